This is an optimization exercise on Yosys and OpenROAD, whose aim is small area and a short achievable clock period, not a production implementation. At most, simulation tests tie the RTL to the original design; equivalence was not proved. The runs stand in the order in which they began. Some may have run side by side, so a run need not build on the results above it, and the first need not be the original design. Some runs may be left out. An edit can pass the tests and still lose a function that they never use. No functional check of the RTL was part of runs 3 to 8.

===== design/flow/design.v =====
module osc_bank #(
    parameter N      = 16,
    parameter D      = 4,
    parameter ADDR_W = 5
) (
    input  wire              clk,
    input  wire              rst,            
    input  wire [ADDR_W-1:0] address,
    input  wire              select,         
    input  wire [3:0]        mask,
    input  wire [15:0]       data_in,
    input  wire              write_enable,
    input  wire              update,
    output reg  [15:0]       data_out,
    output wire              write_error,
    output wire              read_error
);
    localparam IDX_W = (N > 1) ? $clog2(N) : 1;
    localparam [1:0] W_RAMP = 2'b00, W_SQUARE = 2'b01, W_TRI = 2'b10, W_SINE = 2'b11;
    localparam [15:0] ONE     = 16'h4000;
    localparam [15:0] NEG_ONE = 16'hC000;
    reg [15:0] inc_r   [0:N-1];
    reg [15:0] acc_r   [0:N-1];
    reg [1:0]  wave_r  [0:N-1];
    reg        dir_r   [0:N-1];
    reg [15:0] sin_r   [0:N-1];
    reg [15:0] cos_r   [0:N-1];
    reg [3:0]  pval_r  [0:N-1];
    reg [3:0]  pmask_r [0:N-1];
    reg             p_en  [0:D-1];
    reg [15:0]      p_sp  [0:D-1];
    reg [15:0]      p_cp  [0:D-1];
    reg [IDX_W-1:0] p_tgt [0:D-1];
    reg             active;
    reg [IDX_W-1:0] cursor;
    wire             wb_en  = p_en[D-1];
    wire [IDX_W-1:0] wb_tgt = p_tgt[D-1];
    wire [15:0]      wb_sp  = p_sp[D-1];
    wire [15:0]      wb_cp  = p_cp[D-1];
    wire             svc     = active | update;
    wire [IDX_W-1:0] svc_idx = active ? cursor : {IDX_W{1'b0}};
    wire [15:0] s_inc  = inc_r[svc_idx];
    wire [15:0] s_acc  = acc_r[svc_idx];
    wire [1:0]  s_wave = wave_r[svc_idx];
    wire        s_dir  = dir_r[svc_idx];
    wire [3:0]  s_pv   = pval_r[svc_idx];
    wire [3:0]  s_pm   = pmask_r[svc_idx];
    wire        s_fwd = wb_en && (wb_tgt == svc_idx);
    wire [15:0] s_sin = s_fwd ? (sin_r[svc_idx] + wb_sp) : sin_r[svc_idx];
    wire [15:0] s_cos = s_fwd ? (cos_r[svc_idx] + wb_cp) : cos_r[svc_idx];
    wire        s_tri  = (s_wave == W_TRI);
    wire [16:0] step   = s_tri ? {s_inc, 1'b0} : {1'b0, s_inc};
    wire [17:0] sum    = {2'b00, s_acc} + {1'b0, step};
    wire        ovf    = sum[16];
    wire [15:0] acc1   = sum[15:0];
    wire        dir1   = s_dir ^ (ovf & s_tri);
    wire        rr     = s_pm[0] & s_pv[0];
    wire [1:0]  wave2  = (s_wave & ~s_pm[3:2]) | (s_pv[3:2] & s_pm[3:2]);
    wire        dir2   = s_pm[1] ? s_pv[1] : dir1;
    wire [15:0] acc2   = rr ? 16'h0000 : acc1;
    wire [15:0] sin2   = rr ? 16'h0000 : s_sin;
    wire [15:0] cos2   = rr ? (dir2 ? NEG_ONE : ONE) : s_cos;
    wire               issue   = svc && (s_wave == W_SINE) && !rr;
    wire signed [32:0] prod_s  = $signed(s_cos) * $signed({1'b0, s_inc});
    wire signed [32:0] prod_c  = $signed(s_sin) * $signed({1'b0, s_inc});
    wire signed [32:0] nprod_c = -prod_c;
    wire [15:0]        mul_sp  = prod_s[31:16];
    wire [15:0]        mul_cp  = nprod_c[31:16];
    wire addr_ok = (address < N);
    wire wr_ok   = write_enable && addr_ok;
    assign write_error = write_enable && !addr_ok;
    assign read_error  = !addr_ok;
    genvar x;
    generate
        for (x = 0; x < N; x = x + 1) begin : g_osc
            wire serviced = svc && (svc_idx == x);
            wire wb_here  = wb_en && (wb_tgt == x);
            wire wr_here  = wr_ok && (address == x);
            always @(posedge clk) begin
                if (rst) begin
                    inc_r[x]   <= 16'h0000;
                    acc_r[x]   <= 16'h0000;
                    wave_r[x]  <= W_RAMP;
                    dir_r[x]   <= 1'b0;
                    sin_r[x]   <= 16'h0000;
                    cos_r[x]   <= ONE;
                    pval_r[x]  <= 4'b0000;
                    pmask_r[x] <= 4'b0000;
                end else begin
                    if (serviced) begin
                        sin_r[x] <= sin2;
                        cos_r[x] <= cos2;
                    end else if (wb_here) begin
                        sin_r[x] <= sin_r[x] + wb_sp;
                        cos_r[x] <= cos_r[x] + wb_cp;
                    end
                    if (serviced) begin
                        acc_r[x]  <= acc2;
                        dir_r[x]  <= dir2;
                        wave_r[x] <= wave2;
                    end
                    if (wr_here && select) begin
                        pval_r[x]  <= (pval_r[x] & ~mask) | (data_in[3:0] & mask);
                        pmask_r[x] <= (serviced ? 4'b0000 : pmask_r[x]) | mask;
                    end else if (serviced) begin
                        pmask_r[x] <= 4'b0000;
                    end
                    if (wr_here && !select)
                        inc_r[x] <= data_in;
                end
            end
        end
    endgenerate
    integer k;
    always @(posedge clk) begin
        if (rst) begin
            for (k = 0; k < D; k = k + 1) begin
                p_en[k]  <= 1'b0;
                p_sp[k]  <= 16'h0000;
                p_cp[k]  <= 16'h0000;
                p_tgt[k] <= {IDX_W{1'b0}};
            end
        end else begin
            for (k = D - 1; k > 0; k = k - 1) begin
                p_en[k]  <= p_en[k-1];
                p_sp[k]  <= p_sp[k-1];
                p_cp[k]  <= p_cp[k-1];
                p_tgt[k] <= p_tgt[k-1];
            end
            p_en[0]  <= issue;
            p_sp[0]  <= issue ? mul_sp : 16'h0000;
            p_cp[0]  <= issue ? mul_cp : 16'h0000;
            p_tgt[0] <= issue ? svc_idx : {IDX_W{1'b0}};
        end
    end
    always @(posedge clk) begin
        if (rst) begin
            active <= 1'b0;
            cursor <= {IDX_W{1'b0}};
        end else if (svc) begin
            if (svc_idx == N - 1) begin
                active <= 1'b0;
                cursor <= {IDX_W{1'b0}};
            end else begin
                active <= 1'b1;
                cursor <= svc_idx + 1'b1;
            end
        end
    end
    wire [IDX_W-1:0] r_idx  = address[IDX_W-1:0];
    wire [15:0]      r_acc  = acc_r[r_idx];
    wire             r_dir  = dir_r[r_idx];
    wire [1:0]       r_wave = wave_r[r_idx];
    wire [15:0]      r_sin  = sin_r[r_idx];
    always @(*) begin
        case (r_wave)
            W_RAMP, W_TRI: data_out = (r_acc ^ {16{r_dir}}) + {15'b0, r_dir};
            W_SQUARE:      data_out = {r_acc[15] ^ r_dir, 15'b0};
            default:       data_out = r_sin;
        endcase
    end
endmodule

===== design/flow/run.sh =====
#!/bin/bash
# synth_recipe.tcl (not shown) runs the flow's synth.tcl, then flattens the netlist and writes it again
# the make line also repeats each setting of config.mk as NAME=value (left out here)
make -C /OpenROAD-flow-scripts/flow DESIGN_CONFIG=/design/flow/config.mk WORK_HOME=/design/flow/orfs CLKGATE_MAP_FILE= SYNTH_SCRIPT=/design/flow/synth_recipe.tcl finish

===== design/flow/config.mk =====
export PLATFORM = sky130hd
export DESIGN_NAME = osc_bank
export DESIGN_NICKNAME = osc_bank
export VERILOG_FILES = /design/flow/design.v
export SDC_FILE = /design/flow/constraint.sdc
export NUM_CORES = 4
export LEC_CHECK = 0
export CAP_MARGIN = 20
export CELL_PAD_IN_SITES_DETAIL_PLACEMENT = 1
export CELL_PAD_IN_SITES_GLOBAL_PLACEMENT = 2
export CORE_MARGIN = 2
export CORE_UTILIZATION = 25
export PLACE_DENSITY = 0.4
export SLEW_MARGIN = 20

===== design/flow/constraint.sdc =====
create_clock -name core_clock -period 13.0 [get_ports {clk}]
set_input_delay 2.6000 -clock core_clock [delete_from_list [all_inputs] [get_ports {clk}]]
set_output_delay 2.6000 -clock core_clock [all_outputs]
set_load 0.01 [all_outputs]

==> results of run 1 <==
-- routing by layer --
layer	part of all wire	GRT usage	wire length, um
met1	0.47	0.429	300000
met5	0.00015	0	96
met4	0.034	0.0921	21500
met3	0.057	0.0469	36800
met2	0.44	0.481	284000
-- final cells by class --
class,instances,share of cell area
multi-input combinational,9870,0.595
sequential,1353,0.236
tap,5287,0.0575
clock buffer,288,0.0501
timing repair buffer,461,0.0323
inverter,720,0.0235
clock inverter,62,0.00540
antenna,25,0.000544
-- kinds of logic (layout without fill, tap and decap cells) --
| logic type | after synthesis | after routing |
|---|---|---|
| AO/OA/AOI/OAI | 3608 | 3608 |
| XOR/XNOR | 461 | 461 |
| adder cells (fa/ha/maj) | 1200 | 1200 |
| buffers and inverters | 1659 | 1531 |
| flip-flops | 1353 | 1353 |
| multiplexers | 70 | 70 |
| other | 0 | 25 |
| AND/OR/NAND/NOR | 4531 | 4531 |
-- synthesized netlist by cell type (88+ instances only) --
| cell | n | share of area |
|---|---|---|
| nand2_1 | 1719 | 0.064 |
| nor2_1 | 1359 | 0.051 |
| dfxtp_1 | 1353 | 0.27 |
| a21oi_1 | 1106 | 0.055 |
| ha_1 | 772 | 0.096 |
| clkbuf_1 | 726 | 0.027 |
| inv_1 | 715 | 0.027 |
| o21ai_0 | 433 | 0.021 |
| fa_1 | 428 | 0.085 |
| a22oi_1 | 379 | 0.028 |
| a211oi_1 | 364 | 0.027 |
| nand3_1 | 348 | 0.017 |
| xnor2_1 | 329 | 0.029 |
| nor3_1 | 310 | 0.015 |
| a221oi_1 | 213 | 0.018 |
| nor2b_1 | 213 | 0.013 |
| a21o_1 | 194 | 0.014 |
| a22o_1 | 132 | 0.011 |
| xor2_1 | 132 | 0.011 |
| nand2b_1 | 124 | 0.0077 |
| o211ai_1 | 122 | 0.0091 |
| buf_1 | 104 | 0.0039 |
| buf_2 | 98 | 0.0049 |
| a222oi_1 | 88 | 0.0087 |
-- worst register-to-register path: cells and delay by family, from the launching register on --
kind / cells / cell delay (ps)
AO/OA/AOI/OAI: 11 / 3780
XOR/XNOR: 1 / 210
adder cells (fa/ha/maj): 9 / 4050
buffers and inverters: 6 / 1270
flip-flops: 1 / 530
AND/OR/NAND/NOR: 11 / 2420
-- sequential cells by signal, summed over array words and instances, names as in the netlist, 16 cells and up, named ones only --
register / cells
acc_r: 256
cos_r: 256
p_tgt: 16
inc_r: 256
p_sp: 64
sin_r: 256
dir_r: 16
wave_r: 32
pmask_r: 64
p_cp: 64
-- stage by stage --
| stage | hold slack [ps] | instances |
|---|---|---|
| floorplan | 414 | 12900 |
| global placement | 419 | 17700 |
| detailed placement | 426 | 17700 |
| CTS | 411 | 18000 |
| global route | 436 | 18000 |
| finish | 435 | 18100 |
-- path summary, 6_finish.rpt --
kind                                             start                      to  slack, ps
worst min register to register  p_cp[1][15]$_SDFF_PP0_  p_cp[2][15]$_SDFF_PP0_        430
worst max register to register     active$_SDFFE_PP0N_  p_cp[0][15]$_SDFF_PP0_        730
worst max-delay path               active$_SDFFE_PP0N_  p_cp[0][15]$_SDFF_PP0_        730
worst min-delay path            p_cp[1][15]$_SDFF_PP0_  p_cp[2][15]$_SDFF_PP0_        430
==> flow_metrics.env, run 1 <==
export IMPL_worstSetupStartpointType="register"
export IMPL_synth_compound_area_frac=0.240
export IMPL_htreeDepth=4
export IMPL_first_pass_iters=7
export IMPL_utilization=0.286
export IMPL_holdCritPathClass="register to register"
export IMPL_synth_seq_area_share=0.268
export IMPL_vias=103000
export IMPL_cts_root_buf="clkbuf_16"
export IMPL_synth_xor_area_frac=0.0400
export IMPL_grt_max_degree=180
export IMPL_outcome="no timing/DRC/antenna violations"
export IMPL_cpMostUsedCell="fa_1"
export IMPL_slowest_stage="fa_1"
export IMPL_max_freq_mhz=81.5
export IMPL_die_area_mm2=0.409
export IMPL_postCtsSetupBuffers=0
export IMPL_yosysWarnings=13
export IMPL_netlist_area_mm2=0.101
export IMPL_tightestPinTransition_ps=1310
export IMPL_overflow=0
export IMPL_seqCellArea_mm2=0.0271
export IMPL_critPathKind="register to register"
export IMPL_skew_ps=87.1
export IMPL_crit_family="adder cells"
export IMPL_endpoint_kind="register"
export IMPL_synth_edff_count=0
export IMPL_hold_path_depth=1
export IMPL_synth_nets=14100
export IMPL_ys_ff_latch=1353
export IMPL_via_per_inst=5.70
export IMPL_setup_tns_ps=0
export IMPL_postCtsHoldBufs=0
export IMPL_relSlewSlack=0.115
export IMPL_worstPathRequired_ps=13880
export IMPL_grt_util_all_layers=0.306
export IMPL_min_period_over_period=0.944
export IMPL_cp_depth=38
export IMPL_synth_cell_types=97
export IMPL_hpwlAfterDp_um=455000
export IMPL_finalHoldViolCount=0
export IMPL_synth_main_ff_cell="dfxtp_1"
export IMPL_crit_fanout=22
export IMPL_cts_tree="done"
export IMPL_dpl_cell_area_mm2=0.108
export IMPL_drc_errors=0
export IMPL_rows=233
export IMPL_cap_violations=0
export IMPL_ios=48
export IMPL_yosys_area_share_simple=0.200
export IMPL_report_final_slew_viol_count=0
export IMPL_ant_nets=0
export IMPL_cpPeakStageDelay_ps=580
export IMPL_synthArstFlopShare=0
export IMPL_die_h_um=639
export IMPL_critPathBufInv=6
export IMPL_reg2reg_depth=38
export IMPL_pre_cts_ws_ps=644
export IMPL_arrival_ps=13150
export IMPL_grt_pass1_wl_um=881000
export IMPL_synth_fa_ha_area_frac=0.181
export IMPL_final_area_mm2=0.115
export IMPL_synthMuxAreaShare=0.00733
export IMPL_portBuffers=47
export IMPL_nFillCells=47300
export IMPL_synth_comb_area_leader="compound AO/OA/AOI/OAI gates"
export IMPL_gp_congestion=0.885
export IMPL_setup_viol=0
export IMPL_wl_per_cell_um=35.6
export IMPL_fp_dieW_um=639
export IMPL_coreArea_mm2=0.402
export IMPL_clkLatencyLatePin_ps=980
export IMPL_first_iter_violations=9469
export IMPL_cts_buffers=195
export IMPL_synthesis_area_per_instance_um2=7.83
export IMPL_start_util=0.251
export IMPL_cts_resized=0
export IMPL_drive_gt1_frac=0.0780
export IMPL_min_period_ps=12270
export IMPL_path_clk_slew_ps=60
export IMPL_netlist_instances=12900
export IMPL_area_delta_synth_final_pct=14.0
export IMPL_final_cell_mix="nand2_1 (1703), dfxtp_1 (1344), nor2_1 (1319), a21oi_1 (1098), ha_1 (769)"
export IMPL_fin_nets=13800
export IMPL_grt_pass1_vias=104000
export IMPL_final_common_cell="nand2_1"
export IMPL_multi_input_area_mm2=0.0684
export IMPL_routed_wl_um=643000
export IMPL_cts_sink_count=1353
export IMPL_rsz0062_at_grt="false"
export IMPL_cts_buffer_depth=4
export IMPL_antenna_found_initial=65
export IMPL_fin_ws_ps=727
Power of run 1 is not shown: the default activity estimate is doubtful for this run.
==> run 2, diff against run 1 <==
==> design/flow/design.v (replaced) <==
module osc_bank #(
    parameter N      = 16,
    parameter D      = 4,
    parameter ADDR_W = 5
) (
    input  wire              clk,
    input  wire              rst,            
    input  wire [ADDR_W-1:0] address,
    input  wire              select,         
    input  wire [3:0]        mask,
    input  wire [15:0]       data_in,
    input  wire              write_enable,
    input  wire              update,
    output reg  [15:0]       data_out,
    output wire              write_error,
    output wire              read_error
);
    localparam [1:0] W_RAMP = 2'b00, W_SQUARE = 2'b01, W_TRI = 2'b10, W_SINE = 2'b11;
    reg [15:0] inc_r   [0:15];
    reg [15:0] acc_r   [0:15];
    reg [1:0]  wave_r  [0:15];
    reg        dir_r   [0:15];
    reg [15:0] sin_r   [0:15];
    reg [15:0] cos_r   [0:15];
    reg        zr_r    [0:15];    
    reg        zs_r    [0:15];
    reg [3:0]  pval_r  [0:15];
    reg [3:0]  pmask_r [0:15];
    reg [3:0] cursor;
    reg        p0_v, p1_v, p2_v, p3_v;
    reg [3:0]  p0_t, p1_t, p2_t, p3_t;
    reg [15:0] p0_inc, p0_sin, p0_cos;
    reg [15:0] p1_s, p1_c, p2_s, p2_c, p3_s, p3_c;
    wire        busy   = (cursor != 4'd0);
    wire        svc    = busy | update;
    wire [15:0] s_inc  = inc_r[cursor];
    wire [15:0] s_acc  = acc_r[cursor];
    wire [1:0]  s_wave = wave_r[cursor];
    wire        s_dir  = dir_r[cursor];
    wire [3:0]  s_pv   = pval_r[cursor];
    wire [3:0]  s_pm   = pmask_r[cursor];
    wire        s_zr   = zr_r[cursor];
    wire        s_zs   = zs_r[cursor];
    wire [15:0] s_sin  = s_zr ? 16'h0000 : sin_r[cursor];
    wire [15:0] s_cos  = s_zr ? {s_zs, 15'h4000} : cos_r[cursor];
    wire        s_tri  = (s_wave == W_TRI);
    wire [16:0] step   = s_tri ? {s_inc, 1'b0} : {1'b0, s_inc};
    wire [16:0] sum    = {1'b0, s_acc} + step;
    wire        ovf    = sum[16];
    wire        dir1   = s_dir ^ (ovf & s_tri);
    wire        rr     = s_pm[0] & s_pv[0];
    wire [1:0]  wave2  = (s_wave & ~s_pm[3:2]) | (s_pv[3:2] & s_pm[3:2]);
    wire        dir2   = s_pm[1] ? s_pv[1] : dir1;
    wire [15:0] acc2   = rr ? 16'h0000 : sum[15:0];
    wire        issue  = svc & (s_wave == W_SINE) & ~rr;
    wire [15:0] ld_acc  = rst ? 16'h0000 : acc2;
    wire [1:0]  ld_wave = rst ? W_RAMP : wave2;
    wire        ld_dir  = ~rst & dir2;
    wire        ld_zs   = ~rst & dir2;
    wire [15:0] new_sin, new_cos;
    osc_mac_s u_mac_s (.x(p0_cos),  .y(p0_inc), .a(p0_sin), .r(new_sin));
    osc_mac_c u_mac_c (.x(~p0_sin), .y(p0_inc), .a(p0_cos), .r(new_cos));
    wire addr_ok = ~address[4];
    wire wr_ok   = write_enable & addr_ok;
    assign write_error = write_enable & ~addr_ok;
    assign read_error  = ~addr_ok;
    wire [15:0] ld_inc = rst ? 16'h0000 : data_in;
    genvar x;
    generate
        for (x = 0; x < 16; x = x + 1) begin : g_osc
            wire serviced = (cursor == x) & ((x != 0) | update);
            wire wb_here  = p3_v & (p3_t == x);
            wire wr_here  = wr_ok & (address[3:0] == x);
            always @(posedge clk) begin
                if (rst | serviced) begin
                    acc_r[x]  <= ld_acc;
                    wave_r[x] <= ld_wave;
                    dir_r[x]  <= ld_dir;
                end
                if (rst | (serviced & rr)) begin
                    zr_r[x] <= 1'b1;
                    zs_r[x] <= ld_zs;
                end else if (wb_here) begin
                    zr_r[x] <= 1'b0;
                end
                if (wb_here) begin
                    sin_r[x] <= p3_s;
                    cos_r[x] <= p3_c;
                end
                if (rst | (wr_here & ~select))
                    inc_r[x] <= ld_inc;
                if (rst) begin
                    pval_r[x]  <= 4'b0000;
                    pmask_r[x] <= 4'b0000;
                end else if (wr_here & select) begin
                    pval_r[x]  <= (pval_r[x] & ~mask) | (data_in[3:0] & mask);
                    pmask_r[x] <= (serviced ? 4'b0000 : pmask_r[x]) | mask;
                end else if (serviced) begin
                    pmask_r[x] <= 4'b0000;
                end
            end
        end
    endgenerate
    always @(posedge clk) begin
        p0_v <= ~rst & issue;
        p1_v <= ~rst & p0_v;
        p2_v <= ~rst & p1_v;
        p3_v <= ~rst & p2_v;
        p0_t   <= cursor;
        p0_inc <= s_inc;
        p0_sin <= s_sin;
        p0_cos <= s_cos;
        p1_t <= p0_t;  p1_s <= new_sin; p1_c <= new_cos;
        p2_t <= p1_t;  p2_s <= p1_s;    p2_c <= p1_c;
        p3_t <= p2_t;  p3_s <= p2_s;    p3_c <= p2_c;
    end
    always @(posedge clk) begin
        if (rst)
            cursor <= 4'd0;
        else if (svc)
            cursor <= cursor + 4'd1;
    end
    wire [3:0]  r_idx  = address[3:0];
    wire [15:0] r_acc  = acc_r[r_idx];
    wire        r_dir  = dir_r[r_idx];
    wire [1:0]  r_wave = wave_r[r_idx];
    wire [15:0] r_sin  = zr_r[r_idx] ? 16'h0000 : sin_r[r_idx];
    always @(*) begin
        case (r_wave)
            W_RAMP, W_TRI: data_out = (r_acc ^ {16{r_dir}}) + {15'b0, r_dir};
            W_SQUARE:      data_out = {r_acc[15] ^ r_dir, 15'b0};
            default:       data_out = r_sin;
        endcase
    end
endmodule
module osc_mac_s (
    input  wire [15:0] x,
    input  wire [15:0] y,
    input  wire [15:0] a,
    output wire [15:0] r
);
    wire t1, t2, t3, t4, t5, t6, t7, t8, t9, t10, t11, t12, t13, t14, t15, t16, t17, t18, t19, t20, t21, t22, t23, t24, t25, t26, t27, t28, t29, t30, t31, t32, t33, t34, t35, t36, t37, t38, t39, t40, t41, t42, t43, t44, t45, t46, t47, t48, t49, t50, t51, t52, t53, t54, t55, t56, t57, t58, t59, t60, t61, t62, t63, t64, t65, t66, t67, t68, t69, t70, t71, t72, t73, t74, t75, t76, t77, t78, t79, t80, t81, t82, t83, t84, t85, t86, t87, t88, t89, t90, t91, t92, t93, t94, t95, t96, t97, t98, t99, t100, t101, t102, t103, t104, t105, t106, t107, t108, t109, t110, t111, t112, t113, t114, t115, t116, t117, t118, t119, t120, t121, t122, t123, t124, t125, t126, t127, t128, t129, t130, t131, t132, t133, t134, t135, t136, t137, t138, t139, t140, t141, t142, t143, t144, t145, t146, t147, t148, t149, t150, t151, t152, t153, t154, t155, t156, t157, t158, t159, t160, t161, t162, t163, t164, t165, t166, t167, t168, t169, t170, t171, t172, t173, t174, t175, t176, t177, t178, t179, t180, t181, t182, t183, t184, t185, t186, t187, t188, t189, t190, t191, t192, t193, t194, t195, t196, t197, t198, t199, t200, t201, t202, t203, t204, t205, t206, t207, t208, t209, t210, t211, t212, t213, t214, t215, t216, t217, t218, t219, t220, t221, t222, t223, t224, t225, t226, t227, t228, t229, t230, t231, t232, t233, t234, t235, t236, t237, t238, t239, t240, t241, t242, t243, t244, t245, t246, t247, t248, t249, t250, t251, t252, t253, t254, t255, t256, t257, t258, t259, t260, t261, t262, t263, t264, t265, t266, t267, t268, t269, t270, t271, t272, t273, t274, t275, t276, t277, t278, t279, t280, t281, t282, t283, t284, t285, t286, t287, t288, t289, t290, t291, t292, t293, t294, t295, t296, t297, t298, t299, t300, t301, t302, t303, t304, t305, t306, t307, t308, t309, t310, t311, t312, t313, t314, t315, t316, t317, t318, t319, t320, t321, t322, t323, t324, t325, t326, t327, t328, t329, t330, t331, t332, t333, t334, t335, t336, t337, t338, t339, t340, t341, t342, t343, t344, t345, t346, t347, t348, t349, t350, t351, t352, t353, t354, t355, t356, t357, t358, t359, t360, t361, t362, t363, t364, t365, t366, t367, t368, t369, t370, t371, t372, t373, t374, t375, t376, t377, t378, t379, t380, t381, t382, t383, t384, t385, t386, t387, t388, t389, t390, t391, t392, t393, t394, t395, t396, t397, t398, t399, t400, t401, t402, t403, t404, t405, t406, t407, t408, t409, t410, t411, t412, t413, t414, t415, t416, t417, t418, t419, t420, t421, t422, t423, t424, t425, t426, t427, t428, t429, t430, t431, t432, t433, t434, t435, t436, t437, t438, t439, t440, t441, t442, t443, t444, t445, t446, t447, t448, t449, t450, t451, t452, t453, t454, t455, t456, t457, t458, t459, t460, t461, t462, t463, t464, t465, t466, t467, t468, t469, t470, t471, t472, t473, t474, t475, t476, t477, t478, t479, t480, t481, t482, t483, t484, t485, t486, t487, t488, t489, t490, t491, t492, t493, t494, t495, t496, t497, t498, t499, t500, t501, t502, t503, t504, t505, t506, t507, t508, t509, t510, t511, t512, t513, t514, t515, t516, t517, t518, t519, t520, t521, t522, t523, t524, t525, t526, t527, t528, t529, t530, t531, t532, t533, t534, t535, t536, t537, t538, t539, t540, t541, t542, t543, t544, t545, t546, t547, t548, t549, t550, t551, t552, t553, t554, t555, t556, t557, t558, t559, t560, t561, t562, t563, t564, t565, t566, t567, t568, t569, t570, t571, t572, t573, t574, t575, t576, t577, t578, t579, t580, t581, t582, t583, t584, t585, t586, t587, t588, t589, t590, t591, t592, t593, t594, t595, t596, t597, t598, t599, t600, t601, t602, t603, t604, t605, t606, t607, t608, t609, t610, t611, t612, t613, t614, t615, t616, t617, t618, t619, t620, t621, t622, t623, t624, t625, t626, t627, t628, t629, t630, t631, t632, t633, t634, t635, t636, t637, t638, t639, t640, t641, t642, t643, t644, t645, t646, t647, t648, t649, t650, t651, t652, t653, t654, t655, t656, t657, t658, t659, t660, t661, t662, t663, t664, t665, t666, t667, t668, t669, t670, t671, t672, t673, t674, t675, t676, t677, t678, t679, t680, t681, t682, t683, t684, t685, t686, t687, t688, t689, t690, t691, t692, t693, t694, t695, t696, t697, t698, t699, t700, t701, t702, t703, t704, t705, t706, t707, t708, t709, t710, t711, t712, t713, t714, t715, t716, t717, t718, t719, t720, t721, t722;
    assign t1 = (x[0] & y[0]);
    assign t2 = (x[1] & y[0]);
    assign t3 = (x[0] & y[1]);
    assign t4 = (x[2] & y[0]);
    assign t5 = (x[1] & y[1]);
    assign t6 = (x[0] & y[2]);
    assign t7 = (x[3] & y[0]);
    assign t8 = (x[2] & y[1]);
    assign t9 = (x[1] & y[2]);
    assign t10 = (x[0] & y[3]);
    assign t11 = (x[4] & y[0]);
    assign t12 = (x[3] & y[1]);
    assign t13 = (x[2] & y[2]);
    assign t14 = (x[1] & y[3]);
    assign t15 = (x[0] & y[4]);
    assign t16 = (x[5] & y[0]);
    assign t17 = (x[4] & y[1]);
    assign t18 = (x[3] & y[2]);
    assign t19 = (x[2] & y[3]);
    assign t20 = (x[1] & y[4]);
    assign t21 = (x[0] & y[5]);
    assign t22 = (x[6] & y[0]);
    assign t23 = (x[5] & y[1]);
    assign t24 = (x[4] & y[2]);
    assign t25 = (x[3] & y[3]);
    assign t26 = (x[2] & y[4]);
    assign t27 = (x[1] & y[5]);
    assign t28 = (x[0] & y[6]);
    assign t29 = (x[7] & y[0]);
    assign t30 = (x[6] & y[1]);
    assign t31 = (x[5] & y[2]);
    assign t32 = (x[4] & y[3]);
    assign t33 = (x[3] & y[4]);
    assign t34 = (x[2] & y[5]);
    assign t35 = (x[1] & y[6]);
    assign t36 = (x[0] & y[7]);
    assign t37 = (x[8] & y[0]);
    assign t38 = (x[7] & y[1]);
    assign t39 = (x[6] & y[2]);
    assign t40 = (x[5] & y[3]);
    assign t41 = (x[4] & y[4]);
    assign t42 = (x[3] & y[5]);
    assign t43 = (x[2] & y[6]);
    assign t44 = (x[1] & y[7]);
    assign t45 = (x[0] & y[8]);
    assign t46 = (x[9] & y[0]);
    assign t47 = (x[8] & y[1]);
    assign t48 = (x[7] & y[2]);
    assign t49 = (x[6] & y[3]);
    assign t50 = (x[5] & y[4]);
    assign t51 = (x[4] & y[5]);
    assign t52 = (x[3] & y[6]);
    assign t53 = (x[2] & y[7]);
    assign t54 = (x[1] & y[8]);
    assign t55 = (x[0] & y[9]);
    assign t56 = (x[10] & y[0]);
    assign t57 = (x[9] & y[1]);
    assign t58 = (x[8] & y[2]);
    assign t59 = (x[7] & y[3]);
    assign t60 = (x[6] & y[4]);
    assign t61 = (x[5] & y[5]);
    assign t62 = (x[4] & y[6]);
    assign t63 = (x[3] & y[7]);
    assign t64 = (x[2] & y[8]);
    assign t65 = (x[1] & y[9]);
    assign t66 = (x[0] & y[10]);
    assign t67 = (x[11] & y[0]);
    assign t68 = (x[10] & y[1]);
    assign t69 = (x[9] & y[2]);
    assign t70 = (x[8] & y[3]);
    assign t71 = (x[7] & y[4]);
    assign t72 = (x[6] & y[5]);
    assign t73 = (x[5] & y[6]);
    assign t74 = (x[4] & y[7]);
    assign t75 = (x[3] & y[8]);
    assign t76 = (x[2] & y[9]);
    assign t77 = (x[1] & y[10]);
    assign t78 = (x[0] & y[11]);
    assign t79 = (x[12] & y[0]);
    assign t80 = (x[11] & y[1]);
    assign t81 = (x[10] & y[2]);
    assign t82 = (x[9] & y[3]);
    assign t83 = (x[8] & y[4]);
    assign t84 = (x[7] & y[5]);
    assign t85 = (x[6] & y[6]);
    assign t86 = (x[5] & y[7]);
    assign t87 = (x[4] & y[8]);
    assign t88 = (x[3] & y[9]);
    assign t89 = (x[2] & y[10]);
    assign t90 = (x[1] & y[11]);
    assign t91 = (x[0] & y[12]);
    assign t92 = (x[13] & y[0]);
    assign t93 = (x[12] & y[1]);
    assign t94 = (x[11] & y[2]);
    assign t95 = (x[10] & y[3]);
    assign t96 = (x[9] & y[4]);
    assign t97 = (x[8] & y[5]);
    assign t98 = (x[7] & y[6]);
    assign t99 = (x[6] & y[7]);
    assign t100 = (x[5] & y[8]);
    assign t101 = (x[4] & y[9]);
    assign t102 = (x[3] & y[10]);
    assign t103 = (x[2] & y[11]);
    assign t104 = (x[1] & y[12]);
    assign t105 = (x[0] & y[13]);
    assign t106 = (x[14] & y[0]);
    assign t107 = (x[13] & y[1]);
    assign t108 = (x[12] & y[2]);
    assign t109 = (x[11] & y[3]);
    assign t110 = (x[10] & y[4]);
    assign t111 = (x[9] & y[5]);
    assign t112 = (x[8] & y[6]);
    assign t113 = (x[7] & y[7]);
    assign t114 = (x[6] & y[8]);
    assign t115 = (x[5] & y[9]);
    assign t116 = (x[4] & y[10]);
    assign t117 = (x[3] & y[11]);
    assign t118 = (x[2] & y[12]);
    assign t119 = (x[1] & y[13]);
    assign t120 = (x[0] & y[14]);
    assign t121 = ~(x[15] & y[0]);
    assign t122 = (x[14] & y[1]);
    assign t123 = (x[13] & y[2]);
    assign t124 = (x[12] & y[3]);
    assign t125 = (x[11] & y[4]);
    assign t126 = (x[10] & y[5]);
    assign t127 = (x[9] & y[6]);
    assign t128 = (x[8] & y[7]);
    assign t129 = (x[7] & y[8]);
    assign t130 = (x[6] & y[9]);
    assign t131 = (x[5] & y[10]);
    assign t132 = (x[4] & y[11]);
    assign t133 = (x[3] & y[12]);
    assign t134 = (x[2] & y[13]);
    assign t135 = (x[1] & y[14]);
    assign t136 = (x[0] & y[15]);
    assign t137 = ~(x[15] & y[1]);
    assign t138 = (x[14] & y[2]);
    assign t139 = (x[13] & y[3]);
    assign t140 = (x[12] & y[4]);
    assign t141 = (x[11] & y[5]);
    assign t142 = (x[10] & y[6]);
    assign t143 = (x[9] & y[7]);
    assign t144 = (x[8] & y[8]);
    assign t145 = (x[7] & y[9]);
    assign t146 = (x[6] & y[10]);
    assign t147 = (x[5] & y[11]);
    assign t148 = (x[4] & y[12]);
    assign t149 = (x[3] & y[13]);
    assign t150 = (x[2] & y[14]);
    assign t151 = (x[1] & y[15]);
    assign t152 = a[0];
    assign t153 = ~(x[15] & y[2]);
    assign t154 = (x[14] & y[3]);
    assign t155 = (x[13] & y[4]);
    assign t156 = (x[12] & y[5]);
    assign t157 = (x[11] & y[6]);
    assign t158 = (x[10] & y[7]);
    assign t159 = (x[9] & y[8]);
    assign t160 = (x[8] & y[9]);
    assign t161 = (x[7] & y[10]);
    assign t162 = (x[6] & y[11]);
    assign t163 = (x[5] & y[12]);
    assign t164 = (x[4] & y[13]);
    assign t165 = (x[3] & y[14]);
    assign t166 = (x[2] & y[15]);
    assign t167 = a[1];
    assign t168 = ~(x[15] & y[3]);
    assign t169 = (x[14] & y[4]);
    assign t170 = (x[13] & y[5]);
    assign t171 = (x[12] & y[6]);
    assign t172 = (x[11] & y[7]);
    assign t173 = (x[10] & y[8]);
    assign t174 = (x[9] & y[9]);
    assign t175 = (x[8] & y[10]);
    assign t176 = (x[7] & y[11]);
    assign t177 = (x[6] & y[12]);
    assign t178 = (x[5] & y[13]);
    assign t179 = (x[4] & y[14]);
    assign t180 = (x[3] & y[15]);
    assign t181 = a[2];
    assign t182 = ~(x[15] & y[4]);
    assign t183 = (x[14] & y[5]);
    assign t184 = (x[13] & y[6]);
    assign t185 = (x[12] & y[7]);
    assign t186 = (x[11] & y[8]);
    assign t187 = (x[10] & y[9]);
    assign t188 = (x[9] & y[10]);
    assign t189 = (x[8] & y[11]);
    assign t190 = (x[7] & y[12]);
    assign t191 = (x[6] & y[13]);
    assign t192 = (x[5] & y[14]);
    assign t193 = (x[4] & y[15]);
    assign t194 = a[3];
    assign t195 = ~(x[15] & y[5]);
    assign t196 = (x[14] & y[6]);
    assign t197 = (x[13] & y[7]);
    assign t198 = (x[12] & y[8]);
    assign t199 = (x[11] & y[9]);
    assign t200 = (x[10] & y[10]);
    assign t201 = (x[9] & y[11]);
    assign t202 = (x[8] & y[12]);
    assign t203 = (x[7] & y[13]);
    assign t204 = (x[6] & y[14]);
    assign t205 = (x[5] & y[15]);
    assign t206 = a[4];
    assign t207 = ~(x[15] & y[6]);
    assign t208 = (x[14] & y[7]);
    assign t209 = (x[13] & y[8]);
    assign t210 = (x[12] & y[9]);
    assign t211 = (x[11] & y[10]);
    assign t212 = (x[10] & y[11]);
    assign t213 = (x[9] & y[12]);
    assign t214 = (x[8] & y[13]);
    assign t215 = (x[7] & y[14]);
    assign t216 = (x[6] & y[15]);
    assign t217 = a[5];
    assign t218 = ~(x[15] & y[7]);
    assign t219 = (x[14] & y[8]);
    assign t220 = (x[13] & y[9]);
    assign t221 = (x[12] & y[10]);
    assign t222 = (x[11] & y[11]);
    assign t223 = (x[10] & y[12]);
    assign t224 = (x[9] & y[13]);
    assign t225 = (x[8] & y[14]);
    assign t226 = (x[7] & y[15]);
    assign t227 = a[6];
    assign t228 = ~(x[15] & y[8]);
    assign t229 = (x[14] & y[9]);
    assign t230 = (x[13] & y[10]);
    assign t231 = (x[12] & y[11]);
    assign t232 = (x[11] & y[12]);
    assign t233 = (x[10] & y[13]);
    assign t234 = (x[9] & y[14]);
    assign t235 = (x[8] & y[15]);
    assign t236 = a[7];
    assign t237 = ~(x[15] & y[9]);
    assign t238 = (x[14] & y[10]);
    assign t239 = (x[13] & y[11]);
    assign t240 = (x[12] & y[12]);
    assign t241 = (x[11] & y[13]);
    assign t242 = (x[10] & y[14]);
    assign t243 = (x[9] & y[15]);
    assign t244 = a[8];
    assign t245 = ~(x[15] & y[10]);
    assign t246 = (x[14] & y[11]);
    assign t247 = (x[13] & y[12]);
    assign t248 = (x[12] & y[13]);
    assign t249 = (x[11] & y[14]);
    assign t250 = (x[10] & y[15]);
    assign t251 = a[9];
    assign t252 = ~(x[15] & y[11]);
    assign t253 = (x[14] & y[12]);
    assign t254 = (x[13] & y[13]);
    assign t255 = (x[12] & y[14]);
    assign t256 = (x[11] & y[15]);
    assign t257 = a[10];
    assign t258 = ~(x[15] & y[12]);
    assign t259 = (x[14] & y[13]);
    assign t260 = (x[13] & y[14]);
    assign t261 = (x[12] & y[15]);
    assign t262 = a[11];
    assign t263 = ~(x[15] & y[13]);
    assign t264 = (x[14] & y[14]);
    assign t265 = (x[13] & y[15]);
    assign t266 = a[12];
    assign t267 = ~(x[15] & y[14]);
    assign t268 = (x[14] & y[15]);
    assign t269 = a[13];
    assign t270 = ~(x[15] & y[15]);
    assign t271 = a[14];
    assign t272 = a[15];
    assign t273 = t92 ^ t93;
    assign t274 = t92 & t93;
    assign t275 = t106 ^ t107 ^ t108;
    assign t276 = (t106 & t107) | (t106 & t108) | (t107 & t108);
    assign t277 = t109 ^ t110;
    assign t278 = t109 & t110;
    assign t279 = t121 ^ t122 ^ t123;
    assign t280 = (t121 & t122) | (t121 & t123) | (t122 & t123);
    assign t281 = t124 ^ t125 ^ t126;
    assign t282 = (t124 & t125) | (t124 & t126) | (t125 & t126);
    assign t283 = t127 ^ t128 ^ t129;
    assign t284 = (t127 & t128) | (t127 & t129) | (t128 & t129);
    assign t285 = t137 ^ t138 ^ t139;
    assign t286 = (t137 & t138) | (t137 & t139) | (t138 & t139);
    assign t287 = t140 ^ t141 ^ t142;
    assign t288 = (t140 & t141) | (t140 & t142) | (t141 & t142);
    assign t289 = t143 ^ t144 ^ t145;
    assign t290 = (t143 & t144) | (t143 & t145) | (t144 & t145);
    assign t291 = t153 ^ t154 ^ t155;
    assign t292 = (t153 & t154) | (t153 & t155) | (t154 & t155);
    assign t293 = t156 ^ t157 ^ t158;
    assign t294 = (t156 & t157) | (t156 & t158) | (t157 & t158);
    assign t295 = t159 ^ t160;
    assign t296 = t159 & t160;
    assign t297 = t168 ^ t169 ^ t170;
    assign t298 = (t168 & t169) | (t168 & t170) | (t169 & t170);
    assign t299 = t171 ^ t172 ^ t173;
    assign t300 = (t171 & t172) | (t171 & t173) | (t172 & t173);
    assign t301 = t182 ^ t183 ^ t184;
    assign t302 = (t182 & t183) | (t182 & t184) | (t183 & t184);
    assign t303 = t46 ^ t47;
    assign t304 = t46 & t47;
    assign t305 = t56 ^ t57 ^ t58;
    assign t306 = (t56 & t57) | (t56 & t58) | (t57 & t58);
    assign t307 = t59 ^ t60;
    assign t308 = t59 & t60;
    assign t309 = t67 ^ t68 ^ t69;
    assign t310 = (t67 & t68) | (t67 & t69) | (t68 & t69);
    assign t311 = t70 ^ t71 ^ t72;
    assign t312 = (t70 & t71) | (t70 & t72) | (t71 & t72);
    assign t313 = t73 ^ t74;
    assign t314 = t73 & t74;
    assign t315 = t79 ^ t80 ^ t81;
    assign t316 = (t79 & t80) | (t79 & t81) | (t80 & t81);
    assign t317 = t82 ^ t83 ^ t84;
    assign t318 = (t82 & t83) | (t82 & t84) | (t83 & t84);
    assign t319 = t85 ^ t86 ^ t87;
    assign t320 = (t85 & t86) | (t85 & t87) | (t86 & t87);
    assign t321 = t88 ^ t89;
    assign t322 = t88 & t89;
    assign t323 = t273 ^ t94 ^ t95;
    assign t324 = (t273 & t94) | (t273 & t95) | (t94 & t95);
    assign t325 = t96 ^ t97 ^ t98;
    assign t326 = (t96 & t97) | (t96 & t98) | (t97 & t98);
    assign t327 = t99 ^ t100 ^ t101;
    assign t328 = (t99 & t100) | (t99 & t101) | (t100 & t101);
    assign t329 = t102 ^ t103 ^ t104;
    assign t330 = (t102 & t103) | (t102 & t104) | (t103 & t104);
    assign t331 = t275 ^ t277 ^ t111;
    assign t332 = (t275 & t277) | (t275 & t111) | (t277 & t111);
    assign t333 = t112 ^ t113 ^ t114;
    assign t334 = (t112 & t113) | (t112 & t114) | (t113 & t114);
    assign t335 = t115 ^ t116 ^ t117;
    assign t336 = (t115 & t116) | (t115 & t117) | (t116 & t117);
    assign t337 = t118 ^ t119 ^ t120;
    assign t338 = (t118 & t119) | (t118 & t120) | (t119 & t120);
    assign t339 = t279 ^ t281 ^ t283;
    assign t340 = (t279 & t281) | (t279 & t283) | (t281 & t283);
    assign t341 = t130 ^ t131 ^ t132;
    assign t342 = (t130 & t131) | (t130 & t132) | (t131 & t132);
    assign t343 = t133 ^ t134 ^ t135;
    assign t344 = (t133 & t134) | (t133 & t135) | (t134 & t135);
    assign t345 = t136 ^ 1'b1 ^ t276;
    assign t346 = (t136 & 1'b1) | (t136 & t276) | (1'b1 & t276);
    assign t347 = t285 ^ t287 ^ t289;
    assign t348 = (t285 & t287) | (t285 & t289) | (t287 & t289);
    assign t349 = t146 ^ t147 ^ t148;
    assign t350 = (t146 & t147) | (t146 & t148) | (t147 & t148);
    assign t351 = t149 ^ t150 ^ t151;
    assign t352 = (t149 & t150) | (t149 & t151) | (t150 & t151);
    assign t353 = t152 ^ t280 ^ t282;
    assign t354 = (t152 & t280) | (t152 & t282) | (t280 & t282);
    assign t355 = t291 ^ t293 ^ t295;
    assign t356 = (t291 & t293) | (t291 & t295) | (t293 & t295);
    assign t357 = t161 ^ t162 ^ t163;
    assign t358 = (t161 & t162) | (t161 & t163) | (t162 & t163);
    assign t359 = t164 ^ t165 ^ t166;
    assign t360 = (t164 & t165) | (t164 & t166) | (t165 & t166);
    assign t361 = t167 ^ t286 ^ t288;
    assign t362 = (t167 & t286) | (t167 & t288) | (t286 & t288);
    assign t363 = t297 ^ t299 ^ t174;
    assign t364 = (t297 & t299) | (t297 & t174) | (t299 & t174);
    assign t365 = t175 ^ t176 ^ t177;
    assign t366 = (t175 & t176) | (t175 & t177) | (t176 & t177);
    assign t367 = t178 ^ t179 ^ t180;
    assign t368 = (t178 & t179) | (t178 & t180) | (t179 & t180);
    assign t369 = t181 ^ t292 ^ t294;
    assign t370 = (t181 & t292) | (t181 & t294) | (t292 & t294);
    assign t371 = t301 ^ t185 ^ t186;
    assign t372 = (t301 & t185) | (t301 & t186) | (t185 & t186);
    assign t373 = t187 ^ t188 ^ t189;
    assign t374 = (t187 & t188) | (t187 & t189) | (t188 & t189);
    assign t375 = t190 ^ t191 ^ t192;
    assign t376 = (t190 & t191) | (t190 & t192) | (t191 & t192);
    assign t377 = t193 ^ t194 ^ t298;
    assign t378 = (t193 & t194) | (t193 & t298) | (t194 & t298);
    assign t379 = t195 ^ t196 ^ t197;
    assign t380 = (t195 & t196) | (t195 & t197) | (t196 & t197);
    assign t381 = t198 ^ t199 ^ t200;
    assign t382 = (t198 & t199) | (t198 & t200) | (t199 & t200);
    assign t383 = t201 ^ t202 ^ t203;
    assign t384 = (t201 & t202) | (t201 & t203) | (t202 & t203);
    assign t385 = t204 ^ t205 ^ t206;
    assign t386 = (t204 & t205) | (t204 & t206) | (t205 & t206);
    assign t387 = t207 ^ t208 ^ t209;
    assign t388 = (t207 & t208) | (t207 & t209) | (t208 & t209);
    assign t389 = t210 ^ t211 ^ t212;
    assign t390 = (t210 & t211) | (t210 & t212) | (t211 & t212);
    assign t391 = t213 ^ t214 ^ t215;
    assign t392 = (t213 & t214) | (t213 & t215) | (t214 & t215);
    assign t393 = t218 ^ t219 ^ t220;
    assign t394 = (t218 & t219) | (t218 & t220) | (t219 & t220);
    assign t395 = t221 ^ t222 ^ t223;
    assign t396 = (t221 & t222) | (t221 & t223) | (t222 & t223);
    assign t397 = t228 ^ t229 ^ t230;
    assign t398 = (t228 & t229) | (t228 & t230) | (t229 & t230);
    assign t399 = t22 ^ t23;
    assign t400 = t22 & t23;
    assign t401 = t29 ^ t30 ^ t31;
    assign t402 = (t29 & t30) | (t29 & t31) | (t30 & t31);
    assign t403 = t32 ^ t33;
    assign t404 = t32 & t33;
    assign t405 = t37 ^ t38 ^ t39;
    assign t406 = (t37 & t38) | (t37 & t39) | (t38 & t39);
    assign t407 = t40 ^ t41 ^ t42;
    assign t408 = (t40 & t41) | (t40 & t42) | (t41 & t42);
    assign t409 = t43 ^ t44;
    assign t410 = t43 & t44;
    assign t411 = t303 ^ t48 ^ t49;
    assign t412 = (t303 & t48) | (t303 & t49) | (t48 & t49);
    assign t413 = t50 ^ t51 ^ t52;
    assign t414 = (t50 & t51) | (t50 & t52) | (t51 & t52);
    assign t415 = t53 ^ t54 ^ t55;
    assign t416 = (t53 & t54) | (t53 & t55) | (t54 & t55);
    assign t417 = t305 ^ t307 ^ t61;
    assign t418 = (t305 & t307) | (t305 & t61) | (t307 & t61);
    assign t419 = t62 ^ t63 ^ t64;
    assign t420 = (t62 & t63) | (t62 & t64) | (t63 & t64);
    assign t421 = t65 ^ t66 ^ t304;
    assign t422 = (t65 & t66) | (t65 & t304) | (t66 & t304);
    assign t423 = t309 ^ t311 ^ t313;
    assign t424 = (t309 & t311) | (t309 & t313) | (t311 & t313);
    assign t425 = t75 ^ t76 ^ t77;
    assign t426 = (t75 & t76) | (t75 & t77) | (t76 & t77);
    assign t427 = t78 ^ t306 ^ t308;
    assign t428 = (t78 & t306) | (t78 & t308) | (t306 & t308);
    assign t429 = t315 ^ t317 ^ t319;
    assign t430 = (t315 & t317) | (t315 & t319) | (t317 & t319);
    assign t431 = t321 ^ t90 ^ t91;
    assign t432 = (t321 & t90) | (t321 & t91) | (t90 & t91);
    assign t433 = t310 ^ t312 ^ t314;
    assign t434 = (t310 & t312) | (t310 & t314) | (t312 & t314);
    assign t435 = t323 ^ t325 ^ t327;
    assign t436 = (t323 & t325) | (t323 & t327) | (t325 & t327);
    assign t437 = t329 ^ t105 ^ t316;
    assign t438 = (t329 & t105) | (t329 & t316) | (t105 & t316);
    assign t439 = t318 ^ t320 ^ t322;
    assign t440 = (t318 & t320) | (t318 & t322) | (t320 & t322);
    assign t441 = t331 ^ t333 ^ t335;
    assign t442 = (t331 & t333) | (t331 & t335) | (t333 & t335);
    assign t443 = t337 ^ t274 ^ t324;
    assign t444 = (t337 & t274) | (t337 & t324) | (t274 & t324);
    assign t445 = t326 ^ t328 ^ t330;
    assign t446 = (t326 & t328) | (t326 & t330) | (t328 & t330);
    assign t447 = t339 ^ t341 ^ t343;
    assign t448 = (t339 & t341) | (t339 & t343) | (t341 & t343);
    assign t449 = t345 ^ t278 ^ t332;
    assign t450 = (t345 & t278) | (t345 & t332) | (t278 & t332);
    assign t451 = t334 ^ t336 ^ t338;
    assign t452 = (t334 & t336) | (t334 & t338) | (t336 & t338);
    assign t453 = t347 ^ t349 ^ t351;
    assign t454 = (t347 & t349) | (t347 & t351) | (t349 & t351);
    assign t455 = t353 ^ t284 ^ t340;
    assign t456 = (t353 & t284) | (t353 & t340) | (t284 & t340);
    assign t457 = t342 ^ t344 ^ t346;
    assign t458 = (t342 & t344) | (t342 & t346) | (t344 & t346);
    assign t459 = t355 ^ t357 ^ t359;
    assign t460 = (t355 & t357) | (t355 & t359) | (t357 & t359);
    assign t461 = t361 ^ t290 ^ t348;
    assign t462 = (t361 & t290) | (t361 & t348) | (t290 & t348);
    assign t463 = t350 ^ t352 ^ t354;
    assign t464 = (t350 & t352) | (t350 & t354) | (t352 & t354);
    assign t465 = t363 ^ t365 ^ t367;
    assign t466 = (t363 & t365) | (t363 & t367) | (t365 & t367);
    assign t467 = t369 ^ t296 ^ t356;
    assign t468 = (t369 & t296) | (t369 & t356) | (t296 & t356);
    assign t469 = t358 ^ t360 ^ t362;
    assign t470 = (t358 & t360) | (t358 & t362) | (t360 & t362);
    assign t471 = t371 ^ t373 ^ t375;
    assign t472 = (t371 & t373) | (t371 & t375) | (t373 & t375);
    assign t473 = t377 ^ t300 ^ t364;
    assign t474 = (t377 & t300) | (t377 & t364) | (t300 & t364);
    assign t475 = t366 ^ t368 ^ t370;
    assign t476 = (t366 & t368) | (t366 & t370) | (t368 & t370);
    assign t477 = t379 ^ t381 ^ t383;
    assign t478 = (t379 & t381) | (t379 & t383) | (t381 & t383);
    assign t479 = t385 ^ t302 ^ t372;
    assign t480 = (t385 & t302) | (t385 & t372) | (t302 & t372);
    assign t481 = t374 ^ t376 ^ t378;
    assign t482 = (t374 & t376) | (t374 & t378) | (t376 & t378);
    assign t483 = t387 ^ t389 ^ t391;
    assign t484 = (t387 & t389) | (t387 & t391) | (t389 & t391);
    assign t485 = t216 ^ t217 ^ t380;
    assign t486 = (t216 & t217) | (t216 & t380) | (t217 & t380);
    assign t487 = t382 ^ t384 ^ t386;
    assign t488 = (t382 & t384) | (t382 & t386) | (t384 & t386);
    assign t489 = t393 ^ t395 ^ t224;
    assign t490 = (t393 & t395) | (t393 & t224) | (t395 & t224);
    assign t491 = t225 ^ t226 ^ t227;
    assign t492 = (t225 & t226) | (t225 & t227) | (t226 & t227);
    assign t493 = t388 ^ t390 ^ t392;
    assign t494 = (t388 & t390) | (t388 & t392) | (t390 & t392);
    assign t495 = t397 ^ t231 ^ t232;
    assign t496 = (t397 & t231) | (t397 & t232) | (t231 & t232);
    assign t497 = t233 ^ t234 ^ t235;
    assign t498 = (t233 & t234) | (t233 & t235) | (t234 & t235);
    assign t499 = t236 ^ t394 ^ t396;
    assign t500 = (t236 & t394) | (t236 & t396) | (t394 & t396);
    assign t501 = t237 ^ t238 ^ t239;
    assign t502 = (t237 & t238) | (t237 & t239) | (t238 & t239);
    assign t503 = t240 ^ t241 ^ t242;
    assign t504 = (t240 & t241) | (t240 & t242) | (t241 & t242);
    assign t505 = t243 ^ t244 ^ t398;
    assign t506 = (t243 & t244) | (t243 & t398) | (t244 & t398);
    assign t507 = t245 ^ t246 ^ t247;
    assign t508 = (t245 & t246) | (t245 & t247) | (t246 & t247);
    assign t509 = t248 ^ t249 ^ t250;
    assign t510 = (t248 & t249) | (t248 & t250) | (t249 & t250);
    assign t511 = t252 ^ t253 ^ t254;
    assign t512 = (t252 & t253) | (t252 & t254) | (t253 & t254);
    assign t513 = t11 ^ t12;
    assign t514 = t11 & t12;
    assign t515 = t16 ^ t17 ^ t18;
    assign t516 = (t16 & t17) | (t16 & t18) | (t17 & t18);
    assign t517 = t19 ^ t20;
    assign t518 = t19 & t20;
    assign t519 = t399 ^ t24 ^ t25;
    assign t520 = (t399 & t24) | (t399 & t25) | (t24 & t25);
    assign t521 = t26 ^ t27 ^ t28;
    assign t522 = (t26 & t27) | (t26 & t28) | (t27 & t28);
    assign t523 = t401 ^ t403 ^ t34;
    assign t524 = (t401 & t403) | (t401 & t34) | (t403 & t34);
    assign t525 = t35 ^ t36 ^ t400;
    assign t526 = (t35 & t36) | (t35 & t400) | (t36 & t400);
    assign t527 = t405 ^ t407 ^ t409;
    assign t528 = (t405 & t407) | (t405 & t409) | (t407 & t409);
    assign t529 = t45 ^ t402 ^ t404;
    assign t530 = (t45 & t402) | (t45 & t404) | (t402 & t404);
    assign t531 = t411 ^ t413 ^ t415;
    assign t532 = (t411 & t413) | (t411 & t415) | (t413 & t415);
    assign t533 = t406 ^ t408 ^ t410;
    assign t534 = (t406 & t408) | (t406 & t410) | (t408 & t410);
    assign t535 = t417 ^ t419 ^ t421;
    assign t536 = (t417 & t419) | (t417 & t421) | (t419 & t421);
    assign t537 = t412 ^ t414 ^ t416;
    assign t538 = (t412 & t414) | (t412 & t416) | (t414 & t416);
    assign t539 = t423 ^ t425 ^ t427;
    assign t540 = (t423 & t425) | (t423 & t427) | (t425 & t427);
    assign t541 = t418 ^ t420 ^ t422;
    assign t542 = (t418 & t420) | (t418 & t422) | (t420 & t422);
    assign t543 = t429 ^ t431 ^ t433;
    assign t544 = (t429 & t431) | (t429 & t433) | (t431 & t433);
    assign t545 = t424 ^ t426 ^ t428;
    assign t546 = (t424 & t426) | (t424 & t428) | (t426 & t428);
    assign t547 = t435 ^ t437 ^ t439;
    assign t548 = (t435 & t437) | (t435 & t439) | (t437 & t439);
    assign t549 = t430 ^ t432 ^ t434;
    assign t550 = (t430 & t432) | (t430 & t434) | (t432 & t434);
    assign t551 = t441 ^ t443 ^ t445;
    assign t552 = (t441 & t443) | (t441 & t445) | (t443 & t445);
    assign t553 = t436 ^ t438 ^ t440;
    assign t554 = (t436 & t438) | (t436 & t440) | (t438 & t440);
    assign t555 = t447 ^ t449 ^ t451;
    assign t556 = (t447 & t449) | (t447 & t451) | (t449 & t451);
    assign t557 = t442 ^ t444 ^ t446;
    assign t558 = (t442 & t444) | (t442 & t446) | (t444 & t446);
    assign t559 = t453 ^ t455 ^ t457;
    assign t560 = (t453 & t455) | (t453 & t457) | (t455 & t457);
    assign t561 = t448 ^ t450 ^ t452;
    assign t562 = (t448 & t450) | (t448 & t452) | (t450 & t452);
    assign t563 = t459 ^ t461 ^ t463;
    assign t564 = (t459 & t461) | (t459 & t463) | (t461 & t463);
    assign t565 = t454 ^ t456 ^ t458;
    assign t566 = (t454 & t456) | (t454 & t458) | (t456 & t458);
    assign t567 = t465 ^ t467 ^ t469;
    assign t568 = (t465 & t467) | (t465 & t469) | (t467 & t469);
    assign t569 = t460 ^ t462 ^ t464;
    assign t570 = (t460 & t462) | (t460 & t464) | (t462 & t464);
    assign t571 = t471 ^ t473 ^ t475;
    assign t572 = (t471 & t473) | (t471 & t475) | (t473 & t475);
    assign t573 = t466 ^ t468 ^ t470;
    assign t574 = (t466 & t468) | (t466 & t470) | (t468 & t470);
    assign t575 = t477 ^ t479 ^ t481;
    assign t576 = (t477 & t479) | (t477 & t481) | (t479 & t481);
    assign t577 = t472 ^ t474 ^ t476;
    assign t578 = (t472 & t474) | (t472 & t476) | (t474 & t476);
    assign t579 = t483 ^ t485 ^ t487;
    assign t580 = (t483 & t485) | (t483 & t487) | (t485 & t487);
    assign t581 = t478 ^ t480 ^ t482;
    assign t582 = (t478 & t480) | (t478 & t482) | (t480 & t482);
    assign t583 = t489 ^ t491 ^ t493;
    assign t584 = (t489 & t491) | (t489 & t493) | (t491 & t493);
    assign t585 = t484 ^ t486 ^ t488;
    assign t586 = (t484 & t486) | (t484 & t488) | (t486 & t488);
    assign t587 = t495 ^ t497 ^ t499;
    assign t588 = (t495 & t497) | (t495 & t499) | (t497 & t499);
    assign t589 = t490 ^ t492 ^ t494;
    assign t590 = (t490 & t492) | (t490 & t494) | (t492 & t494);
    assign t591 = t501 ^ t503 ^ t505;
    assign t592 = (t501 & t503) | (t501 & t505) | (t503 & t505);
    assign t593 = t496 ^ t498 ^ t500;
    assign t594 = (t496 & t498) | (t496 & t500) | (t498 & t500);
    assign t595 = t507 ^ t509 ^ t251;
    assign t596 = (t507 & t509) | (t507 & t251) | (t509 & t251);
    assign t597 = t502 ^ t504 ^ t506;
    assign t598 = (t502 & t504) | (t502 & t506) | (t504 & t506);
    assign t599 = t511 ^ t255 ^ t256;
    assign t600 = (t511 & t255) | (t511 & t256) | (t255 & t256);
    assign t601 = t257 ^ t508 ^ t510;
    assign t602 = (t257 & t508) | (t257 & t510) | (t508 & t510);
    assign t603 = t258 ^ t259 ^ t260;
    assign t604 = (t258 & t259) | (t258 & t260) | (t259 & t260);
    assign t605 = t261 ^ t262 ^ t512;
    assign t606 = (t261 & t262) | (t261 & t512) | (t262 & t512);
    assign t607 = t263 ^ t264 ^ t265;
    assign t608 = (t263 & t264) | (t263 & t265) | (t264 & t265);
    assign t609 = t7 ^ t8;
    assign t610 = t7 & t8;
    assign t611 = t513 ^ t13 ^ t14;
    assign t612 = (t513 & t13) | (t513 & t14) | (t13 & t14);
    assign t613 = t515 ^ t517 ^ t21;
    assign t614 = (t515 & t517) | (t515 & t21) | (t517 & t21);
    assign t615 = t519 ^ t521 ^ t516;
    assign t616 = (t519 & t521) | (t519 & t516) | (t521 & t516);
    assign t617 = t523 ^ t525 ^ t520;
    assign t618 = (t523 & t525) | (t523 & t520) | (t525 & t520);
    assign t619 = t527 ^ t529 ^ t524;
    assign t620 = (t527 & t529) | (t527 & t524) | (t529 & t524);
    assign t621 = t531 ^ t533 ^ t528;
    assign t622 = (t531 & t533) | (t531 & t528) | (t533 & t528);
    assign t623 = t535 ^ t537 ^ t532;
    assign t624 = (t535 & t537) | (t535 & t532) | (t537 & t532);
    assign t625 = t539 ^ t541 ^ t536;
    assign t626 = (t539 & t541) | (t539 & t536) | (t541 & t536);
    assign t627 = t543 ^ t545 ^ t540;
    assign t628 = (t543 & t545) | (t543 & t540) | (t545 & t540);
    assign t629 = t547 ^ t549 ^ t544;
    assign t630 = (t547 & t549) | (t547 & t544) | (t549 & t544);
    assign t631 = t551 ^ t553 ^ t548;
    assign t632 = (t551 & t553) | (t551 & t548) | (t553 & t548);
    assign t633 = t555 ^ t557 ^ t552;
    assign t634 = (t555 & t557) | (t555 & t552) | (t557 & t552);
    assign t635 = t559 ^ t561 ^ t556;
    assign t636 = (t559 & t561) | (t559 & t556) | (t561 & t556);
    assign t637 = t563 ^ t565 ^ t560;
    assign t638 = (t563 & t565) | (t563 & t560) | (t565 & t560);
    assign t639 = t567 ^ t569 ^ t564;
    assign t640 = (t567 & t569) | (t567 & t564) | (t569 & t564);
    assign t641 = t571 ^ t573 ^ t568;
    assign t642 = (t571 & t573) | (t571 & t568) | (t573 & t568);
    assign t643 = t575 ^ t577 ^ t572;
    assign t644 = (t575 & t577) | (t575 & t572) | (t577 & t572);
    assign t645 = t579 ^ t581 ^ t576;
    assign t646 = (t579 & t581) | (t579 & t576) | (t581 & t576);
    assign t647 = t583 ^ t585 ^ t580;
    assign t648 = (t583 & t585) | (t583 & t580) | (t585 & t580);
    assign t649 = t587 ^ t589 ^ t584;
    assign t650 = (t587 & t589) | (t587 & t584) | (t589 & t584);
    assign t651 = t591 ^ t593 ^ t588;
    assign t652 = (t591 & t593) | (t591 & t588) | (t593 & t588);
    assign t653 = t595 ^ t597 ^ t592;
    assign t654 = (t595 & t597) | (t595 & t592) | (t597 & t592);
    assign t655 = t599 ^ t601 ^ t596;
    assign t656 = (t599 & t601) | (t599 & t596) | (t601 & t596);
    assign t657 = t603 ^ t605 ^ t600;
    assign t658 = (t603 & t605) | (t603 & t600) | (t605 & t600);
    assign t659 = t607 ^ t266 ^ t604;
    assign t660 = (t607 & t266) | (t607 & t604) | (t266 & t604);
    assign t661 = t267 ^ t268 ^ t269;
    assign t662 = (t267 & t268) | (t267 & t269) | (t268 & t269);
    assign t663 = t4 ^ t5;
    assign t664 = t4 & t5;
    assign t665 = t609 ^ t9 ^ t10;
    assign t666 = (t609 & t9) | (t609 & t10) | (t9 & t10);
    assign t667 = t611 ^ t15 ^ t610;
    assign t668 = (t611 & t15) | (t611 & t610) | (t15 & t610);
    assign t669 = t613 ^ t514 ^ t612;
    assign t670 = (t613 & t514) | (t613 & t612) | (t514 & t612);
    assign t671 = t615 ^ t518 ^ t614;
    assign t672 = (t615 & t518) | (t615 & t614) | (t518 & t614);
    assign t673 = t617 ^ t522 ^ t616;
    assign t674 = (t617 & t522) | (t617 & t616) | (t522 & t616);
    assign t675 = t619 ^ t526 ^ t618;
    assign t676 = (t619 & t526) | (t619 & t618) | (t526 & t618);
    assign t677 = t621 ^ t530 ^ t620;
    assign t678 = (t621 & t530) | (t621 & t620) | (t530 & t620);
    assign t679 = t623 ^ t534 ^ t622;
    assign t680 = (t623 & t534) | (t623 & t622) | (t534 & t622);
    assign t681 = t625 ^ t538 ^ t624;
    assign t682 = (t625 & t538) | (t625 & t624) | (t538 & t624);
    assign t683 = t627 ^ t542 ^ t626;
    assign t684 = (t627 & t542) | (t627 & t626) | (t542 & t626);
    assign t685 = t629 ^ t546 ^ t628;
    assign t686 = (t629 & t546) | (t629 & t628) | (t546 & t628);
    assign t687 = t631 ^ t550 ^ t630;
    assign t688 = (t631 & t550) | (t631 & t630) | (t550 & t630);
    assign t689 = t633 ^ t554 ^ t632;
    assign t690 = (t633 & t554) | (t633 & t632) | (t554 & t632);
    assign t691 = t635 ^ t558 ^ t634;
    assign t692 = (t635 & t558) | (t635 & t634) | (t558 & t634);
    assign t693 = t637 ^ t562 ^ t636;
    assign t694 = (t637 & t562) | (t637 & t636) | (t562 & t636);
    assign t695 = t639 ^ t566 ^ t638;
    assign t696 = (t639 & t566) | (t639 & t638) | (t566 & t638);
    assign t697 = t641 ^ t570 ^ t640;
    assign t698 = (t641 & t570) | (t641 & t640) | (t570 & t640);
    assign t699 = t643 ^ t574 ^ t642;
    assign t700 = (t643 & t574) | (t643 & t642) | (t574 & t642);
    assign t701 = t645 ^ t578 ^ t644;
    assign t702 = (t645 & t578) | (t645 & t644) | (t578 & t644);
    assign t703 = t647 ^ t582 ^ t646;
    assign t704 = (t647 & t582) | (t647 & t646) | (t582 & t646);
    assign t705 = t649 ^ t586 ^ t648;
    assign t706 = (t649 & t586) | (t649 & t648) | (t586 & t648);
    assign t707 = t651 ^ t590 ^ t650;
    assign t708 = (t651 & t590) | (t651 & t650) | (t590 & t650);
    assign t709 = t653 ^ t594 ^ t652;
    assign t710 = (t653 & t594) | (t653 & t652) | (t594 & t652);
    assign t711 = t655 ^ t598 ^ t654;
    assign t712 = (t655 & t598) | (t655 & t654) | (t598 & t654);
    assign t713 = t657 ^ t602 ^ t656;
    assign t714 = (t657 & t602) | (t657 & t656) | (t602 & t656);
    assign t715 = t659 ^ t606 ^ t658;
    assign t716 = (t659 & t606) | (t659 & t658) | (t606 & t658);
    assign t717 = t661 ^ t608 ^ t660;
    assign t718 = (t661 & t608) | (t661 & t660) | (t608 & t660);
    assign t719 = t270 ^ t271 ^ t662;
    assign t720 = (t270 & t271) | (t270 & t662) | (t271 & t662);
    assign t721 = 1'b1 ^ t272;
    assign t722 = 1'b1 & t272;
    wire [31:0] sa = {t721, t719, t717, t715, t713, t711, t709, t707, t705, t703, t701, t699, t697, t695, t693, t691, t689, t687, t685, t683, t681, t679, t677, t675, t673, t671, t669, t667, t665, t663, t2, t1};
    wire [31:0] sb = {t720, t718, t716, t714, t712, t710, t708, t706, t704, t702, t700, t698, t696, t694, t692, t690, t688, t686, t684, t682, t680, t678, t676, t674, t672, t670, t668, t666, t664, t6, t3, 1'b0};
    wire [31:0] sum = sa + sb;
    assign r = sum[31:16];
endmodule
module osc_mac_c (
    input  wire [15:0] x,
    input  wire [15:0] y,
    input  wire [15:0] a,
    output wire [15:0] r
);
    wire t1, t2, t3, t4, t5, t6, t7, t8, t9, t10, t11, t12, t13, t14, t15, t16, t17, t18, t19, t20, t21, t22, t23, t24, t25, t26, t27, t28, t29, t30, t31, t32, t33, t34, t35, t36, t37, t38, t39, t40, t41, t42, t43, t44, t45, t46, t47, t48, t49, t50, t51, t52, t53, t54, t55, t56, t57, t58, t59, t60, t61, t62, t63, t64, t65, t66, t67, t68, t69, t70, t71, t72, t73, t74, t75, t76, t77, t78, t79, t80, t81, t82, t83, t84, t85, t86, t87, t88, t89, t90, t91, t92, t93, t94, t95, t96, t97, t98, t99, t100, t101, t102, t103, t104, t105, t106, t107, t108, t109, t110, t111, t112, t113, t114, t115, t116, t117, t118, t119, t120, t121, t122, t123, t124, t125, t126, t127, t128, t129, t130, t131, t132, t133, t134, t135, t136, t137, t138, t139, t140, t141, t142, t143, t144, t145, t146, t147, t148, t149, t150, t151, t152, t153, t154, t155, t156, t157, t158, t159, t160, t161, t162, t163, t164, t165, t166, t167, t168, t169, t170, t171, t172, t173, t174, t175, t176, t177, t178, t179, t180, t181, t182, t183, t184, t185, t186, t187, t188, t189, t190, t191, t192, t193, t194, t195, t196, t197, t198, t199, t200, t201, t202, t203, t204, t205, t206, t207, t208, t209, t210, t211, t212, t213, t214, t215, t216, t217, t218, t219, t220, t221, t222, t223, t224, t225, t226, t227, t228, t229, t230, t231, t232, t233, t234, t235, t236, t237, t238, t239, t240, t241, t242, t243, t244, t245, t246, t247, t248, t249, t250, t251, t252, t253, t254, t255, t256, t257, t258, t259, t260, t261, t262, t263, t264, t265, t266, t267, t268, t269, t270, t271, t272, t273, t274, t275, t276, t277, t278, t279, t280, t281, t282, t283, t284, t285, t286, t287, t288, t289, t290, t291, t292, t293, t294, t295, t296, t297, t298, t299, t300, t301, t302, t303, t304, t305, t306, t307, t308, t309, t310, t311, t312, t313, t314, t315, t316, t317, t318, t319, t320, t321, t322, t323, t324, t325, t326, t327, t328, t329, t330, t331, t332, t333, t334, t335, t336, t337, t338, t339, t340, t341, t342, t343, t344, t345, t346, t347, t348, t349, t350, t351, t352, t353, t354, t355, t356, t357, t358, t359, t360, t361, t362, t363, t364, t365, t366, t367, t368, t369, t370, t371, t372, t373, t374, t375, t376, t377, t378, t379, t380, t381, t382, t383, t384, t385, t386, t387, t388, t389, t390, t391, t392, t393, t394, t395, t396, t397, t398, t399, t400, t401, t402, t403, t404, t405, t406, t407, t408, t409, t410, t411, t412, t413, t414, t415, t416, t417, t418, t419, t420, t421, t422, t423, t424, t425, t426, t427, t428, t429, t430, t431, t432, t433, t434, t435, t436, t437, t438, t439, t440, t441, t442, t443, t444, t445, t446, t447, t448, t449, t450, t451, t452, t453, t454, t455, t456, t457, t458, t459, t460, t461, t462, t463, t464, t465, t466, t467, t468, t469, t470, t471, t472, t473, t474, t475, t476, t477, t478, t479, t480, t481, t482, t483, t484, t485, t486, t487, t488, t489, t490, t491, t492, t493, t494, t495, t496, t497, t498, t499, t500, t501, t502, t503, t504, t505, t506, t507, t508, t509, t510, t511, t512, t513, t514, t515, t516, t517, t518, t519, t520, t521, t522, t523, t524, t525, t526, t527, t528, t529, t530, t531, t532, t533, t534, t535, t536, t537, t538, t539, t540, t541, t542, t543, t544, t545, t546, t547, t548, t549, t550, t551, t552, t553, t554, t555, t556, t557, t558, t559, t560, t561, t562, t563, t564, t565, t566, t567, t568, t569, t570, t571, t572, t573, t574, t575, t576, t577, t578, t579, t580, t581, t582, t583, t584, t585, t586, t587, t588, t589, t590, t591, t592, t593, t594, t595, t596, t597, t598, t599, t600, t601, t602, t603, t604, t605, t606, t607, t608, t609, t610, t611, t612, t613, t614, t615, t616, t617, t618, t619, t620, t621, t622, t623, t624, t625, t626, t627, t628, t629, t630, t631, t632, t633, t634, t635, t636, t637, t638, t639, t640, t641, t642, t643, t644, t645, t646, t647, t648, t649, t650, t651, t652, t653, t654, t655, t656, t657, t658, t659, t660, t661, t662, t663, t664, t665, t666, t667, t668, t669, t670, t671, t672, t673, t674, t675, t676, t677, t678, t679, t680, t681, t682, t683, t684, t685, t686, t687, t688, t689, t690, t691, t692, t693, t694, t695, t696, t697, t698, t699, t700, t701, t702, t703, t704, t705, t706, t707, t708, t709, t710, t711, t712, t713, t714, t715, t716, t717, t718, t719, t720, t721, t722, t723, t724, t725, t726, t727, t728, t729, t730, t731, t732, t733, t734, t735, t736, t737, t738, t739, t740, t741, t742, t743, t744, t745, t746, t747, t748, t749, t750, t751, t752, t753, t754, t755, t756, t757, t758, t759, t760, t761, t762, t763, t764, t765, t766, t767, t768, t769, t770;
    assign t1 = (x[0] & y[0]);
    assign t2 = y[0];
    assign t3 = (x[1] & y[0]);
    assign t4 = (x[0] & y[1]);
    assign t5 = y[1];
    assign t6 = (x[2] & y[0]);
    assign t7 = (x[1] & y[1]);
    assign t8 = (x[0] & y[2]);
    assign t9 = y[2];
    assign t10 = (x[3] & y[0]);
    assign t11 = (x[2] & y[1]);
    assign t12 = (x[1] & y[2]);
    assign t13 = (x[0] & y[3]);
    assign t14 = y[3];
    assign t15 = (x[4] & y[0]);
    assign t16 = (x[3] & y[1]);
    assign t17 = (x[2] & y[2]);
    assign t18 = (x[1] & y[3]);
    assign t19 = (x[0] & y[4]);
    assign t20 = y[4];
    assign t21 = (x[5] & y[0]);
    assign t22 = (x[4] & y[1]);
    assign t23 = (x[3] & y[2]);
    assign t24 = (x[2] & y[3]);
    assign t25 = (x[1] & y[4]);
    assign t26 = (x[0] & y[5]);
    assign t27 = y[5];
    assign t28 = (x[6] & y[0]);
    assign t29 = (x[5] & y[1]);
    assign t30 = (x[4] & y[2]);
    assign t31 = (x[3] & y[3]);
    assign t32 = (x[2] & y[4]);
    assign t33 = (x[1] & y[5]);
    assign t34 = (x[0] & y[6]);
    assign t35 = y[6];
    assign t36 = (x[7] & y[0]);
    assign t37 = (x[6] & y[1]);
    assign t38 = (x[5] & y[2]);
    assign t39 = (x[4] & y[3]);
    assign t40 = (x[3] & y[4]);
    assign t41 = (x[2] & y[5]);
    assign t42 = (x[1] & y[6]);
    assign t43 = (x[0] & y[7]);
    assign t44 = y[7];
    assign t45 = (x[8] & y[0]);
    assign t46 = (x[7] & y[1]);
    assign t47 = (x[6] & y[2]);
    assign t48 = (x[5] & y[3]);
    assign t49 = (x[4] & y[4]);
    assign t50 = (x[3] & y[5]);
    assign t51 = (x[2] & y[6]);
    assign t52 = (x[1] & y[7]);
    assign t53 = (x[0] & y[8]);
    assign t54 = y[8];
    assign t55 = (x[9] & y[0]);
    assign t56 = (x[8] & y[1]);
    assign t57 = (x[7] & y[2]);
    assign t58 = (x[6] & y[3]);
    assign t59 = (x[5] & y[4]);
    assign t60 = (x[4] & y[5]);
    assign t61 = (x[3] & y[6]);
    assign t62 = (x[2] & y[7]);
    assign t63 = (x[1] & y[8]);
    assign t64 = (x[0] & y[9]);
    assign t65 = y[9];
    assign t66 = (x[10] & y[0]);
    assign t67 = (x[9] & y[1]);
    assign t68 = (x[8] & y[2]);
    assign t69 = (x[7] & y[3]);
    assign t70 = (x[6] & y[4]);
    assign t71 = (x[5] & y[5]);
    assign t72 = (x[4] & y[6]);
    assign t73 = (x[3] & y[7]);
    assign t74 = (x[2] & y[8]);
    assign t75 = (x[1] & y[9]);
    assign t76 = (x[0] & y[10]);
    assign t77 = y[10];
    assign t78 = (x[11] & y[0]);
    assign t79 = (x[10] & y[1]);
    assign t80 = (x[9] & y[2]);
    assign t81 = (x[8] & y[3]);
    assign t82 = (x[7] & y[4]);
    assign t83 = (x[6] & y[5]);
    assign t84 = (x[5] & y[6]);
    assign t85 = (x[4] & y[7]);
    assign t86 = (x[3] & y[8]);
    assign t87 = (x[2] & y[9]);
    assign t88 = (x[1] & y[10]);
    assign t89 = (x[0] & y[11]);
    assign t90 = y[11];
    assign t91 = (x[12] & y[0]);
    assign t92 = (x[11] & y[1]);
    assign t93 = (x[10] & y[2]);
    assign t94 = (x[9] & y[3]);
    assign t95 = (x[8] & y[4]);
    assign t96 = (x[7] & y[5]);
    assign t97 = (x[6] & y[6]);
    assign t98 = (x[5] & y[7]);
    assign t99 = (x[4] & y[8]);
    assign t100 = (x[3] & y[9]);
    assign t101 = (x[2] & y[10]);
    assign t102 = (x[1] & y[11]);
    assign t103 = (x[0] & y[12]);
    assign t104 = y[12];
    assign t105 = (x[13] & y[0]);
    assign t106 = (x[12] & y[1]);
    assign t107 = (x[11] & y[2]);
    assign t108 = (x[10] & y[3]);
    assign t109 = (x[9] & y[4]);
    assign t110 = (x[8] & y[5]);
    assign t111 = (x[7] & y[6]);
    assign t112 = (x[6] & y[7]);
    assign t113 = (x[5] & y[8]);
    assign t114 = (x[4] & y[9]);
    assign t115 = (x[3] & y[10]);
    assign t116 = (x[2] & y[11]);
    assign t117 = (x[1] & y[12]);
    assign t118 = (x[0] & y[13]);
    assign t119 = y[13];
    assign t120 = (x[14] & y[0]);
    assign t121 = (x[13] & y[1]);
    assign t122 = (x[12] & y[2]);
    assign t123 = (x[11] & y[3]);
    assign t124 = (x[10] & y[4]);
    assign t125 = (x[9] & y[5]);
    assign t126 = (x[8] & y[6]);
    assign t127 = (x[7] & y[7]);
    assign t128 = (x[6] & y[8]);
    assign t129 = (x[5] & y[9]);
    assign t130 = (x[4] & y[10]);
    assign t131 = (x[3] & y[11]);
    assign t132 = (x[2] & y[12]);
    assign t133 = (x[1] & y[13]);
    assign t134 = (x[0] & y[14]);
    assign t135 = y[14];
    assign t136 = ~(x[15] & y[0]);
    assign t137 = (x[14] & y[1]);
    assign t138 = (x[13] & y[2]);
    assign t139 = (x[12] & y[3]);
    assign t140 = (x[11] & y[4]);
    assign t141 = (x[10] & y[5]);
    assign t142 = (x[9] & y[6]);
    assign t143 = (x[8] & y[7]);
    assign t144 = (x[7] & y[8]);
    assign t145 = (x[6] & y[9]);
    assign t146 = (x[5] & y[10]);
    assign t147 = (x[4] & y[11]);
    assign t148 = (x[3] & y[12]);
    assign t149 = (x[2] & y[13]);
    assign t150 = (x[1] & y[14]);
    assign t151 = (x[0] & y[15]);
    assign t152 = y[15];
    assign t153 = ~(x[15] & y[1]);
    assign t154 = (x[14] & y[2]);
    assign t155 = (x[13] & y[3]);
    assign t156 = (x[12] & y[4]);
    assign t157 = (x[11] & y[5]);
    assign t158 = (x[10] & y[6]);
    assign t159 = (x[9] & y[7]);
    assign t160 = (x[8] & y[8]);
    assign t161 = (x[7] & y[9]);
    assign t162 = (x[6] & y[10]);
    assign t163 = (x[5] & y[11]);
    assign t164 = (x[4] & y[12]);
    assign t165 = (x[3] & y[13]);
    assign t166 = (x[2] & y[14]);
    assign t167 = (x[1] & y[15]);
    assign t168 = a[0];
    assign t169 = ~(x[15] & y[2]);
    assign t170 = (x[14] & y[3]);
    assign t171 = (x[13] & y[4]);
    assign t172 = (x[12] & y[5]);
    assign t173 = (x[11] & y[6]);
    assign t174 = (x[10] & y[7]);
    assign t175 = (x[9] & y[8]);
    assign t176 = (x[8] & y[9]);
    assign t177 = (x[7] & y[10]);
    assign t178 = (x[6] & y[11]);
    assign t179 = (x[5] & y[12]);
    assign t180 = (x[4] & y[13]);
    assign t181 = (x[3] & y[14]);
    assign t182 = (x[2] & y[15]);
    assign t183 = a[1];
    assign t184 = ~(x[15] & y[3]);
    assign t185 = (x[14] & y[4]);
    assign t186 = (x[13] & y[5]);
    assign t187 = (x[12] & y[6]);
    assign t188 = (x[11] & y[7]);
    assign t189 = (x[10] & y[8]);
    assign t190 = (x[9] & y[9]);
    assign t191 = (x[8] & y[10]);
    assign t192 = (x[7] & y[11]);
    assign t193 = (x[6] & y[12]);
    assign t194 = (x[5] & y[13]);
    assign t195 = (x[4] & y[14]);
    assign t196 = (x[3] & y[15]);
    assign t197 = a[2];
    assign t198 = ~(x[15] & y[4]);
    assign t199 = (x[14] & y[5]);
    assign t200 = (x[13] & y[6]);
    assign t201 = (x[12] & y[7]);
    assign t202 = (x[11] & y[8]);
    assign t203 = (x[10] & y[9]);
    assign t204 = (x[9] & y[10]);
    assign t205 = (x[8] & y[11]);
    assign t206 = (x[7] & y[12]);
    assign t207 = (x[6] & y[13]);
    assign t208 = (x[5] & y[14]);
    assign t209 = (x[4] & y[15]);
    assign t210 = a[3];
    assign t211 = ~(x[15] & y[5]);
    assign t212 = (x[14] & y[6]);
    assign t213 = (x[13] & y[7]);
    assign t214 = (x[12] & y[8]);
    assign t215 = (x[11] & y[9]);
    assign t216 = (x[10] & y[10]);
    assign t217 = (x[9] & y[11]);
    assign t218 = (x[8] & y[12]);
    assign t219 = (x[7] & y[13]);
    assign t220 = (x[6] & y[14]);
    assign t221 = (x[5] & y[15]);
    assign t222 = a[4];
    assign t223 = ~(x[15] & y[6]);
    assign t224 = (x[14] & y[7]);
    assign t225 = (x[13] & y[8]);
    assign t226 = (x[12] & y[9]);
    assign t227 = (x[11] & y[10]);
    assign t228 = (x[10] & y[11]);
    assign t229 = (x[9] & y[12]);
    assign t230 = (x[8] & y[13]);
    assign t231 = (x[7] & y[14]);
    assign t232 = (x[6] & y[15]);
    assign t233 = a[5];
    assign t234 = ~(x[15] & y[7]);
    assign t235 = (x[14] & y[8]);
    assign t236 = (x[13] & y[9]);
    assign t237 = (x[12] & y[10]);
    assign t238 = (x[11] & y[11]);
    assign t239 = (x[10] & y[12]);
    assign t240 = (x[9] & y[13]);
    assign t241 = (x[8] & y[14]);
    assign t242 = (x[7] & y[15]);
    assign t243 = a[6];
    assign t244 = ~(x[15] & y[8]);
    assign t245 = (x[14] & y[9]);
    assign t246 = (x[13] & y[10]);
    assign t247 = (x[12] & y[11]);
    assign t248 = (x[11] & y[12]);
    assign t249 = (x[10] & y[13]);
    assign t250 = (x[9] & y[14]);
    assign t251 = (x[8] & y[15]);
    assign t252 = a[7];
    assign t253 = ~(x[15] & y[9]);
    assign t254 = (x[14] & y[10]);
    assign t255 = (x[13] & y[11]);
    assign t256 = (x[12] & y[12]);
    assign t257 = (x[11] & y[13]);
    assign t258 = (x[10] & y[14]);
    assign t259 = (x[9] & y[15]);
    assign t260 = a[8];
    assign t261 = ~(x[15] & y[10]);
    assign t262 = (x[14] & y[11]);
    assign t263 = (x[13] & y[12]);
    assign t264 = (x[12] & y[13]);
    assign t265 = (x[11] & y[14]);
    assign t266 = (x[10] & y[15]);
    assign t267 = a[9];
    assign t268 = ~(x[15] & y[11]);
    assign t269 = (x[14] & y[12]);
    assign t270 = (x[13] & y[13]);
    assign t271 = (x[12] & y[14]);
    assign t272 = (x[11] & y[15]);
    assign t273 = a[10];
    assign t274 = ~(x[15] & y[12]);
    assign t275 = (x[14] & y[13]);
    assign t276 = (x[13] & y[14]);
    assign t277 = (x[12] & y[15]);
    assign t278 = a[11];
    assign t279 = ~(x[15] & y[13]);
    assign t280 = (x[14] & y[14]);
    assign t281 = (x[13] & y[15]);
    assign t282 = a[12];
    assign t283 = ~(x[15] & y[14]);
    assign t284 = (x[14] & y[15]);
    assign t285 = a[13];
    assign t286 = ~(x[15] & y[15]);
    assign t287 = a[14];
    assign t288 = a[15];
    assign t289 = t91 ^ t92;
    assign t290 = t91 & t92;
    assign t291 = t105 ^ t106 ^ t107;
    assign t292 = (t105 & t106) | (t105 & t107) | (t106 & t107);
    assign t293 = t108 ^ t109;
    assign t294 = t108 & t109;
    assign t295 = t120 ^ t121 ^ t122;
    assign t296 = (t120 & t121) | (t120 & t122) | (t121 & t122);
    assign t297 = t123 ^ t124 ^ t125;
    assign t298 = (t123 & t124) | (t123 & t125) | (t124 & t125);
    assign t299 = t126 ^ t127;
    assign t300 = t126 & t127;
    assign t301 = t136 ^ t137 ^ t138;
    assign t302 = (t136 & t137) | (t136 & t138) | (t137 & t138);
    assign t303 = t139 ^ t140 ^ t141;
    assign t304 = (t139 & t140) | (t139 & t141) | (t140 & t141);
    assign t305 = t142 ^ t143 ^ t144;
    assign t306 = (t142 & t143) | (t142 & t144) | (t143 & t144);
    assign t307 = t145 ^ t146 ^ t147;
    assign t308 = (t145 & t146) | (t145 & t147) | (t146 & t147);
    assign t309 = t153 ^ t154 ^ t155;
    assign t310 = (t153 & t154) | (t153 & t155) | (t154 & t155);
    assign t311 = t156 ^ t157 ^ t158;
    assign t312 = (t156 & t157) | (t156 & t158) | (t157 & t158);
    assign t313 = t159 ^ t160 ^ t161;
    assign t314 = (t159 & t160) | (t159 & t161) | (t160 & t161);
    assign t315 = t162 ^ t163;
    assign t316 = t162 & t163;
    assign t317 = t169 ^ t170 ^ t171;
    assign t318 = (t169 & t170) | (t169 & t171) | (t170 & t171);
    assign t319 = t172 ^ t173 ^ t174;
    assign t320 = (t172 & t173) | (t172 & t174) | (t173 & t174);
    assign t321 = t175 ^ t176 ^ t177;
    assign t322 = (t175 & t176) | (t175 & t177) | (t176 & t177);
    assign t323 = t184 ^ t185 ^ t186;
    assign t324 = (t184 & t185) | (t184 & t186) | (t185 & t186);
    assign t325 = t187 ^ t188 ^ t189;
    assign t326 = (t187 & t188) | (t187 & t189) | (t188 & t189);
    assign t327 = t198 ^ t199 ^ t200;
    assign t328 = (t198 & t199) | (t198 & t200) | (t199 & t200);
    assign t329 = t45 ^ t46;
    assign t330 = t45 & t46;
    assign t331 = t55 ^ t56 ^ t57;
    assign t332 = (t55 & t56) | (t55 & t57) | (t56 & t57);
    assign t333 = t58 ^ t59;
    assign t334 = t58 & t59;
    assign t335 = t66 ^ t67 ^ t68;
    assign t336 = (t66 & t67) | (t66 & t68) | (t67 & t68);
    assign t337 = t69 ^ t70 ^ t71;
    assign t338 = (t69 & t70) | (t69 & t71) | (t70 & t71);
    assign t339 = t72 ^ t73;
    assign t340 = t72 & t73;
    assign t341 = t78 ^ t79 ^ t80;
    assign t342 = (t78 & t79) | (t78 & t80) | (t79 & t80);
    assign t343 = t81 ^ t82 ^ t83;
    assign t344 = (t81 & t82) | (t81 & t83) | (t82 & t83);
    assign t345 = t84 ^ t85 ^ t86;
    assign t346 = (t84 & t85) | (t84 & t86) | (t85 & t86);
    assign t347 = t87 ^ t88;
    assign t348 = t87 & t88;
    assign t349 = t289 ^ t93 ^ t94;
    assign t350 = (t289 & t93) | (t289 & t94) | (t93 & t94);
    assign t351 = t95 ^ t96 ^ t97;
    assign t352 = (t95 & t96) | (t95 & t97) | (t96 & t97);
    assign t353 = t98 ^ t99 ^ t100;
    assign t354 = (t98 & t99) | (t98 & t100) | (t99 & t100);
    assign t355 = t101 ^ t102 ^ t103;
    assign t356 = (t101 & t102) | (t101 & t103) | (t102 & t103);
    assign t357 = t291 ^ t293 ^ t110;
    assign t358 = (t291 & t293) | (t291 & t110) | (t293 & t110);
    assign t359 = t111 ^ t112 ^ t113;
    assign t360 = (t111 & t112) | (t111 & t113) | (t112 & t113);
    assign t361 = t114 ^ t115 ^ t116;
    assign t362 = (t114 & t115) | (t114 & t116) | (t115 & t116);
    assign t363 = t117 ^ t118 ^ t119;
    assign t364 = (t117 & t118) | (t117 & t119) | (t118 & t119);
    assign t365 = t295 ^ t297 ^ t299;
    assign t366 = (t295 & t297) | (t295 & t299) | (t297 & t299);
    assign t367 = t128 ^ t129 ^ t130;
    assign t368 = (t128 & t129) | (t128 & t130) | (t129 & t130);
    assign t369 = t131 ^ t132 ^ t133;
    assign t370 = (t131 & t132) | (t131 & t133) | (t132 & t133);
    assign t371 = t134 ^ t135 ^ t292;
    assign t372 = (t134 & t135) | (t134 & t292) | (t135 & t292);
    assign t373 = t301 ^ t303 ^ t305;
    assign t374 = (t301 & t303) | (t301 & t305) | (t303 & t305);
    assign t375 = t307 ^ t148 ^ t149;
    assign t376 = (t307 & t148) | (t307 & t149) | (t148 & t149);
    assign t377 = t150 ^ t151 ^ 1'b1;
    assign t378 = (t150 & t151) | (t150 & 1'b1) | (t151 & 1'b1);
    assign t379 = t152 ^ t296 ^ t298;
    assign t380 = (t152 & t296) | (t152 & t298) | (t296 & t298);
    assign t381 = t309 ^ t311 ^ t313;
    assign t382 = (t309 & t311) | (t309 & t313) | (t311 & t313);
    assign t383 = t315 ^ t164 ^ t165;
    assign t384 = (t315 & t164) | (t315 & t165) | (t164 & t165);
    assign t385 = t166 ^ t167 ^ t168;
    assign t386 = (t166 & t167) | (t166 & t168) | (t167 & t168);
    assign t387 = t302 ^ t304 ^ t306;
    assign t388 = (t302 & t304) | (t302 & t306) | (t304 & t306);
    assign t389 = t317 ^ t319 ^ t321;
    assign t390 = (t317 & t319) | (t317 & t321) | (t319 & t321);
    assign t391 = t178 ^ t179 ^ t180;
    assign t392 = (t178 & t179) | (t178 & t180) | (t179 & t180);
    assign t393 = t181 ^ t182 ^ t183;
    assign t394 = (t181 & t182) | (t181 & t183) | (t182 & t183);
    assign t395 = t310 ^ t312 ^ t314;
    assign t396 = (t310 & t312) | (t310 & t314) | (t312 & t314);
    assign t397 = t323 ^ t325 ^ t190;
    assign t398 = (t323 & t325) | (t323 & t190) | (t325 & t190);
    assign t399 = t191 ^ t192 ^ t193;
    assign t400 = (t191 & t192) | (t191 & t193) | (t192 & t193);
    assign t401 = t194 ^ t195 ^ t196;
    assign t402 = (t194 & t195) | (t194 & t196) | (t195 & t196);
    assign t403 = t197 ^ t318 ^ t320;
    assign t404 = (t197 & t318) | (t197 & t320) | (t318 & t320);
    assign t405 = t327 ^ t201 ^ t202;
    assign t406 = (t327 & t201) | (t327 & t202) | (t201 & t202);
    assign t407 = t203 ^ t204 ^ t205;
    assign t408 = (t203 & t204) | (t203 & t205) | (t204 & t205);
    assign t409 = t206 ^ t207 ^ t208;
    assign t410 = (t206 & t207) | (t206 & t208) | (t207 & t208);
    assign t411 = t209 ^ t210 ^ t324;
    assign t412 = (t209 & t210) | (t209 & t324) | (t210 & t324);
    assign t413 = t211 ^ t212 ^ t213;
    assign t414 = (t211 & t212) | (t211 & t213) | (t212 & t213);
    assign t415 = t214 ^ t215 ^ t216;
    assign t416 = (t214 & t215) | (t214 & t216) | (t215 & t216);
    assign t417 = t217 ^ t218 ^ t219;
    assign t418 = (t217 & t218) | (t217 & t219) | (t218 & t219);
    assign t419 = t220 ^ t221 ^ t222;
    assign t420 = (t220 & t221) | (t220 & t222) | (t221 & t222);
    assign t421 = t223 ^ t224 ^ t225;
    assign t422 = (t223 & t224) | (t223 & t225) | (t224 & t225);
    assign t423 = t226 ^ t227 ^ t228;
    assign t424 = (t226 & t227) | (t226 & t228) | (t227 & t228);
    assign t425 = t229 ^ t230 ^ t231;
    assign t426 = (t229 & t230) | (t229 & t231) | (t230 & t231);
    assign t427 = t234 ^ t235 ^ t236;
    assign t428 = (t234 & t235) | (t234 & t236) | (t235 & t236);
    assign t429 = t237 ^ t238 ^ t239;
    assign t430 = (t237 & t238) | (t237 & t239) | (t238 & t239);
    assign t431 = t244 ^ t245 ^ t246;
    assign t432 = (t244 & t245) | (t244 & t246) | (t245 & t246);
    assign t433 = t21 ^ t22;
    assign t434 = t21 & t22;
    assign t435 = t28 ^ t29 ^ t30;
    assign t436 = (t28 & t29) | (t28 & t30) | (t29 & t30);
    assign t437 = t31 ^ t32;
    assign t438 = t31 & t32;
    assign t439 = t36 ^ t37 ^ t38;
    assign t440 = (t36 & t37) | (t36 & t38) | (t37 & t38);
    assign t441 = t39 ^ t40 ^ t41;
    assign t442 = (t39 & t40) | (t39 & t41) | (t40 & t41);
    assign t443 = t42 ^ t43;
    assign t444 = t42 & t43;
    assign t445 = t329 ^ t47 ^ t48;
    assign t446 = (t329 & t47) | (t329 & t48) | (t47 & t48);
    assign t447 = t49 ^ t50 ^ t51;
    assign t448 = (t49 & t50) | (t49 & t51) | (t50 & t51);
    assign t449 = t52 ^ t53 ^ t54;
    assign t450 = (t52 & t53) | (t52 & t54) | (t53 & t54);
    assign t451 = t331 ^ t333 ^ t60;
    assign t452 = (t331 & t333) | (t331 & t60) | (t333 & t60);
    assign t453 = t61 ^ t62 ^ t63;
    assign t454 = (t61 & t62) | (t61 & t63) | (t62 & t63);
    assign t455 = t64 ^ t65 ^ t330;
    assign t456 = (t64 & t65) | (t64 & t330) | (t65 & t330);
    assign t457 = t335 ^ t337 ^ t339;
    assign t458 = (t335 & t337) | (t335 & t339) | (t337 & t339);
    assign t459 = t74 ^ t75 ^ t76;
    assign t460 = (t74 & t75) | (t74 & t76) | (t75 & t76);
    assign t461 = t77 ^ t332 ^ t334;
    assign t462 = (t77 & t332) | (t77 & t334) | (t332 & t334);
    assign t463 = t341 ^ t343 ^ t345;
    assign t464 = (t341 & t343) | (t341 & t345) | (t343 & t345);
    assign t465 = t347 ^ t89 ^ t90;
    assign t466 = (t347 & t89) | (t347 & t90) | (t89 & t90);
    assign t467 = t336 ^ t338 ^ t340;
    assign t468 = (t336 & t338) | (t336 & t340) | (t338 & t340);
    assign t469 = t349 ^ t351 ^ t353;
    assign t470 = (t349 & t351) | (t349 & t353) | (t351 & t353);
    assign t471 = t355 ^ t104 ^ t342;
    assign t472 = (t355 & t104) | (t355 & t342) | (t104 & t342);
    assign t473 = t344 ^ t346 ^ t348;
    assign t474 = (t344 & t346) | (t344 & t348) | (t346 & t348);
    assign t475 = t357 ^ t359 ^ t361;
    assign t476 = (t357 & t359) | (t357 & t361) | (t359 & t361);
    assign t477 = t363 ^ t290 ^ t350;
    assign t478 = (t363 & t290) | (t363 & t350) | (t290 & t350);
    assign t479 = t352 ^ t354 ^ t356;
    assign t480 = (t352 & t354) | (t352 & t356) | (t354 & t356);
    assign t481 = t365 ^ t367 ^ t369;
    assign t482 = (t365 & t367) | (t365 & t369) | (t367 & t369);
    assign t483 = t371 ^ t294 ^ t358;
    assign t484 = (t371 & t294) | (t371 & t358) | (t294 & t358);
    assign t485 = t360 ^ t362 ^ t364;
    assign t486 = (t360 & t362) | (t360 & t364) | (t362 & t364);
    assign t487 = t373 ^ t375 ^ t377;
    assign t488 = (t373 & t375) | (t373 & t377) | (t375 & t377);
    assign t489 = t379 ^ t300 ^ t366;
    assign t490 = (t379 & t300) | (t379 & t366) | (t300 & t366);
    assign t491 = t368 ^ t370 ^ t372;
    assign t492 = (t368 & t370) | (t368 & t372) | (t370 & t372);
    assign t493 = t381 ^ t383 ^ t385;
    assign t494 = (t381 & t383) | (t381 & t385) | (t383 & t385);
    assign t495 = t387 ^ t308 ^ t374;
    assign t496 = (t387 & t308) | (t387 & t374) | (t308 & t374);
    assign t497 = t376 ^ t378 ^ t380;
    assign t498 = (t376 & t378) | (t376 & t380) | (t378 & t380);
    assign t499 = t389 ^ t391 ^ t393;
    assign t500 = (t389 & t391) | (t389 & t393) | (t391 & t393);
    assign t501 = t395 ^ t316 ^ t382;
    assign t502 = (t395 & t316) | (t395 & t382) | (t316 & t382);
    assign t503 = t384 ^ t386 ^ t388;
    assign t504 = (t384 & t386) | (t384 & t388) | (t386 & t388);
    assign t505 = t397 ^ t399 ^ t401;
    assign t506 = (t397 & t399) | (t397 & t401) | (t399 & t401);
    assign t507 = t403 ^ t322 ^ t390;
    assign t508 = (t403 & t322) | (t403 & t390) | (t322 & t390);
    assign t509 = t392 ^ t394 ^ t396;
    assign t510 = (t392 & t394) | (t392 & t396) | (t394 & t396);
    assign t511 = t405 ^ t407 ^ t409;
    assign t512 = (t405 & t407) | (t405 & t409) | (t407 & t409);
    assign t513 = t411 ^ t326 ^ t398;
    assign t514 = (t411 & t326) | (t411 & t398) | (t326 & t398);
    assign t515 = t400 ^ t402 ^ t404;
    assign t516 = (t400 & t402) | (t400 & t404) | (t402 & t404);
    assign t517 = t413 ^ t415 ^ t417;
    assign t518 = (t413 & t415) | (t413 & t417) | (t415 & t417);
    assign t519 = t419 ^ t328 ^ t406;
    assign t520 = (t419 & t328) | (t419 & t406) | (t328 & t406);
    assign t521 = t408 ^ t410 ^ t412;
    assign t522 = (t408 & t410) | (t408 & t412) | (t410 & t412);
    assign t523 = t421 ^ t423 ^ t425;
    assign t524 = (t421 & t423) | (t421 & t425) | (t423 & t425);
    assign t525 = t232 ^ t233 ^ t414;
    assign t526 = (t232 & t233) | (t232 & t414) | (t233 & t414);
    assign t527 = t416 ^ t418 ^ t420;
    assign t528 = (t416 & t418) | (t416 & t420) | (t418 & t420);
    assign t529 = t427 ^ t429 ^ t240;
    assign t530 = (t427 & t429) | (t427 & t240) | (t429 & t240);
    assign t531 = t241 ^ t242 ^ t243;
    assign t532 = (t241 & t242) | (t241 & t243) | (t242 & t243);
    assign t533 = t422 ^ t424 ^ t426;
    assign t534 = (t422 & t424) | (t422 & t426) | (t424 & t426);
    assign t535 = t431 ^ t247 ^ t248;
    assign t536 = (t431 & t247) | (t431 & t248) | (t247 & t248);
    assign t537 = t249 ^ t250 ^ t251;
    assign t538 = (t249 & t250) | (t249 & t251) | (t250 & t251);
    assign t539 = t252 ^ t428 ^ t430;
    assign t540 = (t252 & t428) | (t252 & t430) | (t428 & t430);
    assign t541 = t253 ^ t254 ^ t255;
    assign t542 = (t253 & t254) | (t253 & t255) | (t254 & t255);
    assign t543 = t256 ^ t257 ^ t258;
    assign t544 = (t256 & t257) | (t256 & t258) | (t257 & t258);
    assign t545 = t259 ^ t260 ^ t432;
    assign t546 = (t259 & t260) | (t259 & t432) | (t260 & t432);
    assign t547 = t261 ^ t262 ^ t263;
    assign t548 = (t261 & t262) | (t261 & t263) | (t262 & t263);
    assign t549 = t264 ^ t265 ^ t266;
    assign t550 = (t264 & t265) | (t264 & t266) | (t265 & t266);
    assign t551 = t268 ^ t269 ^ t270;
    assign t552 = (t268 & t269) | (t268 & t270) | (t269 & t270);
    assign t553 = t10 ^ t11;
    assign t554 = t10 & t11;
    assign t555 = t15 ^ t16 ^ t17;
    assign t556 = (t15 & t16) | (t15 & t17) | (t16 & t17);
    assign t557 = t18 ^ t19;
    assign t558 = t18 & t19;
    assign t559 = t433 ^ t23 ^ t24;
    assign t560 = (t433 & t23) | (t433 & t24) | (t23 & t24);
    assign t561 = t25 ^ t26 ^ t27;
    assign t562 = (t25 & t26) | (t25 & t27) | (t26 & t27);
    assign t563 = t435 ^ t437 ^ t33;
    assign t564 = (t435 & t437) | (t435 & t33) | (t437 & t33);
    assign t565 = t34 ^ t35 ^ t434;
    assign t566 = (t34 & t35) | (t34 & t434) | (t35 & t434);
    assign t567 = t439 ^ t441 ^ t443;
    assign t568 = (t439 & t441) | (t439 & t443) | (t441 & t443);
    assign t569 = t44 ^ t436 ^ t438;
    assign t570 = (t44 & t436) | (t44 & t438) | (t436 & t438);
    assign t571 = t445 ^ t447 ^ t449;
    assign t572 = (t445 & t447) | (t445 & t449) | (t447 & t449);
    assign t573 = t440 ^ t442 ^ t444;
    assign t574 = (t440 & t442) | (t440 & t444) | (t442 & t444);
    assign t575 = t451 ^ t453 ^ t455;
    assign t576 = (t451 & t453) | (t451 & t455) | (t453 & t455);
    assign t577 = t446 ^ t448 ^ t450;
    assign t578 = (t446 & t448) | (t446 & t450) | (t448 & t450);
    assign t579 = t457 ^ t459 ^ t461;
    assign t580 = (t457 & t459) | (t457 & t461) | (t459 & t461);
    assign t581 = t452 ^ t454 ^ t456;
    assign t582 = (t452 & t454) | (t452 & t456) | (t454 & t456);
    assign t583 = t463 ^ t465 ^ t467;
    assign t584 = (t463 & t465) | (t463 & t467) | (t465 & t467);
    assign t585 = t458 ^ t460 ^ t462;
    assign t586 = (t458 & t460) | (t458 & t462) | (t460 & t462);
    assign t587 = t469 ^ t471 ^ t473;
    assign t588 = (t469 & t471) | (t469 & t473) | (t471 & t473);
    assign t589 = t464 ^ t466 ^ t468;
    assign t590 = (t464 & t466) | (t464 & t468) | (t466 & t468);
    assign t591 = t475 ^ t477 ^ t479;
    assign t592 = (t475 & t477) | (t475 & t479) | (t477 & t479);
    assign t593 = t470 ^ t472 ^ t474;
    assign t594 = (t470 & t472) | (t470 & t474) | (t472 & t474);
    assign t595 = t481 ^ t483 ^ t485;
    assign t596 = (t481 & t483) | (t481 & t485) | (t483 & t485);
    assign t597 = t476 ^ t478 ^ t480;
    assign t598 = (t476 & t478) | (t476 & t480) | (t478 & t480);
    assign t599 = t487 ^ t489 ^ t491;
    assign t600 = (t487 & t489) | (t487 & t491) | (t489 & t491);
    assign t601 = t482 ^ t484 ^ t486;
    assign t602 = (t482 & t484) | (t482 & t486) | (t484 & t486);
    assign t603 = t493 ^ t495 ^ t497;
    assign t604 = (t493 & t495) | (t493 & t497) | (t495 & t497);
    assign t605 = t488 ^ t490 ^ t492;
    assign t606 = (t488 & t490) | (t488 & t492) | (t490 & t492);
    assign t607 = t499 ^ t501 ^ t503;
    assign t608 = (t499 & t501) | (t499 & t503) | (t501 & t503);
    assign t609 = t494 ^ t496 ^ t498;
    assign t610 = (t494 & t496) | (t494 & t498) | (t496 & t498);
    assign t611 = t505 ^ t507 ^ t509;
    assign t612 = (t505 & t507) | (t505 & t509) | (t507 & t509);
    assign t613 = t500 ^ t502 ^ t504;
    assign t614 = (t500 & t502) | (t500 & t504) | (t502 & t504);
    assign t615 = t511 ^ t513 ^ t515;
    assign t616 = (t511 & t513) | (t511 & t515) | (t513 & t515);
    assign t617 = t506 ^ t508 ^ t510;
    assign t618 = (t506 & t508) | (t506 & t510) | (t508 & t510);
    assign t619 = t517 ^ t519 ^ t521;
    assign t620 = (t517 & t519) | (t517 & t521) | (t519 & t521);
    assign t621 = t512 ^ t514 ^ t516;
    assign t622 = (t512 & t514) | (t512 & t516) | (t514 & t516);
    assign t623 = t523 ^ t525 ^ t527;
    assign t624 = (t523 & t525) | (t523 & t527) | (t525 & t527);
    assign t625 = t518 ^ t520 ^ t522;
    assign t626 = (t518 & t520) | (t518 & t522) | (t520 & t522);
    assign t627 = t529 ^ t531 ^ t533;
    assign t628 = (t529 & t531) | (t529 & t533) | (t531 & t533);
    assign t629 = t524 ^ t526 ^ t528;
    assign t630 = (t524 & t526) | (t524 & t528) | (t526 & t528);
    assign t631 = t535 ^ t537 ^ t539;
    assign t632 = (t535 & t537) | (t535 & t539) | (t537 & t539);
    assign t633 = t530 ^ t532 ^ t534;
    assign t634 = (t530 & t532) | (t530 & t534) | (t532 & t534);
    assign t635 = t541 ^ t543 ^ t545;
    assign t636 = (t541 & t543) | (t541 & t545) | (t543 & t545);
    assign t637 = t536 ^ t538 ^ t540;
    assign t638 = (t536 & t538) | (t536 & t540) | (t538 & t540);
    assign t639 = t547 ^ t549 ^ t267;
    assign t640 = (t547 & t549) | (t547 & t267) | (t549 & t267);
    assign t641 = t542 ^ t544 ^ t546;
    assign t642 = (t542 & t544) | (t542 & t546) | (t544 & t546);
    assign t643 = t551 ^ t271 ^ t272;
    assign t644 = (t551 & t271) | (t551 & t272) | (t271 & t272);
    assign t645 = t273 ^ t548 ^ t550;
    assign t646 = (t273 & t548) | (t273 & t550) | (t548 & t550);
    assign t647 = t274 ^ t275 ^ t276;
    assign t648 = (t274 & t275) | (t274 & t276) | (t275 & t276);
    assign t649 = t277 ^ t278 ^ t552;
    assign t650 = (t277 & t278) | (t277 & t552) | (t278 & t552);
    assign t651 = t279 ^ t280 ^ t281;
    assign t652 = (t279 & t280) | (t279 & t281) | (t280 & t281);
    assign t653 = t6 ^ t7;
    assign t654 = t6 & t7;
    assign t655 = t553 ^ t12 ^ t13;
    assign t656 = (t553 & t12) | (t553 & t13) | (t12 & t13);
    assign t657 = t555 ^ t557 ^ t20;
    assign t658 = (t555 & t557) | (t555 & t20) | (t557 & t20);
    assign t659 = t559 ^ t561 ^ t556;
    assign t660 = (t559 & t561) | (t559 & t556) | (t561 & t556);
    assign t661 = t563 ^ t565 ^ t560;
    assign t662 = (t563 & t565) | (t563 & t560) | (t565 & t560);
    assign t663 = t567 ^ t569 ^ t564;
    assign t664 = (t567 & t569) | (t567 & t564) | (t569 & t564);
    assign t665 = t571 ^ t573 ^ t568;
    assign t666 = (t571 & t573) | (t571 & t568) | (t573 & t568);
    assign t667 = t575 ^ t577 ^ t572;
    assign t668 = (t575 & t577) | (t575 & t572) | (t577 & t572);
    assign t669 = t579 ^ t581 ^ t576;
    assign t670 = (t579 & t581) | (t579 & t576) | (t581 & t576);
    assign t671 = t583 ^ t585 ^ t580;
    assign t672 = (t583 & t585) | (t583 & t580) | (t585 & t580);
    assign t673 = t587 ^ t589 ^ t584;
    assign t674 = (t587 & t589) | (t587 & t584) | (t589 & t584);
    assign t675 = t591 ^ t593 ^ t588;
    assign t676 = (t591 & t593) | (t591 & t588) | (t593 & t588);
    assign t677 = t595 ^ t597 ^ t592;
    assign t678 = (t595 & t597) | (t595 & t592) | (t597 & t592);
    assign t679 = t599 ^ t601 ^ t596;
    assign t680 = (t599 & t601) | (t599 & t596) | (t601 & t596);
    assign t681 = t603 ^ t605 ^ t600;
    assign t682 = (t603 & t605) | (t603 & t600) | (t605 & t600);
    assign t683 = t607 ^ t609 ^ t604;
    assign t684 = (t607 & t609) | (t607 & t604) | (t609 & t604);
    assign t685 = t611 ^ t613 ^ t608;
    assign t686 = (t611 & t613) | (t611 & t608) | (t613 & t608);
    assign t687 = t615 ^ t617 ^ t612;
    assign t688 = (t615 & t617) | (t615 & t612) | (t617 & t612);
    assign t689 = t619 ^ t621 ^ t616;
    assign t690 = (t619 & t621) | (t619 & t616) | (t621 & t616);
    assign t691 = t623 ^ t625 ^ t620;
    assign t692 = (t623 & t625) | (t623 & t620) | (t625 & t620);
    assign t693 = t627 ^ t629 ^ t624;
    assign t694 = (t627 & t629) | (t627 & t624) | (t629 & t624);
    assign t695 = t631 ^ t633 ^ t628;
    assign t696 = (t631 & t633) | (t631 & t628) | (t633 & t628);
    assign t697 = t635 ^ t637 ^ t632;
    assign t698 = (t635 & t637) | (t635 & t632) | (t637 & t632);
    assign t699 = t639 ^ t641 ^ t636;
    assign t700 = (t639 & t641) | (t639 & t636) | (t641 & t636);
    assign t701 = t643 ^ t645 ^ t640;
    assign t702 = (t643 & t645) | (t643 & t640) | (t645 & t640);
    assign t703 = t647 ^ t649 ^ t644;
    assign t704 = (t647 & t649) | (t647 & t644) | (t649 & t644);
    assign t705 = t651 ^ t282 ^ t648;
    assign t706 = (t651 & t282) | (t651 & t648) | (t282 & t648);
    assign t707 = t283 ^ t284 ^ t285;
    assign t708 = (t283 & t284) | (t283 & t285) | (t284 & t285);
    assign t709 = t3 ^ t4;
    assign t710 = t3 & t4;
    assign t711 = t653 ^ t8 ^ t9;
    assign t712 = (t653 & t8) | (t653 & t9) | (t8 & t9);
    assign t713 = t655 ^ t14 ^ t654;
    assign t714 = (t655 & t14) | (t655 & t654) | (t14 & t654);
    assign t715 = t657 ^ t554 ^ t656;
    assign t716 = (t657 & t554) | (t657 & t656) | (t554 & t656);
    assign t717 = t659 ^ t558 ^ t658;
    assign t718 = (t659 & t558) | (t659 & t658) | (t558 & t658);
    assign t719 = t661 ^ t562 ^ t660;
    assign t720 = (t661 & t562) | (t661 & t660) | (t562 & t660);
    assign t721 = t663 ^ t566 ^ t662;
    assign t722 = (t663 & t566) | (t663 & t662) | (t566 & t662);
    assign t723 = t665 ^ t570 ^ t664;
    assign t724 = (t665 & t570) | (t665 & t664) | (t570 & t664);
    assign t725 = t667 ^ t574 ^ t666;
    assign t726 = (t667 & t574) | (t667 & t666) | (t574 & t666);
    assign t727 = t669 ^ t578 ^ t668;
    assign t728 = (t669 & t578) | (t669 & t668) | (t578 & t668);
    assign t729 = t671 ^ t582 ^ t670;
    assign t730 = (t671 & t582) | (t671 & t670) | (t582 & t670);
    assign t731 = t673 ^ t586 ^ t672;
    assign t732 = (t673 & t586) | (t673 & t672) | (t586 & t672);
    assign t733 = t675 ^ t590 ^ t674;
    assign t734 = (t675 & t590) | (t675 & t674) | (t590 & t674);
    assign t735 = t677 ^ t594 ^ t676;
    assign t736 = (t677 & t594) | (t677 & t676) | (t594 & t676);
    assign t737 = t679 ^ t598 ^ t678;
    assign t738 = (t679 & t598) | (t679 & t678) | (t598 & t678);
    assign t739 = t681 ^ t602 ^ t680;
    assign t740 = (t681 & t602) | (t681 & t680) | (t602 & t680);
    assign t741 = t683 ^ t606 ^ t682;
    assign t742 = (t683 & t606) | (t683 & t682) | (t606 & t682);
    assign t743 = t685 ^ t610 ^ t684;
    assign t744 = (t685 & t610) | (t685 & t684) | (t610 & t684);
    assign t745 = t687 ^ t614 ^ t686;
    assign t746 = (t687 & t614) | (t687 & t686) | (t614 & t686);
    assign t747 = t689 ^ t618 ^ t688;
    assign t748 = (t689 & t618) | (t689 & t688) | (t618 & t688);
    assign t749 = t691 ^ t622 ^ t690;
    assign t750 = (t691 & t622) | (t691 & t690) | (t622 & t690);
    assign t751 = t693 ^ t626 ^ t692;
    assign t752 = (t693 & t626) | (t693 & t692) | (t626 & t692);
    assign t753 = t695 ^ t630 ^ t694;
    assign t754 = (t695 & t630) | (t695 & t694) | (t630 & t694);
    assign t755 = t697 ^ t634 ^ t696;
    assign t756 = (t697 & t634) | (t697 & t696) | (t634 & t696);
    assign t757 = t699 ^ t638 ^ t698;
    assign t758 = (t699 & t638) | (t699 & t698) | (t638 & t698);
    assign t759 = t701 ^ t642 ^ t700;
    assign t760 = (t701 & t642) | (t701 & t700) | (t642 & t700);
    assign t761 = t703 ^ t646 ^ t702;
    assign t762 = (t703 & t646) | (t703 & t702) | (t646 & t702);
    assign t763 = t705 ^ t650 ^ t704;
    assign t764 = (t705 & t650) | (t705 & t704) | (t650 & t704);
    assign t765 = t707 ^ t652 ^ t706;
    assign t766 = (t707 & t652) | (t707 & t706) | (t652 & t706);
    assign t767 = t286 ^ t287 ^ t708;
    assign t768 = (t286 & t287) | (t286 & t708) | (t287 & t708);
    assign t769 = 1'b1 ^ t288;
    assign t770 = 1'b1 & t288;
    wire [31:0] sa = {t769, t767, t765, t763, t761, t759, t757, t755, t753, t751, t749, t747, t745, t743, t741, t739, t737, t735, t733, t731, t729, t727, t725, t723, t721, t719, t717, t715, t713, t711, t709, t1};
    wire [31:0] sb = {t768, t766, t764, t762, t760, t758, t756, t754, t752, t750, t748, t746, t744, t742, t740, t738, t736, t734, t732, t730, t728, t726, t724, t722, t720, t718, t716, t714, t712, t710, t5, t2};
    wire [31:0] sum = sa + sb;
    assign r = sum[31:16];
endmodule
==> flow_metrics.env, run 2 <==
export IMPL_vias=49200
export IMPL_clkLatencyLatePin_ps=890
export IMPL_synth_seq_area_share=0.553
export IMPL_tightestPinTransition_ps=1130
export IMPL_yosysWarnings=11
export IMPL_netlist_area_mm2=0.0703
export IMPL_postCtsSetupBuffers=0
export IMPL_drc_errors=0
export IMPL_synthesis_area_per_instance_um2=12.5
export IMPL_hpwlAfterDp_um=203000
export IMPL_die_area_mm2=0.286
export IMPL_max_freq_mhz=93.1
export IMPL_first_pass_iters=5
export IMPL_antenna_found_initial=19
export IMPL_synth_nets=6208
export IMPL_min_period_over_period=0.826
export IMPL_drive_gt1_frac=0.108
export IMPL_die_h_um=534
export IMPL_cts_root_buf="clkbuf_16"
export IMPL_fp_dieW_um=534
export IMPL_synth_top_cell_area_share=0.464
export IMPL_area_delta_synth_final_pct=16.6
export IMPL_pre_cts_ws_ps=2240
export IMPL_cts_tree="done"
export IMPL_grt_pass1_vias=53200
export IMPL_relSlewSlack=0.232
export IMPL_ys_top_cells_by_count="edfxtp_1 (1088), a22oi_1 (465), fa_1 (426), inv_1 (426), nand2_1 (337)"
export IMPL_cts_buffers=177
export IMPL_seqCellArea_mm2=0.0389
export IMPL_nFillCells=30100
export IMPL_cts_buffer_depth=4
export IMPL_synthArstFlopShare=0
export IMPL_rsz0062_at_grt="false"
export IMPL_yosysTopAreaCell="edfxtp_1"
export IMPL_wl_per_cell_um=34.8
export IMPL_via_per_inst=5.14
export IMPL_cts_resized=0
export IMPL_worstSetupStartpointType="input port"
export IMPL_outcome="no timing/DRC/antenna violations"
export IMPL_coreArea_mm2=0.280
export IMPL_endpoint_kind="output port"
export IMPL_report_final_slew_viol_count=0
export IMPL_min_period_ps=10740
export IMPL_first_iter_violations=3673
export IMPL_ant_nets=0
export IMPL_synth_main_ff_cell="edfxtp_1"
export IMPL_final_common_cell="edfxtp_1"
export IMPL_fin_nets=6275
export IMPL_routed_wl_um=333000
export IMPL_start_util=0.252
export IMPL_fin_ws_ps=2260
export IMPL_setup_viol=0
export IMPL_worstPathRequired_ps=10400
export IMPL_crit_fanout=44
export IMPL_worst_hold_slack_ps=214
export IMPL_ys_ff_latch=1400
export IMPL_synth_cell_types=96
export IMPL_critPathKind="input port to output port"
export IMPL_multi_input_area_mm2=0.0288
export IMPL_grt_pass1_wl_um=457000
export IMPL_cap_violations=0
export IMPL_gp_congestion=0.775
export IMPL_ios=48
export IMPL_cts_sink_count=1400
export IMPL_htreeDepth=4
export IMPL_postCtsHoldBufs=0
export IMPL_overflow=0
export IMPL_skew_ps=126
export IMPL_portBuffers=47
export IMPL_setup_tns_ps=0
export IMPL_synth_edff_count=1088
export IMPL_finalHoldViolCount=0
export IMPL_grt_util_all_layers=0.230
export IMPL_path_clk_slew_ps=60
export IMPL_holdCritPathClass="register to register"
export IMPL_synth_area_top_cells="edfxtp_1 (46%), fa_1 (12%), dfxtp_1 (8.9%), a22oi_1 (5.0%), inv_1 (2.3%)"
export IMPL_rows=194
export IMPL_netlist_instances=5635
export IMPL_grt_max_degree=59
export IMPL_yosysMostFrequentCell="edfxtp_1"
export IMPL_final_cell_mix="edfxtp_1 (1088), a22oi_1 (465), inv_1 (426), fa_1 (426), nand2_1 (335)"
export IMPL_arrival_ps=8140
-- run 2: through the flow --
stage / utilization / area [um2] / instances
2_1_floorplan: - / 70300 / 5635
3_3_place_gp: 0.272 / 76100 / 9246
3_5_place_dp: 0.272 / 76200 / 9247
4_1_cts: 0.293 / 82000 / 9568
5_1_grt: 0.293 / 82000 / 9570
6_report: 0.293 / 82100 / 9590
-- run 2: final cells by class --
class,instances,share of cell area
Antenna cell,22,0.000671
Clock buffer,239,0.0596
Clock inverter,82,0.0116
Inverter,433,0.0198
Multi-Input combinational cell,3418,0.351
Sequential cell,1400,0.474
Tap cell,3724,0.0568
Timing Repair Buffer,272,0.0267
-- run 2: cells by family (layout without fill, tap and decap cells) --
kind of cell / Yosys count / count (layout) / synth area share
AND/OR/NAND/NOR: 1455 / 1455 / 0.107
flip-flops: 1400 / 1400 / 0.553
AO/OA/AOI/OAI: 1305 / 1305 / 0.137
buffers and inverters: 817 / 1026 / 0.0450
adder cells (fa/ha/maj): 543 / 543 / 0.142
XOR/XNOR: 69 / 69 / 0.00859
multiplexers: 46 / 46 / 0.00703
other: 0 / 22 / 0
-- run 2: path summary, 6_finish.rpt --
path,start,end,slack (ps),cells after the start
max,address[2],data_out[14],2260,14
min,p2_c[13]$_DFF_P_,p3_c[13]$_DFF_P_,210,0
min reg2reg,p2_c[13]$_DFF_P_,p3_c[13]$_DFF_P_,210,0
max reg2reg,cursor[0]$_SDFFE_PP0N_,zs_r[8]$_DFFE_PP_,4220,21
-- run 2: critical path, cell delays in order --
cell and delay [ps]:
buf_2 670, buf_4 500, nor2_1 180, nand2_2 800, o32ai_4 490, inv_2 430, ha_1 300, ha_1 250
nand2_1 130, o32ai_4 270, nand3_2 240, or4_1 550, o221ai_1 80, clkdlybuf4s50_1 580
-- run 2: per-layer routing --
layer / part of all wire / global-route usage / vias up
met1: 0.45 / 0.312 / 26800
met4: 0.022 / 0.0457 / 0
met3: 0.034 / 0.0208 / 339
met2: 0.49 / 0.398 / 1203
met5: 0 / 0 / -
li1: - / - / 20900
Power of run 2 is left out: the tool's default activity adds up to more than one toggle a clock period on the data nets, which glitch-free logic cannot reach.
==> run 3, diff against run 2 <==
--- a/design/flow/design.v
+++ b/design/flow/design.v
@@ -18,5 +18,6 @@
     localparam [1:0] W_RAMP = 2'b00, W_SQUARE = 2'b01, W_TRI = 2'b10, W_SINE = 2'b11;
     reg [15:0] inc_r   [0:15];
-    reg [15:0] acc_r   [0:15];
+    reg [15:0] disp_r  [0:15];    
+    reg        sq_r    [0:15];    
     reg [1:0]  wave_r  [0:15];
     reg        dir_r   [0:15];
@@ -35,5 +36,5 @@
     wire        svc    = busy | update;
     wire [15:0] s_inc  = inc_r[cursor];
-    wire [15:0] s_acc  = acc_r[cursor];
+    wire [15:0] s_disp = disp_r[cursor];
     wire [1:0]  s_wave = wave_r[cursor];
     wire        s_dir  = dir_r[cursor];
@@ -46,13 +47,19 @@
     wire        s_tri  = (s_wave == W_TRI);
     wire [16:0] step   = s_tri ? {s_inc, 1'b0} : {1'b0, s_inc};
-    wire [16:0] sum    = {1'b0, s_acc} + step;
-    wire        ovf    = sum[16];
+    wire [15:0] s_m    = s_disp ^ {16{s_dir}};
+    wire [16:0] sum    = {1'b0, s_m} + step + {16'b0, s_dir};
+    wire        ovf    = sum[16] ^ (s_dir & (s_disp == 16'h0000));
     wire        dir1   = s_dir ^ (ovf & s_tri);
+    wire [15:0] ka     = s_m ^ step[15:0] ^ {16{~s_dir}};
+    wire [15:0] kb     = (s_m & step[15:0]) | ({16{~s_dir}} & (s_m | step[15:0]));
+    wire [15:0] sumd   = ka + {kb[14:0], 1'b0};
     wire        rr     = s_pm[0] & s_pv[0];
     wire [1:0]  wave2  = (s_wave & ~s_pm[3:2]) | (s_pv[3:2] & s_pm[3:2]);
     wire        dir2   = s_pm[1] ? s_pv[1] : dir1;
-    wire [15:0] acc2   = rr ? 16'h0000 : sum[15:0];
+    wire [15:0] disp2  = rr ? 16'h0000 : (dir2 ? ~sumd : sum[15:0]);
+    wire        sq2    = rr ? dir2 : (sum[15] ^ dir2);
     wire        issue  = svc & (s_wave == W_SINE) & ~rr;
-    wire [15:0] ld_acc  = rst ? 16'h0000 : acc2;
+    wire [15:0] ld_disp = rst ? 16'h0000 : disp2;
+    wire        ld_sq   = ~rst & sq2;
     wire [1:0]  ld_wave = rst ? W_RAMP : wave2;
     wire        ld_dir  = ~rst & dir2;
@@ -74,5 +81,6 @@
             always @(posedge clk) begin
                 if (rst | serviced) begin
-                    acc_r[x]  <= ld_acc;
+                    disp_r[x] <= ld_disp;
+                    sq_r[x]   <= ld_sq;
                     wave_r[x] <= ld_wave;
                     dir_r[x]  <= ld_dir;
@@ -121,16 +129,15 @@
             cursor <= cursor + 4'd1;
     end
-    wire [3:0]  r_idx  = address[3:0];
-    wire [15:0] r_acc  = acc_r[r_idx];
-    wire        r_dir  = dir_r[r_idx];
-    wire [1:0]  r_wave = wave_r[r_idx];
-    wire [15:0] r_sin  = zr_r[r_idx] ? 16'h0000 : sin_r[r_idx];
-    always @(*) begin
-        case (r_wave)
-            W_RAMP, W_TRI: data_out = (r_acc ^ {16{r_dir}}) + {15'b0, r_dir};
-            W_SQUARE:      data_out = {r_acc[15] ^ r_dir, 15'b0};
-            default:       data_out = r_sin;
-        endcase
-    end
+    wire [15:0] o_word [0:15];
+    generate
+        for (x = 0; x < 16; x = x + 1) begin : g_out
+            wire show_sin  = (wave_r[x] == W_SINE) & ~zr_r[x];
+            wire show_ramp = ~wave_r[x][0];
+            wire show_sq   = (wave_r[x] == W_SQUARE) & sq_r[x];
+            assign o_word[x] = ({16{show_sin}} & sin_r[x]) | ({16{show_ramp}} & disp_r[x]) |
+                               {show_sq, 15'b0};
+        end
+    endgenerate
+    always @(*) data_out = o_word[address[3:0]];
 endmodule
 module osc_mac_s (
==> flow_metrics.env, run 3 <==
export IMPL_outcome="no timing/DRC/antenna violations"
export IMPL_yosysMostFrequentCell="edfxtp_1"
export IMPL_synthesis_area_per_instance_um2=12.2
export IMPL_fp_dieW_um=542
export IMPL_rrSetupSlack_ps=3740
export IMPL_hpwlAfterDp_um=246000
export IMPL_start_util=0.251
export IMPL_tightestPinTransition_ps=1340
export IMPL_htreeDepth=4
export IMPL_arrival_ps=9880
export IMPL_cts_buffers=183
export IMPL_ys_ff_latch=1416
export IMPL_skew_ps=79.2
export IMPL_ys_top_cells_by_count="edfxtp_1 (1104), fa_1 (427), a21oi_1 (421)"
export IMPL_synth_nets=6535
export IMPL_nFillCells=31000
export IMPL_worstPathRequired_ps=13620
export IMPL_postCtsHoldBufs=0
export IMPL_min_period_over_period=0.712
export IMPL_yosysWarnings=12
export IMPL_worstSetupStartpointType="register"
export IMPL_max_freq_mhz=108
export IMPL_netlist_area_mm2=0.0724
export IMPL_setup_viol=0
export IMPL_drive_gt1_frac=0.111
export IMPL_report_final_slew_viol_count=0
export IMPL_first_iter_violations=6151
export IMPL_yosysTopAreaCell="edfxtp_1"
export IMPL_synth_seq_area_share=0.544
export IMPL_via_per_inst=5.36
export IMPL_synth_cell_types=88
export IMPL_antenna_found_initial=52
export IMPL_fin_ws_ps=3740
export IMPL_rows=197
export IMPL_endpoint_kind="register"
export IMPL_synth_edff_count=1104
export IMPL_dpl_cell_area_mm2=0.0785
export IMPL_cts_root_buf="clkbuf_16"
export IMPL_final_cell_mix="edfxtp_1 (1104), fa_1 (427), a21oi_1 (420), inv_1 (410), nor2b_1 (383)"
export IMPL_min_period_ps=9260
export IMPL_finalHoldViolCount=0
export IMPL_vias=53500
export IMPL_portBuffers=47
export IMPL_wl_per_cell_um=39.5
export IMPL_pre_cts_ws_ps=3770
export IMPL_routed_wl_um=395000
export IMPL_cap_violations=0
export IMPL_die_area_mm2=0.294
export IMPL_netlist_instances=5950
export IMPL_relSlewSlack=0.0796
export IMPL_synth_top_cell_area_share=0.458
export IMPL_crit_fanout=31
export IMPL_grt_max_degree=84
export IMPL_setup_tns_ps=0
export IMPL_ios=48
export IMPL_cts_sink_count=1416
export IMPL_overflow=0
export IMPL_synth_main_ff_cell="edfxtp_1"
export IMPL_synthArstFlopShare=0
export IMPL_path_clk_slew_ps=60
export IMPL_holdCritPathClass="register to register"
export IMPL_critPathKind="register to register"
export IMPL_ant_nets=0
export IMPL_synth_area_top_cells="edfxtp_1 (46%), fa_1 (12%), dfxtp_1 (8.6%), nor2b_1 (3.4%), a22oi_1 (3.4%)"
export IMPL_rsz0062_at_grt="false"
export IMPL_die_h_um=542
export IMPL_grt_pass1_wl_um=526000
export IMPL_cts_buffer_depth=4
export IMPL_first_pass_iters=6
export IMPL_coreArea_mm2=0.288
export IMPL_final_area_mm2=0.0844
export IMPL_cts_tree="done"
export IMPL_final_common_cell="edfxtp_1"
export IMPL_postCtsSetupBuffers=0
export IMPL_drc_errors=0
export IMPL_clkLatencyLatePin_ps=890
export IMPL_cts_resized=0
export IMPL_grt_pass1_vias=56200
export IMPL_fin_nets=6630
export IMPL_area_delta_synth_final_pct=16.6
export IMPL_grt_util_all_layers=0.265
export IMPL_gp_congestion=0.810
==> run 3: changes by cell type after synthesis, moves of 25 or more <==
| cell | before | now |
|---|---|---|
| nand3_1 | 203 | 154 |
| o21ai_0 | 82 | 159 |
| a22o_1 | 173 | 93 |
| o22ai_1 | 65 | 128 |
| nand2_1 | 337 | 240 |
| nand2b_1 | 53 | 84 |
| nand4_1 | 73 | 45 |
| buf_1 | 74 | 44 |
| a21oi_1 | 194 | 421 |
| a211oi_1 | 8 | 36 |
| a22oi_1 | 465 | 324 |
| xnor2_1 | 42 | 67 |
| nor2b_1 | 168 | 391 |
==> run 3: layout make-up <==
cell class / count / area (um2) / area share
Timing Repair Buffer: 305 / 2530 / 0.0299
Sequential cell: 1416 / 39400 / 0.467
Multi-Input combinational cell: 3721 / 30200 / 0.358
Clock buffer: 250 / 5180 / 0.0614
Tap cell: 3781 / 4730 / 0.0560
Antenna cell: 22 / 55.1 / 0.000652
Clock inverter: 76 / 713 / 0.00845
Inverter: 418 / 1570 / 0.0186
==> run 3: critical path: stages (launching register included) <==
cell and delay (ps):
dfxtp_1 390, inv_1 200, ha_4 330, buf_4 600
and3_4 750, buf_4 590, a22oi_1 150, and4_1 230
a31oi_2 540, o211ai_1 250, o21ai_0 210, inv_1 100
fa_1 390, nor2b_1 250, o211ai_1 130, o211ai_1 200
a2111oi_0 230, o31ai_1 460, nor3_1 90, o31a_1 360
nor3_4 610, buf_4 380, nor3_1 80, a21oi_1 810
nor2_1 240, buf_4 270
==> run 3: through the flow <==
stage | hold WS [ps] | utilization | std cells
final | 317 | 0.293 | 9989
after CTS | 321 | 0.293 | 9966
after global routing | 324 | 0.293 | 9985
after floorplan | 310 | - | 5950
after global placement | 311 | 0.272 | 9638
after detailed placement | 313 | 0.272 | 9640
==> run 3: per-layer routing <==
layer,vias up,global-route usage,wire (um)
met3,572,0.0333,19900
met2,2010,0.426,180000
met5,-,0,36
met1,29100,0.368,179000
met4,6,0.0857,15300
li1,21900,-,-
==> run 3: kinds of logic (layout without fill, tap and decap cells) <==
group,count (synthesis),after routing,share of synthesized area
other,0,22,0
muxes,46,46,0.00721
adders and majority gates,555,555,0.140
xor gates and xnor gates,85,85,0.0103
and+or+nand+nor,1548,1548,0.114
AOI/OAI and AO/OA,1487,1487,0.139
DFF,1416,1416,0.544
buffers and inverters,813,1049,0.0448
==> run 3: final timing paths <==
check / cells after the start / to / start
worst max register to register: 25 / disp_r[14][2]$_DFFE_PP_ / cursor[0]$_SDFFE_PP0N_
worst min register to register: 0 / p3_s[9]$_DFF_P_ / p2_s[9]$_DFF_P_
worst max-delay path: 25 / disp_r[14][2]$_DFFE_PP_ / cursor[0]$_SDFFE_PP0N_
worst min-delay path: 0 / p3_s[9]$_DFF_P_ / p2_s[9]$_DFF_P_
Power of run 3 is left out for the same reason.
==> run 4, diff against run 3 <==
--- a/design/flow/config.mk
+++ b/design/flow/config.mk
@@ -10,5 +10,5 @@
 export CELL_PAD_IN_SITES_GLOBAL_PLACEMENT = 2
 export CORE_MARGIN = 2
-export CORE_UTILIZATION = 25
-export PLACE_DENSITY = 0.4
+export CORE_UTILIZATION = 55
+export PLACE_DENSITY = 0.7
 export SLEW_MARGIN = 20
==> flow_metrics.env, run 4 <==
export IMPL_path_cells="inv_1 -> ha_2 -> buf_4 -> and3b_4 -> buf_4 -> a22oi_1 -> and4_1 -> a41oi_1 -> xnor2_1 -> inv_1 -> fa_1 -> nor2b_1 -> o211ai_1 -> o211ai_1 -> a2111oi_0 -> o31ai_1 -> xor2_1 -> nor4_2 -> nor3_4 -> buf_4 -> and3_1 -> or4_1 -> nand2_1"
export IMPL_path_clk_slew_ps=60
export IMPL_synth_area_top_cells="edfxtp_1 (46%), fa_1 (12%), dfxtp_1 (8.6%), nor2b_1 (3.4%), a22oi_1 (3.4%)"
export IMPL_cts_sink_count=1416
export IMPL_synth_seq_area_share=0.544
export IMPL_cpMostUsedCell="buf_4"
export IMPL_drc_errors=0
export IMPL_ys_ff_latch=1416
export IMPL_rsz0062_at_grt="false"
export IMPL_area_delta_synth_final_pct=10.7
export IMPL_cts_buffers=147
export IMPL_endpoint_kind="register"
export IMPL_start_util=0.552
export IMPL_fp_dieW_um=367
export IMPL_grt_max_degree=79
export IMPL_portBuffers=47
export IMPL_rows=133
export IMPL_via_per_inst=7.14
export IMPL_finalHoldViolCount=0
export IMPL_cap_violations=0
export IMPL_yosysTopAreaCell="edfxtp_1"
export IMPL_drive_gt1_frac=0.0890
export IMPL_holdCritPathClass="register to register"
export IMPL_first_iter_violations=8863
export IMPL_ios=48
export IMPL_hpwlAfterDp_um=183000
export IMPL_die_area_mm2=0.135
export IMPL_synth_main_ff_cell="edfxtp_1"
export IMPL_synth_cell_types=88
export IMPL_coreArea_mm2=0.131
export IMPL_min_period_ps=8900
export IMPL_gp_congestion=0.955
export IMPL_min_period_over_period=0.685
export IMPL_rr_startpoint="cursor[0]$_SDFFE_PP0N_"
export IMPL_synth_top_cell_area_share=0.458
export IMPL_synthesis_area_per_instance_um2=12.2
export IMPL_worstSetupStartpoint="cursor[0]$_SDFFE_PP0N_"
export IMPL_nFillCells=13000
export IMPL_synth_nets=6535
export IMPL_relSlewSlack=0.124
export IMPL_ys_top_cells_by_count="edfxtp_1 (1104), fa_1 (427), a21oi_1 (421)"
export IMPL_routed_wl_um=305000
export IMPL_arrival_ps=9390
export IMPL_hold_path_startpoint="p1_s[12]$_DFF_P_"
export IMPL_tightestPinTransition_ps=1310
export IMPL_setup_tns_ps=0
export IMPL_report_final_slew_viol_count=0
export IMPL_vias=55900
export IMPL_final_common_cell="edfxtp_1"
export IMPL_first_pass_iters=9
export IMPL_antenna_found_initial=15
export IMPL_cpPeakStageDelay_ps=650
export IMPL_grt_pass1_vias=57800
export IMPL_cts_root_buf="clkbuf_16"
export IMPL_crit_fanout=31
export IMPL_synthArstFlopShare=0
export IMPL_ant_nets=0
export IMPL_slowest_stage="and3b_4"
export IMPL_final_cell_mix="edfxtp_1 (1104), fa_1 (427), a21oi_1 (419), inv_1 (410), nor2b_1 (390)"
export IMPL_grt_util_all_layers=0.450
export IMPL_critPathKind="register to register"
export IMPL_setup_viol=0
export IMPL_netlist_area_mm2=0.0724
export IMPL_cts_buffer_depth=3
export IMPL_postCtsHoldBufs=0
export IMPL_wl_per_cell_um=38.9
export IMPL_yosysMostFrequentCell="edfxtp_1"
export IMPL_htreeDepth=4
export IMPL_cts_resized=0
export IMPL_cts_tree="done"
export IMPL_worstPathRequired_ps=13490
export IMPL_skew_ps=51.6
export IMPL_die_h_um=367
export IMPL_overflow=0
export IMPL_clkLatencyLatePin_ps=830
export IMPL_multi_input_area_mm2=0.0301
export IMPL_netlist_instances=5950
export IMPL_max_freq_mhz=112
export IMPL_fin_nets=6528
export IMPL_synth_edff_count=1104
export IMPL_grt_pass1_wl_um=427000
export IMPL_seqCellArea_mm2=0.0394
export IMPL_yosysWarnings=12
export IMPL_outcome="no timing/DRC/antenna violations"
export IMPL_postCtsSetupBuffers=0
export IMPL_worstSetupStartpointType="register"
## run 4: cell counts after synthesis
Identical to the previous run, type by type.
## run 4: cells by family (layout without fill, tap and decap cells)
family | Yosys count | after routing | share of synthesized area
fa+ha+maj | 555 | 555 | 0.140
xor+xnor | 85 | 85 | 0.0103
other cells | 0 | 11 | 0
flops | 1416 | 1416 | 0.544
buf+inv | 813 | 932 | 0.0448
mux | 46 | 46 | 0.00721
compound gates | 1487 | 1487 | 0.139
simple gates | 1548 | 1548 | 0.114
## run 4: area by class of cell
class,count,share of cell area
Timing Repair Buffer,239,0.0243
Clock buffer,196,0.0500
Inverter,418,0.0196
Antenna cell,11,0.000343
Clock inverter,79,0.0108
Tap cell,1755,0.0274
Multi-Input combinational cell,3721,0.376
Sequential cell,1416,0.492
## run 4: path summary, 6_finish.rpt
kind / to / slack [ps] / cells past startpoint
setup / recovery: disp_r[8][15]$_DFFE_PP_ / 4100 / 23
hold reg to reg: p2_s[12]$_DFF_P_ / 320 / 0
hold / removal: p2_s[12]$_DFF_P_ / 320 / 0
setup reg to reg: disp_r[8][15]$_DFFE_PP_ / 4100 / 23
## run 4: layer usage
layer / share of wire / up-vias / wire (um) / global-route usage
met3: 0.13 / 1398 / 40900 / 0.138
met4: 0.078 / 6 / 23800 / 0.273
li1: - / 21600 / - / -
met2: 0.43 / 4610 / 132000 / 0.671
met5: 0.00014 / - / 43 / 0
met1: 0.35 / 28300 / 108000 / 0.578
## run 4: per-stage QoR
stage	hold WS, ps	utilization	setup WS, ps	cell area [um2]	instances
after global placement	310	0.574	4530	75200	7547
after detailed placement	313	0.574	4490	75200	7548
after CTS	314	0.611	4450	80100	7823
after global routing	320	0.611	3990	80100	7824
final	317	0.611	4100	80200	7835
after floorplan	310	-	5810	72400	5950
## run 4: critical path: cells and delay by family, from the launching register on
family,cells,cell delay (ps)
flops,1,350
compound gates,6,1950
buf+inv,5,1830
xor+xnor,2,440
fa+ha+maj,2,1060
simple gates,8,2840
Power of run 4 is left out for the same reason.
==> run 5, diff against run 4 <==
--- a/design/flow/design.v
+++ b/design/flow/design.v
@@ -29,35 +29,36 @@
     reg [3:0]  pmask_r [0:15];
     reg [3:0] cursor;
+    reg [15:0] q_inc, q_disp, q_sin, q_cos;
+    reg [1:0]  q_wave;
+    reg        q_dir;
+    reg [3:0]  q_pv, q_pm;
     reg        p0_v, p1_v, p2_v, p3_v;
     reg [3:0]  p0_t, p1_t, p2_t, p3_t;
-    reg [15:0] p0_inc, p0_sin, p0_cos;
+    reg [15:0] p0_sa, p0_sb, p0_ca, p0_cb;
+    reg        p0_sc, p0_cc;
     reg [15:0] p1_s, p1_c, p2_s, p2_c, p3_s, p3_c;
+    wire addr_ok = ~address[4];
+    wire wr_ok   = write_enable & addr_ok;
+    wire wr_inc  = wr_ok & ~select;
+    wire wr_wfdr = wr_ok & select;
+    assign write_error = write_enable & ~addr_ok;
+    assign read_error  = ~addr_ok;
     wire        busy   = (cursor != 4'd0);
     wire        svc    = busy | update;
-    wire [15:0] s_inc  = inc_r[cursor];
-    wire [15:0] s_disp = disp_r[cursor];
-    wire [1:0]  s_wave = wave_r[cursor];
-    wire        s_dir  = dir_r[cursor];
-    wire [3:0]  s_pv   = pval_r[cursor];
-    wire [3:0]  s_pm   = pmask_r[cursor];
-    wire        s_zr   = zr_r[cursor];
-    wire        s_zs   = zs_r[cursor];
-    wire [15:0] s_sin  = s_zr ? 16'h0000 : sin_r[cursor];
-    wire [15:0] s_cos  = s_zr ? {s_zs, 15'h4000} : cos_r[cursor];
-    wire        s_tri  = (s_wave == W_TRI);
-    wire [16:0] step   = s_tri ? {s_inc, 1'b0} : {1'b0, s_inc};
-    wire [15:0] s_m    = s_disp ^ {16{s_dir}};
-    wire [16:0] sum    = {1'b0, s_m} + step + {16'b0, s_dir};
-    wire        ovf    = sum[16] ^ (s_dir & (s_disp == 16'h0000));
-    wire        dir1   = s_dir ^ (ovf & s_tri);
-    wire [15:0] ka     = s_m ^ step[15:0] ^ {16{~s_dir}};
-    wire [15:0] kb     = (s_m & step[15:0]) | ({16{~s_dir}} & (s_m | step[15:0]));
+    wire        s_tri  = (q_wave == W_TRI);
+    wire [16:0] step   = s_tri ? {q_inc, 1'b0} : {1'b0, q_inc};
+    wire [15:0] s_m    = q_disp ^ {16{q_dir}};
+    wire [16:0] sum    = {1'b0, s_m} + step + {16'b0, q_dir};
+    wire        ovf    = sum[16] ^ (q_dir & (q_disp == 16'h0000));
+    wire        dir1   = q_dir ^ (ovf & s_tri);
+    wire [15:0] ka     = s_m ^ step[15:0] ^ {16{~q_dir}};
+    wire [15:0] kb     = (s_m & step[15:0]) | ({16{~q_dir}} & (s_m | step[15:0]));
     wire [15:0] sumd   = ka + {kb[14:0], 1'b0};
-    wire        rr     = s_pm[0] & s_pv[0];
-    wire [1:0]  wave2  = (s_wave & ~s_pm[3:2]) | (s_pv[3:2] & s_pm[3:2]);
-    wire        dir2   = s_pm[1] ? s_pv[1] : dir1;
+    wire        rr     = q_pm[0] & q_pv[0];
+    wire [1:0]  wave2  = (q_wave & ~q_pm[3:2]) | (q_pv[3:2] & q_pm[3:2]);
+    wire        dir2   = q_pm[1] ? q_pv[1] : dir1;
     wire [15:0] disp2  = rr ? 16'h0000 : (dir2 ? ~sumd : sum[15:0]);
     wire        sq2    = rr ? dir2 : (sum[15] ^ dir2);
-    wire        issue  = svc & (s_wave == W_SINE) & ~rr;
+    wire        issue  = svc & (q_wave == W_SINE) & ~rr;
     wire [15:0] ld_disp = rst ? 16'h0000 : disp2;
     wire        ld_sq   = ~rst & sq2;
@@ -65,12 +66,27 @@
     wire        ld_dir  = ~rst & dir2;
     wire        ld_zs   = ~rst & dir2;
-    wire [15:0] new_sin, new_cos;
-    osc_mac_s u_mac_s (.x(p0_cos),  .y(p0_inc), .a(p0_sin), .r(new_sin));
-    osc_mac_c u_mac_c (.x(~p0_sin), .y(p0_inc), .a(p0_cos), .r(new_cos));
-    wire addr_ok = ~address[4];
-    wire wr_ok   = write_enable & addr_ok;
-    assign write_error = write_enable & ~addr_ok;
-    assign read_error  = ~addr_ok;
-    wire [15:0] ld_inc = rst ? 16'h0000 : data_in;
+    wire [15:0] ld_inc  = rst ? 16'h0000 : data_in;
+    wire [15:0] m_sa, m_sb, m_ca, m_cb;
+    wire        m_sc, m_cc;
+    osc_mac_s u_mac_s (.x(q_cos),  .y(q_inc), .a(q_sin), .ra(m_sa), .rb(m_sb), .rc(m_sc));
+    osc_mac_c u_mac_c (.x(~q_sin), .y(q_inc), .a(q_cos), .ra(m_ca), .rb(m_cb), .rc(m_cc));
+    wire [3:0] cn = cursor + 4'd1;
+    wire [15:0] f_inc  = (wr_inc & (address[3:0] == cn)) ? data_in : inc_r[cn];
+    wire [3:0]  f_pv   = (wr_wfdr & (address[3:0] == cn)) ? ((pval_r[cn] & ~mask) | (data_in[3:0] & mask)) : pval_r[cn];
+    wire [3:0]  f_pm   = (wr_wfdr & (address[3:0] == cn)) ? (pmask_r[cn] | mask) : pmask_r[cn];
+    wire [15:0] f_sin  = zr_r[cn] ? 16'h0000 : sin_r[cn];
+    wire [15:0] f_cos  = zr_r[cn] ? {zs_r[cn], 15'h4000} : cos_r[cn];
+    wire        hit0   = (address[3:0] == 4'd0);
+    wire [15:0] g0_inc = (wr_inc & hit0) ? data_in : inc_r[0];
+    wire [3:0]  g0_pv  = (wr_wfdr & hit0) ? ((pval_r[0] & ~mask) | (data_in[3:0] & mask)) : pval_r[0];
+    wire [3:0]  g0_pm  = (wr_wfdr & hit0) ? (pmask_r[0] | mask) : pmask_r[0];
+    wire [15:0] g0_sin = zr_r[0] ? 16'h0000 : sin_r[0];
+    wire [15:0] g0_cos = zr_r[0] ? {zs_r[0], 15'h4000} : cos_r[0];
+    wire        hit1   = (address[3:0] == 4'd1);
+    wire [15:0] g1_inc = (wr_inc & hit1) ? data_in : inc_r[1];
+    wire [3:0]  g1_pv  = (wr_wfdr & hit1) ? ((pval_r[1] & ~mask) | (data_in[3:0] & mask)) : pval_r[1];
+    wire [3:0]  g1_pm  = (wr_wfdr & hit1) ? (pmask_r[1] | mask) : pmask_r[1];
+    wire [15:0] g1_sin = zr_r[1] ? 16'h0000 : sin_r[1];
+    wire [15:0] g1_cos = zr_r[1] ? {zs_r[1], 15'h4000} : cos_r[1];
     genvar x;
     generate
@@ -78,5 +94,5 @@
             wire serviced = (cursor == x) & ((x != 0) | update);
             wire wb_here  = p3_v & (p3_t == x);
-            wire wr_here  = wr_ok & (address[3:0] == x);
+            wire wr_here  = address[3:0] == x;
             always @(posedge clk) begin
                 if (rst | serviced) begin
@@ -96,10 +112,10 @@
                     cos_r[x] <= p3_c;
                 end
-                if (rst | (wr_here & ~select))
+                if (rst | (wr_inc & wr_here))
                     inc_r[x] <= ld_inc;
                 if (rst) begin
                     pval_r[x]  <= 4'b0000;
                     pmask_r[x] <= 4'b0000;
-                end else if (wr_here & select) begin
+                end else if (wr_wfdr & wr_here) begin
                     pval_r[x]  <= (pval_r[x] & ~mask) | (data_in[3:0] & mask);
                     pmask_r[x] <= (serviced ? 4'b0000 : pmask_r[x]) | mask;
@@ -111,13 +127,52 @@
     endgenerate
     always @(posedge clk) begin
+        if (rst) begin
+            q_inc  <= 16'h0000;
+            q_disp <= 16'h0000;
+            q_wave <= W_RAMP;
+            q_dir  <= 1'b0;
+            q_pv   <= 4'b0000;
+            q_pm   <= 4'b0000;
+            q_sin  <= 16'h0000;
+            q_cos  <= 16'h4000;
+        end else if (busy) begin
+            q_inc  <= f_inc;
+            q_disp <= disp_r[cn];
+            q_wave <= wave_r[cn];
+            q_dir  <= dir_r[cn];
+            q_pv   <= f_pv;
+            q_pm   <= f_pm;
+            q_sin  <= f_sin;
+            q_cos  <= f_cos;
+        end else if (update) begin
+            q_inc  <= g1_inc;
+            q_disp <= disp_r[1];
+            q_wave <= wave_r[1];
+            q_dir  <= dir_r[1];
+            q_pv   <= g1_pv;
+            q_pm   <= g1_pm;
+            q_sin  <= g1_sin;
+            q_cos  <= g1_cos;
+        end else begin
+            q_inc  <= g0_inc;
+            q_disp <= disp_r[0];
+            q_wave <= wave_r[0];
+            q_dir  <= dir_r[0];
+            q_pv   <= g0_pv;
+            q_pm   <= g0_pm;
+            q_sin  <= g0_sin;
+            q_cos  <= g0_cos;
+        end
+    end
+    always @(posedge clk) begin
         p0_v <= ~rst & issue;
         p1_v <= ~rst & p0_v;
         p2_v <= ~rst & p1_v;
         p3_v <= ~rst & p2_v;
-        p0_t   <= cursor;
-        p0_inc <= s_inc;
-        p0_sin <= s_sin;
-        p0_cos <= s_cos;
-        p1_t <= p0_t;  p1_s <= new_sin; p1_c <= new_cos;
+        p0_t  <= cursor;
+        p0_sa <= m_sa; p0_sb <= m_sb; p0_sc <= m_sc;
+        p0_ca <= m_ca; p0_cb <= m_cb; p0_cc <= m_cc;
+        p1_t <= p0_t;  p1_s <= p0_sa + p0_sb + {15'b0, p0_sc};
+                       p1_c <= p0_ca + p0_cb + {15'b0, p0_cc};
         p2_t <= p1_t;  p2_s <= p1_s;    p2_c <= p1_c;
         p3_t <= p2_t;  p3_s <= p2_s;    p3_c <= p2_c;
@@ -127,5 +182,5 @@
             cursor <= 4'd0;
         else if (svc)
-            cursor <= cursor + 4'd1;
+            cursor <= cn;
     end
     wire [15:0] o_word [0:15];
@@ -145,5 +200,7 @@
     input  wire [15:0] y,
     input  wire [15:0] a,
-    output wire [15:0] r
+    output wire [15:0] ra,
+    output wire [15:0] rb,
+    output wire        rc
 );
     wire t1, t2, t3, t4, t5, t6, t7, t8, t9, t10, t11, t12, t13, t14, t15, t16, t17, t18, t19, t20, t21, t22, t23, t24, t25, t26, t27, t28, t29, t30, t31, t32, t33, t34, t35, t36, t37, t38, t39, t40, t41, t42, t43, t44, t45, t46, t47, t48, t49, t50, t51, t52, t53, t54, t55, t56, t57, t58, t59, t60, t61, t62, t63, t64, t65, t66, t67, t68, t69, t70, t71, t72, t73, t74, t75, t76, t77, t78, t79, t80, t81, t82, t83, t84, t85, t86, t87, t88, t89, t90, t91, t92, t93, t94, t95, t96, t97, t98, t99, t100, t101, t102, t103, t104, t105, t106, t107, t108, t109, t110, t111, t112, t113, t114, t115, t116, t117, t118, t119, t120, t121, t122, t123, t124, t125, t126, t127, t128, t129, t130, t131, t132, t133, t134, t135, t136, t137, t138, t139, t140, t141, t142, t143, t144, t145, t146, t147, t148, t149, t150, t151, t152, t153, t154, t155, t156, t157, t158, t159, t160, t161, t162, t163, t164, t165, t166, t167, t168, t169, t170, t171, t172, t173, t174, t175, t176, t177, t178, t179, t180, t181, t182, t183, t184, t185, t186, t187, t188, t189, t190, t191, t192, t193, t194, t195, t196, t197, t198, t199, t200, t201, t202, t203, t204, t205, t206, t207, t208, t209, t210, t211, t212, t213, t214, t215, t216, t217, t218, t219, t220, t221, t222, t223, t224, t225, t226, t227, t228, t229, t230, t231, t232, t233, t234, t235, t236, t237, t238, t239, t240, t241, t242, t243, t244, t245, t246, t247, t248, t249, t250, t251, t252, t253, t254, t255, t256, t257, t258, t259, t260, t261, t262, t263, t264, t265, t266, t267, t268, t269, t270, t271, t272, t273, t274, t275, t276, t277, t278, t279, t280, t281, t282, t283, t284, t285, t286, t287, t288, t289, t290, t291, t292, t293, t294, t295, t296, t297, t298, t299, t300, t301, t302, t303, t304, t305, t306, t307, t308, t309, t310, t311, t312, t313, t314, t315, t316, t317, t318, t319, t320, t321, t322, t323, t324, t325, t326, t327, t328, t329, t330, t331, t332, t333, t334, t335, t336, t337, t338, t339, t340, t341, t342, t343, t344, t345, t346, t347, t348, t349, t350, t351, t352, t353, t354, t355, t356, t357, t358, t359, t360, t361, t362, t363, t364, t365, t366, t367, t368, t369, t370, t371, t372, t373, t374, t375, t376, t377, t378, t379, t380, t381, t382, t383, t384, t385, t386, t387, t388, t389, t390, t391, t392, t393, t394, t395, t396, t397, t398, t399, t400, t401, t402, t403, t404, t405, t406, t407, t408, t409, t410, t411, t412, t413, t414, t415, t416, t417, t418, t419, t420, t421, t422, t423, t424, t425, t426, t427, t428, t429, t430, t431, t432, t433, t434, t435, t436, t437, t438, t439, t440, t441, t442, t443, t444, t445, t446, t447, t448, t449, t450, t451, t452, t453, t454, t455, t456, t457, t458, t459, t460, t461, t462, t463, t464, t465, t466, t467, t468, t469, t470, t471, t472, t473, t474, t475, t476, t477, t478, t479, t480, t481, t482, t483, t484, t485, t486, t487, t488, t489, t490, t491, t492, t493, t494, t495, t496, t497, t498, t499, t500, t501, t502, t503, t504, t505, t506, t507, t508, t509, t510, t511, t512, t513, t514, t515, t516, t517, t518, t519, t520, t521, t522, t523, t524, t525, t526, t527, t528, t529, t530, t531, t532, t533, t534, t535, t536, t537, t538, t539, t540, t541, t542, t543, t544, t545, t546, t547, t548, t549, t550, t551, t552, t553, t554, t555, t556, t557, t558, t559, t560, t561, t562, t563, t564, t565, t566, t567, t568, t569, t570, t571, t572, t573, t574, t575, t576, t577, t578, t579, t580, t581, t582, t583, t584, t585, t586, t587, t588, t589, t590, t591, t592, t593, t594, t595, t596, t597, t598, t599, t600, t601, t602, t603, t604, t605, t606, t607, t608, t609, t610, t611, t612, t613, t614, t615, t616, t617, t618, t619, t620, t621, t622, t623, t624, t625, t626, t627, t628, t629, t630, t631, t632, t633, t634, t635, t636, t637, t638, t639, t640, t641, t642, t643, t644, t645, t646, t647, t648, t649, t650, t651, t652, t653, t654, t655, t656, t657, t658, t659, t660, t661, t662, t663, t664, t665, t666, t667, t668, t669, t670, t671, t672, t673, t674, t675, t676, t677, t678, t679, t680, t681, t682, t683, t684, t685, t686, t687, t688, t689, t690, t691, t692, t693, t694, t695, t696, t697, t698, t699, t700, t701, t702, t703, t704, t705, t706, t707, t708, t709, t710, t711, t712, t713, t714, t715, t716, t717, t718, t719, t720, t721, t722;
@@ -872,6 +929,8 @@
     wire [31:0] sa = {t721, t719, t717, t715, t713, t711, t709, t707, t705, t703, t701, t699, t697, t695, t693, t691, t689, t687, t685, t683, t681, t679, t677, t675, t673, t671, t669, t667, t665, t663, t2, t1};
     wire [31:0] sb = {t720, t718, t716, t714, t712, t710, t708, t706, t704, t702, t700, t698, t696, t694, t692, t690, t688, t686, t684, t682, t680, t678, t676, t674, t672, t670, t668, t666, t664, t6, t3, 1'b0};
-    wire [31:0] sum = sa + sb;
-    assign r = sum[31:16];
+    wire [16:0] lo = {1'b0, sa[15:0]} + {1'b0, sb[15:0]};
+    assign ra = sa[31:16];
+    assign rb = sb[31:16];
+    assign rc = lo[16];
 endmodule
 module osc_mac_c (
@@ -879,5 +938,7 @@
     input  wire [15:0] y,
     input  wire [15:0] a,
-    output wire [15:0] r
+    output wire [15:0] ra,
+    output wire [15:0] rb,
+    output wire        rc
 );
     wire t1, t2, t3, t4, t5, t6, t7, t8, t9, t10, t11, t12, t13, t14, t15, t16, t17, t18, t19, t20, t21, t22, t23, t24, t25, t26, t27, t28, t29, t30, t31, t32, t33, t34, t35, t36, t37, t38, t39, t40, t41, t42, t43, t44, t45, t46, t47, t48, t49, t50, t51, t52, t53, t54, t55, t56, t57, t58, t59, t60, t61, t62, t63, t64, t65, t66, t67, t68, t69, t70, t71, t72, t73, t74, t75, t76, t77, t78, t79, t80, t81, t82, t83, t84, t85, t86, t87, t88, t89, t90, t91, t92, t93, t94, t95, t96, t97, t98, t99, t100, t101, t102, t103, t104, t105, t106, t107, t108, t109, t110, t111, t112, t113, t114, t115, t116, t117, t118, t119, t120, t121, t122, t123, t124, t125, t126, t127, t128, t129, t130, t131, t132, t133, t134, t135, t136, t137, t138, t139, t140, t141, t142, t143, t144, t145, t146, t147, t148, t149, t150, t151, t152, t153, t154, t155, t156, t157, t158, t159, t160, t161, t162, t163, t164, t165, t166, t167, t168, t169, t170, t171, t172, t173, t174, t175, t176, t177, t178, t179, t180, t181, t182, t183, t184, t185, t186, t187, t188, t189, t190, t191, t192, t193, t194, t195, t196, t197, t198, t199, t200, t201, t202, t203, t204, t205, t206, t207, t208, t209, t210, t211, t212, t213, t214, t215, t216, t217, t218, t219, t220, t221, t222, t223, t224, t225, t226, t227, t228, t229, t230, t231, t232, t233, t234, t235, t236, t237, t238, t239, t240, t241, t242, t243, t244, t245, t246, t247, t248, t249, t250, t251, t252, t253, t254, t255, t256, t257, t258, t259, t260, t261, t262, t263, t264, t265, t266, t267, t268, t269, t270, t271, t272, t273, t274, t275, t276, t277, t278, t279, t280, t281, t282, t283, t284, t285, t286, t287, t288, t289, t290, t291, t292, t293, t294, t295, t296, t297, t298, t299, t300, t301, t302, t303, t304, t305, t306, t307, t308, t309, t310, t311, t312, t313, t314, t315, t316, t317, t318, t319, t320, t321, t322, t323, t324, t325, t326, t327, t328, t329, t330, t331, t332, t333, t334, t335, t336, t337, t338, t339, t340, t341, t342, t343, t344, t345, t346, t347, t348, t349, t350, t351, t352, t353, t354, t355, t356, t357, t358, t359, t360, t361, t362, t363, t364, t365, t366, t367, t368, t369, t370, t371, t372, t373, t374, t375, t376, t377, t378, t379, t380, t381, t382, t383, t384, t385, t386, t387, t388, t389, t390, t391, t392, t393, t394, t395, t396, t397, t398, t399, t400, t401, t402, t403, t404, t405, t406, t407, t408, t409, t410, t411, t412, t413, t414, t415, t416, t417, t418, t419, t420, t421, t422, t423, t424, t425, t426, t427, t428, t429, t430, t431, t432, t433, t434, t435, t436, t437, t438, t439, t440, t441, t442, t443, t444, t445, t446, t447, t448, t449, t450, t451, t452, t453, t454, t455, t456, t457, t458, t459, t460, t461, t462, t463, t464, t465, t466, t467, t468, t469, t470, t471, t472, t473, t474, t475, t476, t477, t478, t479, t480, t481, t482, t483, t484, t485, t486, t487, t488, t489, t490, t491, t492, t493, t494, t495, t496, t497, t498, t499, t500, t501, t502, t503, t504, t505, t506, t507, t508, t509, t510, t511, t512, t513, t514, t515, t516, t517, t518, t519, t520, t521, t522, t523, t524, t525, t526, t527, t528, t529, t530, t531, t532, t533, t534, t535, t536, t537, t538, t539, t540, t541, t542, t543, t544, t545, t546, t547, t548, t549, t550, t551, t552, t553, t554, t555, t556, t557, t558, t559, t560, t561, t562, t563, t564, t565, t566, t567, t568, t569, t570, t571, t572, t573, t574, t575, t576, t577, t578, t579, t580, t581, t582, t583, t584, t585, t586, t587, t588, t589, t590, t591, t592, t593, t594, t595, t596, t597, t598, t599, t600, t601, t602, t603, t604, t605, t606, t607, t608, t609, t610, t611, t612, t613, t614, t615, t616, t617, t618, t619, t620, t621, t622, t623, t624, t625, t626, t627, t628, t629, t630, t631, t632, t633, t634, t635, t636, t637, t638, t639, t640, t641, t642, t643, t644, t645, t646, t647, t648, t649, t650, t651, t652, t653, t654, t655, t656, t657, t658, t659, t660, t661, t662, t663, t664, t665, t666, t667, t668, t669, t670, t671, t672, t673, t674, t675, t676, t677, t678, t679, t680, t681, t682, t683, t684, t685, t686, t687, t688, t689, t690, t691, t692, t693, t694, t695, t696, t697, t698, t699, t700, t701, t702, t703, t704, t705, t706, t707, t708, t709, t710, t711, t712, t713, t714, t715, t716, t717, t718, t719, t720, t721, t722, t723, t724, t725, t726, t727, t728, t729, t730, t731, t732, t733, t734, t735, t736, t737, t738, t739, t740, t741, t742, t743, t744, t745, t746, t747, t748, t749, t750, t751, t752, t753, t754, t755, t756, t757, t758, t759, t760, t761, t762, t763, t764, t765, t766, t767, t768, t769, t770;
@@ -1654,5 +1715,7 @@
     wire [31:0] sa = {t769, t767, t765, t763, t761, t759, t757, t755, t753, t751, t749, t747, t745, t743, t741, t739, t737, t735, t733, t731, t729, t727, t725, t723, t721, t719, t717, t715, t713, t711, t709, t1};
     wire [31:0] sb = {t768, t766, t764, t762, t760, t758, t756, t754, t752, t750, t748, t746, t744, t742, t740, t738, t736, t734, t732, t730, t728, t726, t724, t722, t720, t718, t716, t714, t712, t710, t5, t2};
-    wire [31:0] sum = sa + sb;
-    assign r = sum[31:16];
+    wire [16:0] lo = {1'b0, sa[15:0]} + {1'b0, sb[15:0]};
+    assign ra = sa[31:16];
+    assign rb = sb[31:16];
+    assign rc = lo[16];
 endmodule
--- a/design/flow/config.mk
+++ b/design/flow/config.mk
@@ -10,5 +10,5 @@
 export CELL_PAD_IN_SITES_GLOBAL_PLACEMENT = 2
 export CORE_MARGIN = 2
-export CORE_UTILIZATION = 55
-export PLACE_DENSITY = 0.7
+export CORE_UTILIZATION = 25
+export PLACE_DENSITY = 0.4
 export SLEW_MARGIN = 20
==> flow_metrics.env, run 5 <==
export IMPL_synth_comb_area_leader="compound AO/OA/AOI/OAI gates"
export IMPL_postCtsSetupBuffers=0
export IMPL_cts_buffers=186
export IMPL_cap_violations=0
export IMPL_yosysMostFrequentCell="edfxtp_1"
export IMPL_via_per_inst=5.36
export IMPL_grt_pass1_vias=59300
export IMPL_hold_path_depth=0
export IMPL_cts_tree="done"
export IMPL_fin_nets=7069
export IMPL_worstSetupStartpointType="input port"
export IMPL_crit_fanout=11
export IMPL_synthArstFlopShare=0
export IMPL_ant_nets=0
export IMPL_synth_top_cell_area_share=0.436
export IMPL_ys_top_cells_by_count="edfxtp_1 (1104), inv_1 (485), nand2_1 (455)"
export IMPL_synth_edff_count=1104
export IMPL_synth_cell_types=82
export IMPL_fin_ws_ps=3560
export IMPL_clkLatencyLatePin_ps=890
export IMPL_die_h_um=555
export IMPL_max_freq_mhz=106
export IMPL_synth_xor_area_frac=0.0101
export IMPL_path_clk_slew_ps=60
export IMPL_final_cell_mix="edfxtp_1 (1104), inv_1 (482), nand2_1 (452), a21oi_1 (442), fa_1 (431)"
export IMPL_synthesis_area_per_instance_um2=11.9
export IMPL_setup_viol=0
export IMPL_overflow=0
export IMPL_tightestPinTransition_ps=1250
export IMPL_portBuffers=47
export IMPL_start_util=0.251
export IMPL_ios=48
export IMPL_routed_wl_um=420000
export IMPL_cts_root_buf="clkbuf_16"
export IMPL_synth_main_ff_cell="edfxtp_1"
export IMPL_reg2reg_depth=10
export IMPL_cts_buffer_depth=4
export IMPL_rsz0062_at_grt="false"
export IMPL_endpoint_kind="output port"
export IMPL_setup_tns_ps=0
export IMPL_synth_nets=6963
export IMPL_synth_compound_area_frac=0.141
export IMPL_skew_ps=84.7
export IMPL_synth_seq_area_share=0.543
export IMPL_yosysWarnings=12
export IMPL_hpwlAfterDp_um=267000
export IMPL_synthMuxAreaShare=0.0122
export IMPL_pre_cts_ws_ps=3560
export IMPL_min_period_over_period=0.726
export IMPL_cts_sink_count=1509
export IMPL_worst_hold_slack_ps=323
export IMPL_area_delta_synth_final_pct=16.4
export IMPL_arrival_ps=6840
export IMPL_critPathKind="input port to output port"
export IMPL_finalHoldViolCount=0
export IMPL_die_area_mm2=0.308
export IMPL_coreArea_mm2=0.303
export IMPL_min_period_ps=9440
export IMPL_antenna_found_initial=51
export IMPL_cts_resized=0
export IMPL_grt_max_degree=92
export IMPL_netlist_instances=6372
export IMPL_netlist_area_mm2=0.0760
export IMPL_synth_area_top_cells="edfxtp_1 (44%), fa_1 (11%), dfxtp_1 (11%), nor2b_1 (3.1%), a21oi_1 (2.9%)"
export IMPL_yosysTopAreaCell="edfxtp_1"
export IMPL_first_pass_iters=7
export IMPL_outcome="no timing/DRC/antenna violations"
export IMPL_grt_util_all_layers=0.269
export IMPL_first_iter_violations=5854
export IMPL_htreeDepth=4
export IMPL_relSlewSlack=0.169
export IMPL_yosys_area_share_simple=0.113
export IMPL_grt_pass1_wl_um=560000
export IMPL_gp_congestion=0.821
export IMPL_postCtsHoldBufs=0
export IMPL_drc_errors=0
export IMPL_worstPathRequired_ps=10400
export IMPL_drive_gt1_frac=0.108
export IMPL_ys_ff_latch=1509
export IMPL_synth_fa_ha_area_frac=0.135
export IMPL_final_common_cell="edfxtp_1"
export IMPL_vias=56900
export IMPL_wl_per_cell_um=39.5
export IMPL_report_final_slew_viol_count=0
export IMPL_rows=202
export IMPL_holdCritPathClass="register to register"
export IMPL_fp_dieW_um=555
run 5: through the flow:
stage / util / std cells / area, um2
global route: 0.292 / 10600 / 88400
detailed placement: 0.273 / 10300 / 82500
global placement: 0.272 / 10300 / 82400
CTS: 0.292 / 10600 / 88400
floorplan: - / 6372 / 76000
finish: 0.292 / 10600 / 88500
run 5: worst max-delay path, stage by stage:
cell	delay, ps
clkdlybuf4s50_1	670
nor2_1	300
nand3_1	890
buf_4	580
o22ai_1	160
nor4_1	80
a21oi_1	810
clkdlybuf4s50_1	710
run 5: layout make-up:
type                    instances  area, um2
inverters                     489       1840
fillers                     32700     214000
well taps                    3978       4980
repair buffers                324       2620
clock inverters                88        726
diodes                         19       47.5
multi-input cells            3968      31800
clock buffers                 251       5150
flip-flops and latches       1509      41300
run 5: metal layers:
layer | routed length [um] | track usage
met5 | 52 | 0
met4 | 11400 | 0.0642
met3 | 21700 | 0.0345
met2 | 193000 | 0.432
met1 | 194000 | 0.380
run 5: cell families after synthesis:
logic type | Yosys count
buffers and inverters | 895
muxes | 90
DFF | 1509
adders and majority gates | 561
xor gates and xnor gates | 86
AOI/OAI and AO/OA | 1561
and+or+nand+nor | 1670
run 5: worst paths after layout:
kind	startpoint	to	slack (ps)
worst min register to register	p0_t[2]$_DFF_P_	p1_t[2]$_DFF_P_	320
worst max register to register	cursor[0]$_SDFFE_PP0N_	q_disp[0]$_SDFF_PP0_	6870
worst max-delay path	address[1]	data_out[15]	3560
worst min-delay path	p0_t[2]$_DFF_P_	p1_t[2]$_DFF_P_	320
Power of run 5 is not shown: the default activity estimate is doubtful for this run.
==> run 6, diff against run 5 <==
==> design/flow/design.v: back to that of run 3 <==
--- a/design/flow/config.mk
+++ b/design/flow/config.mk
@@ -10,5 +10,6 @@
 export CELL_PAD_IN_SITES_GLOBAL_PLACEMENT = 2
 export CORE_MARGIN = 2
-export CORE_UTILIZATION = 25
-export PLACE_DENSITY = 0.4
+export CORE_UTILIZATION = 55
+export PLACE_DENSITY = 0.7
+export SETUP_SLACK_MARGIN = 5
 export SLEW_MARGIN = 20
==> flow_metrics.env, run 6 <==
export IMPL_synth_main_ff_cell="edfxtp_1"
export IMPL_skew_ps=71.3
export IMPL_cap_violations=0
export IMPL_clkLatencyLatePin_ps=840
export IMPL_via_per_inst=7.14
export IMPL_htreeDepth=4
export IMPL_synthArstFlopShare=0
export IMPL_synth_edff_count=1104
export IMPL_area_delta_synth_final_pct=10.9
export IMPL_postCtsHoldBufs=0
export IMPL_cts_buffer_depth=3
export IMPL_netlist_instances=5950
export IMPL_wl_per_cell_um=39.0
export IMPL_yosysMostFrequentCell="edfxtp_1"
export IMPL_grt_max_degree=79
export IMPL_finalHoldViolCount=0
export IMPL_relSlewSlack=0.112
export IMPL_synth_seq_area_share=0.544
export IMPL_holdCritPathClass="register to register"
export IMPL_worstSetupStartpointType="register"
export IMPL_min_period_ps=7980
export IMPL_first_pass_iters=9
export IMPL_gp_congestion=0.955
export IMPL_rr_startpoint="cursor[1]$_SDFFE_PP0N_"
export IMPL_outcome="no timing/DRC/antenna violations"
export IMPL_reg2reg_depth=20
export IMPL_die_area_mm2=0.135
export IMPL_cts_sink_count=1416
export IMPL_portBuffers=47
export IMPL_yosysWarnings=12
export IMPL_ys_ff_latch=1416
export IMPL_grt_util_all_layers=0.450
export IMPL_max_freq_mhz=125
export IMPL_first_iter_violations=8916
export IMPL_drive_gt1_frac=0.0934
export IMPL_grt_pass1_vias=58000
export IMPL_tightestPinTransition_ps=1330
export IMPL_fin_nets=6528
export IMPL_routed_wl_um=305000
export IMPL_ios=48
export IMPL_path_clk_slew_ps=60
export IMPL_worstSetupStartpoint="cursor[1]$_SDFFE_PP0N_"
export IMPL_setup_tns_ps=0
export IMPL_worstPathRequired_ps=13570
export IMPL_nFillCells=13000
export IMPL_vias=55900
export IMPL_synth_nets=6535
export IMPL_critPathKind="register to register"
export IMPL_critPathCapture="disp_r[12][15]$_DFFE_PP_"
export IMPL_start_util=0.552
export IMPL_cts_buffers=147
export IMPL_overflow=0
export IMPL_rows=133
export IMPL_ys_top_cells_by_count="edfxtp_1 (1104), fa_1 (427), a21oi_1 (421)"
export IMPL_synth_top_cell_area_share=0.458
export IMPL_yosysTopAreaCell="edfxtp_1"
export IMPL_rrSetupSlack_ps=5020
export IMPL_final_cell_mix="edfxtp_1 (1104), fa_1 (427), a21oi_1 (415), inv_1 (410), nor2b_1 (386)"
export IMPL_drc_errors=0
export IMPL_fp_dieW_um=367
export IMPL_min_period_over_period=0.614
export IMPL_cts_root_buf="clkbuf_16"
export IMPL_rr_endpoint="disp_r[12][15]$_DFFE_PP_"
export IMPL_antenna_found_initial=16
export IMPL_setup_viol=0
export IMPL_report_final_slew_viol_count=0
export IMPL_coreArea_mm2=0.131
export IMPL_grt_pass1_wl_um=427000
export IMPL_rsz0062_at_grt="true"
export IMPL_crit_fanout=37
export IMPL_synth_area_top_cells="edfxtp_1 (46%), fa_1 (12%), dfxtp_1 (8.6%), nor2b_1 (3.4%), a22oi_1 (3.4%)"
export IMPL_netlist_area_mm2=0.0724
export IMPL_final_common_cell="edfxtp_1"
export IMPL_synthesis_area_per_instance_um2=12.2
export IMPL_cts_tree="done"
export IMPL_endpoint_kind="register"
export IMPL_arrival_ps=8550
export IMPL_die_h_um=367
export IMPL_hpwlAfterDp_um=183000
export IMPL_worst_hold_slack_ps=311
export IMPL_synth_cell_types=88
export IMPL_ant_nets=0
==> run 6: worst min path at each step <==
| stage | startpoint | end | depth (start not counted) |
|---|---|---|---|
| after floorplan | p0_t[0]$_DFF_P_ | p1_t[0]$_DFF_P_ | 0 |
| after global placement | p2_t[2]$_DFF_P_ | p3_t[2]$_DFF_P_ | 0 |
| after detailed placement | p1_s[7]$_DFF_P_ | p2_s[7]$_DFF_P_ | 0 |
| after CTS | p1_s[12]$_DFF_P_ | p2_s[12]$_DFF_P_ | 0 |
| after global routing | p1_s[12]$_DFF_P_ | p2_s[12]$_DFF_P_ | 0 |
| final | p1_s[12]$_DFF_P_ | p2_s[12]$_DFF_P_ | 0 |
==> run 6: cell type report <==
| type | count | area [um2] | area share |
|---|---|---|---|
| Antenna cell | 8 | 20.0 | 0.000249 |
| Clock buffer | 196 | 4010 | 0.0499 |
| Clock inverter | 79 | 870 | 0.0108 |
| Inverter | 418 | 1570 | 0.0195 |
| Multi-Input combinational cell | 3722 | 30300 | 0.377 |
| Sequential cell | 1416 | 39400 | 0.491 |
| Tap cell | 1755 | 2200 | 0.0273 |
| Timing Repair Buffer | 238 | 1960 | 0.0244 |
==> run 6: cells by family after synthesis <==
kind of cell / Yosys count / synth area share
adders and majority gates: 555 / 0.140
AOI/OAI and AO/OA: 1487 / 0.139
and+or+nand+nor: 1548 / 0.114
buffers and inverters: 813 / 0.0448
DFF: 1416 / 0.544
xor gates and xnor gates: 85 / 0.0103
muxes: 46 / 0.00721
==> run 6: worst max-delay path: stages (launching register included) <==
cell and delay (ps):
dfxtp_1 450, ha_2 230, buf_4 320, buf_6 490
and3b_4 560, buf_4 520, buf_4 640, a221oi_1 230
a41oi_2 570, xnor2_1 150, ha_1 260, or3_1 320
a2111oi_1 440, o31ai_2 190, and3_1 220, o31a_1 340
nor3_4 190, buf_4 470, nor2_2 100, or4_1 510
nand2_2 330
==> run 6: layer usage <==
metal / routed length (um) / up-vias / track usage
li1: - / 21600 / -
met1: 108000 / 28400 / 0.576
met2: 133000 / 4583 / 0.672
met3: 40700 / 1319 / 0.138
met4: 23400 / 12 / 0.280
met5: 111 / - / 0
==> run 6: repair_timing <==
item	CTS	global route
setup endpoints to repair	236	164
cloned	0	1
pin swaps	1	1
setup buffers	0	0
resized for setup	33	27
==> run 6: metrics by stage <==
stage          worst slack (ps)  cells   util  instance area [um2]
3_3_place_gp               4530   7547  0.574                75200
6_report                   5020   7832  0.613                80300
3_5_place_dp               4490   7548  0.574                75200
4_1_cts                    5000   7823  0.612                80200
2_1_floorplan              5810   5950      -                72400
5_1_grt                    5000   7825  0.612                80300
Power of run 6 is left out: the tool's default activity adds up to more than one toggle a clock period on the data nets, which glitch-free logic cannot reach.
==> run 7, diff against run 6 <==
==> design/flow/design.v: back to that of run 5 <==
==> flow_metrics.env, run 7 <==
export IMPL_crit_family="buffers and inverters"
export IMPL_overflow=0
export IMPL_drc_errors=0
export IMPL_yosysWarnings=12
export IMPL_setup_tns_ps=0
export IMPL_area_delta_synth_final_pct=11.2
export IMPL_htreeDepth=4
export IMPL_setup_viol=0
export IMPL_ys_ff_latch=1509
export IMPL_clkLatencyLatePin_ps=850
export IMPL_critPathKind="input port to output port"
export IMPL_cap_violations=0
export IMPL_gp_congestion=1.01
export IMPL_postCtsSetupBuffers=0
export IMPL_fp_dieW_um=376
export IMPL_dpl_cell_area_mm2=0.0790
export IMPL_hpwlAfterDp_um=188000
export IMPL_grt_pass1_wl_um=439000
export IMPL_start_util=0.553
export IMPL_min_period_ps=8050
export IMPL_tightestPinTransition_ps=1220
export IMPL_finalHoldViolCount=0
export IMPL_synth_cell_types=82
export IMPL_synth_main_ff_cell="edfxtp_1"
export IMPL_path_clk_slew_ps=70
export IMPL_slowest_stage="clkdlybuf4s50_1"
export IMPL_synth_nets=6963
export IMPL_endpoint_kind="output port"
export IMPL_max_freq_mhz=124
export IMPL_synth_seq_area_share=0.543
export IMPL_yosysTopAreaCell="edfxtp_1"
export IMPL_cts_buffer_depth=3
export IMPL_grt_pass1_vias=61100
export IMPL_path_cells="clkdlybuf4s15_1 -> or4_1 -> buf_4 -> o21ai_0 -> nor4_1 -> a21oi_2 -> clkdlybuf4s50_1"
export IMPL_synthesis_area_per_instance_um2=11.9
export IMPL_holdCritPathClass="register to register"
export IMPL_ant_nets=0
export IMPL_wl_per_cell_um=37.1
export IMPL_synthArstFlopShare=0
export IMPL_crit_fanout=33
export IMPL_synth_edff_count=1104
export IMPL_report_final_slew_viol_count=0
export IMPL_netlist_instances=6372
export IMPL_postCtsHoldBufs=0
export IMPL_relSlewSlack=0.184
export IMPL_vias=59300
export IMPL_cpPeakStageDelay_ps=650
export IMPL_utilization=0.615
export IMPL_final_cell_mix="edfxtp_1 (1104), inv_1 (475), nand2_1 (455), a21oi_1 (438), fa_1 (431)"
export IMPL_rsz0062_at_grt="true"
export IMPL_fin_nets=6988
export IMPL_first_iter_violations=8750
export IMPL_yosysMostFrequentCell="edfxtp_1"
export IMPL_routed_wl_um=309000
export IMPL_cts_tree="done"
export IMPL_grt_max_degree=63
export IMPL_netlist_area_mm2=0.0760
export IMPL_cts_sink_count=1509
export IMPL_min_period_over_period=0.619
export IMPL_synth_area_top_cells="edfxtp_1 (44%), fa_1 (11%), dfxtp_1 (11%), nor2b_1 (3.1%), a21oi_1 (2.9%)"
export IMPL_antenna_found_initial=17
export IMPL_ys_top_cells_by_count="edfxtp_1 (1104), inv_1 (485), nand2_1 (455)"
export IMPL_outcome="no timing/DRC/antenna violations"
export IMPL_cts_buffers=160
export IMPL_arrival_ps=5450
export IMPL_ios=48
export IMPL_skew_ps=38.7
export IMPL_via_per_inst=7.11
export IMPL_drive_gt1_frac=0.0900
export IMPL_final_area_mm2=0.0845
export IMPL_cts_root_buf="clkbuf_16"
export IMPL_final_common_cell="edfxtp_1"
export IMPL_portBuffers=47
export IMPL_worstSetupStartpointType="input port"
export IMPL_coreArea_mm2=0.137
export IMPL_grt_util_all_layers=0.437
export IMPL_rows=136
export IMPL_die_h_um=376
export IMPL_synth_top_cell_area_share=0.436
export IMPL_worstPathRequired_ps=10400
export IMPL_first_pass_iters=12
export IMPL_critPathBufInv=3
export IMPL_die_area_mm2=0.141
==> run 7: repair_timing <==
action / CTS / global route
pin swaps: 1 / 1
resized for setup: 11 / 7
setup endpoints to repair: 13 / 9
==> run 7: metal layers <==
layer  global-route usage  wire (um)
met1                0.555     111000
met2                0.690     141000
met3                0.119      38200
met4                0.224      19300
met5                    0        116
==> run 7: worst reg2reg max path, stage by stage (launching register included) <==
cell and delay (ps):
dfxtp_1 720, ha_1 510, nor3b_1 720, a31o_2 430, and2_4 260, buf_4 740
buf_4 630, a22oi_1 160, nand2_1 150, nor3_1 70, and3_1 160, o311ai_1 870
==> run 7: worst paths after layout <==
check | startpoint | endpoint | slack (ps) | cells past startpoint
min | p1_c[12]$_DFF_P_ | p2_c[12]$_DFF_P_ | 320 | 0
min reg2reg | p1_c[12]$_DFF_P_ | p2_c[12]$_DFF_P_ | 320 | 0
max reg2reg | cursor[0]$_SDFFE_PP0N_ | q_cos[14]$_SDFF_PP1_ | 7390 | 11
max | address[3] | data_out[3] | 4950 | 7
==> run 7: final cells by class <==
| type | instances | area (um2) |
|---|---|---|
| Multi-Input combinational cell | 3968 | 31600 |
| Sequential cell | 1509 | 41300 |
| Clock inverter | 76 | 930 |
| Fill cell | 13600 | 52800 |
| Inverter | 489 | 1840 |
| Clock buffer | 222 | 4420 |
| Timing Repair Buffer | 269 | 2130 |
| Antenna cell | 12 | 30.0 |
| Tap cell | 1794 | 2240 |
==> run 7: through the flow <==
step                      std cells  hold WS (ps)  setup WS, ps
after global routing           8330           325          5000
after detailed placement       8029           313          4480
after CTS                      8327           323          5060
after floorplan                6372           310          6260
after global placement         8029           310          4580
final                          8339           320          4950
==> run 7: cells by family (layout without fill, tap and decap cells) <==
group	Yosys count	after routing	synth area share
XOR/XNOR	86	86	0.0101
flip-flops	1509	1509	0.543
multiplexers	90	90	0.0122
AO/OA/AOI/OAI	1561	1561	0.141
adder cells (fa/ha/maj)	561	561	0.135
AND/OR/NAND/NOR	1670	1670	0.113
buffers and inverters	895	1056	0.0459
other	0	12	0
Power of run 7 is not shown: the default activity estimate is doubtful for this run.
==> run 8, diff against run 7 <==
--- a/design/flow/design.v
+++ b/design/flow/design.v
@@ -37,5 +37,5 @@
     reg [15:0] p0_sa, p0_sb, p0_ca, p0_cb;
     reg        p0_sc, p0_cc;
-    reg [15:0] p1_s, p1_c, p2_s, p2_c, p3_s, p3_c;
+    reg [15:0] p1_s, p2_s, p3_s;
     wire addr_ok = ~address[4];
     wire wr_ok   = write_enable & addr_ok;
@@ -71,4 +71,5 @@
     osc_mac_s u_mac_s (.x(q_cos),  .y(q_inc), .a(q_sin), .ra(m_sa), .rb(m_sb), .rc(m_sc));
     osc_mac_c u_mac_c (.x(~q_sin), .y(q_inc), .a(q_cos), .ra(m_ca), .rb(m_cb), .rc(m_cc));
+    wire [15:0] new_cos = p0_ca + p0_cb + {15'b0, p0_cc};
     wire [3:0] cn = cursor + 4'd1;
     wire [15:0] f_inc  = (wr_inc & (address[3:0] == cn)) ? data_in : inc_r[cn];
@@ -94,4 +95,5 @@
             wire serviced = (cursor == x) & ((x != 0) | update);
             wire wb_here  = p3_v & (p3_t == x);
+            wire wc_here  = p0_v & (p0_t == x);
             wire wr_here  = address[3:0] == x;
             always @(posedge clk) begin
@@ -108,8 +110,8 @@
                     zr_r[x] <= 1'b0;
                 end
-                if (wb_here) begin
+                if (wb_here)
                     sin_r[x] <= p3_s;
-                    cos_r[x] <= p3_c;
-                end
+                if (wc_here)
+                    cos_r[x] <= new_cos;
                 if (rst | (wr_inc & wr_here))
                     inc_r[x] <= ld_inc;
@@ -174,7 +176,6 @@
         p0_ca <= m_ca; p0_cb <= m_cb; p0_cc <= m_cc;
         p1_t <= p0_t;  p1_s <= p0_sa + p0_sb + {15'b0, p0_sc};
-                       p1_c <= p0_ca + p0_cb + {15'b0, p0_cc};
-        p2_t <= p1_t;  p2_s <= p1_s;    p2_c <= p1_c;
-        p3_t <= p2_t;  p3_s <= p2_s;    p3_c <= p2_c;
+        p2_t <= p1_t;  p2_s <= p1_s;
+        p3_t <= p2_t;  p3_s <= p2_s;
     end
     always @(posedge clk) begin
==> design/flow/flow/run.sh (new file) <==
#!/bin/bash
# Standard layout, with the port buffers made from buf_4 cells instead of
# the flow's default pick (a slow delay buffer), and timing repair asked
# for more margin. Each tool's output goes to standard.log in this folder.
set -euo pipefail
export BUFFER_PORTS_ARGS="-buffer_cell sky130_fd_sc_hd__buf_4"
bash standard.sh > standard.log 2>&1
==> design/flow/standard.sh (new file) <==
#!/bin/bash
# synth_recipe.tcl (not shown) runs the flow's synth.tcl, then flattens the netlist and writes it again
# the make line also repeats each setting of config.mk as NAME=value (left out here)
make -C /OpenROAD-flow-scripts/flow DESIGN_CONFIG=/design/flow/config.mk WORK_HOME=/design/flow/orfs CLKGATE_MAP_FILE= SYNTH_SCRIPT=/design/flow/synth_recipe.tcl "${@:-finish}"
removed: design/flow/run.sh
==> flow_metrics.env, run 8 <==
export IMPL_start_util=0.552
export IMPL_routed_wl_um=311000
export IMPL_holdCritPathClass="register to register"
export IMPL_cts_root_buf="clkbuf_16"
export IMPL_cap_violations=0
export IMPL_die_area_mm2=0.138
export IMPL_die_h_um=372
export IMPL_htreeDepth=4
export IMPL_cts_sink_count=1461
export IMPL_synthesis_area_per_instance_um2=11.9
export IMPL_relSlewSlack=0.117
export IMPL_gp_congestion=0.961
export IMPL_report_final_slew_viol_count=0
export IMPL_cts_buffer_depth=3
export IMPL_grt_util_all_layers=0.447
export IMPL_rows=135
export IMPL_grt_pass1_wl_um=433000
export IMPL_clkLatencyLatePin_ps=830
export IMPL_final_common_cell="edfxtp_1"
export IMPL_overflow=0
export IMPL_netlist_area_mm2=0.0745
export IMPL_crit_fanout=18
export IMPL_first_pass_iters=10
export IMPL_worst_hold_slack_ps=312
export IMPL_via_per_inst=7.18
export IMPL_fin_nets=6834
export IMPL_min_period_over_period=0.610
export IMPL_path_clk_slew_ps=60
export IMPL_dp_cells=7866
export IMPL_max_freq_mhz=126
export IMPL_netlist_instances=6245
export IMPL_final_cell_mix="edfxtp_1 (1104), inv_1 (467), a21oi_1 (460), fa_1 (431), nand2_1 (392)"
export IMPL_coreArea_mm2=0.135
export IMPL_postCtsHoldBufs=0
export IMPL_tightestPinTransition_ps=1320
export IMPL_cts_resized=0
export IMPL_grt_max_degree=77
export IMPL_min_period_ps=7930
export IMPL_yosysMostFrequentCell="edfxtp_1"
export IMPL_synth_cell_types=75
export IMPL_fp_dieW_um=372
export IMPL_yosysWarnings=12
export IMPL_worstPathRequired_ps=10400
export IMPL_synthArstFlopShare=0
export IMPL_cpPeakStageDelay_ps=720
export IMPL_seqCellArea_mm2=0.0403
export IMPL_slowest_stage="nand2_2"
export IMPL_area_delta_synth_final_pct=11.0
export IMPL_first_iter_violations=9640
export IMPL_nFillCells=13300
export IMPL_synth_main_ff_cell="edfxtp_1"
export IMPL_yosysTopAreaCell="edfxtp_1"
export IMPL_worstSetupStartpointType="input port"
export IMPL_cpMostUsedCell="buf_4"
export IMPL_setup_tns_ps=0
export IMPL_synth_seq_area_share=0.541
export IMPL_synth_nets=6836
export IMPL_synth_edff_count=1104
export IMPL_cts_buffers=154
export IMPL_ys_ff_latch=1461
export IMPL_wl_per_cell_um=38.1
export IMPL_endpoint_kind="output port"
export IMPL_arrival_ps=5330
export IMPL_antenna_found_initial=16
export IMPL_finalHoldViolCount=0
export IMPL_skew_ps=43.1
export IMPL_hpwlAfterDp_um=187000
export IMPL_synth_top_cell_area_share=0.445
export IMPL_critPathKind="input port to output port"
export IMPL_ant_nets=0
export IMPL_portBuffers=47
export IMPL_multi_input_area_mm2=0.0312
export IMPL_postCtsSetupBuffers=0
export IMPL_ios=48
export IMPL_setup_viol=0
export IMPL_vias=58600
export IMPL_fin_cells=8160
export IMPL_outcome="no timing/DRC/antenna violations"
export IMPL_synth_area_top_cells="edfxtp_1 (45%), fa_1 (12%), dfxtp_1 (9.6%), a22oi_1 (3.8%), nor2b_1 (3.2%)"
export IMPL_drive_gt1_frac=0.0971
export IMPL_drc_errors=0
export IMPL_cts_tree="done"
export IMPL_path_cells="buf_4 -> nor2_1 -> nand2_2 -> o22ai_1 -> nor4_1 -> a21oi_1 -> buf_4"
export IMPL_grt_pass1_vias=59800
export IMPL_ys_top_cells_by_count="edfxtp_1 (1104), inv_1 (481), a21oi_1 (461)"
export IMPL_rsz0062_at_grt="false"
## run 8: cell count changes in the layout (fill, tap and decap cells not counted), moves of 22 or more
cell / before / now
clkdlybuf4s50_1: 33 / 0
nand3_1: 136 / 170
a221oi_1: 147 / 86
a22o_1: 179 / 127
a22oi_1: 286 / 376
mux2i_1: 68 / 6
o22ai_1: 175 / 119
dfxtp_1: 403 / 356
a222oi_1: 24 / 73
a21oi_1: 438 / 460
nor2_1: 203 / 176
nand2_1: 455 / 392
buf_4: 222 / 251
## run 8: layout make-up
type	count	share of cell area
inverter	484	0.0220
tap	1781	0.0270
multi-input combinational	3886	0.378
clock inverter	72	0.0105
clock buffer	214	0.0508
sequential	1461	0.488
timing repair buffer	256	0.0239
antenna	6	0.000182
## run 8: cell families (layout without fill, tap and decap cells)
| kind of cell | after synthesis | in the layout | share of synthesized area |
|---|---|---|---|
| AND/OR/NAND/NOR | 1638 | 1638 | 0.115 |
| AO/OA/AOI/OAI | 1563 | 1563 | 0.144 |
| flip-flops | 1461 | 1461 | 0.541 |
| buffers and inverters | 898 | 1026 | 0.0470 |
| adder cells (fa/ha/maj) | 561 | 561 | 0.138 |
| XOR/XNOR | 98 | 98 | 0.0115 |
| multiplexers | 26 | 26 | 0.00383 |
| other | 0 | 6 | 0 |
## run 8: per-stage QoR
stage               worst slack, ps  instance area [um2]  utilization
floorplan                      6350                74500            -
global placement               5520                77400        0.573
detailed placement             5470                77400        0.574
CTS                            5460                82500        0.611
global route                   5140                82600        0.612
finish                         5070                82600        0.612
## run 8: path summary, 6_finish.rpt
path | startpoint | end | slack [ps] | cells past startpoint
hold / removal | p2_s[9]$_DFF_P_ | p3_s[9]$_DFF_P_ | 310 | 0
setup reg to reg | q_sin[6]$_SDFF_PP0_ | p0_cc$_DFF_P_ | 7510 | 14
hold reg to reg | p2_s[9]$_DFF_P_ | p3_s[9]$_DFF_P_ | 310 | 0
setup / recovery | address[3] | data_out[5] | 5070 | 7
## run 8: per-layer routing
layer / routed length (um) / part of all wire / track usage / up-vias
li1: - / - / - / 22600
met1: 113000 / 0.36 / 0.587 / 29700
met2: 134000 / 0.43 / 0.662 / 4952
met3: 43800 / 0.14 / 0.144 / 1243
met4: 19600 / 0.063 / 0.236 / 14
met5: 145 / 0.00047 / 0.00490 / -
## run 8: critical path: cells and delay by family
family	cells	cell delay, ps
compound gates	2	1100
buf+inv	2	410
simple gates	3	1200
Power of run 8 is not shown: the default activity estimate is doubtful for this run.
==> run 9, diff against run 8 <==
--- a/design/flow/design.v
+++ b/design/flow/design.v
@@ -28,37 +28,52 @@
     reg [3:0]  pval_r  [0:15];
     reg [3:0]  pmask_r [0:15];
-    reg [3:0] cursor;
-    reg [15:0] q_inc, q_disp, q_sin, q_cos;
-    reg [1:0]  q_wave;
-    reg        q_dir;
-    reg [3:0]  q_pv, q_pm;
+    reg [15:0] cur;    
     reg        p0_v, p1_v, p2_v, p3_v;
     reg [3:0]  p0_t, p1_t, p2_t, p3_t;
-    reg [15:0] p0_sa, p0_sb, p0_ca, p0_cb;
-    reg        p0_sc, p0_cc;
-    reg [15:0] p1_s, p2_s, p3_s;
-    wire addr_ok = ~address[4];
-    wire wr_ok   = write_enable & addr_ok;
-    wire wr_inc  = wr_ok & ~select;
-    wire wr_wfdr = wr_ok & select;
-    assign write_error = write_enable & ~addr_ok;
-    assign read_error  = ~addr_ok;
-    wire        busy   = (cursor != 4'd0);
+    reg [15:0] p0_inc, p0_sin, p0_cos;
+    reg [15:0] p1_sa, p1_sb, p1_ca, p1_cb;
+    reg        p1_sc, p1_cc;
+    reg [15:0] p2_s, p3_s;
+    wire        busy   = ~cur[0];
+    wire [3:0]  cursor = {|(cur & 16'hFF00), |(cur & 16'hF0F0), |(cur & 16'hCCCC), |(cur & 16'hAAAA)};
     wire        svc    = busy | update;
-    wire        s_tri  = (q_wave == W_TRI);
-    wire [16:0] step   = s_tri ? {q_inc, 1'b0} : {1'b0, q_inc};
-    wire [15:0] s_m    = q_disp ^ {16{q_dir}};
-    wire [16:0] sum    = {1'b0, s_m} + step + {16'b0, q_dir};
-    wire        ovf    = sum[16] ^ (q_dir & (q_disp == 16'h0000));
-    wire        dir1   = q_dir ^ (ovf & s_tri);
-    wire [15:0] ka     = s_m ^ step[15:0] ^ {16{~q_dir}};
-    wire [15:0] kb     = (s_m & step[15:0]) | ({16{~q_dir}} & (s_m | step[15:0]));
+    reg  [15:0] s_inc, s_disp, s_sinr, s_cosr;
+    reg  [1:0]  s_wave;
+    reg         s_dir, s_zr, s_zs;
+    reg  [3:0]  s_pv, s_pm;
+    integer i;
+    always @(*) begin
+        s_inc = 16'h0000; s_disp = 16'h0000; s_sinr = 16'h0000; s_cosr = 16'h0000;
+        s_wave = 2'b00; s_dir = 1'b0; s_zr = 1'b0; s_zs = 1'b0; s_pv = 4'b0000; s_pm = 4'b0000;
+        for (i = 0; i < 16; i = i + 1) begin
+            s_inc  = s_inc  | ({16{cur[i]}} & inc_r[i]);
+            s_disp = s_disp | ({16{cur[i]}} & disp_r[i]);
+            s_sinr = s_sinr | ({16{cur[i]}} & sin_r[i]);
+            s_cosr = s_cosr | ({16{cur[i]}} & cos_r[i]);
+            s_wave = s_wave | ({2{cur[i]}} & wave_r[i]);
+            s_dir  = s_dir  | (cur[i] & dir_r[i]);
+            s_zr   = s_zr   | (cur[i] & zr_r[i]);
+            s_zs   = s_zs   | (cur[i] & zs_r[i]);
+            s_pv   = s_pv   | ({4{cur[i]}} & pval_r[i]);
+            s_pm   = s_pm   | ({4{cur[i]}} & pmask_r[i]);
+        end
+    end
+    wire [15:0] s_sin  = s_zr ? 16'h0000 : s_sinr;
+    wire [15:0] s_cos  = s_zr ? {s_zs, 15'h4000} : s_cosr;
+    wire        s_tri  = (s_wave == W_TRI);
+    wire [16:0] step   = s_tri ? {s_inc, 1'b0} : {1'b0, s_inc};
+    wire [15:0] s_m    = s_disp ^ {16{s_dir}};
+    wire [16:0] sum    = {1'b0, s_m} + step + {16'b0, s_dir};
+    wire        ovf    = sum[16] ^ (s_dir & (s_disp == 16'h0000));
+    wire        dir1   = s_dir ^ (ovf & s_tri);
+    wire [15:0] ka     = s_m ^ step[15:0] ^ {16{~s_dir}};
+    wire [15:0] kb     = (s_m & step[15:0]) | ({16{~s_dir}} & (s_m | step[15:0]));
     wire [15:0] sumd   = ka + {kb[14:0], 1'b0};
-    wire        rr     = q_pm[0] & q_pv[0];
-    wire [1:0]  wave2  = (q_wave & ~q_pm[3:2]) | (q_pv[3:2] & q_pm[3:2]);
-    wire        dir2   = q_pm[1] ? q_pv[1] : dir1;
+    wire        rr     = s_pm[0] & s_pv[0];
+    wire [1:0]  wave2  = (s_wave & ~s_pm[3:2]) | (s_pv[3:2] & s_pm[3:2]);
+    wire        dir2   = s_pm[1] ? s_pv[1] : dir1;
     wire [15:0] disp2  = rr ? 16'h0000 : (dir2 ? ~sumd : sum[15:0]);
     wire        sq2    = rr ? dir2 : (sum[15] ^ dir2);
-    wire        issue  = svc & (q_wave == W_SINE) & ~rr;
+    wire        issue  = svc & (s_wave == W_SINE) & ~rr;
     wire [15:0] ld_disp = rst ? 16'h0000 : disp2;
     wire        ld_sq   = ~rst & sq2;
@@ -66,35 +81,22 @@
     wire        ld_dir  = ~rst & dir2;
     wire        ld_zs   = ~rst & dir2;
-    wire [15:0] ld_inc  = rst ? 16'h0000 : data_in;
     wire [15:0] m_sa, m_sb, m_ca, m_cb;
     wire        m_sc, m_cc;
-    osc_mac_s u_mac_s (.x(q_cos),  .y(q_inc), .a(q_sin), .ra(m_sa), .rb(m_sb), .rc(m_sc));
-    osc_mac_c u_mac_c (.x(~q_sin), .y(q_inc), .a(q_cos), .ra(m_ca), .rb(m_cb), .rc(m_cc));
-    wire [15:0] new_cos = p0_ca + p0_cb + {15'b0, p0_cc};
-    wire [3:0] cn = cursor + 4'd1;
-    wire [15:0] f_inc  = (wr_inc & (address[3:0] == cn)) ? data_in : inc_r[cn];
-    wire [3:0]  f_pv   = (wr_wfdr & (address[3:0] == cn)) ? ((pval_r[cn] & ~mask) | (data_in[3:0] & mask)) : pval_r[cn];
-    wire [3:0]  f_pm   = (wr_wfdr & (address[3:0] == cn)) ? (pmask_r[cn] | mask) : pmask_r[cn];
-    wire [15:0] f_sin  = zr_r[cn] ? 16'h0000 : sin_r[cn];
-    wire [15:0] f_cos  = zr_r[cn] ? {zs_r[cn], 15'h4000} : cos_r[cn];
-    wire        hit0   = (address[3:0] == 4'd0);
-    wire [15:0] g0_inc = (wr_inc & hit0) ? data_in : inc_r[0];
-    wire [3:0]  g0_pv  = (wr_wfdr & hit0) ? ((pval_r[0] & ~mask) | (data_in[3:0] & mask)) : pval_r[0];
-    wire [3:0]  g0_pm  = (wr_wfdr & hit0) ? (pmask_r[0] | mask) : pmask_r[0];
-    wire [15:0] g0_sin = zr_r[0] ? 16'h0000 : sin_r[0];
-    wire [15:0] g0_cos = zr_r[0] ? {zs_r[0], 15'h4000} : cos_r[0];
-    wire        hit1   = (address[3:0] == 4'd1);
-    wire [15:0] g1_inc = (wr_inc & hit1) ? data_in : inc_r[1];
-    wire [3:0]  g1_pv  = (wr_wfdr & hit1) ? ((pval_r[1] & ~mask) | (data_in[3:0] & mask)) : pval_r[1];
-    wire [3:0]  g1_pm  = (wr_wfdr & hit1) ? (pmask_r[1] | mask) : pmask_r[1];
-    wire [15:0] g1_sin = zr_r[1] ? 16'h0000 : sin_r[1];
-    wire [15:0] g1_cos = zr_r[1] ? {zs_r[1], 15'h4000} : cos_r[1];
+    osc_mac_s u_mac_s (.x(p0_cos),  .y(p0_inc), .a(p0_sin), .ra(m_sa), .rb(m_sb), .rc(m_sc));
+    osc_mac_c u_mac_c (.x(~p0_sin), .y(p0_inc), .a(p0_cos), .ra(m_ca), .rb(m_cb), .rc(m_cc));
+    wire [15:0] new_sin = p1_sa + p1_sb + {15'b0, p1_sc};
+    wire [15:0] new_cos = p1_ca + p1_cb + {15'b0, p1_cc};
+    wire addr_ok = ~address[4];
+    wire wr_ok   = write_enable & addr_ok;
+    assign write_error = write_enable & ~addr_ok;
+    assign read_error  = ~addr_ok;
+    wire [15:0] ld_inc = rst ? 16'h0000 : data_in;
     genvar x;
     generate
         for (x = 0; x < 16; x = x + 1) begin : g_osc
-            wire serviced = (cursor == x) & ((x != 0) | update);
+            wire serviced = cur[x] & ((x != 0) | update);
             wire wb_here  = p3_v & (p3_t == x);
-            wire wc_here  = p0_v & (p0_t == x);
-            wire wr_here  = address[3:0] == x;
+            wire wc_here  = p1_v & (p1_t == x);
+            wire wr_here  = wr_ok & (address[3:0] == x);
             always @(posedge clk) begin
                 if (rst | serviced) begin
@@ -114,10 +116,10 @@
                 if (wc_here)
                     cos_r[x] <= new_cos;
-                if (rst | (wr_inc & wr_here))
+                if (rst | (wr_here & ~select))
                     inc_r[x] <= ld_inc;
                 if (rst) begin
                     pval_r[x]  <= 4'b0000;
                     pmask_r[x] <= 4'b0000;
-                end else if (wr_wfdr & wr_here) begin
+                end else if (wr_here & select) begin
                     pval_r[x]  <= (pval_r[x] & ~mask) | (data_in[3:0] & mask);
                     pmask_r[x] <= (serviced ? 4'b0000 : pmask_r[x]) | mask;
@@ -129,59 +131,23 @@
     endgenerate
     always @(posedge clk) begin
-        if (rst) begin
-            q_inc  <= 16'h0000;
-            q_disp <= 16'h0000;
-            q_wave <= W_RAMP;
-            q_dir  <= 1'b0;
-            q_pv   <= 4'b0000;
-            q_pm   <= 4'b0000;
-            q_sin  <= 16'h0000;
-            q_cos  <= 16'h4000;
-        end else if (busy) begin
-            q_inc  <= f_inc;
-            q_disp <= disp_r[cn];
-            q_wave <= wave_r[cn];
-            q_dir  <= dir_r[cn];
-            q_pv   <= f_pv;
-            q_pm   <= f_pm;
-            q_sin  <= f_sin;
-            q_cos  <= f_cos;
-        end else if (update) begin
-            q_inc  <= g1_inc;
-            q_disp <= disp_r[1];
-            q_wave <= wave_r[1];
-            q_dir  <= dir_r[1];
-            q_pv   <= g1_pv;
-            q_pm   <= g1_pm;
-            q_sin  <= g1_sin;
-            q_cos  <= g1_cos;
-        end else begin
-            q_inc  <= g0_inc;
-            q_disp <= disp_r[0];
-            q_wave <= wave_r[0];
-            q_dir  <= dir_r[0];
-            q_pv   <= g0_pv;
-            q_pm   <= g0_pm;
-            q_sin  <= g0_sin;
-            q_cos  <= g0_cos;
-        end
-    end
-    always @(posedge clk) begin
         p0_v <= ~rst & issue;
         p1_v <= ~rst & p0_v;
         p2_v <= ~rst & p1_v;
         p3_v <= ~rst & p2_v;
-        p0_t  <= cursor;
-        p0_sa <= m_sa; p0_sb <= m_sb; p0_sc <= m_sc;
-        p0_ca <= m_ca; p0_cb <= m_cb; p0_cc <= m_cc;
-        p1_t <= p0_t;  p1_s <= p0_sa + p0_sb + {15'b0, p0_sc};
-        p2_t <= p1_t;  p2_s <= p1_s;
+        p0_t   <= cursor;
+        p0_inc <= s_inc;
+        p0_sin <= s_sin;
+        p0_cos <= s_cos;
+        p1_t <= p0_t;
+        p1_sa <= m_sa; p1_sb <= m_sb; p1_sc <= m_sc;
+        p1_ca <= m_ca; p1_cb <= m_cb; p1_cc <= m_cc;
+        p2_t <= p1_t;  p2_s <= new_sin;
         p3_t <= p2_t;  p3_s <= p2_s;
     end
     always @(posedge clk) begin
         if (rst)
-            cursor <= 4'd0;
+            cur <= 16'h0001;
         else if (svc)
-            cursor <= cn;
+            cur <= {cur[14:0], cur[15]};
     end
     wire [15:0] o_word [0:15];
==> design/flow/run.sh (new file) <==
#!/bin/bash
# synth_recipe.tcl (not shown) runs the flow's synth.tcl, then flattens the netlist and writes it again
# the make line also repeats each setting of config.mk as NAME=value (left out here)
make -C /OpenROAD-flow-scripts/flow DESIGN_CONFIG=/design/flow/config.mk WORK_HOME=/design/flow/orfs CLKGATE_MAP_FILE= SYNTH_SCRIPT=/design/flow/synth_recipe.tcl finish
removed: design/flow/flow/run.sh
removed: design/flow/standard.sh
==> flow_metrics.env, run 9 <==
export IMPL_outcome="no timing/DRC/antenna violations"
export IMPL_grt_pass1_vias=56900
export IMPL_pre_cts_ws_ps=3740
export IMPL_worstSetupStartpointType="input port"
export IMPL_die_h_um=366
export IMPL_portBuffers=47
export IMPL_cap_violations=0
export IMPL_die_area_mm2=0.134
export IMPL_arrival_ps=5430
export IMPL_cts_tree="done"
export IMPL_ant_nets=0
export IMPL_synthesis_area_per_instance_um2=12.3
export IMPL_first_iter_violations=8024
export IMPL_path_cells="dlygate4sd2_1 -> nor2b_4 -> nand3_1 -> buf_4 -> o22ai_1 -> nor4_1 -> a21oi_1 -> clkdlybuf4s50_1"
export IMPL_relSlewSlack=0.145
export IMPL_utilization=0.618
export IMPL_fp_dieW_um=366
export IMPL_fin_nets=6470
export IMPL_nFillCells=12700
export IMPL_fin_ws_ps=4970
export IMPL_endpoint_kind="output port"
export IMPL_cpPeakStageDelay_ps=660
export IMPL_ios=48
export IMPL_drc_errors=0
export IMPL_final_common_cell="edfxtp_1"
export IMPL_hpwlAfterDp_um=172000
export IMPL_grt_pass1_wl_um=413000
export IMPL_synth_main_ff_cell="edfxtp_1"
export IMPL_netlist_area_mm2=0.0721
export IMPL_hold_path_depth=0
export IMPL_routed_wl_um=291000
export IMPL_rows=132
export IMPL_yosysTopAreaCell="edfxtp_1"
export IMPL_rsz0062_at_grt="false"
export IMPL_worst_hold_slack_ps=329
export IMPL_overflow=0
export IMPL_synth_area_top_cells="edfxtp_1 (46%), fa_1 (12%), dfxtp_1 (9.1%), nor2b_1 (3.4%), a22o_1 (3.2%)"
export IMPL_min_period_ps=8030
export IMPL_start_util=0.555
export IMPL_first_pass_iters=6
export IMPL_yosysWarnings=12
export IMPL_via_per_inst=7.01
export IMPL_cts_buffer_depth=3
export IMPL_netlist_instances=5871
export IMPL_vias=54400
export IMPL_slowest_stage="clkdlybuf4s50_1"
export IMPL_final_cell_mix="edfxtp_1 (1104), inv_1 (451), fa_1 (431), nor2b_1 (379), a21oi_1 (365)"
export IMPL_tightestPinTransition_ps=1280
export IMPL_setup_tns_ps=0
export IMPL_grt_util_all_layers=0.433
export IMPL_reg2reg_depth=19
export IMPL_synth_edff_count=1104
export IMPL_setup_viol=0
export IMPL_synthArstFlopShare=0
export IMPL_max_freq_mhz=125
export IMPL_synth_cell_types=70
export IMPL_synth_nets=6454
export IMPL_met3_usage=0.123
export IMPL_use_met1=0.544
export IMPL_drive_gt1_frac=0.0937
export IMPL_cts_buffers=147
export IMPL_htreeDepth=4
export IMPL_ys_top_cells_by_count="edfxtp_1 (1104), inv_1 (465), fa_1 (431)"
export IMPL_holdCritPathClass="register to register"
export IMPL_rrSetupSlack_ps=5340
export IMPL_min_period_over_period=0.618
export IMPL_grt_max_degree=74
export IMPL_finalHoldViolCount=0
export IMPL_crit_fanout=17
export IMPL_worstPathRequired_ps=10400
export IMPL_cts_sink_count=1430
export IMPL_skew_ps=57.9
export IMPL_clkLatencyLatePin_ps=850
export IMPL_gp_congestion=0.952
export IMPL_coreArea_mm2=0.130
export IMPL_busiest_layer="met2"
export IMPL_cts_root_buf="clkbuf_16"
export IMPL_report_final_slew_viol_count=0
export IMPL_synth_top_cell_area_share=0.460
export IMPL_seqCellArea_mm2=0.0397
export IMPL_yosysMostFrequentCell="edfxtp_1"
export IMPL_grt_use_met2=0.673
export IMPL_path_clk_slew_ps=60
export IMPL_synth_seq_area_share=0.550
export IMPL_critPathKind="input port to output port"
export IMPL_wl_per_cell_um=37.5
export IMPL_ys_ff_latch=1430
export IMPL_antenna_found_initial=13
export IMPL_area_delta_synth_final_pct=11.3
export IMPL_multi_input_area_mm2=0.0295
-- run 9: changes by cell type in the layout (fill, tap and decap cells not counted), moves of 32 or more --
cell             change
a21oi_1             -95
a221oi_1           +127
a222oi_1            -73
a22o_1             +140
a22oi_1            -165
buf_4               -51
clkdlybuf4s50_1     +42
dfxtp_1             -46
nand2_1             -84
nand3_1             -40
nand4_1             -35
nor2_1              +32
-- run 9: worst paths after layout --
check	start	endpoint
min	p2_s[8]$_DFF_P_	p3_s[8]$_DFF_P_
min reg2reg	p2_s[8]$_DFF_P_	p3_s[8]$_DFF_P_
max	address[3]	data_out[12]
max reg2reg	cur[0]$_SDFFE_PP1N_	disp_r[15][3]$_DFFE_PP_
-- run 9: critical path, delay by kind of cell --
family / cells / cell delay (ps)
AND/OR/NAND/NOR: 3 / 600
buffers and inverters: 3 / 1470
AO/OA/AOI/OAI: 2 / 750
-- run 9: through the flow --
| step | cells | cell area (um2) |
|---|---|---|
| floorplan | 5871 | 72100 |
| global placement | 7476 | 75000 |
| detailed placement | 7476 | 75000 |
| CTS | 7750 | 80200 |
| global route | 7756 | 80300 |
| finish | 7761 | 80300 |
-- run 9: kinds of logic after synthesis --
| family | after synthesis | share of synthesized area |
|---|---|---|
| DFF | 1430 | 0.550 |
| AOI/OAI and AO/OA | 1400 | 0.137 |
| and+or+nand+nor | 1522 | 0.111 |
| xor gates and xnor gates | 89 | 0.0108 |
| adders and majority gates | 553 | 0.141 |
| muxes | 27 | 0.00404 |
| buffers and inverters | 850 | 0.0460 |
-- run 9: what timing repair did --
item / CTS / global route
resized for setup: 31 / 3
endpoints found under the setup margin: 16 / 22
setup buffers: 2 / 0
hold buffers: 0 / 0
-- run 9: final cells by class --
class,count,area share
Tap cell,1742,0.0271
Antenna cell,9,0.000281
Clock buffer,199,0.0503
Timing Repair Buffer,249,0.0253
Sequential cell,1430,0.495
Clock inverter,73,0.0129
Multi-Input combinational cell,3591,0.367
Inverter,468,0.0219
-- run 9: layer usage --
layer | vias up | wire length (um)
li1 | 21200 | -
met1 | 27700 | 104000
met2 | 4279 | 131000
met3 | 1248 | 35100
met4 | 6 | 20500
met5 | - | 46
Power of run 9 is not shown: the default activity estimate is doubtful for this run.
==> run 10, diff against run 9 <==
==> design/flow/flow/run.sh (new file) <==
#!/bin/bash
# Standard layout (standard.sh, standard synthesis), with two
# changes: the port buffers are buf_4 cells instead of the flow's default
# pick (a slow delay buffer), and timing repair aims for 6 ns of setup
# slack. All tool output goes to standard.log in this folder.
set -euo pipefail
export BUFFER_PORTS_ARGS="-buffer_cell sky130_fd_sc_hd__buf_4"
export SETUP_SLACK_MARGIN=6
bash standard.sh > standard.log 2>&1
==> design/flow/standard.sh (new file) <==
#!/bin/bash
# synth_recipe.tcl (not shown) runs the flow's synth.tcl, then flattens the netlist and writes it again
# the make line also repeats each setting of config.mk as NAME=value (left out here)
make -C /OpenROAD-flow-scripts/flow DESIGN_CONFIG=/design/flow/config.mk WORK_HOME=/design/flow/orfs CLKGATE_MAP_FILE= SYNTH_SCRIPT=/design/flow/synth_recipe.tcl "${@:-finish}"
--- a/design/flow/config.mk
+++ b/design/flow/config.mk
@@ -11,5 +11,5 @@
 export CORE_MARGIN = 2
 export CORE_UTILIZATION = 55
+export CTS_BUF_LIST = sky130_fd_sc_hd__clkbuf_8
 export PLACE_DENSITY = 0.7
-export SETUP_SLACK_MARGIN = 5
 export SLEW_MARGIN = 20
removed: design/flow/run.sh
==> flow_metrics.env, run 10 <==
export IMPL_first_pass_iters=6
export IMPL_synth_seq_area_share=0.550
export IMPL_grt_pass1_vias=57300
export IMPL_arrival_ps=4490
export IMPL_synth_top_cell_area_share=0.460
export IMPL_final_cell_mix="edfxtp_1 (1104), inv_1 (530), fa_1 (431), nor2b_1 (381), a21oi_1 (363)"
export IMPL_grt_util_all_layers=0.432
export IMPL_netlist_instances=5871
export IMPL_overflow=0
export IMPL_cts_buffers=227
export IMPL_vias=54600
export IMPL_synth_edff_count=1104
export IMPL_worstSetupStartpoint="address[3]"
export IMPL_utilization=0.617
export IMPL_critPathKind="input port to output port"
export IMPL_crit_fanout=17
export IMPL_use_met1=0.546
export IMPL_cts_root_buf="clkbuf_8"
export IMPL_ant_nets=0
export IMPL_min_period_over_period=0.546
export IMPL_pre_cts_ws_ps=4820
export IMPL_cts_sink_count=1430
export IMPL_routed_wl_um=291000
export IMPL_antenna_found_initial=15
export IMPL_synth_area_top_cells="edfxtp_1 (46%), fa_1 (12%), dfxtp_1 (9.1%), nor2b_1 (3.4%), a22o_1 (3.2%)"
export IMPL_finalHoldViolCount=0
export IMPL_netlist_area_mm2=0.0721
export IMPL_tightestPinTransition_ps=1250
export IMPL_report_final_slew_viol_count=0
export IMPL_grt_max_degree=74
export IMPL_cts_buffer_depth=3
export IMPL_rsz0062_at_grt="true"
export IMPL_fin_ws_ps=5910
export IMPL_yosysWarnings=12
export IMPL_area_delta_synth_final_pct=11.2
export IMPL_wl_per_cell_um=36.8
export IMPL_ios=48
export IMPL_grt_pass1_wl_um=412000
export IMPL_die_area_mm2=0.134
export IMPL_hpwlAfterDp_um=175000
export IMPL_max_freq_mhz=141
export IMPL_cap_violations=0
export IMPL_outcome="no timing/DRC/antenna violations"
export IMPL_met3_usage=0.117
export IMPL_setup_viol=0
export IMPL_first_iter_violations=7576
export IMPL_postCtsHoldBufs=0
export IMPL_via_per_inst=6.90
export IMPL_synthArstFlopShare=0
export IMPL_yosysTopAreaCell="edfxtp_1"
export IMPL_holdCritPathClass="register to register"
export IMPL_htreeDepth=4
export IMPL_drc_errors=0
export IMPL_clkLatencyLatePin_ps=1050
export IMPL_final_common_cell="edfxtp_1"
export IMPL_rows=132
export IMPL_ys_top_cells_by_count="edfxtp_1 (1104), inv_1 (465), fa_1 (431)"
export IMPL_cts_tree="done"
export IMPL_min_period_ps=7090
export IMPL_grt_use_met2=0.670
export IMPL_portBuffers=47
export IMPL_coreArea_mm2=0.130
export IMPL_fin_nets=6552
export IMPL_synth_main_ff_cell="edfxtp_1"
export IMPL_busiest_layer="met2"
export IMPL_synthesis_area_per_instance_um2=12.3
export IMPL_relSlewSlack=0.166
export IMPL_endpoint_kind="output port"
export IMPL_synth_cell_types=70
export IMPL_rr_startpoint="cur[7]$_SDFFE_PP0N_"
export IMPL_drive_gt1_frac=0.115
export IMPL_worstSetupStartpointType="input port"
export IMPL_gp_congestion=0.954
export IMPL_worstPathRequired_ps=10400
export IMPL_start_util=0.555
export IMPL_fin_cells=7914
export IMPL_die_h_um=366
export IMPL_yosysMostFrequentCell="edfxtp_1"
export IMPL_dp_cells=7462
export IMPL_ys_ff_latch=1430
export IMPL_skew_ps=87.2
export IMPL_setup_tns_ps=0
export IMPL_hold_path_startpoint="p2_t[1]$_DFF_P_"
export IMPL_fp_dieW_um=366
export IMPL_synth_nets=6454
export IMPL_path_clk_slew_ps=60
-- run 10: cell count changes in the layout (fill, tap and decap cells not counted), sizes merged --
| cell | before | now |
|---|---|---|
| buf | 203 | 251 |
| clkbuf | 200 | 252 |
| clkdlybuf4s50 | 42 | 0 |
| clkinv | 54 | 76 |
| clkinvlp | 5 | 3 |
| diode | 9 | 7 |
| dlygate4sd2 | 3 | 0 |
| inv | 470 | 550 |
-- run 10: worst max-delay path: stages --
cell,delay [ps]
buf_4,170
nor2_4,340
nand2_4,260
buf_6,270
o21ai_0,100
nor4_1,90
a21oi_2,410
buf_4,220
-- run 10: cell families after synthesis --
| logic type | Yosys count | synth area share |
|---|---|---|
| buffers and inverters | 850 | 0.0460 |
| adders and majority gates | 553 | 0.141 |
| DFF | 1430 | 0.550 |
| AOI/OAI and AO/OA | 1400 | 0.137 |
| muxes | 27 | 0.00404 |
| xor gates and xnor gates | 89 | 0.0108 |
| and+or+nand+nor | 1522 | 0.111 |
-- run 10: repair_timing --
action | CTS | global route
setup buffers | 4 | 11
pin swaps | 3 | 2
gates resized for setup | 47 | 19
endpoints found under the setup margin | 192 | 225
-- run 10: routing by layer --
metal	vias up	routed length (um)
met2	4223	131000
li1	21400	-
met5	-	33
met4	4	20800
met3	1128	35300
met1	27800	103000
-- run 10: per-stage QoR --
stage               hold WS (ps)  cell area, um2
floorplan                    310           72100
global placement             312           74700
detailed placement           313           74800
CTS                          313           79800
global route                 304           80100
finish                       309           80100
-- run 10: final cells by class --
class | instances | area (um2)
fill | 12800 | 49700
sequential | 1430 | 39700
antenna | 7 | 17.5
clock inverter | 173 | 1280
tap | 1742 | 2180
clock buffer | 252 | 3470
timing repair buffer | 251 | 2060
inverter | 468 | 1760
multi-input combinational | 3591 | 29600
-- run 10: final timing paths --
| kind | end | slack (ps) | cells past startpoint |
|---|---|---|---|
| worst min-delay path | p3_t[1]$_DFF_P_ | 310 | 0 |
| worst max register to register | disp_r[6][8]$_DFFE_PP_ | 6030 | 21 |
| worst min register to register | p3_t[1]$_DFF_P_ | 310 | 0 |
| worst max-delay path | data_out[0] | 5910 | 8 |
Power of run 10 is not shown: the default activity estimate is doubtful for this run.
==> run 11, diff against run 10 <==
--- a/design/flow/design.v
+++ b/design/flow/design.v
@@ -98,4 +98,5 @@
             wire wb_here  = p3_v & (p3_t == x);
             wire wc_here  = p1_v & (p1_t == x);
+            integer b;
             wire wr_here  = wr_ok & (address[3:0] == x);
             always @(posedge clk) begin
@@ -118,9 +119,10 @@
                 if (rst | (wr_here & ~select))
                     inc_r[x] <= ld_inc;
+                for (b = 0; b < 4; b = b + 1)
+                    if (wr_here & select & mask[b])
+                        pval_r[x][b] <= data_in[b];
                 if (rst) begin
-                    pval_r[x]  <= 4'b0000;
                     pmask_r[x] <= 4'b0000;
                 end else if (wr_here & select) begin
-                    pval_r[x]  <= (pval_r[x] & ~mask) | (data_in[3:0] & mask);
                     pmask_r[x] <= (serviced ? 4'b0000 : pmask_r[x]) | mask;
                 end else if (serviced) begin
==> flow_metrics.env, run 11 <==
export IMPL_holdCritPathClass="register to register"
export IMPL_max_freq_mhz=142
export IMPL_synth_main_ff_cell="edfxtp_1"
export IMPL_synthesis_area_per_instance_um2=12.7
export IMPL_cpMostUsedCell="buf_4"
export IMPL_yosysWarnings=12
export IMPL_finalHoldViolCount=0
export IMPL_drc_errors=0
export IMPL_min_period_over_period=0.541
export IMPL_netlist_instances=5666
export IMPL_synth_seq_area_share=0.561
export IMPL_wl_per_cell_um=37.3
export IMPL_cap_violations=0
export IMPL_fin_nets=6389
export IMPL_htreeDepth=4
export IMPL_cts_sink_count=1430
export IMPL_grt_use_met2=0.673
export IMPL_min_period_ps=7030
export IMPL_yosysMostFrequentCell="edfxtp_1"
export IMPL_setup_tns_ps=0
export IMPL_grt_max_degree=75
export IMPL_fp_dieW_um=366
export IMPL_worstSetupStartpointType="input port"
export IMPL_drive_gt1_frac=0.114
export IMPL_rsz0062_at_grt="false"
export IMPL_slowest_stage="a21oi_2"
export IMPL_synth_edff_count=1168
export IMPL_use_met1=0.554
export IMPL_ys_ff_latch=1430
export IMPL_die_area_mm2=0.134
export IMPL_via_per_inst=6.89
export IMPL_overflow=0
export IMPL_setup_viol=0
export IMPL_ios=48
export IMPL_relSlewSlack=0.181
export IMPL_grt_util_all_layers=0.436
export IMPL_clkLatencyLatePin_ps=1050
export IMPL_synth_nets=6249
export IMPL_grt_pass1_vias=55800
export IMPL_nFillCells=12800
export IMPL_first_pass_iters=6
export IMPL_netlist_area_mm2=0.0719
export IMPL_path_clk_slew_ps=70
export IMPL_final_common_cell="edfxtp_1"
export IMPL_ant_nets=0
export IMPL_report_final_slew_viol_count=0
export IMPL_synth_top_cell_area_share=0.488
export IMPL_start_util=0.555
export IMPL_outcome="no timing/DRC/antenna violations"
export IMPL_busiest_layer="met2"
export IMPL_synth_cell_types=75
export IMPL_cts_buffer_depth=3
export IMPL_synthArstFlopShare=0
export IMPL_routed_wl_um=289000
export IMPL_cts_tree="done"
export IMPL_hpwlAfterDp_um=177000
export IMPL_rows=132
export IMPL_synth_area_top_cells="edfxtp_1 (49%), fa_1 (12%), dfxtp_1 (7.3%), nor2b_1 (3.4%), a22o_1 (3.1%)"
export IMPL_coreArea_mm2=0.130
export IMPL_arrival_ps=4430
export IMPL_ys_top_cells_by_count="edfxtp_1 (1168), inv_1 (464), fa_1 (431)"
export IMPL_first_iter_violations=7674
export IMPL_grt_pass1_wl_um=406000
export IMPL_vias=53500
export IMPL_cts_buffers=223
export IMPL_critPathKind="input port to output port"
export IMPL_endpoint_kind="output port"
export IMPL_skew_ps=86.9
export IMPL_die_h_um=366
export IMPL_yosysTopAreaCell="edfxtp_1"
export IMPL_crit_fanout=18
export IMPL_cpPeakStageDelay_ps=450
export IMPL_cts_root_buf="clkbuf_8"
export IMPL_path_cells="buf_4 -> nor2b_4 -> nand2_1 -> buf_4 -> o22ai_1 -> nor4_1 -> a21oi_2 -> buf_4"
export IMPL_tightestPinTransition_ps=1230
export IMPL_met3_usage=0.122
export IMPL_worstPathRequired_ps=10400
export IMPL_gp_congestion=0.967
export IMPL_antenna_found_initial=18
export IMPL_portBuffers=47
export IMPL_final_cell_mix="edfxtp_1 (1168), inv_1 (524), fa_1 (431), nor2b_1 (379), a21oi_1 (295)"
export IMPL_area_delta_synth_final_pct=10.8
run 11: cell types whose count changed after synthesis, sizes merged, moves of 8 or more:
cell / previous run / this run
and2: 166 / 228
a21oi: 368 / 303
nand4: 31 / 23
nand3: 130 / 97
a22o: 267 / 254
dfxtp: 326 / 262
a22oi: 211 / 240
nor2: 244 / 266
nand2: 314 / 184
edfxtp: 1104 / 1168
clkbuf: 278 / 241
a221oi: 218 / 204
run 11: path summary, 6_finish.rpt:
| check | cells past startpoint | end | startpoint | slack (ps) |
|---|---|---|---|---|
| max | 8 | data_out[1] | address[1] | 5970 |
| min | 0 | p1_t[1]$_DFF_P_ | p0_t[1]$_DFF_P_ | 320 |
| max reg2reg | 21 | disp_r[4][3]$_DFFE_PP_ | cur[1]$_SDFFE_PP0N_ | 6260 |
| min reg2reg | 0 | p1_t[1]$_DFF_P_ | p0_t[1]$_DFF_P_ | 320 |
run 11: per-layer routing:
metal,part of all wire,up-vias
met5,0.00046,-
met4,0.068,8
met3,0.12,1118
met2,0.45,4217
met1,0.36,27300
li1,-,20900
run 11: worst max-delay path, delay by kind of cell:
family / cells / cell delay, ps
buffers and inverters: 3 / 660
AND/OR/NAND/NOR: 3 / 450
AO/OA/AOI/OAI: 2 / 690
run 11: per-stage QoR:
stage                     std cells  instance area (um2)  hold WS, ps  utilization  setup WS, ps
after CTS                      7740                79300          324        0.612          6010
after global routing           7754                79600          335        0.614          5990
after global placement         7313                74800          310        0.577          5550
after detailed placement       7313                74900          313        0.577          5310
after floorplan                5666                71900          310            -          6260
final                          7757                79600          324        0.614          5970
run 11: area by class of cell:
class	count	area (um2)	area share
Sequential cell	1430	40400	0.507
Multi-Input combinational cell	3424	28800	0.361
Clock buffer	238	3280	0.0411
Tap cell	1742	2180	0.0274
Timing Repair Buffer	259	2120	0.0266
Inverter	468	1760	0.0221
Clock inverter	186	1130	0.0141
Antenna cell	10	25.0	0.000314
run 11: what timing repair did:
action / CTS / global route
setup endpoints to repair: 235 / 145
setup buffers: 3 / 3
hold buffers: 0 / 0
resized for setup: 14 / 18
pin swaps: 2 / 1
run 11: cell families after synthesis:
| family | count (synthesis) | share of synthesized area |
|---|---|---|
| DFF | 1430 | 0.561 |
| and+or+nand+nor | 1412 | 0.106 |
| AOI/OAI and AO/OA | 1355 | 0.134 |
| buffers and inverters | 812 | 0.0444 |
| adders and majority gates | 553 | 0.141 |
| xor gates and xnor gates | 85 | 0.0104 |
| muxes | 19 | 0.00265 |
Power of run 11 is not shown: the default activity estimate is doubtful for this run.
==> run 12, diff against run 11 <==
==> design/flow/flow/run.sh (replaced) <==
#!/bin/bash
# Standard layout (standard.sh, standard synthesis), with two
# changes: the port buffers are buf_4 cells instead of the flow's default
# pick (a slow delay buffer), and timing repair aims for 7 ns of setup
# slack. All tool output goes to standard.log in this folder.
set -euo pipefail
export BUFFER_PORTS_ARGS="-buffer_cell sky130_fd_sc_hd__buf_4"
export SETUP_SLACK_MARGIN=7
bash standard.sh > standard.log 2>&1
==> flow_metrics.env, run 12 <==
export IMPL_synth_seq_area_share=0.561
export IMPL_slowest_stage="a21oi_2"
export IMPL_synthesis_area_per_instance_um2=12.7
export IMPL_yosysTopAreaCell="edfxtp_1"
export IMPL_vias=55600
export IMPL_die_area_mm2=0.134
export IMPL_holdCritPathClass="register to register"
export IMPL_crit_fanout=7
export IMPL_cts_buffer_depth=3
export IMPL_synth_nets=6249
export IMPL_synth_area_top_cells="edfxtp_1 (49%), fa_1 (12%), dfxtp_1 (7.3%), nor2b_1 (3.4%), a22o_1 (3.1%)"
export IMPL_cap_violations=0
export IMPL_arrival_ps=4360
export IMPL_rr_startpoint="cur[4]$_SDFFE_PP0N_"
export IMPL_fin_cells=7832
export IMPL_netlist_area_mm2=0.0719
export IMPL_synth_main_ff_cell="edfxtp_1"
export IMPL_ios=48
export IMPL_yosysWarnings=12
export IMPL_crit_family="compound AO/OA/AOI/OAI gates"
export IMPL_antenna_found_initial=17
export IMPL_cts_sink_count=1430
export IMPL_portBuffers=47
export IMPL_worstPathRequired_ps=10400
export IMPL_critPathCapture="data_out[12]"
export IMPL_clkLatencyLatePin_ps=980
export IMPL_setup_viol=0
export IMPL_tightestPinTransition_ps=1310
export IMPL_finalHoldViolCount=0
export IMPL_wl_per_cell_um=39.1
export IMPL_synthArstFlopShare=0
export IMPL_cpPeakStageDelay_ps=450
export IMPL_path_clk_slew_ps=70
export IMPL_grt_pass1_wl_um=424000
export IMPL_gp_congestion=0.962
export IMPL_cts_root_buf="clkbuf_8"
export IMPL_critPathKind="input port to output port"
export IMPL_cp_depth=8
export IMPL_fin_nets=6472
export IMPL_die_h_um=366
export IMPL_drc_errors=0
export IMPL_cts_buffers=221
export IMPL_htreeDepth=4
export IMPL_grt_max_degree=65
export IMPL_dp_cells=7278
export IMPL_fin_ws_ps=6040
export IMPL_ant_nets=0
export IMPL_coreArea_mm2=0.130
export IMPL_rsz0062_at_grt="true"
export IMPL_utilization=0.634
export IMPL_relSlewSlack=0.125
export IMPL_skew_ps=78.6
export IMPL_pre_cts_ws_ps=5360
export IMPL_synth_edff_count=1168
export IMPL_netlist_instances=5666
export IMPL_min_period_over_period=0.536
export IMPL_outcome="no timing/DRC/antenna violations"
export IMPL_path_cells="buf_12 -> nor2b_4 -> buf_6 -> nand3_4 -> o22ai_2 -> nor4_1 -> a21oi_2 -> buf_4"
export IMPL_report_final_slew_viol_count=0
export IMPL_worstSetupStartpoint="address[2]"
export IMPL_hpwlAfterDp_um=181000
export IMPL_min_period_ps=6960
export IMPL_endpoint_kind="output port"
export IMPL_final_common_cell="edfxtp_1"
export IMPL_routed_wl_um=306000
export IMPL_setup_tns_ps=0
export IMPL_area_delta_synth_final_pct=14.3
export IMPL_ys_top_cells_by_count="edfxtp_1 (1168), inv_1 (464), fa_1 (431)"
export IMPL_via_per_inst=7.10
export IMPL_synth_top_cell_area_share=0.488
export IMPL_ys_ff_latch=1430
export IMPL_drive_gt1_frac=0.146
export IMPL_rr_endpoint="disp_r[14][10]$_DFFE_PP_"
export IMPL_rrSetupSlack_ps=7060
export IMPL_fp_dieW_um=366
export IMPL_max_freq_mhz=144
export IMPL_worstSetupStartpointType="input port"
export IMPL_overflow=0
export IMPL_cts_tree="done"
export IMPL_first_iter_violations=8990
export IMPL_synth_cell_types=75
export IMPL_hold_path_depth=0
export IMPL_grt_pass1_vias=56700
export IMPL_reg2reg_depth=16
export IMPL_critPathBufInv=3
export IMPL_rows=132
export IMPL_postCtsHoldBufs=0
export IMPL_yosysMostFrequentCell="edfxtp_1"
export IMPL_grt_util_all_layers=0.456
export IMPL_first_pass_iters=13
export IMPL_final_cell_mix="edfxtp_1 (1168), inv_1 (541), fa_1 (431), nor2b_1 (379), a21oi_1 (288)"
export IMPL_start_util=0.555
[run 12: cell counts after synthesis]
Identical to the previous run, type by type.
[run 12: cell families (layout without fill, tap and decap cells)]
group / Yosys count / after routing / synth area share
DFF: 1430 / 1430 / 0.561
other: 0 / 13 / 0
AOI/OAI and AO/OA: 1355 / 1355 / 0.134
muxes: 19 / 19 / 0.00265
adders and majority gates: 553 / 553 / 0.141
and+or+nand+nor: 1412 / 1416 / 0.106
buffers and inverters: 812 / 1219 / 0.0444
xor gates and xnor gates: 85 / 85 / 0.0104
[run 12: cell type report]
type / instances / area (um2)
fill: 12500 / 47500
sequential: 1430 / 40400
multi-input combinational: 3428 / 29800
timing repair buffer: 340 / 3600
clock buffer: 244 / 3360
tap: 1742 / 2180
inverter: 468 / 1760
clock inverter: 167 / 1030
antenna: 13 / 32.5
[run 12: layer usage]
metal	routed length, um	vias to the layer above	global-route usage
met3	43400	1438	0.162
met5	110	-	0.00363
met1	107000	28100	0.576
met4	21400	10	0.271
met2	134000	4976	0.677
li1	-	21000	-
[run 12: worst min path at each step]
stage / from / slack [ps] / endpoint
4_1_cts: p2_t[2]$_DFF_P_ / 330 / p3_t[2]$_DFF_P_
3_3_place_gp: p0_t[3]$_DFF_P_ / 310 / p1_t[3]$_DFF_P_
5_1_grt: p2_t[2]$_DFF_P_ / 310 / p3_t[2]$_DFF_P_
3_5_place_dp: p2_s[9]$_DFF_P_ / 310 / p3_s[9]$_DFF_P_
6_report: p2_t[2]$_DFF_P_ / 330 / p3_t[2]$_DFF_P_
2_1_floorplan: p0_t[0]$_DFF_P_ / 310 / p1_t[0]$_DFF_P_
[run 12: repair_timing]
| action | 4_1_cts | 5_1_grt |
|---|---|---|
| resized for setup | 159 | 101 |
| setup buffers | 78 | 39 |
| gates cloned | 6 | 3 |
| pin swaps | 56 | 42 |
| endpoints found under the setup margin | 304 | 304 |
[run 12: through the flow]
step | cell area (um2) | hold WS (ps)
4_1_cts | 81000 | 325
5_1_grt | 82200 | 310
2_1_floorplan | 72400 | 310
3_3_place_gp | 74800 | 311
3_5_place_dp | 74800 | 313
6_report | 82200 | 326
Power of run 12 is not shown: the default activity estimate is doubtful for this run.
==> run 13, diff against run 12 <==
==> design/flow/flow/run.sh (replaced) <==
#!/bin/bash
# Standard layout (standard.sh, standard synthesis), with these
# changes: the port buffers are buf_4 cells instead of the flow's default
# pick (a slow delay buffer), timing repair aims for 6 ns of setup slack,
# and clock tree synthesis uses clkbuf_8 buffers without dummy loads.
# All tool output goes to standard.log in this folder.
set -euo pipefail
export BUFFER_PORTS_ARGS="-buffer_cell sky130_fd_sc_hd__buf_4"
export SETUP_SLACK_MARGIN=6
export CTS_ARGS="-sink_clustering_enable -repair_clock_nets -buf_list sky130_fd_sc_hd__clkbuf_8 -dont_use_dummy_load"
bash standard.sh > standard.log 2>&1
==> flow_metrics.env, run 13 <==
export IMPL_busiest_layer="met2"
export IMPL_overflow=0
export IMPL_path_cells="buf_4 -> nor2b_4 -> nand2_1 -> buf_4 -> o22ai_1 -> nor4_1 -> a21oi_2 -> buf_4"
export IMPL_yosysMostFrequentCell="edfxtp_1"
export IMPL_finalHoldViolCount=0
export IMPL_critPathKind="input port to output port"
export IMPL_synth_area_top_cells="edfxtp_1 (49%), fa_1 (12%), dfxtp_1 (7.3%), nor2b_1 (3.4%), a22o_1 (3.1%)"
export IMPL_crit_family="compound AO/OA/AOI/OAI gates"
export IMPL_rows=132
export IMPL_critPathBufInv=3
export IMPL_drc_errors=0
export IMPL_portBuffers=47
export IMPL_reg2reg_depth=21
export IMPL_ant_nets=0
export IMPL_clkLatencyLatePin_ps=1030
export IMPL_gp_congestion=0.967
export IMPL_wl_per_cell_um=38.0
export IMPL_setup_viol=0
export IMPL_netlist_instances=5666
export IMPL_path_clk_slew_ps=60
export IMPL_cpMostUsedCell="buf_4"
export IMPL_coreArea_mm2=0.130
export IMPL_grt_util_all_layers=0.432
export IMPL_synthArstFlopShare=0
export IMPL_synth_nets=6249
export IMPL_worstPathRequired_ps=10400
export IMPL_grt_pass1_vias=55100
export IMPL_hold_path_depth=0
export IMPL_htreeDepth=4
export IMPL_synth_seq_area_share=0.561
export IMPL_tightestPinTransition_ps=1230
export IMPL_outcome="no timing/DRC/antenna violations"
export IMPL_synth_edff_count=1168
export IMPL_vias=53000
export IMPL_setup_tns_ps=0
export IMPL_die_area_mm2=0.134
export IMPL_synth_main_ff_cell="edfxtp_1"
export IMPL_synth_top_cell_area_share=0.488
export IMPL_min_period_over_period=0.541
export IMPL_grt_pass1_wl_um=403000
export IMPL_max_freq_mhz=142
export IMPL_die_h_um=366
export IMPL_cts_root_buf="clkbuf_8"
export IMPL_ios=48
export IMPL_cts_buffer_depth=3
export IMPL_postCtsHoldBufs=0
export IMPL_fin_ws_ps=5970
export IMPL_ys_ff_latch=1430
export IMPL_cpPeakStageDelay_ps=430
export IMPL_cts_tree="done"
export IMPL_grt_use_met2=0.665
export IMPL_yosysTopAreaCell="edfxtp_1"
export IMPL_rrSetupSlack_ps=6290
export IMPL_cap_violations=0
export IMPL_cp_depth=8
export IMPL_met3_usage=0.131
export IMPL_report_final_slew_viol_count=0
export IMPL_crit_fanout=17
export IMPL_relSlewSlack=0.181
export IMPL_fin_nets=6388
export IMPL_first_pass_iters=6
export IMPL_grt_max_degree=75
export IMPL_cts_buffers=223
export IMPL_fp_dieW_um=366
export IMPL_via_per_inst=7.01
export IMPL_holdCritPathClass="register to register"
export IMPL_final_common_cell="edfxtp_1"
export IMPL_use_met1=0.548
export IMPL_routed_wl_um=287000
export IMPL_start_util=0.555
export IMPL_min_period_ps=7030
export IMPL_endpoint_kind="output port"
export IMPL_rsz0062_at_grt="false"
export IMPL_yosysWarnings=12
export IMPL_antenna_found_initial=16
export IMPL_synth_cell_types=75
export IMPL_hpwlAfterDp_um=177000
export IMPL_pre_cts_ws_ps=5310
export IMPL_arrival_ps=4430
export IMPL_area_delta_synth_final_pct=8.88
export IMPL_first_iter_violations=7431
export IMPL_drive_gt1_frac=0.106
export IMPL_synthesis_area_per_instance_um2=12.7
export IMPL_skew_ps=143
export IMPL_cts_sink_count=1430
export IMPL_netlist_area_mm2=0.0719
export IMPL_slowest_stage="a21oi_2"
export IMPL_final_cell_mix="edfxtp_1 (1168), inv_1 (451), fa_1 (431), nor2b_1 (379), a21oi_1 (295)"
export IMPL_ys_top_cells_by_count="edfxtp_1 (1168), inv_1 (464), fa_1 (431)"
export IMPL_worstSetupStartpointType="input port"
==> run 13: cell count changes in the layout (fill, tap and decap cells not counted), sizes merged, moves of 3 or more <==
cell and delta:
inv -94, diode -5, bufinv -5, buf -77, clkinvlp -3, nand2 -3, clkbuf -23, clkinv -65
bufbuf -3
==> run 13: cell families (layout without fill, tap and decap cells) <==
kind of cell    Yosys count  after routing  share of synthesized area
mux                      19             19                    0.00265
xor+xnor                 85             85                     0.0104
simple gates           1412           1412                      0.106
flops                  1430           1430                      0.561
compound gates         1355           1355                      0.134
other cells               0              8                          0
fa+ha+maj               553            553                      0.141
buf+inv                 812            949                     0.0444
==> run 13: metal layers <==
metal  vias up  wire length (um)
li1      20700                 -
met3      1101             35300
met5         -               115
met4        10             19200
met2      4087            129000
met1     27100            103000
==> run 13: worst paths after layout <==
| path | startpoint | to |
|---|---|---|
| max | address[2] | data_out[1] |
| min | p0_t[1]$_DFF_P_ | p1_t[1]$_DFF_P_ |
| max reg2reg | cur[1]$_SDFFE_PP0N_ | disp_r[10][3]$_DFFE_PP_ |
| min reg2reg | p0_t[1]$_DFF_P_ | p1_t[1]$_DFF_P_ |
==> run 13: timing repair <==
item | 4_1_cts | 5_1_grt
cloned | 0 | 0
setup buffers | 3 | 3
gates resized for setup | 13 | 20
pin swaps | 2 | 1
setup endpoints to repair | 235 | 124
==> run 13: cell type report <==
class	instances	area, um2
Clock buffer	223	3070
Antenna cell	8	20.0
Inverter	468	1760
Fill cell	12700	51400
Sequential cell	1430	40400
Multi-Input combinational cell	3424	28800
Timing Repair Buffer	258	2070
Tap cell	1742	2180
==> run 13: per-stage QoR <==
step	std cells	hold WS (ps)	util	area, um2
floorplan	5666	310	-	71900
global placement	7313	310	0.577	74800
detailed placement	7313	313	0.577	74900
CTS	7539	316	0.602	78000
global route	7551	328	0.604	78300
finish	7553	315	0.604	78300
Power of run 13 is not shown: the default activity estimate is doubtful for this run.
==> run 14, diff against run 13 <==
==> design/flow/flow/run.sh (replaced) <==
#!/bin/bash
# Standard layout (standard.sh, standard synthesis), with these
# changes: the port buffers are buf_4 cells instead of the flow's default
# pick (a slow delay buffer), timing repair aims for 6 ns of setup slack,
# and clock tree synthesis uses clkbuf_16 buffers without dummy loads,
# in clusters of up to 24 sinks.
# All tool output goes to standard.log in this folder.
set -euo pipefail
export BUFFER_PORTS_ARGS="-buffer_cell sky130_fd_sc_hd__buf_4"
export SETUP_SLACK_MARGIN=6
export CTS_ARGS="-sink_clustering_enable -repair_clock_nets -buf_list sky130_fd_sc_hd__clkbuf_16 -dont_use_dummy_load -sink_clustering_size 24 -sink_clustering_max_diameter 120"
bash standard.sh > standard.log 2>&1
==> flow_metrics.env, run 14 <==
export IMPL_via_per_inst=7.04
export IMPL_drive_gt1_frac=0.0821
export IMPL_rows=132
export IMPL_final_common_cell="edfxtp_1"
export IMPL_die_h_um=366
export IMPL_start_util=0.555
export IMPL_fin_nets=6238
export IMPL_portBuffers=47
export IMPL_area_delta_synth_final_pct=7.18
export IMPL_routed_top_layer="met5"
export IMPL_grt_max_degree=75
export IMPL_crit_fanout=17
export IMPL_rrSetupSlack_ps=6250
export IMPL_htreeDepth=3
export IMPL_tightestPinTransition_ps=1240
export IMPL_grt_pass1_vias=53800
export IMPL_dr_wl_met2_um=127000
export IMPL_grt_util_all_layers=0.428
export IMPL_first_iter_violations=7483
export IMPL_cap_violations=0
export IMPL_reg2reg_depth=20
export IMPL_finalHoldViolCount=0
export IMPL_grt_pass1_wl_um=399000
export IMPL_ys_ff_latch=1430
export IMPL_final_cell_mix="edfxtp_1 (1168), inv_1 (451), fa_1 (431), nor2b_1 (378), a21oi_1 (294)"
export IMPL_cpPeakStageDelay_ps=420
export IMPL_synthArstFlopShare=0
export IMPL_yosysTopAreaCell="edfxtp_1"
export IMPL_synth_edff_count=1168
export IMPL_dr_wl_met3_um=33800
export IMPL_drc_errors=0
export IMPL_gp_congestion=0.967
export IMPL_routed_wl_um=284000
export IMPL_setup_tns_ps=0
export IMPL_crit_family="compound AO/OA/AOI/OAI gates"
export IMPL_critPathKind="input port to output port"
export IMPL_clkLatencyLatePin_ps=730
export IMPL_ant_nets=0
export IMPL_vias=52200
export IMPL_synth_main_ff_cell="edfxtp_1"
export IMPL_min_period_over_period=0.540
export IMPL_antenna_found_initial=17
export IMPL_netlist_instances=5666
export IMPL_synth_cell_types=75
export IMPL_worstSetupStartpointType="input port"
export IMPL_rsz0062_at_grt="false"
export IMPL_worstSetupStartpoint="address[0]"
export IMPL_hpwlAfterDp_um=177000
export IMPL_ios=48
export IMPL_arrival_ps=4420
export IMPL_utilization=0.594
export IMPL_die_area_mm2=0.134
export IMPL_synth_area_top_cells="edfxtp_1 (49%), fa_1 (12%), dfxtp_1 (7.3%), nor2b_1 (3.4%), a22o_1 (3.1%)"
export IMPL_cts_tree="done"
export IMPL_rr_endpoint="disp_r[14][9]$_DFFE_PP_"
export IMPL_report_final_slew_viol_count=0
export IMPL_worstPathRequired_ps=10400
export IMPL_outcome="no timing/DRC/antenna violations"
export IMPL_first_pass_iters=6
export IMPL_cts_root_buf="clkbuf_16"
export IMPL_fp_dieW_um=366
export IMPL_min_period_ps=7020
export IMPL_overflow=0
export IMPL_path_clk_slew_ps=100
export IMPL_synthesis_area_per_instance_um2=12.7
export IMPL_slowest_stage="a21oi_2"
export IMPL_ys_top_cells_by_count="edfxtp_1 (1168), inv_1 (464), fa_1 (431)"
export IMPL_critPathBufInv=3
export IMPL_cts_buffer_depth=3
export IMPL_synth_seq_area_share=0.561
export IMPL_skew_ps=93.8
export IMPL_setup_viol=0
export IMPL_yosysWarnings=12
export IMPL_cpMostUsedCell="buf_4"
export IMPL_cts_sink_count=1430
export IMPL_synth_top_cell_area_share=0.488
export IMPL_rr_startpoint="cur[12]$_SDFFE_PP0N_"
export IMPL_m1WireLength_um=103000
export IMPL_max_freq_mhz=142
export IMPL_netlist_area_mm2=0.0719
export IMPL_synth_nets=6249
export IMPL_postCtsHoldBufs=0
export IMPL_cts_buffers=71
export IMPL_wl_per_cell_um=38.4
export IMPL_relSlewSlack=0.174
export IMPL_endpoint_kind="output port"
export IMPL_path_cells="buf_4 -> nor2b_4 -> nand3_1 -> buf_6 -> o22ai_1 -> nor4_1 -> a21oi_2 -> buf_4"
export IMPL_cp_depth=8
export IMPL_critPathCapture="data_out[1]"
export IMPL_coreArea_mm2=0.130
export IMPL_holdCritPathClass="register to register"
export IMPL_yosysMostFrequentCell="edfxtp_1"
## run 14: timing repair
action                                  4_1_cts  5_1_grt
pin swaps                                     0        2
setup buffers                                 0       10
endpoints found under the setup margin      234      202
cloned                                        0        0
gates resized for setup                      12       29
## run 14: worst min-delay path by stage
| stage | startpoint | end | slack (ps) | cells after the start |
|---|---|---|---|---|
| global route | p2_s[14]$_DFF_P_ | p3_s[14]$_DFF_P_ | 310 | 0 |
| detailed placement | p2_t[2]$_DFF_P_ | p3_t[2]$_DFF_P_ | 310 | 0 |
| finish | p2_s[14]$_DFF_P_ | p3_s[14]$_DFF_P_ | 300 | 0 |
| CTS | p2_s[14]$_DFF_P_ | p3_s[14]$_DFF_P_ | 300 | 0 |
| floorplan | p0_t[0]$_DFF_P_ | p1_t[0]$_DFF_P_ | 310 | 0 |
| global placement | p0_t[2]$_DFF_P_ | p1_t[2]$_DFF_P_ | 310 | 0 |
## run 14: per-stage QoR
stage	hold WS, ps	setup slack [ps]	instance area (um2)	instances
after floorplan	310	6260	71900	5666
after global placement	310	5550	74800	7313
after detailed placement	313	5310	74900	7313
after CTS	295	5990	76700	7384
after global routing	305	6000	77000	7399
final	300	5980	77100	7407
## run 14: area by class of cell
class / count / area, um2
tap: 1742 / 2180
sequential: 1430 / 40400
antenna: 12 / 30.0
timing repair buffer: 260 / 2080
fill: 12700 / 52600
inverter: 468 / 1760
multi-input combinational: 3424 / 28800
clock buffer: 71 / 1780
## run 14: layer usage
metal / track usage / up-vias
met3: 0.113 / 1051
met1: 0.550 / 26800
met2: 0.665 / 3914
met5: 0 / -
li1: - / 20400
met4: 0.234 / 14
## run 14: cells by family after synthesis
kind of cell | Yosys count | synth area share
buf+inv | 812 | 0.0444
xor+xnor | 85 | 0.0104
mux | 19 | 0.00265
compound gates | 1355 | 0.134
simple gates | 1412 | 0.106
fa+ha+maj | 553 | 0.141
flops | 1430 | 0.561
Power of run 14 is not shown: the default activity estimate is doubtful for this run.

re-timing with driven ports:
Ports are ideal in the flow. The routed layouts listed here were re-timed in OpenROAD.
Step 1: set_driving_cell puts a clkbuf_16 on clk and a buf_2 on each other input, an assumption about the parent block.
Step 2, shift: input delay + t, output delay - t, t = (earliest + latest rising clock arrival at the registers) / 2. This alone moves slack from input paths to output paths.
Three values: no drivers, after step 1, after step 2; two values: the first two.
run	t (ns)	slack for setup (ns)	pins driven straight from the clock port
run 1	1.041	0.727 / 0.727 / 0.727	1
run 2	0.924	2.261 / 2.234 / 2.234	1
run 3	0.945	3.744 / 3.744 / 3.744	1
run 4	0.895	4.096 / 4.096 / 4.096	1
run 5	0.943	3.563 / 3.390 / 3.390	1
run 6	0.891	5.021 / 5.021 / 5.021	1
run 7	0.921	4.951 / 4.841 / 4.841	1
run 8	0.903	5.071 / 5.025 / 5.025	1
run 9	0.907	4.970 / 4.817 / 4.817	1
run 10	1.101	5.907 / 5.778 / 5.778	1
run 11	1.089	5.966 / 5.855 / 5.855	1
run 12	1.029	6.037 / 5.933 / 5.933	1
run 13	1.025	5.968 / 5.849 / 5.849	1
run 14	0.772	5.982 / 5.864 / 5.864	1
After both steps setup and hold are still met in every run listed. The setup slack of run 5, which loses most, moves by -0.173 ns with the drivers and by -0.173 ns with both steps.
